This is an optimization exercise on Yosys and OpenROAD, whose aim is small area, a short achievable clock period and few clock cycles, not a production implementation.
At most, simulation tests tie the RTL to the original design; equivalence was not proved.
Order is by start time. A run may have started before the one above it ended, and the first run may already hold edits.
The series may have gaps, and a smaller design here may also do less where the tests do not look.
Function not checked in runs 3 to 10: the RTL went through the layout flow alone.

File: run.sh
#!/bin/bash
# synth_recipe.tcl (not shown) runs the flow's synth.tcl, then flattens the netlist and writes it again
# the make line also repeats each setting of config.mk as NAME=value (left out here)
make -C /OpenROAD-flow-scripts/flow DESIGN_CONFIG=/design/flow/config.mk WORK_HOME=/design/flow/orfs CLKGATE_MAP_FILE= SYNTH_SCRIPT=/design/flow/synth_recipe.tcl finish
File: config.mk
export PLATFORM = sky130hd
export DESIGN_NAME = pae_a_decoder
export DESIGN_NICKNAME = pae_a_decoder
export VERILOG_FILES = /design/flow/design.v
export SDC_FILE = /design/flow/constraint.sdc
export NUM_CORES = 4
export LEC_CHECK = 0
export CAP_MARGIN = 20
export CORE_MARGIN = 2
export CORE_UTILIZATION = 40
export PLACE_DENSITY = 0.6
export SLEW_MARGIN = 20
File: constraint.sdc
create_clock -name core_clock -period 8.0 [get_ports {clk}]
set_input_delay 1.6000 -clock core_clock [delete_from_list [all_inputs] [get_ports {clk}]]
set_output_delay 1.6000 -clock core_clock [all_outputs]
set_load 0.01 [all_outputs]
File: design.v
module pae_a_decoder (
    input  wire       clk,
    input  wire       rst,
    input  wire       start,
    output wire       busy,
    output wire       done,
    output reg  [3:0] err,
    output reg  [3:0] width,
    output reg        order,
    output reg  [1:0] mode,
    input  wire       in_valid,
    input  wire [7:0] in_data,
    input  wire       in_last,
    output wire       in_ready,
    output wire       out_valid,
    output wire [7:0] out_data,
    input  wire       out_ready
);
    localparam [3:0] E_NONE       = 4'd0,
                     E_INV_SIZE   = 4'd6,
                     E_NON_SQUARE = 4'd7,
                     E_RUN_OVF    = 4'd8,
                     E_DATA_OVF   = 4'd9,
                     E_TRUNC      = 4'd10;
    localparam [3:0] S_IDLE   = 4'd0,
                     S_HDR    = 4'd1,    
                     S_ORDER  = 4'd2,    
                     S_PSTART = 4'd3,    
                     S_PREFIX = 4'd4,    
                     S_OFFSET = 4'd5,    
                     S_FILL   = 4'd6,    
                     S_DATA0  = 4'd7,    
                     S_DATA1  = 4'd8,    
                     S_MODE0  = 4'd9,
                     S_MODE1  = 4'd10,
                     S_DRAIN  = 4'd11,   
                     S_DONE   = 4'd12;
    reg [3:0]  state;
    reg [7:0]  cur_byte;
    reg [3:0]  bits_left;
    reg        cur_last;
    reg        plane;           
    reg [12:0] npairs;          
    reg [12:0] pcnt;            
    reg [3:0]  cls;             
    reg [4:0]  obits;           
    reg [15:0] oval;            
    reg [16:0] run_left;        
    reg [7:0]  hdr;
    reg [3:0]  hcnt;
    reg        dhi;             
    reg [5:0]  pack_sr;         
    reg [1:0]  pack_cnt;
    reg [7:0]  obuf;
    reg        ofull;
    wire bit_state = (state == S_HDR)    || (state == S_ORDER)  ||
                     (state == S_PSTART) || (state == S_PREFIX) ||
                     (state == S_OFFSET) || (state == S_DATA0)  ||
                     (state == S_DATA1)  || (state == S_MODE0)  ||
                     (state == S_MODE1);
    wire have_bit  = (bits_left != 4'd0);
    wire cur_bit   = cur_byte[7];
    wire can_push  = !ofull || out_ready;
    wire take_bit  = bit_state && have_bit &&
                     ((state != S_DATA1) || can_push);
    assign in_ready  = bit_state && !have_bit && !cur_last;
    assign out_valid = ofull;
    assign out_data  = obuf;
    assign busy      = (state != S_IDLE) && (state != S_DONE);
    assign done      = (state == S_DONE);
    reg        push;
    reg [1:0]  push_val;
    wire [15:0] oval_next = {oval[14:0], cur_bit};
    wire [16:0] base_len  = (17'd2 << cls) - 17'd1;
    wire [16:0] run_len   = base_len + {1'b0, oval_next};
    wire [17:0] run_end   = {5'd0, pcnt} + {1'b0, run_len};
    wire [12:0] pcnt_inc  = pcnt + 13'd1;
    wire        plane_full_next = (pcnt_inc == npairs);
    wire [3:0]  hw = hdr[6:3];
    wire [3:0]  hh = {hdr[2:0], cur_bit};
    wire [7:0]  wsq = hw * hw;
    always @(*) begin
        push     = 1'b0;
        push_val = 2'd0;
        if (state == S_FILL && can_push) begin
            push = 1'b1;
        end else if (state == S_DATA1 && take_bit && {dhi, cur_bit} != 2'd0) begin
            push     = 1'b1;
            push_val = {dhi, cur_bit};
        end
    end
    always @(posedge clk) begin
        if (rst) begin
            state     <= S_IDLE;
            bits_left <= 4'd0;
            cur_last  <= 1'b0;
            ofull     <= 1'b0;
            pack_cnt  <= 2'd0;
            err       <= E_NONE;
        end else begin
            if (ofull && out_ready)
                ofull <= 1'b0;
            if (in_ready && in_valid) begin
                cur_byte  <= in_data;
                bits_left <= 4'd8;
                cur_last  <= in_last;
            end
            if (take_bit) begin
                cur_byte  <= {cur_byte[6:0], 1'b0};
                bits_left <= bits_left - 4'd1;
            end
            if (push) begin
                if (pack_cnt == 2'd3) begin
                    obuf     <= {pack_sr, push_val};
                    ofull    <= 1'b1;
                    pack_cnt <= 2'd0;
                end else begin
                    pack_sr  <= {pack_sr[3:0], push_val};
                    pack_cnt <= pack_cnt + 2'd1;
                end
            end
            if (bit_state && !have_bit && cur_last) begin
                err   <= E_TRUNC;
                state <= S_DRAIN;
            end
            case (state)
            S_IDLE, S_DONE: begin
                if (start) begin
                    state     <= S_HDR;
                    hcnt      <= 4'd0;
                    bits_left <= 4'd0;
                    cur_last  <= 1'b0;
                    pack_cnt  <= 2'd0;
                    plane     <= 1'b0;
                    err       <= E_NONE;
                    mode      <= 2'd0;
                end else begin
                    state <= S_IDLE;
                end
            end
            S_HDR: if (take_bit) begin
                hdr  <= {hdr[6:0], cur_bit};
                hcnt <= hcnt + 4'd1;
                if (hcnt == 4'd7) begin
                    width  <= hw;
                    npairs <= {wsq, 5'd0};
                    if (hw != hh) begin
                        err   <= E_NON_SQUARE;
                        state <= S_DRAIN;
                    end else if (hw == 4'd0) begin
                        err   <= E_INV_SIZE;
                        state <= S_DRAIN;
                    end else begin
                        state <= S_ORDER;
                    end
                end
            end
            S_ORDER: if (take_bit) begin
                order <= cur_bit;
                state <= S_PSTART;
            end
            S_PSTART: if (take_bit) begin
                pcnt  <= 13'd0;
                cls   <= 4'd0;
                state <= cur_bit ? S_DATA0 : S_PREFIX;
            end
            S_PREFIX: if (take_bit) begin
                if (cur_bit) begin
                    if (cls == 4'd15) begin
                        err   <= E_RUN_OVF;
                        state <= S_DRAIN;
                    end else begin
                        cls <= cls + 4'd1;
                    end
                end else begin
                    obits <= {1'b0, cls} + 5'd1;
                    oval  <= 16'd0;
                    state <= S_OFFSET;
                end
            end
            S_OFFSET: if (take_bit) begin
                oval  <= oval_next;
                obits <= obits - 5'd1;
                if (obits == 5'd1) begin
                    if (run_end > {5'd0, npairs}) begin
                        err   <= E_DATA_OVF;
                        state <= S_DRAIN;
                    end else begin
                        run_left <= run_len;
                        state    <= S_FILL;
                    end
                end
            end
            S_FILL: if (can_push) begin
                pcnt     <= pcnt_inc;
                run_left <= run_left - 17'd1;
                if (plane_full_next) begin
                    state <= plane ? S_DRAIN : S_MODE0;
                end else if (run_left == 17'd1) begin
                    state <= S_DATA0;
                end
            end
            S_DATA0: if (take_bit) begin
                dhi   <= cur_bit;
                state <= S_DATA1;
            end
            S_DATA1: if (take_bit) begin
                if ({dhi, cur_bit} == 2'd0) begin
                    cls   <= 4'd0;
                    state <= S_PREFIX;
                end else begin
                    pcnt <= pcnt_inc;
                    if (plane_full_next)
                        state <= plane ? S_DRAIN : S_MODE0;
                    else
                        state <= S_DATA0;
                end
            end
            S_MODE0: if (take_bit) begin
                plane <= 1'b1;
                if (cur_bit) begin
                    state <= S_MODE1;
                end else begin
                    mode  <= 2'd0;
                    state <= S_PSTART;
                end
            end
            S_MODE1: if (take_bit) begin
                mode  <= {1'b0, cur_bit} + 2'd1;
                state <= S_PSTART;
            end
            S_DRAIN: begin
                if (!ofull || out_ready)
                    state <= S_DONE;
            end
            default: state <= S_IDLE;
            endcase
        end
    end
endmodule
==> results of run 1 <==
worst max-delay path by stage:
stage	to	slack (ns)	from	depth (start not counted)
floorplan	run_left[0]	1.52	cls[3]	27
global placement	run_left[7]	1.75	cls[0]	28
detailed placement	run_left[5]	1.51	cls[0]	27
CTS	run_left[5]	1.46	cls[0]	27
global route	run_left[4]	0.93	cls[0]	27
finish	run_left[1]	1.45	cls[0]	27
kinds of logic (layout without fill, tap and decap cells):
kind of cell,Yosys count,after routing,share of synthesized area
compound gates,199,199,0.158
xor+xnor,58,58,0.0640
buf+inv,105,147,0.0489
flops,118,118,0.405
fa+ha+maj,71,71,0.108
simple gates,368,368,0.215
mux,1,1,0.00120
metrics by stage:
| step | utilization | setup WS (ns) | instance area [µm²] |
|---|---|---|---|
| final | 0.472 | 1.45 | 9610 |
| after CTS | 0.472 | 1.46 | 9610 |
| after global placement | 0.441 | 1.75 | 8980 |
| after floorplan | - | 1.52 | 8360 |
| after global routing | 0.472 | 0.928 | 9610 |
| after detailed placement | 0.441 | 1.51 | 8980 |
flip-flops by register name (all words and copies together) (netlist names), 5 cells and up:
register / flops
oval: 15
hdr: 7
obuf: 8
pack_sr: 6
run_left: 17
cur_byte: 8
npairs: 6
obits: 5
pcnt: 13
cells in the final DEF (no fill, tap or decap), types with 4 or more instances in the layout:
cell / netlist / routed
a211oi_1: 7 / 6
a211oi_2: 3 / 4
a21o_1: 13 / 13
a21oi_1: 55 / 55
a31oi_1: 11 / 11
and2_1: 8 / 8
and3_1: 12 / 12
buf_4: 2 / 6
bufinv_16: 0 / 4
clkbuf_16: 0 / 17
clkdlybuf4s50_1: 0 / 36
clkinv_4: 0 / 5
dfxtp_1: 16 / 16
edfxtp_1: 102 / 102
ha_1: 69 / 69
inv_1: 73 / 73
nand2_1: 88 / 88
nand2b_1: 16 / 16
nand3_1: 31 / 31
nand3b_1: 6 / 6
nand4_1: 10 / 10
nor2_1: 112 / 112
nor2b_1: 13 / 13
nor3_1: 24 / 24
nor3b_1: 7 / 7
nor4_1: 15 / 14
o211ai_1: 6 / 6
o21a_1: 9 / 9
o21ai_0: 42 / 42
o31ai_1: 8 / 8
o41ai_1: 6 / 6
or2_2: 6 / 6
or3_1: 4 / 4
xnor2_1: 29 / 29
xor2_1: 27 / 27
cells in the mapped netlist, drive strengths merged, types with 8 or more instances:
cell / count / share of area
a21oi: 58 / 0.037
nand3: 32 / 0.020
nor2: 112 / 0.050
a31oi: 11 / 0.0082
and2: 8 / 0.0060
xnor2: 29 / 0.030
o21a: 9 / 0.0081
a21o: 13 / 0.012
clkbuf: 21 / 0.0094
nor2b: 13 / 0.0097
nor3: 24 / 0.014
o21ai: 45 / 0.027
o31ai: 9 / 0.0087
edfxtp: 102 / 0.37
a211oi: 10 / 0.011
buf: 11 / 0.0067
and3: 13 / 0.010
nor4: 15 / 0.011
nand2b: 16 / 0.012
dfxtp: 16 / 0.038
ha: 69 / 0.10
inv: 73 / 0.033
nand4: 10 / 0.0075
xor2: 27 / 0.028
nand2: 88 / 0.040
cell type report:
| cell class | instances | share of cell area |
|---|---|---|
| clock buffer | 17 | 0.0443 |
| clock inverter | 15 | 0.0213 |
| inverter | 73 | 0.0285 |
| timing repair buffer | 42 | 0.0422 |
| multi-input combinational | 697 | 0.477 |
| sequential | 118 | 0.352 |
| tap | 270 | 0.0351 |
routing by layer:
metal | vias to the layer above | GRT usage
li1 | 3378 | -
met1 | 3207 | 0.264
met2 | 205 | 0.294
met3 | 47 | 0.0353
met4 | 0 | 0.0790
met5 | - | 0
worst max-delay path, delay by kind of cell, from the launching register on:
family	cells	cell delay, ns
AOI/OAI and AO/OA	12	2.47
xor gates and xnor gates	2	0.34
adders and majority gates	6	1.77
buffers and inverters	3	0.43
DFF	1	0.47
and+or+nand+nor	4	0.73
==> metrics.yaml, run 1 <==
global_route:
  grt_usage: 0.190
  grt_max_degree: 28
  grt_first_pass_wirelength_um: 33400
  grt_overflow: 0
  grt_pass1_vias: 6542
  antenna_found_initial: 0
cts:
  cts_buffers: 17
  cts-htree-levels: 4
  path_clk_slew_ns: 0.06
  ctsResizeCount: 0
  clkLatencyLatePin_ns: 0.42
  cts_setup_buffers: 0
  cts_sinks: 118
  root_buffer: "clkbuf_16"
  cts.hold.buffers_added: 0
  cts_max_path_buffers: 2
  cts_tree: "built"
synthesis:
  synth_edf_count: 102
  ys_warn_count: 1
  synth_area_per_cell_um2: 9.09
  ys_types: 75
  synth-seq-area-share: 0.405
  ys_ff_latch: 118
  async_flop_share: 0
  syn-num-nets: 1005
  synth-main-ff-cell: "edfxtp_1"
  syn_inst: 920
  synth_area_um2: 8360
routing:
  drt_iter0_drc: 709
  wl_per_cell_um: 16.5
  first_pass_iters: 6
  dr_wl_met3_um: 961
  num_vias: 6837
  wl_um: 20400
  final_antenna_net_count: 0
  top_layer: "met4"
  wl_met1_um: 9680
  avgViaCountPerCell: 5.55
  wl_met2_um: 9130
  drc: 0
sta:
  tightest_slew_ns: 1.07
  grt_setup_unrepaired: "no"
  hold_viol_final: 0
  fin_tns_setup_ns: 0
  setup_viol: 0
  clock_skew_ns: 0.00777
  report.final.slew_viol_count: 0
  period_needed_ns: 6.55
  fin_crit_sh: 0.819
  fmax_mhz: 153
  fin_hold_ws_ns: 0.428
  max_slew_margin: 0.282
placement:
  finalWeightedCongestion: 0.887
  hpwl_um: 15100
  portBuffers: 36
  place_inst: 1200
layout:
  seq_area_um2: 3380
  fin_cells: 1232
  nNetsFinal: 1034
  num_antenna_cells: 0
  syn_to_final_growth_pct: 14.9
  fillers: 1939
  drive_gt1_frac: 0.0634
  multi_input_area_um2: 4580
critical_path:
  reg2reg_depth: 27
  worstSetupStartpointType: "flip-flop"
  reg2reg_to: "run_left[1]"
  rr_startpoint: "cls[0]"
  cp_data_arrival_time_ns: 6.66
  crit_fanout: 17
  required_ns: 8.11
  critical_path_class: "reg2reg"
  slowest_stage: "edfxtp_1"
  cp-end-kind: "flip-flop"
  cp_slowest_stage_delay_ns: 0.47
  r2r_slack_ns: 1.45
floorplanning:
  core_area_um2: 20400
  fp.dieW_um: 149
  fp.dieH_um: 149
  fp.dieArea_um2: 22100
  start_util: 0.411
  pin_count: 37
  num_rows: 52
worst_hold_path:
  hold_end: "obuf[7]"
  hp-start: "pack_sr[5]"
  holdPathStages: 0
  min_path_type: "reg2reg"
job:
  maxCapViolations: 0
run_status:
  status: "timing/DRC/antenna clean"
Testbench counts, summed over its fixed seeds: cycles 256,059.
Power of run 1 is not shown: the default activity estimate is doubtful for this run.
==> inputs of run 2 (changes only) <==
==> design.v (replaced) <==
module pae_a_decoder (
    input  wire       clk,
    input  wire       rst,
    input  wire       start,
    output wire       busy,
    output wire       done,
    output reg  [3:0] err,
    output reg  [3:0] width,
    output reg        order,
    output reg  [1:0] mode,
    input  wire       in_valid,
    input  wire [7:0] in_data,
    input  wire       in_last,
    output wire       in_ready,
    output wire       out_valid,
    output wire [7:0] out_data,
    input  wire       out_ready
);
    localparam [3:0] E_NONE       = 4'd0,
                     E_INV_SIZE   = 4'd6,
                     E_NON_SQUARE = 4'd7,
                     E_RUN_OVF    = 4'd8,
                     E_DATA_OVF   = 4'd9,
                     E_TRUNC      = 4'd10;
    localparam [3:0] P_IDLE = 4'd0,
                     P_HDR  = 4'd1,    
                     P_OT   = 4'd2,    
                     P_DATA = 4'd3,    
                     P_PRE  = 4'd4,    
                     P_OFF  = 4'd5,    
                     P_CHK  = 4'd6,    
                     P_MODE = 4'd7,    
                     P_T1   = 4'd8,    
                     P_END  = 4'd9;    
    reg        busy_r, done_r;
    reg [3:0]  ps;
    reg [9:0]  win;
    reg [3:0]  rp;           
    reg        wlast;        
    wire [10:0] wx = {win, 1'b0};
    wire        b1 = wx[rp];             
    wire        b0 = wx[rp - 4'd1];      
    wire        have2 = (rp >= 4'd2);
    wire        have1 = (rp != 4'd0);
    assign in_ready = busy_r && !wlast &&
                      ((ps == P_HDR) ||
                       ((rp <= 4'd2) && (ps != P_END)));
    wire       ld = in_ready && in_valid;
    reg        plane;
    reg [12:0] prem;         
    reg [3:0]  k;            
    reg [12:0] rv;           
    reg        big;          
    wire [7:0]  wsq   = width * width;
    wire [12:0] npl   = {wsq, 5'd0};
    wire [12:0] rlen  = rv - 13'd1;
    wire        rovf  = big || (rlen > prem);
    wire        rfull = (rlen == prem);
    reg [12:0] rz;           
    reg [1:0]  cnt;          
    reg [5:0]  pk;           
    reg [7:0]  obuf;
    reg        ofull;
    reg [1:0]  fq0, fq1, fq2, fq3;
    reg [2:0]  fc;
    wire       can_push = !ofull || out_ready;
    wire [2:0] room     = 3'd4 - {1'b0, cnt};
    wire       rz_nz    = (rz != 13'd0);
    wire       rz_last  = (rz <= {10'd0, room});
    wire       pop      = can_push && !rz_nz && (fc != 3'd0);
    wire       efree    = (!rz_nz && (fc == 3'd0)) ||
                          (can_push && rz_nz && rz_last && (fc == 3'd0)) ||
                          (can_push && !rz_nz && (fc == 3'd1));
    reg        push;         
    reg        hand;         
    reg [1:0]  cons;         
    always @(*) begin
        push = 1'b0;
        hand = 1'b0;
        cons = 2'd0;
        case (ps)
        P_OT, P_MODE, P_PRE, P_OFF: if (have2) cons = 2'd2;
        P_DATA: if (have2 && ({b1, b0} == 2'd0 || fc != 3'd4 || pop)) begin
                    cons = 2'd2;
                    push = ({b1, b0} != 2'd0);
                end
        P_T1:   if (have1) cons = 2'd1;
        P_CHK:  hand = !rovf && efree;
        default: ;
        endcase
    end
    wire hdr_take = (ps == P_HDR) && (rp[3]);
    wire [3:0] rp_c = hdr_take ? rp - 4'd8 : rp - {2'd0, cons};
    always @(posedge clk) begin
        if (rst) begin
            busy_r <= 1'b0;
            done_r <= 1'b0;
            ps     <= P_IDLE;
            ofull  <= 1'b0;
            err    <= E_NONE;
            rz     <= 13'd0;
            fc     <= 3'd0;
            cnt    <= 2'd0;
            pk     <= 6'd0;
        end else begin
            done_r <= 1'b0;
            if (ld) begin
                win   <= {win[1:0], in_data};
                wlast <= in_last;
            end
            rp <= rp_c + (ld ? 4'd8 : 4'd0);
            case (ps)
            P_HDR: if (hdr_take) begin
                width <= win[7:4];
                if (win[7:4] != win[3:0]) begin
                    err <= E_NON_SQUARE;
                    ps  <= P_END;
                end else if (win[7:4] == 4'd0) begin
                    err <= E_INV_SIZE;
                    ps  <= P_END;
                end else begin
                    ps  <= P_OT;
                end
            end
            P_OT: if (have2) begin
                order <= b1;
                plane <= 1'b0;
                prem  <= npl;
                k     <= 4'd0;
                ps    <= b0 ? P_DATA : P_PRE;
            end else if (wlast) begin
                err <= E_TRUNC;
                ps  <= P_END;
            end
            P_DATA: if (have2) begin
                if ({b1, b0} == 2'd0) begin
                    k  <= 4'd0;
                    ps <= P_PRE;
                end else if (push) begin
                    prem <= prem - 13'd1;
                    if (prem == 13'd1)
                        ps <= plane ? P_END : P_MODE;
                end
            end else if (wlast) begin
                err <= E_TRUNC;
                ps  <= P_END;
            end
            P_PRE: if (have2) begin
                big <= (k >= 4'd6);
                if (b1 && b0) begin
                    if (k == 4'd7) begin
                        err <= E_RUN_OVF;
                        ps  <= P_END;
                    end else begin
                        k <= k + 4'd1;
                    end
                end else if (b1) begin
                    rv <= 13'd1;
                    k  <= k + 4'd1;
                    ps <= P_OFF;
                end else begin
                    rv <= {11'd1, b0};
                    ps <= (k == 4'd0) ? P_CHK : P_OFF;
                end
            end else if (wlast) begin
                err <= E_TRUNC;
                ps  <= P_END;
            end
            P_OFF: if (have2) begin
                rv <= {rv[10:0], b1, b0};
                k  <= k - 4'd1;
                if (k == 4'd1)
                    ps <= P_CHK;
            end else if (wlast) begin
                err <= E_TRUNC;
                ps  <= P_END;
            end
            P_CHK: begin
                if (rovf) begin
                    err <= E_DATA_OVF;
                    ps  <= P_END;
                end else if (hand) begin
                    prem <= prem - rlen;
                    if (rfull)
                        ps <= plane ? P_END : P_MODE;
                    else
                        ps <= P_DATA;
                end
            end
            P_MODE: if (have2) begin
                if (b1) begin
                    mode <= {1'b0, b0} + 2'd1;
                    ps   <= P_T1;
                end else begin
                    mode  <= 2'd0;
                    plane <= 1'b1;
                    prem  <= npl;
                    k     <= 4'd0;
                    ps    <= b0 ? P_DATA : P_PRE;
                end
            end else if (wlast) begin
                err <= E_TRUNC;
                ps  <= P_END;
            end
            P_T1: if (have1) begin
                plane <= 1'b1;
                prem  <= npl;
                k     <= 4'd0;
                ps    <= b1 ? P_DATA : P_PRE;
            end else if (wlast) begin
                err <= E_TRUNC;
                ps  <= P_END;
            end
            P_END: begin
                if (!rz_nz && fc == 3'd0 && can_push && busy_r && !done_r) begin
                    done_r <= 1'b1;
                    busy_r <= 1'b0;
                    ps     <= P_IDLE;
                end
            end
            default: ;
            endcase
            if (can_push) begin
                if (rz_nz) begin
                    if (rz_last) begin
                        rz  <= 13'd0;
                        cnt <= cnt + rz[1:0];
                    end else begin
                        rz  <= rz - {10'd0, room};
                        cnt <= 2'd0;
                    end
                    if (!rz_last || rz[2:0] == room) begin
                        obuf  <= {pk, 2'b00};
                        ofull <= 1'b1;
                        pk    <= 6'd0;
                    end else if (ofull) begin
                        ofull <= 1'b0;
                    end
                end else if (fc != 3'd0) begin
                    cnt <= cnt + 2'd1;
                    case (cnt)
                    2'd0: pk[5:4] <= fq0;
                    2'd1: pk[3:2] <= fq0;
                    2'd2: pk[1:0] <= fq0;
                    default: ;
                    endcase
                    if (cnt == 2'd3) begin
                        obuf  <= {pk, fq0};
                        ofull <= 1'b1;
                        pk    <= 6'd0;
                    end else if (ofull) begin
                        ofull <= 1'b0;
                    end
                end else if (ofull) begin
                    ofull <= 1'b0;
                end
            end
            case ({push, pop})
            2'b01: begin
                fq0 <= fq1; fq1 <= fq2; fq2 <= fq3;
                fc  <= fc - 3'd1;
            end
            2'b10: begin
                case (fc[1:0])
                2'd0: fq0 <= {b1, b0};
                2'd1: fq1 <= {b1, b0};
                2'd2: fq2 <= {b1, b0};
                default: fq3 <= {b1, b0};
                endcase
                fc <= fc + 3'd1;
            end
            2'b11: begin
                fq0 <= (fc == 3'd1) ? {b1, b0} : fq1;
                fq1 <= (fc == 3'd2) ? {b1, b0} : fq2;
                fq2 <= (fc == 3'd3) ? {b1, b0} : fq3;
                fq3 <= {b1, b0};
            end
            default: ;
            endcase
            if (hand)
                rz <= rlen;
            if (start && !busy_r) begin
                busy_r <= 1'b1;
                ps     <= P_HDR;
                rp     <= 4'd0;
                wlast  <= 1'b0;
                rz     <= 13'd0;
                fc     <= 3'd0;
                cnt    <= 2'd0;
                pk     <= 6'd0;
                err    <= E_NONE;
                mode   <= 2'd0;
            end
        end
    end
    assign busy      = busy_r;
    assign done      = done_r;
    assign out_valid = ofull;
    assign out_data  = obuf;
endmodule
==> run 2 against run 1 <==
Compared with the run above:
- cell area down 12%
- global-route usage grew 0.51 points
- non-clock buffer count unchanged
- critical path type unchanged
- critical path depth shrank 15
- die area fell by 9.2%
- hold slack gained 0.0058 ns
- sequential cell count down 13
- still clean
- sequential share of layout area shrank 2.0 points
==> metrics.yaml, run 2 <==
floorplanning:
  pin_count: 37  # unchanged
  fp.dieArea_um2: 20100  # was 22,100 µm²
  num_rows: 50  # was 52
  fp.dieW_um: 142  # was 149 µm
  fp.dieH_um: 142  # was 149 µm
  start_util: 0.406  # was 0.411
  core_area_um2: 18600  # was 20,400 µm²
sta:
  fin_hold_ws_ns: 0.433  # was 0.428 ns
  clock_skew_ns: 0.00790  # was 0.00777 ns
  hold_viol_final: 0  # unchanged
  setup_viol: 0  # unchanged
  max_slew_margin: 0.280  # was 0.282
  grt_setup_unrepaired: "no"  # unchanged
  report.final.slew_viol_count: 0  # unchanged
  period_needed_ns: 4.49  # was 6.55 ns
  tightest_slew_ns: 1.08  # was 1.07 ns
  fin_crit_sh: 0.561  # was 0.819
  fmax_mhz: 223  # was 153 MHz
  fin_tns_setup_ns: 0  # unchanged
critical_path:
  critPathLaunch: "rv[4]"  # was cls[0]
  reg2reg_to: "err[0]"  # was run_left[1]
  critical_path_class: "reg2reg"  # unchanged
  required_ns: 8.26  # was 8.11 ns
  reg2reg_depth: 12  # was 27
  crit_fanout: 7  # was 17
  worstSetupStartpointType: "flip-flop"  # unchanged
  cp-end-kind: "flip-flop"  # unchanged
  r2r_slack_ns: 3.51  # was 1.45 ns
  rr_startpoint: "rv[4]"  # was cls[0]
  cp_data_arrival_time_ns: 4.75  # was 6.66 ns
  critPathCapture: "err[0]"  # was run_left[1]
synthesis:
  synth_area_per_cell_um2: 8.90  # was 9.09 µm²
  ys_ff_latch: 105  # was 118
  ys_warn_count: 1  # unchanged
  synth-seq-area-share: 0.370  # was 0.405
  synth_area_um2: 7580  # was 8360 µm²
  synth_common_cells: "nor2_1, nand2_1, edfxtp_1, a21oi_1, o21ai_0"  # was nor2_1, edfxtp_1, nand2_1, inv_1, ha_1
  yosysTopAreaCell: "edfxtp_1"  # unchanged
  synth.area.top_cells: "edfxtp_1, dfxtp_1, ha_1, nor2_1, xnor2_1"  # was edfxtp_1, ha_1, nor2_1, nand2_1, dfxtp_1
  yosysMostFrequentCell: "nor2_1"  # unchanged
  synth_edf_count: 70  # was 102
  syn-num-nets: 911  # was 1,005
  syn_inst: 851  # was 920
  ys_types: 84  # was 75
  synth-main-ff-cell: "edfxtp_1"  # unchanged
  async_flop_share: 0  # unchanged
  synth_top_cell_area_share: 0.277  # was 0.366
cts:
  cts.hold.buffers_added: 0  # unchanged
  cts-htree-levels: 3  # was 4
  cts_buffers: 9  # was 17
  cts_tree: "built"  # unchanged
  ctsResizeCount: 0  # unchanged
  clkLatencyLatePin_ns: 0.36  # was 0.42 ns
  root_buffer: "clkbuf_16"  # unchanged
  cts_sinks: 105  # was 118
  path_clk_slew_ns: 0.08  # was 0.06 ns
  cts_setup_buffers: 0  # unchanged
  cts_max_path_buffers: 2  # unchanged
routing:
  num_vias: 6440  # was 6,837
  drt_iter0_drc: 607  # was 709
  avgViaCountPerCell: 5.82  # was 5.55
  wl_per_cell_um: 17.4  # was 16.5 µm
  final_antenna_net_count: 0  # unchanged
  drc: 0  # unchanged
  wl_um: 19300  # was 20,400 µm
  first_pass_iters: 5  # was 6
global_route:
  grt_overflow: 0  # unchanged
  grt_first_pass_wirelength_um: 31100  # was 33,400 µm
  grt_pass1_vias: 6000  # was 6,542
  grt_max_degree: 29  # was 28
  grt_usage: 0.195  # was 0.190
  antenna_found_initial: 0  # unchanged
placement:
  portBuffers: 36  # unchanged
  finalWeightedCongestion: 0.895  # was 0.887
  place_inst: 1090  # was 1,200
  hpwl_um: 14300  # was 15,100 µm
layout:
  top_regs: "prem x13, rv x13, rz x13"  # was run_left x17, oval x15, pcnt x13
  layout.cells.most_common: "nor2_1"  # unchanged
  syn_to_final_growth_pct: 11.6  # was 14.9%
  fin_cells: 1106  # was 1,232
  nNetsFinal: 927  # was 1,034
  drive_gt1_frac: 0.0573  # was 0.0634
  num_antenna_cells: 0  # unchanged
  final_cell_mix: "nor2_1, nand2_1, edfxtp_1, a21oi_1, o21ai_0"  # was nor2_1, edfxtp_1, nand2_1, inv_1, ha_1
run_status:
  status: "timing/DRC/antenna clean"  # unchanged
worst_hold_path:
  min_path_type: "reg2reg"  # unchanged
job:
  maxCapViolations: 0  # unchanged
run 2: kinds of logic (layout without fill, tap and decap cells):
| logic type | count (synthesis) | in the layout | share of synthesized area |
|---|---|---|---|
| DFF | 105 | 105 | 0.370 |
| buffers and inverters | 78 | 99 | 0.0393 |
| AOI/OAI and AO/OA | 216 | 216 | 0.194 |
| muxes | 17 | 17 | 0.0276 |
| xor gates and xnor gates | 52 | 52 | 0.0637 |
| adders and majority gates | 48 | 48 | 0.0806 |
| and+or+nand+nor | 335 | 335 | 0.224 |
run 2: final cells by class:
cell class | instances | area [µm²]
Clock buffer | 10 | 250
Clock inverter | 6 | 53.8
Fill cell | 1837 | 10200
Inverter | 41 | 154
Multi-Input combinational cell | 668 | 4490
Sequential cell | 105 | 2800
Tap cell | 234 | 293
Timing Repair Buffer | 42 | 405
run 2: through the flow:
step / cell area, µm² / util / setup slack [ns]
3_3_place_gp: 8140 / 0.437 / 3.40
4_1_cts: 8450 / 0.453 / 3.56
6_report: 8450 / 0.453 / 3.51
2_1_floorplan: 7580 / - / 3.10
3_5_place_dp: 8140 / 0.437 / 3.32
5_1_grt: 8450 / 0.453 / 3.22
run 2: how the worst min path moves through the flow:
stage          startpoint       to  slack, ns  depth (start not counted)
4_1_cts             pk[0]  obuf[2]       0.43                          0
2_1_floorplan       pk[0]  obuf[2]       0.40                          0
5_1_grt             pk[1]  obuf[3]       0.44                          0
6_report            pk[0]  obuf[2]       0.43                          0
3_3_place_gp        pk[2]  obuf[4]       0.41                          0
3_5_place_dp        pk[0]  obuf[2]       0.41                          0
run 2: worst max-delay path: stages (launching register included):
cell       delay (ns)
edfxtp_1         0.49
nor4_1           0.69
nand2_1          0.17
xor2_1           0.27
ha_1             0.32
a21o_1           0.20
or3_1            0.35
o211ai_1         0.24
o2111ai_2        0.24
a221o_1          0.50
a311oi_4         0.46
o21ai_1          0.17
a32o_1           0.28
run 2: per-layer routing:
metal,track usage,part of all wire,vias up
met3,0.0226,0.043,29
met4,0.0621,0.018,2
met1,0.275,0.47,3030
li1,-,-,3184
met2,0.314,0.47,195
met5,0.0226,0.0030,-
Testbench counts for the RTL of run 2, summed over its fixed seeds: cycles 74,298.
Power of run 2 is not shown: the default activity estimate is doubtful for this run.
==> inputs of run 3 (changes only) <==
--- a/design.v
+++ b/design.v
@@ -33,11 +33,11 @@
                      P_T1   = 4'd8,    
-                     P_END  = 4'd9;    
+                     P_END  = 4'd9,    
+                     P_FIX  = 4'd10;   
     reg        busy_r, done_r;
     reg [3:0]  ps;
-    reg [9:0]  win;
+    reg [9:0]  win;          
     reg [3:0]  rp;           
     reg        wlast;        
-    wire [10:0] wx = {win, 1'b0};
-    wire        b1 = wx[rp];             
-    wire        b0 = wx[rp - 4'd1];      
+    wire        b1 = win[9];             
+    wire        b0 = win[8];             
     wire        have2 = (rp >= 4'd2);
@@ -49,3 +49,3 @@
     reg        plane;
-    reg [12:0] prem;         
+    reg [12:0] pm;           
     reg [3:0]  k;            
@@ -53,7 +53,7 @@
     reg        big;          
+    reg        off;          
     wire [7:0]  wsq   = width * width;
-    wire [12:0] npl   = {wsq, 5'd0};
-    wire [12:0] rlen  = rv - 13'd1;
-    wire        rovf  = big || (rlen > prem);
-    wire        rfull = (rlen == prem);
+    wire [12:0] npl1  = {wsq, 5'd1};
+    wire        rovf  = big || (rv > pm);
+    wire        rfull = (rv == pm);
     reg [12:0] rz;           
@@ -67,4 +67,4 @@
     wire [2:0] room     = 3'd4 - {1'b0, cnt};
-    wire       rz_nz    = (rz != 13'd0);
-    wire       rz_last  = (rz <= {10'd0, room});
+    wire       rz_nz    = (rz[12:1] != 12'd0);
+    wire       rz_last  = (rz <= {10'd0, room} + 13'd1);
     wire       pop      = can_push && !rz_nz && (fc != 3'd0);
@@ -82,3 +82,3 @@
         P_OT, P_MODE, P_PRE, P_OFF: if (have2) cons = 2'd2;
-        P_DATA: if (have2 && ({b1, b0} == 2'd0 || fc != 3'd4 || pop)) begin
+        P_DATA: if (have2 && ({b1, b0} == 2'd0 || fc != 3'd4)) begin
                     cons = 2'd2;
@@ -92,2 +92,8 @@
     wire hdr_take = (ps == P_HDR) && (rp[3]);
+    wire [9:0] wsh = (cons == 2'd2) ? {win[7:0], 2'b00} :
+                     (cons == 2'd1) ? {win[8:0], 1'b0} : win;
+    wire        pm_ld  = (ps == P_OT) || (ps == P_T1) || ((ps == P_MODE) && !b1);
+    wire [12:0] pm_sum = pm - rv;
+    wire        pm_upd = ((ps == P_DATA) && push && !off) || hand || (ps == P_FIX);
+    wire [12:0] pm_n   = pm_ld ? npl1 : pm_upd ? pm_sum : pm;
     wire [3:0] rp_c = hdr_take ? rp - 4'd8 : rp - {2'd0, cons};
@@ -107,13 +113,20 @@
             if (ld) begin
-                win   <= {win[1:0], in_data};
+                case (rp_c[1:0])
+                2'd0:    win <= {in_data, 2'b00};
+                2'd1:    win <= {wsh[9], in_data, 1'b0};
+                default: win <= {wsh[9:8], in_data};
+                endcase
                 wlast <= in_last;
+            end else begin
+                win <= wsh;
             end
             rp <= rp_c + (ld ? 4'd8 : 4'd0);
+            pm <= pm_n;
             case (ps)
             P_HDR: if (hdr_take) begin
-                width <= win[7:4];
-                if (win[7:4] != win[3:0]) begin
+                width <= win[9:6];
+                if (win[9:6] != win[5:2]) begin
                     err <= E_NON_SQUARE;
                     ps  <= P_END;
-                end else if (win[7:4] == 4'd0) begin
+                end else if (win[9:6] == 4'd0) begin
                     err <= E_INV_SIZE;
@@ -127,3 +140,4 @@
                 plane <= 1'b0;
-                prem  <= npl;
+                off   <= 1'b0;
+                rv    <= 13'd1;
                 k     <= 4'd0;
@@ -136,7 +150,8 @@
                 if ({b1, b0} == 2'd0) begin
-                    k  <= 4'd0;
-                    ps <= P_PRE;
+                    k   <= 4'd0;
+                    rv  <= 13'h1fff;
+                    ps  <= off ? P_FIX : P_PRE;
                 end else if (push) begin
-                    prem <= prem - 13'd1;
-                    if (prem == 13'd1)
+                    off <= 1'b0;
+                    if (off ? (pm == 13'd1) : (pm == 13'd2))
                         ps <= plane ? P_END : P_MODE;
@@ -182,3 +197,4 @@
                 end else if (hand) begin
-                    prem <= prem - rlen;
+                    off <= 1'b1;
+                    rv  <= 13'd1;
                     if (rfull)
@@ -196,3 +212,4 @@
                     plane <= 1'b1;
-                    prem  <= npl;
+                    off   <= 1'b0;
+                    rv    <= 13'd1;
                     k     <= 4'd0;
@@ -206,3 +223,4 @@
                 plane <= 1'b1;
-                prem  <= npl;
+                off   <= 1'b0;
+                rv    <= 13'd1;
                 k     <= 4'd0;
@@ -213,2 +231,6 @@
             end
+            P_FIX: begin
+                off <= 1'b0;
+                ps  <= P_PRE;
+            end
             P_END: begin
@@ -226,3 +248,3 @@
                         rz  <= 13'd0;
-                        cnt <= cnt + rz[1:0];
+                        cnt <= cnt + rz[1:0] - 2'd1;
                     end else begin
@@ -231,3 +253,3 @@
                     end
-                    if (!rz_last || rz[2:0] == room) begin
+                    if (!rz_last || rz[2:0] == room + 3'd1) begin
                         obuf  <= {pk, 2'b00};
@@ -280,3 +302,3 @@
             if (hand)
-                rz <= rlen;
+                rz <= rv;
             if (start && !busy_r) begin
==> run 3 against run 2 <==
Compared with the run above:
- still clean on timing, DRC and antenna
- utilization up 0.50 points
- synthesized cell count down 3.2%
- via count down 4.6%
- global-route usage down 0.27 points
- sequential cell count up 1
- sequential share of layout area up 1.5 points
- register-to-register slack better by 0.51 ns
- synthesized area down 4.4%
- clock-buffer cell count up 2
- largest cell class unchanged
==> metrics.yaml, run 3 <==
synthesis:
  yosysTopAreaCell: "edfxtp_1"  # unchanged
  synth.area.top_cells: "edfxtp_1, dfxtp_1, ha_1, nor2_1, nand2_1"  # was edfxtp_1, dfxtp_1, ha_1, nor2_1, xnor2_1
  synth_area_um2: 7240  # was 7580 µm²
  syn_inst: 824  # was 851
  async_flop_share: 0  # unchanged
  ys_types: 71  # was 84
  synth-seq-area-share: 0.391  # was 0.370
  synth_area_per_cell_um2: 8.79  # was 8.90 µm²
  synth-main-ff-cell: "edfxtp_1"  # unchanged
  ys_ff_latch: 106  # was 105
  yosysMostFrequentCell: "nor2_1"  # unchanged
  syn-num-nets: 883  # was 911
  synth_top_cell_area_share: 0.294  # was 0.277
  synth_edf_count: 71  # was 70
  ys_warn_count: 1  # unchanged
  synth_common_cells: "nor2_1, nand2_1, edfxtp_1, o21ai_0, a21oi_1"  # was nor2_1, nand2_1, edfxtp_1, a21oi_1, o21ai_0
sta:
  period_needed_ns: 4.07  # was 4.49 ns
  max_slew_margin: 0.278  # was 0.280
  setup_viol: 0  # unchanged
  layout_setup_ws_ns: 3.93  # was 3.51 ns
  fmax_mhz: 245  # was 223 MHz
  report.final.slew_viol_count: 0  # unchanged
  clock_skew_ns: 0.0114  # was 0.00790 ns
  fin_tns_setup_ns: 0  # unchanged
  grt_setup_unrepaired: "no"  # unchanged
  hold_viol_final: 0  # unchanged
  tightest_slew_ns: 1.07  # was 1.08 ns
  fin_crit_sh: 0.509  # was 0.561
run_status:
  status: "timing/DRC/antenna clean"  # unchanged
cts:
  cts.hold.buffers_added: 0  # unchanged
  ctsResizeCount: 0  # unchanged
  cts_max_path_buffers: 2  # unchanged
  root_buffer: "clkbuf_16"  # unchanged
  cts_tree: "built"  # unchanged
  path_clk_slew_ns: 0.07  # was 0.08 ns
  clkLatencyLatePin_ns: 0.35  # was 0.36 ns
  cts_buffers: 9  # unchanged
  cts_setup_buffers: 0  # unchanged
  cts-htree-levels: 3  # unchanged
  cts_sinks: 106  # was 105
critical_path:
  rr_startpoint: "cnt[0]"  # was rv[4]
  required_ns: 6.40  # was 8.26 ns
  r2r_slack_ns: 4.02  # was 3.51 ns
  cp-end-kind: "primary output"  # was flip-flop
  critPathCapture: "in_ready"  # was err[0]
  critical_path_class: "reg2out"  # was reg2reg
  cp_slowest_stage_delay_ns: 0.63  # was 0.69 ns
  slowest_stage: "clkdlybuf4s50_1"  # was nor4_1
  cp_data_arrival_time_ns: 2.47  # was 4.75 ns
  crit_fanout: 29  # was 7
  reg2reg_to: "pm[12]"  # was err[0]
  path_cells: "buf_4 > nand2b_1 > nor3_1 > a21oi_1 > nor3b_1 > clkdlybuf4s50_1"  # was nor4_1 > nand2_1 > xor2_1 > ha_1 > a21o_1 > or3_1 > o211ai_1 > o2111ai_2 > a221o_1 > a311oi_4 > o21ai_1 > a32o_1
  reg2reg_depth: 11  # was 12
  critPathLaunch: "ps[0]"  # was rv[4]
  worstSetupStartpointType: "flip-flop"  # unchanged
layout:
  nNetsFinal: 903  # was 927
  drive_gt1_frac: 0.0660  # was 0.0573
  syn_to_final_growth_pct: 12.9  # was 11.6%
  top_regs: "pm x13, rv x13, rz x13"  # was prem x13, rv x13, rz x13
  fin_cells: 1078  # was 1,106
  final_cell_mix: "nor2_1, nand2_1, edfxtp_1, o21ai_0, a21oi_1"  # was nor2_1, nand2_1, edfxtp_1, a21oi_1, o21ai_0
  layout.cells.most_common: "nor2_1"  # unchanged
  num_antenna_cells: 0  # unchanged
routing:
  drt_iter0_drc: 521  # was 607
  num_vias: 6142  # was 6,440
  first_pass_iters: 5  # unchanged
  avgViaCountPerCell: 5.70  # was 5.82
  final_antenna_net_count: 0  # unchanged
  drc: 0  # unchanged
  wl_per_cell_um: 16.9  # was 17.4 µm
  wl_um: 18300  # was 19,300 µm
placement:
  portBuffers: 36  # unchanged
  dp_slack_ns: 3.26  # was 3.32 ns
  place_inst: 1062  # was 1,090
  finalWeightedCongestion: 0.936  # was 0.895
  hpwl_um: 13300  # was 14,300 µm
floorplanning:
  start_util: 0.406  # about the same
  fp.dieW_um: 139  # was 142 µm
  pin_count: 37  # unchanged
  core_area_um2: 17800  # was 18,600 µm²
  num_rows: 49  # was 50
  fp.dieH_um: 139  # was 142 µm
  fp.dieArea_um2: 19200  # was 20,100 µm²
global_route:
  grt.busiest_layer: "met2"  # unchanged
  grtUsageMet1: 0.266  # was 0.275
  grt_max_degree: 30  # was 29
  grt_use_met3: 0.0383  # was 0.0226
  grt_pass1_vias: 5867  # was 6,000
  grt_overflow: 0  # unchanged
  antenna_found_initial: 0  # unchanged
  grt_first_pass_wirelength_um: 30400  # was 31,100 µm
  grt_usage: 0.193  # was 0.195
  gr-usage-met2: 0.313  # was 0.314
worst_hold_path:
  min_path_type: "reg2reg"  # unchanged
  holdPathStages: 0  # unchanged
job:
  maxCapViolations: 0  # unchanged
==> run 3: routing by layer <==
metal / vias to the layer above / share of wire
met5: - / 0
met3: 26 / 0.047
met1: 2893 / 0.47
met4: 0 / 0.015
met2: 172 / 0.47
li1: 3051 / -
==> run 3: critical path, delay by kind of cell, from the launching register on <==
kind,cells,cell delay [ns]
buf+inv,2,0.94
simple gates,3,0.79
flops,1,0.31
compound gates,1,0.07
==> run 3: metrics by stage <==
| step | hold WS, ns | area (µm²) | util |
|---|---|---|---|
| floorplan | 0.402 | 7240 | - |
| global placement | 0.414 | 7830 | 0.439 |
| detailed placement | 0.410 | 7830 | 0.439 |
| CTS | 0.428 | 8170 | 0.458 |
| global route | 0.441 | 8180 | 0.458 |
| finish | 0.424 | 8180 | 0.458 |
==> run 3: worst min-delay path by stage <==
stage / end / slack, ns / startpoint
floorplan: obuf[2] / 0.40 / pk[0]
CTS: obuf[6] / 0.43 / pk[4]
finish: obuf[6] / 0.42 / pk[4]
global placement: obuf[7] / 0.41 / pk[5]
global route: obuf[3] / 0.44 / pk[1]
detailed placement: obuf[6] / 0.41 / pk[4]
==> run 3: layout make-up <==
cell class | count | area, µm²
clock buffer | 12 | 289
clock inverter | 4 | 51.3
fill | 1713 | 9660
inverter | 48 | 180
multi-input combinational | 628 | 4070
sequential | 106 | 2830
tap | 229 | 287
timing repair buffer | 51 | 473
==> run 3: logic make-up after synthesis <==
group / share of synthesized area
flip-flops: 0.391
AO/OA/AOI/OAI: 0.206
buffers and inverters: 0.0506
XOR/XNOR: 0.0302
AND/OR/NAND/NOR: 0.213
multiplexers: 0.0282
adder cells (fa/ha/maj): 0.0809
Power of run 3 is not shown: the default activity estimate is doubtful for this run.
==> inputs of run 4 (changes only) <==
--- a/design.v
+++ b/design.v
@@ -63,4 +63,6 @@
     reg        ofull;
-    reg [1:0]  fq0, fq1, fq2, fq3;
-    reg [2:0]  fc;
+    localparam QD = 4;       
+    reg [2*QD-1:0] fq;       
+    reg [3:0]  fc;
+    wire [1:0] fq0 = fq[1:0];
     wire       can_push = !ofull || out_ready;
@@ -69,6 +71,6 @@
     wire       rz_last  = (rz <= {10'd0, room} + 13'd1);
-    wire       pop      = can_push && !rz_nz && (fc != 3'd0);
-    wire       efree    = (!rz_nz && (fc == 3'd0)) ||
-                          (can_push && rz_nz && rz_last && (fc == 3'd0)) ||
-                          (can_push && !rz_nz && (fc == 3'd1));
+    wire       pop      = can_push && !rz_nz && (fc != 4'd0);
+    wire       efree    = (!rz_nz && (fc == 4'd0)) ||
+                          (can_push && rz_nz && rz_last && (fc == 4'd0)) ||
+                          (can_push && !rz_nz && (fc == 4'd1));
     reg        push;         
@@ -82,3 +84,3 @@
         P_OT, P_MODE, P_PRE, P_OFF: if (have2) cons = 2'd2;
-        P_DATA: if (have2 && ({b1, b0} == 2'd0 || fc != 3'd4)) begin
+        P_DATA: if (have2 && ({b1, b0} == 2'd0 || fc != QD)) begin
                     cons = 2'd2;
@@ -91,2 +93,11 @@
     end
+    reg [2*QD-1:0] fq_n;
+    wire [3:0] widx = fc - {3'd0, pop};
+    integer i;
+    always @(*) begin
+        fq_n = pop ? {2'b00, fq[2*QD-1:2]} : fq;
+        if (push)
+            for (i = 0; i < QD; i = i + 1)
+                if (widx == i) fq_n[2*i +: 2] = {b1, b0};
+    end
     wire hdr_take = (ps == P_HDR) && (rp[3]);
@@ -236,3 +247,3 @@
             P_END: begin
-                if (!rz_nz && fc == 3'd0 && can_push && busy_r && !done_r) begin
+                if (!rz_nz && fc == 4'd0 && can_push && busy_r && !done_r) begin
                     done_r <= 1'b1;
@@ -260,3 +271,3 @@
                     end
-                end else if (fc != 3'd0) begin
+                end else if (fc != 4'd0) begin
                     cnt <= cnt + 2'd1;
@@ -279,24 +290,4 @@
             end
-            case ({push, pop})
-            2'b01: begin
-                fq0 <= fq1; fq1 <= fq2; fq2 <= fq3;
-                fc  <= fc - 3'd1;
-            end
-            2'b10: begin
-                case (fc[1:0])
-                2'd0: fq0 <= {b1, b0};
-                2'd1: fq1 <= {b1, b0};
-                2'd2: fq2 <= {b1, b0};
-                default: fq3 <= {b1, b0};
-                endcase
-                fc <= fc + 3'd1;
-            end
-            2'b11: begin
-                fq0 <= (fc == 3'd1) ? {b1, b0} : fq1;
-                fq1 <= (fc == 3'd2) ? {b1, b0} : fq2;
-                fq2 <= (fc == 3'd3) ? {b1, b0} : fq3;
-                fq3 <= {b1, b0};
-            end
-            default: ;
-            endcase
+            fq <= fq_n;
+            fc <= fc + {3'd0, push} - {3'd0, pop};
             if (hand)
--- a/config.mk
+++ b/config.mk
@@ -11,2 +11,3 @@
 export PLACE_DENSITY = 0.6
+export SETUP_SLACK_MARGIN = 4.5
 export SLEW_MARGIN = 20
==> run 4 against run 3 <==
Compared with the run above:
- non-clock buffer count increased by 10
- still clean
- sequential cell count increased by 1
- register-to-register slack improved by 0.60 ns
- worst setup slack improved by 0.64 ns
- die area increased by 2.0%
- critical path type unchanged
==> metrics.yaml, run 4 <==
run_status:
  status: "timing/DRC/antenna clean"  # unchanged
global_route:
  grt_overflow: 0  # unchanged
  grt_max_degree: 40  # was 30
  antenna_found_initial: 0  # unchanged
  grt_pass1_vias: 5970  # was 5,867
  grt_first_pass_wirelength_um: 31400  # was 30,400 µm
  grt_usage: 0.197  # was 0.193
floorplanning:
  pin_count: 37  # unchanged
  fp.dieW_um: 140  # was 139 µm
  start_util: 0.410  # was 0.406
  fp.dieArea_um2: 19600  # was 19,200 µm²
  fp.dieH_um: 140  # was 139 µm
  core_area_um2: 18000  # was 17,800 µm²
  num_rows: 49  # unchanged
layout:
  nNetsFinal: 917  # was 903
  final_cell_area_um2: 8550  # was 8180 µm²
  layout.cells.most_common: "edfxtp_1"  # was nor2_1
  final_cell_mix: "edfxtp_1, nor2_1, a21oi_1, nand2_1, o21ai_0"  # was nor2_1, nand2_1, edfxtp_1, o21ai_0, a21oi_1
  top_regs: "pm x13, rv x13, rz x13"  # unchanged
  num_antenna_cells: 0  # unchanged
  syn_to_final_growth_pct: 15.8  # was 12.9%
  drive_gt1_frac: 0.0999  # was 0.0660
routing:
  wl_per_cell_um: 17.6  # was 16.9 µm
  final_antenna_net_count: 0  # unchanged
  avgViaCountPerCell: 5.86  # was 5.70
  wl_um: 19100  # was 18,300 µm
  drt_iter0_drc: 728  # was 521
  drc: 0  # unchanged
  first_pass_iters: 5  # unchanged
  num_vias: 6384  # was 6,142
synthesis:
  synth_comb_area_leader: "simple AND/OR/NAND/NOR gates"  # unchanged
  synth-seq-area-share: 0.386  # was 0.391
  synth_area_per_cell_um2: 8.93  # was 8.79 µm²
  synth_common_cells: "nor2_1, edfxtp_1, a21oi_1, nand2_1, o21ai_0"  # was nor2_1, nand2_1, edfxtp_1, o21ai_0, a21oi_1
  ys_warn_count: 1  # unchanged
  yosysTopAreaCell: "edfxtp_1"  # unchanged
  synth_top_cell_area_share: 0.289  # was 0.294
  syn-num-nets: 888  # was 883
  syn_inst: 827  # was 824
  synth-compound-area-share: 0.205  # was 0.206
  synth_area_um2: 7390  # was 7240 µm²
  synth_xor_xnor_area_share: 0.0261  # was 0.0302
  synthSimpleGateAreaFrac: 0.213  # about the same
  synth_edf_count: 71  # unchanged
  synth.area.top_cells: "edfxtp_1, dfxtp_1, ha_1, a21oi_1, nor2_1"  # was edfxtp_1, dfxtp_1, ha_1, nor2_1, nand2_1
  synthAdderAreaFrac: 0.0837  # was 0.0809
  yosys-mux-area-fraction: 0.0405  # was 0.0282
  yosysMostFrequentCell: "nor2_1"  # unchanged
  ys_types: 77  # was 71
  ys_ff_latch: 107  # was 106
  synth-main-ff-cell: "edfxtp_1"  # unchanged
  async_flop_share: 0  # unchanged
worst_hold_path:
  hp-start: "pk[2]"  # was pk[4]
  min_path_type: "reg2reg"  # unchanged
cts:
  root_buffer: "clkbuf_16"  # unchanged
  cts_max_path_buffers: 2  # unchanged
  clkLatencyLatePin_ns: 0.36  # was 0.35 ns
  cts-htree-levels: 3  # unchanged
  cts_sinks: 107  # was 106
  cts_buffers: 9  # unchanged
  cts_tree: "built"  # unchanged
  path_clk_slew_ns: 0.08  # was 0.07 ns
  cts.hold.buffers_added: 0  # unchanged
sta:
  setup_viol: 0  # unchanged
  period_needed_ns: 3.43  # was 4.07 ns
  report.final.slew_viol_count: 0  # unchanged
  fmax_mhz: 291  # was 245 MHz
  fin_crit_sh: 0.429  # was 0.509
  grt_setup_unrepaired: "yes"  # was no
  clock_skew_ns: 0.0116  # was 0.0114 ns
  max_slew_margin: 0.372  # was 0.278
  tightest_slew_ns: 0.938  # was 1.07 ns
  fin_tns_setup_ns: 0  # unchanged
  fin_hold_ws_ns: 0.436  # was 0.424 ns
  hold_viol_final: 0  # unchanged
placement:
  portBuffers: 36  # unchanged
  place_area_um2: 7970  # was 7830 µm²
  finalWeightedCongestion: 0.903  # was 0.936
  hpwl_um: 13600  # was 13,300 µm
critical_path:
  worstSetupStartpointType: "flip-flop"  # unchanged
  crit_fanout: 39  # was 29
  required_ns: 6.40  # about the same
  critical_path_class: "reg2out"  # unchanged
  cp_data_arrival_time_ns: 1.83  # was 2.47 ns
  cp-end-kind: "primary output"  # unchanged
  rr_startpoint: "rp[3]"  # was cnt[0]
  critPathLaunch: "ps[3]"  # was ps[0]
job:
  maxCapViolations: 0  # unchanged
==> run 4: what timing repair did <==
item,CTS,global route
setup buffers,11,2
resized for setup,27,12
endpoints found under the setup margin,72,57
hold endpoints to repair,0,0
pin swaps,9,8
==> run 4: cell type report <==
class | count | area, µm²
Clock buffer | 11 | 254
Clock inverter | 5 | 41.3
Fill cell | 1792 | 9470
Inverter | 47 | 180
Multi-Input combinational cell | 630 | 4350
Sequential cell | 107 | 2850
Tap cell | 229 | 287
Timing Repair Buffer | 61 | 589
==> run 4: path summary, 6_finish.rpt <==
| check | endpoint | slack (ns) | cells after the start |
|---|---|---|---|
| worst min register to register | obuf[4] | 0.44 | 0 |
| worst max-delay path | in_ready | 4.57 | 6 |
| worst min-delay path | obuf[4] | 0.44 | 0 |
| worst max register to register | win[9] | 4.62 | 10 |
==> run 4: cells by family after synthesis <==
family / after synthesis
muxes: 29
AOI/OAI and AO/OA: 235
xor gates and xnor gates: 22
buffers and inverters: 90
and+or+nand+nor: 297
DFF: 107
adders and majority gates: 47
==> run 4: worst max-delay path: stages, from the launching register on <==
cell and delay [ns]:
dfxtp_1 0.34, buf_8 0.24, nand2b_4 0.20, nor3_4 0.05, a21o_1 0.18, and3_1 0.18, dlygate4sd2_1 0.28
==> run 4: through the flow <==
step                      worst slack [ns]   util  instances
after floorplan                       4.50      -        827
after global placement                3.08  0.442       1061
after detailed placement              3.04  0.442       1061
after CTS                             4.50  0.469       1088
after global routing                  4.44  0.475       1090
final                                 4.57  0.475       1090
==> run 4: per-layer routing <==
layer	track usage	vias to the layer above	part of all wire
met5	0	-	0
met4	0.0705	0	0.023
met3	0.0243	36	0.043
met2	0.316	182	0.46
met1	0.276	3016	0.47
li1	-	3150	-
Power of run 4 is not shown: the default activity estimate is doubtful for this run.
==> inputs of run 5 (changes only) <==
--- a/design.v
+++ b/design.v
@@ -35,2 +35,3 @@
                      P_FIX  = 4'd10;   
+    localparam QD = 4;                 
     reg        busy_r, done_r;
@@ -40,9 +41,7 @@
     reg        wlast;        
-    wire        b1 = win[9];             
-    wire        b0 = win[8];             
-    wire        have2 = (rp >= 4'd2);
-    wire        have1 = (rp != 4'd0);
-    assign in_ready = busy_r && !wlast &&
-                      ((ps == P_HDR) ||
-                       ((rp <= 4'd2) && (ps != P_END)));
+    wire       b1    = win[9];           
+    wire       b0    = win[8];           
+    wire       have2 = (rp >= 4'd2);
+    wire       have1 = (rp != 4'd0);
+    assign in_ready = busy_r && !wlast && (rp <= 4'd2);
     wire       ld = in_ready && in_valid;
@@ -50,2 +49,3 @@
     reg [12:0] pm;           
+    reg        off;
     reg [3:0]  k;            
@@ -53,3 +53,3 @@
     reg        big;          
-    reg        off;          
+    reg        rpend;        
     wire [7:0]  wsq   = width * width;
@@ -63,3 +63,2 @@
     reg        ofull;
-    localparam QD = 4;       
     reg [2*QD-1:0] fq;       
@@ -72,7 +71,7 @@
     wire       pop      = can_push && !rz_nz && (fc != 4'd0);
-    wire       efree    = (!rz_nz && (fc == 4'd0)) ||
-                          (can_push && rz_nz && rz_last && (fc == 4'd0)) ||
-                          (can_push && !rz_nz && (fc == 4'd1));
+    wire       take     = (rpend || (ps == P_CHK)) &&
+                          ((!rz_nz && (fc == 4'd0)) ||
+                           (can_push && rz_nz && rz_last && (fc == 4'd0)) ||
+                           (can_push && !rz_nz && (fc == 4'd1)));
     reg        push;         
-    reg        hand;         
     reg [1:0]  cons;         
@@ -80,7 +79,7 @@
         push = 1'b0;
-        hand = 1'b0;
         cons = 2'd0;
         case (ps)
-        P_OT, P_MODE, P_PRE, P_OFF: if (have2) cons = 2'd2;
-        P_DATA: if (have2 && ({b1, b0} == 2'd0 || fc != QD)) begin
+        P_OT, P_MODE: if (have2) cons = 2'd2;
+        P_PRE, P_OFF: if (have2 && !rpend) cons = 2'd2;
+        P_DATA: if (have2 && !rpend && ({b1, b0} == 2'd0 || fc != QD)) begin
                     cons = 2'd2;
@@ -89,3 +88,2 @@
         P_T1:   if (have1) cons = 2'd1;
-        P_CHK:  hand = !rovf && efree;
         default: ;
@@ -102,10 +100,12 @@
     end
-    wire hdr_take = (ps == P_HDR) && (rp[3]);
-    wire [9:0] wsh = (cons == 2'd2) ? {win[7:0], 2'b00} :
-                     (cons == 2'd1) ? {win[8:0], 1'b0} : win;
+    wire       hdr_take = (ps == P_HDR) && rp[3];
+    wire [3:0] rp_c = hdr_take ? 4'd0 : rp - {2'd0, cons};
+    wire [9:0] wsh  = (cons == 2'd2) ? {win[7:0], 2'b00} :
+                      (cons == 2'd1) ? {win[8:0], 1'b0} : win;
+    wire [12:0] pm_op  = (ps == P_DATA) ? 13'd1 :
+                         (ps == P_FIX)  ? 13'h1fff : rv;
+    wire [12:0] pm_sum = pm - pm_op;
     wire        pm_ld  = (ps == P_OT) || (ps == P_T1) || ((ps == P_MODE) && !b1);
-    wire [12:0] pm_sum = pm - rv;
-    wire        pm_upd = ((ps == P_DATA) && push && !off) || hand || (ps == P_FIX);
-    wire [12:0] pm_n   = pm_ld ? npl1 : pm_upd ? pm_sum : pm;
-    wire [3:0] rp_c = hdr_take ? rp - 4'd8 : rp - {2'd0, cons};
+    wire        pm_upd = ((ps == P_DATA) && push && !off) ||
+                         (ps == P_CHK) || (ps == P_FIX);
     always @(posedge clk) begin
@@ -118,5 +118,6 @@
             rz     <= 13'd0;
-            fc     <= 3'd0;
+            fc     <= 4'd0;
             cnt    <= 2'd0;
             pk     <= 6'd0;
+            rpend  <= 1'b0;
         end else begin
@@ -134,3 +135,6 @@
             rp <= rp_c + (ld ? 4'd8 : 4'd0);
-            pm <= pm_n;
+            if (pm_ld)
+                pm <= npl1;
+            else if (pm_upd)
+                pm <= pm_sum;
             case (ps)
@@ -152,3 +156,2 @@
                 off   <= 1'b0;
-                rv    <= 13'd1;
                 k     <= 4'd0;
@@ -160,10 +163,11 @@
             P_DATA: if (have2) begin
-                if ({b1, b0} == 2'd0) begin
-                    k   <= 4'd0;
-                    rv  <= 13'h1fff;
-                    ps  <= off ? P_FIX : P_PRE;
-                end else if (push) begin
-                    off <= 1'b0;
-                    if (off ? (pm == 13'd1) : (pm == 13'd2))
-                        ps <= plane ? P_END : P_MODE;
+                if (cons != 2'd0) begin
+                    if ({b1, b0} == 2'd0) begin
+                        k  <= 4'd0;
+                        ps <= off ? P_FIX : P_PRE;
+                    end else begin
+                        off <= 1'b0;
+                        if (off ? (pm == 13'd1) : (pm == 13'd2))
+                            ps <= plane ? P_END : P_MODE;
+                    end
                 end
@@ -174,17 +178,19 @@
             P_PRE: if (have2) begin
-                big <= (k >= 4'd6);
-                if (b1 && b0) begin
-                    if (k == 4'd7) begin
-                        err <= E_RUN_OVF;
-                        ps  <= P_END;
+                if (!rpend) begin
+                    big <= (k >= 4'd6);
+                    if (b1 && b0) begin
+                        if (k == 4'd7) begin
+                            err <= E_RUN_OVF;
+                            ps  <= P_END;
+                        end else begin
+                            k <= k + 4'd1;
+                        end
+                    end else if (b1) begin
+                        rv <= 13'd1;
+                        k  <= k + 4'd1;
+                        ps <= P_OFF;
                     end else begin
-                        k <= k + 4'd1;
+                        rv <= {11'd1, b0};
+                        ps <= (k == 4'd0) ? P_CHK : P_OFF;
                     end
-                end else if (b1) begin
-                    rv <= 13'd1;
-                    k  <= k + 4'd1;
-                    ps <= P_OFF;
-                end else begin
-                    rv <= {11'd1, b0};
-                    ps <= (k == 4'd0) ? P_CHK : P_OFF;
                 end
@@ -195,6 +201,8 @@
             P_OFF: if (have2) begin
-                rv <= {rv[10:0], b1, b0};
-                k  <= k - 4'd1;
-                if (k == 4'd1)
-                    ps <= P_CHK;
+                if (!rpend) begin
+                    rv <= {rv[10:0], b1, b0};
+                    k  <= k - 4'd1;
+                    if (k == 4'd1)
+                        ps <= P_CHK;
+                end
             end else if (wlast) begin
@@ -207,5 +215,5 @@
                     ps  <= P_END;
-                end else if (hand) begin
-                    off <= 1'b1;
-                    rv  <= 13'd1;
+                end else begin
+                    rpend <= !take;
+                    off   <= 1'b1;
                     if (rfull)
@@ -224,3 +232,2 @@
                     off   <= 1'b0;
-                    rv    <= 13'd1;
                     k     <= 4'd0;
@@ -235,3 +242,2 @@
                 off   <= 1'b0;
-                rv    <= 13'd1;
                 k     <= 4'd0;
@@ -247,3 +253,3 @@
             P_END: begin
-                if (!rz_nz && fc == 4'd0 && can_push && busy_r && !done_r) begin
+                if (!rpend && !rz_nz && fc == 4'd0 && can_push) begin
                     done_r <= 1'b1;
@@ -290,6 +296,9 @@
             end
+            if (take) begin
+                rz <= (rpend || !rovf) ? rv : 13'd0;
+                if (rpend)
+                    rpend <= 1'b0;
+            end
             fq <= fq_n;
             fc <= fc + {3'd0, push} - {3'd0, pop};
-            if (hand)
-                rz <= rv;
             if (start && !busy_r) begin
@@ -300,5 +309,6 @@
                 rz     <= 13'd0;
-                fc     <= 3'd0;
+                fc     <= 4'd0;
                 cnt    <= 2'd0;
                 pk     <= 6'd0;
+                rpend  <= 1'b0;
                 err    <= E_NONE;
--- a/config.mk
+++ b/config.mk
@@ -11,3 +11,3 @@
 export PLACE_DENSITY = 0.6
-export SETUP_SLACK_MARGIN = 4.5
+export SETUP_SLACK_MARGIN = 5
 export SLEW_MARGIN = 20
==> run 5 against run 4 <==
Compared with the run above:
- non-clock buffer count rose by 60
- sequential share of layout area fell by 3.7 points
- first-iteration DRC count rose by 0.69%
- utilization rose by 4.3 points
- final cell count rose by 10%
- critical endpoint is now fq[4]
- hold slack improved by 0.0082 ns
- die area rose by 3.7%
- sequential cell count rose by 1
- largest cell class unchanged
- via count rose by 12%
- synthesized area rose by 3.8%
- clock skew fell by 0.0025 ns
==> metrics.yaml, run 5 <==
critical_path:
  slowest_stage: "or3_4"  # was dfxtp_1
  crit_fanout: 3  # was 39
  critPathCapture: "fq[4]"  # was in_ready
  cp_data_arrival_time_ns: 3.33  # was 1.83 ns
  rr_startpoint: "rz[5]"  # was rp[3]
  r2r_slack_ns: 4.95  # was 4.62 ns
  reg2reg_to: "fq[4]"  # was win[9]
  path_delay_family: "simple AND/OR/NAND/NOR gates"  # was buffers and inverters
  required_ns: 8.10  # was 6.40 ns
  critPathLaunch: "out_ready"  # was ps[3]
  path_cells: "buf_6 > nand2b_4 > nand3_4 > inv_4 > ha_4 > ha_4 > xor2_1 > or3_4 > or3_4 > mux2i_1"  # was buf_8 > nand2b_4 > nor3_4 > a21o_1 > and3_1 > dlygate4sd2_1
  reg2reg_depth: 11  # was 10
  cp_slowest_stage_delay_ns: 0.39  # was 0.34 ns
  cp-end-kind: "flip-flop"  # was primary output
  worstSetupStartpointType: "input port"  # was flip-flop
  critical_path_class: "in2reg"  # was reg2out
  crit_buf_inv: 2  # unchanged
  cp_num_cells: 10  # was 6
sta:
  grt_setup_unrepaired: "yes"  # unchanged
  tightest_slew_ns: 0.840  # was 0.938 ns
  hold_viol_final: 0  # unchanged
  clock_skew_ns: 0.00912  # was 0.0116 ns
  report.final.slew_viol_count: 0  # unchanged
  fin_crit_sh: 0.403  # was 0.429
  fin_tns_setup_ns: 0  # unchanged
  setup_viol: 0  # unchanged
  max_slew_margin: 0.436  # was 0.372
  period_needed_ns: 3.22  # was 3.43 ns
  fmax_mhz: 310  # was 291 MHz
placement:
  portBuffers: 36  # unchanged
  finalWeightedCongestion: 0.866  # was 0.903
  hpwl_um: 14400  # was 13,600 µm
cts:
  clkLatencyLatePin_ns: 0.36  # about the same
  cts_sinks: 108  # was 107
  cts_max_path_buffers: 2  # unchanged
  root_buffer: "clkbuf_16"  # unchanged
  cts.hold.buffers_added: 0  # unchanged
  cts_buffers: 9  # unchanged
  path_clk_slew_ns: 0.08  # about the same
  cts_tree: "built"  # unchanged
  cts-htree-levels: 3  # unchanged
synthesis:
  synth-seq-area-share: 0.375  # was 0.386
  ys_warn_count: 1  # unchanged
  synth-main-ff-cell: "edfxtp_1"  # unchanged
  syn_inst: 869  # was 827
  ys_types: 77  # unchanged
  yosysTopAreaCell: "edfxtp_1"  # unchanged
  synth_top_cell_area_share: 0.278  # was 0.289
  synth_edf_count: 71  # unchanged
  ys_ff_latch: 108  # was 107
  synth.area.top_cells: "edfxtp_1, dfxtp_1, ha_1, o21ai_0, a21oi_1"  # was edfxtp_1, dfxtp_1, ha_1, a21oi_1, nor2_1
  syn-num-nets: 941  # was 888
  async_flop_share: 0  # unchanged
  synth_area_um2: 7670  # was 7390 µm²
  synth_common_cells: "nor2_1, o21ai_0, edfxtp_1, a21oi_1"  # was nor2_1, edfxtp_1, a21oi_1, nand2_1, o21ai_0
  synth_area_per_cell_um2: 8.82  # was 8.93 µm²
  yosysMostFrequentCell: "nor2_1"  # unchanged
routing:
  first_pass_iters: 8  # was 5
  drt_iter0_drc: 733  # was 728
  num_vias: 7138  # was 6,384
  drc: 0  # unchanged
  avgViaCountPerCell: 5.95  # was 5.86
  final_antenna_net_count: 0  # unchanged
  wl_um: 21900  # was 19,100 µm
  wl_per_cell_um: 18.2  # was 17.6 µm
global_route:
  grt_first_pass_wirelength_um: 34300  # was 31,400 µm
  grt_usage: 0.211  # was 0.197
  grt_max_degree: 26  # was 40
  grt_pass1_vias: 6528  # was 5,970
  grt_overflow: 0  # unchanged
  antenna_found_initial: 0  # unchanged
floorplanning:
  fp.dieH_um: 142  # was 140 µm
  core_area_um2: 18800  # was 18,000 µm²
  num_rows: 50  # was 49
  pin_count: 37  # unchanged
  start_util: 0.409  # was 0.410
  fp.dieArea_um2: 20300  # was 19,600 µm²
  fp.dieW_um: 142  # was 140 µm
layout:
  syn_to_final_growth_pct: 26.7  # was 15.8%
  top_regs: "pm x13, rv x13, rz x13"  # unchanged
  num_antenna_cells: 0  # unchanged
  final_cell_mix: "nor2_1, buf_4, edfxtp_1, o21ai_0, a21oi_1"  # was edfxtp_1, nor2_1, a21oi_1, nand2_1, o21ai_0
  nNetsFinal: 1033  # was 917
  drive_gt1_frac: 0.197  # was 0.0999
worst_hold_path:
  min_path_type: "reg2reg"  # unchanged
job:
  maxCapViolations: 0  # unchanged
run_status:
  status: "timing/DRC/antenna clean"  # unchanged
[run 5: cell count changes after synthesis, moves of 9 or more]
cell	delta
o21ai_0	+26
a22oi_1	+17
and3_1	+12
nor3_1	-12
ha_1	+10
a221oi_1	-9
mux2i_1	-9
nand2_1	-9
nand3_1	+9
o22ai_1	-9
[run 5: layout make-up]
class,instances,area (µm²)
inverters,53,215
well taps,234,293
clock buffers,10,229
multi-input cells,668,4810
clock inverters,6,95.1
fillers,1705,9050
flip-flops and latches,108,2880
repair buffers,121,1190
[run 5: what timing repair did]
item / 4_1_cts / 5_1_grt
setup buffers: 41 / 28
resized for setup: 67 / 36
pin swaps: 18 / 26
gates cloned: 4 / 1
setup endpoints to repair: 93 / 65
[run 5: per-layer routing]
metal  GRT usage  routed length (µm)  up-vias
met2       0.335               10200      271
met5           0                   0        -
li1            -                   -     3421
met4      0.0928                 907        0
met3      0.0246                1190       80
met1       0.291                9620     3366
[run 5: how the worst min path moves through the flow]
stage	startpoint	endpoint	slack (ns)	cells after the start
floorplan	pk[1]	obuf[3]	0.41	0
global placement	pk[0]	obuf[2]	0.43	0
detailed placement	pk[0]	obuf[2]	0.42	0
CTS	pk[0]	obuf[2]	0.44	0
global route	pk[0]	obuf[2]	0.45	0
finish	pk[0]	obuf[2]	0.44	0
[run 5: cells by family (layout without fill, tap and decap cells)]
kind of cell,count (synthesis),in the layout,share of synthesized area
multiplexers,13,13,0.0170
adder cells (fa/ha/maj),58,58,0.0995
AND/OR/NAND/NOR,303,304,0.208
flip-flops,108,108,0.375
XOR/XNOR,29,29,0.0331
buffers and inverters,94,190,0.0478
AO/OA/AOI/OAI,264,264,0.220
[run 5: through the flow]
| stage | cell area, µm² | setup slack [ns] | utilization | cells | hold slack [ns] |
|---|---|---|---|---|---|
| floorplan | 7760 | 4.36 | - | 869 | 0.409 |
| global placement | 8320 | 3.91 | 0.443 | 1110 | 0.425 |
| detailed placement | 8320 | 3.87 | 0.444 | 1110 | 0.423 |
| CTS | 9360 | 4.76 | 0.498 | 1171 | 0.443 |
| global route | 9720 | 4.71 | 0.518 | 1200 | 0.455 |
| finish | 9720 | 4.78 | 0.518 | 1200 | 0.444 |
Power of run 5 is not shown: the default activity estimate is doubtful for this run.
==> inputs of run 6 (changes only) <==
--- a/design.v
+++ b/design.v
@@ -30,3 +30,2 @@
                      P_OFF  = 4'd5,    
-                     P_CHK  = 4'd6,    
                      P_MODE = 4'd7,    
@@ -45,4 +44,5 @@
     wire       have1 = (rp != 4'd0);
-    assign in_ready = busy_r && !wlast && (rp <= 4'd2);
-    wire       ld = in_ready && in_valid;
+    reg        in_rdy;       
+    assign in_ready = in_rdy;
+    wire       ld = in_rdy && in_valid;
     reg        plane;
@@ -56,4 +56,2 @@
     wire [12:0] npl1  = {wsq, 5'd1};
-    wire        rovf  = big || (rv > pm);
-    wire        rfull = (rv == pm);
     reg [12:0] rz;           
@@ -63,5 +61,6 @@
     reg        ofull;
-    reg [2*QD-1:0] fq;       
-    reg [3:0]  fc;
-    wire [1:0] fq0 = fq[1:0];
+    reg [1:0]  fq [0:QD-1];
+    reg [1:0]  fwp, frp;     
+    reg [2:0]  fc;           
+    wire [1:0] fq0 = fq[frp];
     wire       can_push = !ofull || out_ready;
@@ -70,7 +69,7 @@
     wire       rz_last  = (rz <= {10'd0, room} + 13'd1);
-    wire       pop      = can_push && !rz_nz && (fc != 4'd0);
-    wire       take     = (rpend || (ps == P_CHK)) &&
-                          ((!rz_nz && (fc == 4'd0)) ||
-                           (can_push && rz_nz && rz_last && (fc == 4'd0)) ||
-                           (can_push && !rz_nz && (fc == 4'd1)));
+    wire       pop      = can_push && !rz_nz && (fc != 3'd0);
+    wire       take     = rpend &&
+                          ((!rz_nz && (fc == 3'd0)) ||
+                           (can_push && rz_nz && rz_last && (fc == 3'd0)) ||
+                           (can_push && !rz_nz && (fc == 3'd1)));
     reg        push;         
@@ -83,3 +82,3 @@
         P_PRE, P_OFF: if (have2 && !rpend) cons = 2'd2;
-        P_DATA: if (have2 && !rpend && ({b1, b0} == 2'd0 || fc != QD)) begin
+        P_DATA: if (have2 && !rpend && ({b1, b0} == 2'd0 || fc != 3'd4)) begin
                     cons = 2'd2;
@@ -91,11 +90,2 @@
     end
-    reg [2*QD-1:0] fq_n;
-    wire [3:0] widx = fc - {3'd0, pop};
-    integer i;
-    always @(*) begin
-        fq_n = pop ? {2'b00, fq[2*QD-1:2]} : fq;
-        if (push)
-            for (i = 0; i < QD; i = i + 1)
-                if (widx == i) fq_n[2*i +: 2] = {b1, b0};
-    end
     wire       hdr_take = (ps == P_HDR) && rp[3];
@@ -104,8 +94,14 @@
                       (cons == 2'd1) ? {win[8:0], 1'b0} : win;
+    wire [12:0] rv_nx  = (ps == P_PRE) ? {11'd1, b0} : {rv[10:0], b1, b0};
+    wire        rcomp  = (cons != 2'd0) &&
+                         (((ps == P_PRE) && !b1 && (k == 4'd0)) ||
+                          ((ps == P_OFF) && (k == 4'd1)));
     wire [12:0] pm_op  = (ps == P_DATA) ? 13'd1 :
-                         (ps == P_FIX)  ? 13'h1fff : rv;
-    wire [12:0] pm_sum = pm - pm_op;
+                         (ps == P_FIX)  ? 13'h1fff : rv_nx;
+    wire [13:0] pm_dif = {1'b0, pm} - {1'b0, pm_op};
+    wire [12:0] pm_sum = pm_dif[12:0];
+    wire        rovf   = ((ps == P_OFF) && big) || pm_dif[13];
+    wire        rfull  = (rv_nx == pm);
     wire        pm_ld  = (ps == P_OT) || (ps == P_T1) || ((ps == P_MODE) && !b1);
-    wire        pm_upd = ((ps == P_DATA) && push && !off) ||
-                         (ps == P_CHK) || (ps == P_FIX);
+    wire        pm_upd = ((ps == P_DATA) && push && !off) || rcomp || (ps == P_FIX);
     always @(posedge clk) begin
@@ -114,2 +110,3 @@
             done_r <= 1'b0;
+            in_rdy <= 1'b0;
             ps     <= P_IDLE;
@@ -118,3 +115,5 @@
             rz     <= 13'd0;
-            fc     <= 4'd0;
+            fc     <= 3'd0;
+                fwp    <= 2'd0;
+                frp    <= 2'd0;
             cnt    <= 2'd0;
@@ -135,2 +134,3 @@
             rp <= rp_c + (ld ? 4'd8 : 4'd0);
+            in_rdy <= in_rdy ? !ld : (busy_r && !wlast && (rp_c <= 4'd2));
             if (pm_ld)
@@ -192,4 +192,5 @@
                     end else begin
-                        rv <= {11'd1, b0};
-                        ps <= (k == 4'd0) ? P_CHK : P_OFF;
+                        rv <= rv_nx;
+                        if (k != 4'd0)
+                            ps <= P_OFF;
                     end
@@ -202,6 +203,4 @@
                 if (!rpend) begin
-                    rv <= {rv[10:0], b1, b0};
+                    rv <= rv_nx;
                     k  <= k - 4'd1;
-                    if (k == 4'd1)
-                        ps <= P_CHK;
                 end
@@ -211,15 +210,2 @@
             end
-            P_CHK: begin
-                if (rovf) begin
-                    err <= E_DATA_OVF;
-                    ps  <= P_END;
-                end else begin
-                    rpend <= !take;
-                    off   <= 1'b1;
-                    if (rfull)
-                        ps <= plane ? P_END : P_MODE;
-                    else
-                        ps <= P_DATA;
-                end
-            end
             P_MODE: if (have2) begin
@@ -248,2 +234,18 @@
             end
+            default: ;
+            endcase
+            if (rcomp) begin
+                if (rovf) begin
+                    err <= E_DATA_OVF;
+                    ps  <= P_END;
+                end else begin
+                    rpend <= 1'b1;
+                    off   <= 1'b1;
+                    if (rfull)
+                        ps <= plane ? P_END : P_MODE;
+                    else
+                        ps <= P_DATA;
+                end
+            end
+            case (ps)
             P_FIX: begin
@@ -253,5 +255,6 @@
             P_END: begin
-                if (!rpend && !rz_nz && fc == 4'd0 && can_push) begin
+                if (!rpend && !rz_nz && fc == 3'd0 && can_push) begin
                     done_r <= 1'b1;
                     busy_r <= 1'b0;
+                    in_rdy <= 1'b0;
                     ps     <= P_IDLE;
@@ -277,3 +280,3 @@
                     end
-                end else if (fc != 4'd0) begin
+                end else if (fc != 3'd0) begin
                     cnt <= cnt + 2'd1;
@@ -297,10 +300,15 @@
             if (take) begin
-                rz <= (rpend || !rovf) ? rv : 13'd0;
-                if (rpend)
-                    rpend <= 1'b0;
+                rz    <= rv;
+                rpend <= 1'b0;
             end
-            fq <= fq_n;
-            fc <= fc + {3'd0, push} - {3'd0, pop};
+            if (push) begin
+                fq[fwp] <= {b1, b0};
+                fwp     <= fwp + 2'd1;
+            end
+            if (pop)
+                frp <= frp + 2'd1;
+            fc <= fc + {2'd0, push} - {2'd0, pop};
             if (start && !busy_r) begin
                 busy_r <= 1'b1;
+                in_rdy <= 1'b1;
                 ps     <= P_HDR;
@@ -309,3 +317,5 @@
                 rz     <= 13'd0;
-                fc     <= 4'd0;
+                fc     <= 3'd0;
+                fwp    <= 2'd0;
+                frp    <= 2'd0;
                 cnt    <= 2'd0;
--- a/config.mk
+++ b/config.mk
@@ -11,3 +11,3 @@
 export PLACE_DENSITY = 0.6
-export SETUP_SLACK_MARGIN = 5
+export SETUP_SLACK_MARGIN = 4.0
 export SLEW_MARGIN = 20
==> run 6 against run 5 <==
Compared with the run above:
- hold slack got worse by 0.0092 ns
- die area rose by 0.24%
- via count is 7.5% lower
- first-iteration DRC count is 30% lower
- synthesized area rose by 0.24%
- final cell count shrank 6.4%
- non-clock buffer count fell by 77
- fmax down 13%
- cell area is 9.2% lower
- clock skew is 0.0027 ns higher
- synthesized cell count is 1.7% lower
- critical endpoint is now pm[12]
- utilization fell by 4.8 points
==> metrics.yaml, run 6 <==
routing:
  num_vias: 6606  # was 7,138
  avgViaCountPerCell: 5.88  # was 5.95
  final_antenna_net_count: 0  # unchanged
  drc: 0  # unchanged
  wl_per_cell_um: 17.9  # was 18.2 µm
  first_pass_iters: 5  # was 8
  wl_um: 20100  # was 21,900 µm
  drt_iter0_drc: 516  # was 733
synthesis:
  ys_types: 82  # was 77
  ys_warn_count: 1  # unchanged
  synth_area_per_cell_um2: 9.00  # was 8.82 µm²
  yosysTopAreaCell: "edfxtp_1"  # unchanged
  async_flop_share: 0  # unchanged
  syn-num-nets: 914  # was 941
  synth-compound-area-share: 0.207  # was 0.220
  synth_xor_xnor_area_share: 0.0376  # was 0.0331
  synth_top_cell_area_share: 0.277  # was 0.278
  synth_comb_area_leader: "simple AND/OR/NAND/NOR gates"  # was compound AO/OA/AOI/OAI gates
  syn_inst: 854  # was 869
  synth.area.top_cells: "edfxtp_1, dfxtp_1, ha_1, nor2_1, a21oi_1"  # was edfxtp_1, dfxtp_1, ha_1, o21ai_0, a21oi_1
  synth_edf_count: 71  # unchanged
  synth-main-ff-cell: "edfxtp_1"  # unchanged
  yosys-mux-area-fraction: 0.0151  # was 0.0170
  synth_common_cells: "nor2_1, nand2_1, edfxtp_1, a21oi_1, o21ai_0"  # was nor2_1, o21ai_0, edfxtp_1, a21oi_1
  synth_area_um2: 7690  # was 7670 µm²
  ys_ff_latch: 114  # was 108
  synth-seq-area-share: 0.389  # was 0.375
  synthAdderAreaFrac: 0.0798  # was 0.0995
  synthSimpleGateAreaFrac: 0.228  # was 0.208
  yosysMostFrequentCell: "nor2_1"  # unchanged
cts:
  cts-htree-levels: 4  # was 3
  cts_tree: "built"  # unchanged
  cts_setup_buffers: 0  # was 41
  cts_buffers: 17  # was 9
  cts.hold.buffers_added: 0  # unchanged
  root_buffer: "clkbuf_16"  # unchanged
  clkLatencyLatePin_ns: 0.42  # was 0.36 ns
  cts_max_path_buffers: 2  # unchanged
  cts_sinks: 114  # was 108
  path_clk_slew_ns: 0.06  # was 0.08 ns
sta:
  fin_tns_setup_ns: 0  # unchanged
  setup_viol: 0  # unchanged
  clock_skew_ns: 0.0118  # was 0.00912 ns
  fin_crit_sh: 0.465  # was 0.403
  fmax_mhz: 269  # was 310 MHz
  hold_viol_final: 0  # unchanged
  grt_setup_unrepaired: "no"  # was yes
  tightest_slew_ns: 0.961  # was 0.840 ns
  period_needed_ns: 3.72  # was 3.22 ns
  report.final.slew_viol_count: 0  # unchanged
  max_slew_margin: 0.358  # was 0.436
global_route:
  grt_usage: 0.203  # was 0.211
  grt_overflow: 0  # unchanged
  grt_first_pass_wirelength_um: 32700  # was 34,300 µm
  grt_max_degree: 37  # was 26
  grt_pass1_vias: 6046  # was 6,528
  antenna_found_initial: 0  # unchanged
placement:
  place_area_um2: 8220  # was 8320 µm²
  place_inst: 1091  # was 1,110
  hpwl_um: 14300  # was 14,400 µm
  finalWeightedCongestion: 0.966  # was 0.866
  portBuffers: 36  # unchanged
floorplanning:
  start_util: 0.410  # was 0.409
  fp.dieArea_um2: 20300  # about the same
  fp.dieW_um: 143  # was 142 µm
  num_rows: 50  # unchanged
  fp.dieH_um: 143  # was 142 µm
  pin_count: 37  # unchanged
  core_area_um2: 18800  # unchanged
layout:
  num_antenna_cells: 0  # unchanged
  final_cell_area_um2: 8820  # was 9720 µm²
  final_cell_mix: "nor2_1, nand2_1, edfxtp_1, a21oi_1, o21ai_0"  # was nor2_1, buf_4, edfxtp_1, o21ai_0, a21oi_1
  fin_cells: 1123  # was 1,200
  top_regs: "pm x13, rv x13, rz x13"  # unchanged
  layout.cells.most_common: "nor2_1"
  drive_gt1_frac: 0.0810  # was 0.197
  nNetsFinal: 936  # was 1,033
  syn_to_final_growth_pct: 14.7  # was 26.7%
critical_path:
  crit_fanout: 19  # was 3
  cp_data_arrival_time_ns: 3.86  # was 3.33 ns
  required_ns: 8.14  # was 8.10 ns
  worstSetupStartpointType: "flip-flop"  # was input port
  critical_path_class: "reg2reg"  # was in2reg
  r2r_slack_ns: 4.28  # was 4.95 ns
  cp-end-kind: "flip-flop"  # unchanged
job:
  maxCapViolations: 0  # unchanged
run_status:
  status: "timing/DRC/antenna clean"  # unchanged
worst_hold_path:
  min_path_type: "reg2reg"  # unchanged
[run 6: changes by cell type after synthesis, moves of 8 or more]
cell	previous run	this run
o21ai_0	76	46
nand2_1	53	72
a221oi_1	1	16
inv_1	52	38
nor3_1	22	36
nor2_1	77	90
ha_1	53	41
and2_1	13	24
clkbuf_1	36	26
and3_1	19	10
nand3_1	24	16
[run 6: cell families after synthesis]
| group | count (synthesis) |
|---|---|
| xor gates and xnor gates | 33 |
| DFF | 114 |
| buffers and inverters | 79 |
| AOI/OAI and AO/OA | 238 |
| adders and majority gates | 46 |
| muxes | 9 |
| and+or+nand+nor | 335 |
[run 6: repair_timing]
| item | in CTS | in global routing |
|---|---|---|
| setup endpoints to repair | 8 | 18 |
| hold endpoints to repair | 0 | 0 |
| gates resized for setup | 4 | 7 |
[run 6: metrics by stage]
stage / hold slack, ns / setup slack, ns / util
6_report: 0.435 / 4.28 / 0.470
5_1_grt: 0.448 / 4.02 / 0.470
4_1_cts: 0.437 / 4.05 / 0.469
3_5_place_dp: 0.419 / 3.66 / 0.438
3_3_place_gp: 0.424 / 3.74 / 0.438
2_1_floorplan: 0.409 / 4.42 / -
[run 6: worst paths after layout]
kind | from | endpoint | cells past startpoint
setup / recovery | ps[2] | pm[12] | 12
hold / removal | pk[2] | obuf[4] | 0
setup reg to reg | ps[2] | pm[12] | 12
hold reg to reg | pk[2] | obuf[4] | 0
[run 6: routing by layer]
metal	global-route usage	wire, µm	part of all wire
met4	0.0443	223	0.011
met5	0	0	0
met2	0.313	9010	0.45
met1	0.295	9820	0.49
met3	0.0399	1090	0.054
[run 6: layout make-up]
cell class	count	area, µm²
multi-input cells	661	4390
clock buffers	20	479
repair buffers	44	420
flip-flops and latches	114	3000
well taps	234	293
fillers	1783	9950
inverters	38	143
clock inverters	12	93.8
[run 6: critical path, stage by stage, from the launching register on]
cell and delay (ns):
dfxtp_2 0.55, or4b_4 0.63, nand2_1 0.16, nand2_1 0.07
nand2_1 0.07, ha_1 0.26, nor2b_1 0.17, o31a_1 0.27
or4_1 0.46, a31o_2 0.24, o41ai_1 0.29, xor2_1 0.18
o21ai_0 0.08
Power of run 6 is not shown: the default activity estimate is doubtful for this run.
==> inputs of run 7 (changes only) <==
--- a/config.mk
+++ b/config.mk
@@ -11,3 +11,3 @@
 export PLACE_DENSITY = 0.6
-export SETUP_SLACK_MARGIN = 4.0
+export SETUP_SLACK_MARGIN = 4.5
 export SLEW_MARGIN = 20
==> run 7 against run 6 <==
Compared with the run above:
- still clean
- clock skew down 0.0021 ns
- first-iteration DRC count down 9.9%
- critical path depth unchanged
- synthesized area unchanged
- utilization up 1.7 points
- wire length up 2.5%
- critical path type unchanged
- largest cell class unchanged
==> metrics.yaml, run 7 <==
floorplanning:
  core_area_um2: 18800  # unchanged
  num_rows: 50  # unchanged
  pin_count: 37  # unchanged
  fp.dieW_um: 143  # unchanged
  fp.dieArea_um2: 20300  # unchanged
  fp.dieH_um: 143  # unchanged
  start_util: 0.410  # unchanged
cts:
  root_buffer: "clkbuf_16"  # unchanged
  cts_sinks: 114  # unchanged
  cts_max_path_buffers: 2  # unchanged
  path_clk_slew_ns: 0.06  # about the same
  cts.hold.buffers_added: 0  # unchanged
  cts_tree: "built"  # unchanged
  cts_buffers: 17  # unchanged
  clkLatencyLatePin_ns: 0.42  # about the same
  cts-htree-levels: 4  # unchanged
layout:
  layout.cells.most_common: "nor2_1"  # unchanged
  fillers: 1795  # was 1,783
  fin_cells: 1141  # was 1,123
  drive_gt1_frac: 0.117  # was 0.0810
  num_antenna_cells: 0  # unchanged
  top_regs: "pm x13, rv x13, rz x13"  # unchanged
  final_cell_area_um2: 9140  # was 8820 µm²
  nNetsFinal: 954  # was 936
  final_cell_mix: "nor2_1, edfxtp_1, nand2_1, a21oi_1, o21ai_0"  # was nor2_1, nand2_1, edfxtp_1, a21oi_1, o21ai_0
  syn_to_final_growth_pct: 18.9  # was 14.7%
critical_path:
  path_cells: "or4b_4 > nand2_2 > nand2_1 > nand2_2 > ha_4 > nor2b_1 > o31a_1 > or4_4 > a31o_4 > o41ai_4 > xor2_1 > o21ai_0"  # was or4b_4 > nand2_1 > nand2_1 > nand2_1 > ha_1 > nor2b_1 > o31a_1 > or4_1 > a31o_2 > o41ai_1 > xor2_1 > o21ai_0
  critical_path_class: "reg2reg"  # unchanged
  worstSetupStartpointType: "flip-flop"  # unchanged
  crit_buf_inv: 0  # unchanged
  r2r_slack_ns: 4.48  # was 4.28 ns
  required_ns: 8.14  # about the same
  critPathLaunch: "ps[2]"  # unchanged
  cp_data_arrival_time_ns: 3.67  # was 3.86 ns
  reg2reg_depth: 12  # unchanged
  cp_num_cells: 12  # unchanged
  critPathCapture: "pm[12]"  # unchanged
  crit_path_frequent_cell: "nand2_2"  # was nand2_1
  crit_fanout: 19  # unchanged
  path_delay_family: "simple AND/OR/NAND/NOR gates"  # unchanged
  rr_startpoint: "ps[2]"  # unchanged
  cp_slowest_stage_delay_ns: 0.53  # was 0.63 ns
  cp-end-kind: "flip-flop"  # unchanged
  reg2reg_to: "pm[12]"  # unchanged
  slowest_stage: "or4b_4"  # unchanged
synthesis:
  synth_top_cell_area_share: 0.277  # unchanged
  synth.area.top_cells: "edfxtp_1, dfxtp_1, ha_1, nor2_1, a21oi_1"  # unchanged
  synth-main-ff-cell: "edfxtp_1"  # unchanged
  synth_common_cells: "nor2_1, nand2_1, edfxtp_1, a21oi_1, o21ai_0"  # unchanged
  ys_ff_latch: 114  # unchanged
  syn-num-nets: 914  # unchanged
  synth_area_um2: 7690  # unchanged
  synth_area_per_cell_um2: 9.00  # unchanged
  synth_edf_count: 71  # unchanged
  ys_types: 82  # unchanged
  yosysMostFrequentCell: "nor2_1"  # unchanged
  synth-seq-area-share: 0.389  # unchanged
  yosysTopAreaCell: "edfxtp_1"  # unchanged
  syn_inst: 854  # unchanged
  ys_warn_count: 1  # unchanged
  async_flop_share: 0  # unchanged
placement:
  finalWeightedCongestion: 0.913  # was 0.966
  place_area_um2: 8220  # unchanged
  hpwl_um: 14200  # was 14,300 µm
  portBuffers: 36  # unchanged
  place_inst: 1091  # unchanged
run_status:
  status: "timing/DRC/antenna clean"  # unchanged
sta:
  grt_setup_unrepaired: "yes"  # was no
  report.final.slew_viol_count: 0  # unchanged
  fin_crit_sh: 0.440  # was 0.465
  period_needed_ns: 3.52  # was 3.72 ns
  tightest_slew_ns: 0.934  # was 0.961 ns
  setup_viol: 0  # unchanged
  hold_viol_final: 0  # unchanged
  clock_skew_ns: 0.00976  # was 0.0118 ns
  fmax_mhz: 284  # was 269 MHz
  fin_hold_ws_ns: 0.439  # was 0.435 ns
  fin_tns_setup_ns: 0  # unchanged
  max_slew_margin: 0.371  # was 0.358
global_route:
  grt_overflow: 0  # unchanged
  antenna_found_initial: 0  # unchanged
  grt_usage: 0.205  # was 0.203
  grt_pass1_vias: 6138  # was 6,046
  grt_first_pass_wirelength_um: 33000  # was 32,700 µm
  grt_max_degree: 37  # unchanged
job:
  maxCapViolations: 0  # unchanged
routing:
  num_vias: 6758  # was 6,606
  final_antenna_net_count: 0  # unchanged
  first_pass_iters: 5  # unchanged
  wl_per_cell_um: 18.1  # was 17.9 µm
  wl_um: 20600  # was 20,100 µm
  avgViaCountPerCell: 5.92  # was 5.88
  drt_iter0_drc: 465  # was 516
  drc: 0  # unchanged
worst_hold_path:
  min_path_type: "reg2reg"  # unchanged
run 7: cell counts after synthesis:
Identical to the previous run, type by type.
run 7: worst min-delay path by stage:
stage	end	from	cells after the start
6_report	obuf[3]	pk[1]	0
5_1_grt	obuf[3]	pk[1]	0
4_1_cts	obuf[7]	pk[5]	0
3_5_place_dp	obuf[7]	pk[5]	0
3_3_place_gp	obuf[3]	pk[1]	0
2_1_floorplan	obuf[3]	pk[1]	0
run 7: cells by family after synthesis:
| logic type | share of synthesized area |
|---|---|
| compound gates | 0.207 |
| xor+xnor | 0.0376 |
| fa+ha+maj | 0.0798 |
| buf+inv | 0.0431 |
| flops | 0.389 |
| mux | 0.0151 |
| simple gates | 0.228 |
run 7: through the flow:
stage / worst slack, ns / util
after detailed placement: 3.74 / 0.438
after global routing: 4.39 / 0.487
after global placement: 3.76 / 0.438
final: 4.48 / 0.487
after floorplan: 4.50 / -
after CTS: 4.51 / 0.477
run 7: per-layer routing:
layer / global-route usage / part of all wire / vias to the layer above
met5: 0 / 0 / -
li1: - / - / 3264
met4: 0.0563 / 0.013 / 0
met3: 0.0386 / 0.054 / 21
met1: 0.287 / 0.46 / 3245
met2: 0.324 / 0.47 / 228
run 7: cell type report:
type                    instances  area, µm²  share of cell area
multi-input cells             661       4490               0.492
flip-flops and latches        114       3000               0.329
repair buffers                 62        592              0.0647
clock buffers                  17        425              0.0465
well taps                     234        293              0.0320
clock inverters                15        183              0.0200
inverters                      38        150              0.0164
run 7: what timing repair did:
item                                    CTS  global route
pin swaps                                 2             7
gates resized for setup                  23            17
gates cloned                              0             0
endpoints found under the setup margin   35            24
setup buffers                             5            13
run 7: worst register-to-register path: stages (launching register included):
cell     delay [ns]
dfxtp_4        0.48
or4b_4         0.54
nand2_2        0.11
nand2_1        0.07
nand2_2        0.09
ha_4           0.21
nor2b_1        0.15
o31a_1         0.32
or4_4          0.45
a31o_4         0.26
o41ai_4        0.31
xor2_1         0.17
o21ai_0        0.08
Power of run 7 is not shown: the default activity estimate is doubtful for this run.
==> inputs of run 8 (changes only) <==
--- a/design.v
+++ b/design.v
@@ -68,3 +68,4 @@
     wire       rz_nz    = (rz[12:1] != 12'd0);
-    wire       rz_last  = (rz <= {10'd0, room} + 13'd1);
+    wire       rz_last  = (rz <= {9'd0, room} + 13'd4);
+    wire       rz_cmpl  = (rz > {10'd0, room});
     wire       pop      = can_push && !rz_nz && (fc != 3'd0);
@@ -94,3 +95,8 @@
                       (cons == 2'd1) ? {win[8:0], 1'b0} : win;
-    wire [12:0] rv_nx  = (ps == P_PRE) ? {11'd1, b0} : {rv[10:0], b1, b0};
+    wire        s_pre  = (ps == P_PRE);
+    wire        s_dat  = (ps == P_DATA);
+    wire        s_fix  = (ps == P_FIX);
+    wire [12:0] rv_nx  = {(s_pre || s_dat) ? 11'd0 : rv[10:0],
+                          s_pre || (!s_dat && (b1 || s_fix)),
+                          s_pre ? b0 : (s_dat || b0 || s_fix)};
     wire        rcomp  = (cons != 2'd0) &&
@@ -98,5 +104,3 @@
                           ((ps == P_OFF) && (k == 4'd1)));
-    wire [12:0] pm_op  = (ps == P_DATA) ? 13'd1 :
-                         (ps == P_FIX)  ? 13'h1fff : rv_nx;
-    wire [13:0] pm_dif = {1'b0, pm} - {1'b0, pm_op};
+    wire [13:0] pm_dif = {1'b0, pm} - {1'b0, rv_nx};
     wire [12:0] pm_sum = pm_dif[12:0];
@@ -166,2 +170,3 @@
                         k  <= 4'd0;
+                        rv <= 13'h1fff;
                         ps <= off ? P_FIX : P_PRE;
@@ -273,3 +278,3 @@
                     end
-                    if (!rz_last || rz[2:0] == room + 3'd1) begin
+                    if (rz_cmpl) begin
                         obuf  <= {pk, 2'b00};
==> run 8 against run 7 <==
Compared with the run above:
- still clean
- global-route usage is 0.56 points lower
- sequential share of layout area increased by 1.6 points
- critical path depth decreased by 5
- clock-buffer cell count is 1 higher
- final cell count fell by 5.6%
- critical path type is now in2reg
- critical endpoint is now rz[6]
- largest cell class unchanged
- highest routed layer unchanged
==> metrics.yaml, run 8 <==
layout:
  syn_to_final_growth_pct: 18.3  # was 18.9%
  layout.cells.most_common: "nor2_1"  # unchanged
  fin_cells: 1077  # was 1,141
  top_regs: "pm x13, rv x13, rz x13"  # unchanged
  fillers: 1733  # was 1,795
  final_cell_area_um2: 8720  # was 9140 µm²
  final_cell_mix: "nor2_1, nand2_1, edfxtp_1, a21oi_1"  # was nor2_1, edfxtp_1, nand2_1, a21oi_1, o21ai_0
  nNetsFinal: 893  # was 954
  num_antenna_cells: 0  # unchanged
  drive_gt1_frac: 0.120  # was 0.117
global_route:
  antenna_found_initial: 0  # unchanged
  grt_usage: 0.199  # was 0.205
  grt_overflow: 0  # unchanged
  grt_first_pass_wirelength_um: 31300  # was 33,000 µm
  grt_max_degree: 28  # was 37
  grt_pass1_vias: 6121  # was 6,138
critical_path:
  crit_fanout: 13  # was 19
  reg2reg_to: "in_rdy"  # was pm[12]
  path_delay_family: "compound AO/OA/AOI/OAI gates"  # was simple AND/OR/NAND/NOR gates
  cp_data_arrival_time_ns: 3.72  # was 3.67 ns
  cp_num_cells: 7  # was 12
  slowest_stage: "a21oi_1"  # was or4b_4
  critPathCapture: "rz[6]"  # was pm[12]
  reg2reg_depth: 12  # unchanged
  cp-end-kind: "flip-flop"  # unchanged
  critical_path_class: "in2reg"  # was reg2reg
  required_ns: 8.35  # was 8.14 ns
  cp_slowest_stage_delay_ns: 0.87  # was 0.53 ns
  crit_buf_inv: 1  # was 0
  rr_startpoint: "rp[2]"  # was ps[2]
  worstSetupStartpointType: "input port"  # was flip-flop
  path_cells: "clkdlybuf4s50_1 > nand2b_4 > nand2_1 > a21oi_1 > a221o_1 > nand2_1 > a21oi_1"  # was or4b_4 > nand2_2 > nand2_1 > nand2_2 > ha_4 > nor2b_1 > o31a_1 > or4_4 > a31o_4 > o41ai_4 > xor2_1 > o21ai_0
  r2r_slack_ns: 4.65  # was 4.48 ns
  critPathLaunch: "out_ready"  # was ps[2]
synthesis:
  synth_area_per_cell_um2: 9.25  # was 9.00 µm²
  synth-main-ff-cell: "edfxtp_1"  # unchanged
  yosysMostFrequentCell: "nor2_1"  # unchanged
  ys_types: 83  # was 82
  ys_ff_latch: 114  # unchanged
  syn_inst: 797  # was 854
  async_flop_share: 0  # unchanged
  yosysTopAreaCell: "edfxtp_1"  # unchanged
  syn-num-nets: 855  # was 914
  synth_top_cell_area_share: 0.289  # was 0.277
  synth.area.top_cells: "edfxtp_1, dfxtp_1, ha_1, a21oi_1, nor2_1"  # was edfxtp_1, dfxtp_1, ha_1, nor2_1, a21oi_1
  synth-seq-area-share: 0.406  # was 0.389
  ys_warn_count: 1  # unchanged
  synth_edf_count: 71  # unchanged
  synth_area_um2: 7370  # was 7690 µm²
  synth_common_cells: "nor2_1, nand2_1, edfxtp_1, a21oi_1, dfxtp_1"  # was nor2_1, nand2_1, edfxtp_1, a21oi_1, o21ai_0
routing:
  wl_um: 18900  # was 20,600 µm
  drc: 0  # unchanged
  num_vias: 6217  # was 6,758
  avgViaCountPerCell: 5.77  # was 5.92
  wl_per_cell_um: 17.6  # was 18.1 µm
  final_antenna_net_count: 0  # unchanged
  first_pass_iters: 5  # unchanged
  drt_iter0_drc: 544  # was 465
placement:
  place_inst: 1032  # was 1,091
  hpwl_um: 13600  # was 14,200 µm
  portBuffers: 36  # unchanged
  finalWeightedCongestion: 0.927  # was 0.913
  place_area_um2: 7920  # was 8220 µm²
  dp_slack_ns: 3.74  # about the same
run_status:
  status: "timing/DRC/antenna clean"  # unchanged
sta:
  period_needed_ns: 3.37  # was 3.52 ns
  layout_setup_ws_ns: 4.63  # was 4.48 ns
  report.final.slew_viol_count: 0  # unchanged
  hold_viol_final: 0  # unchanged
  fin_crit_sh: 0.422  # was 0.440
  tightest_slew_ns: 1.02  # was 0.934 ns
  fmax_mhz: 297  # was 284 MHz
  grt_setup_unrepaired: "yes"  # unchanged
  setup_viol: 0  # unchanged
  max_slew_margin: 0.322  # was 0.371
  clock_skew_ns: 0.00847  # was 0.00976 ns
  fin_tns_setup_ns: 0  # unchanged
cts:
  cts_tree: "built"  # unchanged
  cts_max_path_buffers: 2  # unchanged
  cts_sinks: 114  # unchanged
  path_clk_slew_ns: 0.06  # about the same
  cts.hold.buffers_added: 0  # unchanged
  cts-htree-levels: 4  # unchanged
  clkLatencyLatePin_ns: 0.42  # about the same
  cts_buffers: 17  # unchanged
  root_buffer: "clkbuf_16"  # unchanged
floorplanning:
  pin_count: 37  # unchanged
  fp.dieW_um: 140  # was 143 µm
  fp.dieArea_um2: 19500  # was 20,300 µm²
  start_util: 0.409  # was 0.410
  fp.dieH_um: 140  # was 143 µm
  num_rows: 49  # was 50
  core_area_um2: 18000  # was 18,800 µm²
worst_hold_path:
  min_path_type: "reg2reg"  # unchanged
job:
  maxCapViolations: 0  # unchanged
run 8: changes by cell type after synthesis, sizes merged, moves of 6 or more:
cell | previous run | this run
o31a | 7 | 0
nand2 | 72 | 78
and2 | 30 | 16
o21ai | 52 | 42
xor2 | 11 | 19
a211oi | 10 | 18
xnor2 | 22 | 11
a21o | 5 | 12
nor2 | 91 | 85
inv | 38 | 30
run 8: layout make-up:
| cell class | instances | area, µm² | share of cell area |
|---|---|---|---|
| clock inverter | 14 | 153 | 0.0175 |
| inverter | 30 | 115 | 0.0132 |
| tap | 229 | 287 | 0.0329 |
| multi-input combinational | 615 | 4190 | 0.480 |
| sequential | 114 | 3010 | 0.345 |
| timing repair buffer | 57 | 531 | 0.0608 |
| clock buffer | 18 | 439 | 0.0504 |
run 8: how the worst min path moves through the flow:
stage	start	endpoint	depth (start not counted)
after floorplan	pk[1]	obuf[3]	0
after global placement	pk[4]	obuf[6]	0
after detailed placement	pk[4]	obuf[6]	0
after CTS	pk[4]	obuf[6]	0
after global routing	pk[4]	obuf[6]	0
final	pk[4]	obuf[6]	0
run 8: cell families (layout without fill, tap and decap cells):
logic type | after synthesis | in the layout | share of synthesized area
mux | 9 | 9 | 0.0158
compound gates | 226 | 226 | 0.207
simple gates | 306 | 306 | 0.218
fa+ha+maj | 44 | 44 | 0.0798
flops | 114 | 114 | 0.406
xor+xnor | 30 | 30 | 0.0357
buf+inv | 68 | 119 | 0.0377
run 8: metrics by stage:
stage               hold WS (ns)  utilization
finish                     0.436        0.484
global route               0.447        0.484
CTS                        0.436        0.474
detailed placement         0.420        0.439
global placement           0.421        0.439
floorplan                  0.409            -
run 8: repair_timing:
action,in CTS,in global routing
setup buffers,1,12
endpoints found under the setup margin,48,53
resized for setup,8,19
pin swaps,1,4
endpoints found under the hold margin,0,0
run 8: per-layer routing:
layer | wire (µm) | part of all wire | GRT usage
met2 | 9070 | 0.48 | 0.320
met5 | 0 | 0 | 0
met4 | 354 | 0.019 | 0.0874
met3 | 1020 | 0.054 | 0.0396
met1 | 8500 | 0.45 | 0.261
Power of run 8 is not shown: the default activity estimate is doubtful for this run.
==> inputs of run 9 (changes only) <==
--- a/config.mk
+++ b/config.mk
@@ -10,2 +10,3 @@
 export CORE_UTILIZATION = 40
+export CTS_BUF_LIST = sky130_fd_sc_hd__clkbuf_4
 export PLACE_DENSITY = 0.6
==> run 9 against run 8 <==
Compared with the run above:
- still clean
- clock skew is 0.0085 ns higher
- sequential share of layout area up 1.4 points
- first-iteration DRC count decreased by 25%
- die area is the same
- clock-buffer cell count is 1 lower
- fmax is 0.98% higher
- worst setup slack gained 0.033 ns
- synthesized area unchanged
- global-route usage decreased by 0.27 points
- critical path type unchanged
- highest routed layer unchanged
==> metrics.yaml, run 9 <==
critical_path:
  slowest_stage: "clkdlybuf4s50_1"  # was a21oi_1
  required_ns: 8.42  # was 8.35 ns
  path_cells: "clkdlybuf4s50_1 > nand2b_1 > and3_2 > ha_1 > inv_1 > ha_1 > inv_1 > fa_1 > xor2_1 > xnor2_1 > nor2_1"  # was clkdlybuf4s50_1 > nand2b_4 > nand2_1 > a21oi_1 > a221o_1 > nand2_1 > a21oi_1
  reg2reg_depth: 12  # unchanged
  critical_path_class: "in2reg"  # unchanged
  cp_data_arrival_time_ns: 3.75  # was 3.72 ns
  cp_num_cells: 11  # was 7
  crit_buf_inv: 3  # was 1
  worstSetupStartpointType: "input port"  # unchanged
  path_delay_family: "adder cells"  # was compound AO/OA/AOI/OAI gates
  cp_slowest_stage_delay_ns: 0.41  # was 0.87 ns
  crit_fanout: 5  # was 13
  cp-end-kind: "flip-flop"  # unchanged
synthesis:
  synth-seq-area-share: 0.406  # unchanged
  ys_types: 83  # unchanged
  synth_common_cells: "nor2_1, nand2_1, edfxtp_1, a21oi_1, dfxtp_1"  # unchanged
  synth_edf_count: 71  # unchanged
  synth-main-ff-cell: "edfxtp_1"  # unchanged
  yosysMostFrequentCell: "nor2_1"  # unchanged
  yosys-mux-area-fraction: 0.0158  # unchanged
  synth_xor_xnor_area_share: 0.0357  # unchanged
  async_flop_share: 0  # unchanged
  syn-num-nets: 855  # unchanged
  yosysTopAreaCell: "edfxtp_1"  # unchanged
  synth_area_per_cell_um2: 9.25  # unchanged
  synth.area.top_cells: "edfxtp_1, dfxtp_1, ha_1, a21oi_1, nor2_1"  # unchanged
  syn_inst: 797  # unchanged
  synth_area_um2: 7370  # unchanged
  synth_top_cell_area_share: 0.289  # unchanged
  synth_comb_area_leader: "simple AND/OR/NAND/NOR gates"  # unchanged
  ys_ff_latch: 114  # unchanged
  ys_warn_count: 1  # unchanged
  synthSimpleGateAreaFrac: 0.218  # unchanged
  synth-compound-area-share: 0.207  # unchanged
  synthAdderAreaFrac: 0.0798  # unchanged
layout:
  final_cell_area_um2: 8370  # was 8720 µm²
  final_cell_mix: "nor2_1, nand2_1, edfxtp_1, a21oi_1"  # unchanged
  syn_to_final_growth_pct: 13.6  # was 18.3%
  fillers: 1780  # was 1,733
  nNetsFinal: 891  # was 893
  layout.cells.most_common: "nor2_1"  # unchanged
  num_antenna_cells: 0  # unchanged
  top_regs: "pm x13, rv x13, rz x13"  # unchanged
  drive_gt1_frac: 0.116  # was 0.120
routing:
  wl_um: 18700  # was 18,900 µm
  avgViaCountPerCell: 5.75  # was 5.77
  drc: 0  # unchanged
  final_antenna_net_count: 0  # unchanged
  wl_per_cell_um: 17.4  # was 17.6 µm
  num_vias: 6177  # was 6,217
  drt_iter0_drc: 406  # was 544
  first_pass_iters: 5  # unchanged
cts:
  cts_buffers: 17  # unchanged
  cts_max_path_buffers: 2  # unchanged
  path_clk_slew_ns: 0.12  # was 0.06 ns
  cts_tree: "built"  # unchanged
  clkLatencyLatePin_ns: 0.54  # was 0.42 ns
  cts_sinks: 114  # unchanged
  cts-htree-levels: 4  # unchanged
  root_buffer: "clkbuf_4"  # was clkbuf_16
floorplanning:
  core_area_um2: 18000  # unchanged
  num_rows: 49  # unchanged
  start_util: 0.409  # unchanged
  fp.dieArea_um2: 19500  # unchanged
  fp.dieW_um: 140  # unchanged
  pin_count: 37  # unchanged
  fp.dieH_um: 140  # unchanged
worst_hold_path:
  min_path_type: "reg2reg"  # unchanged
  holdPathStages: 0  # unchanged
global_route:
  grt_max_degree: 28  # unchanged
  grt_first_pass_wirelength_um: 31100  # was 31,300 µm
  grt_overflow: 0  # unchanged
  grt_pass1_vias: 6053  # was 6,121
  antenna_found_initial: 0  # unchanged
  grt_usage: 0.196  # was 0.199
placement:
  portBuffers: 36  # unchanged
  dp_slack_ns: 3.74  # unchanged
  finalWeightedCongestion: 0.927  # unchanged
  place_area_um2: 7920  # unchanged
  hpwl_um: 13600  # unchanged
run_status:
  status: "timing/DRC/antenna clean"  # unchanged
sta:
  period_needed_ns: 3.34  # was 3.37 ns
  max_slew_margin: 0.324  # was 0.322
  fin_crit_sh: 0.417  # was 0.422
  tightest_slew_ns: 1.01  # was 1.02 ns
  fin_tns_setup_ns: 0  # unchanged
  setup_viol: 0  # unchanged
  report.final.slew_viol_count: 0  # unchanged
  hold_viol_final: 0  # unchanged
  layout_setup_ws_ns: 4.66  # was 4.63 ns
  fmax_mhz: 299  # was 297 MHz
  clock_skew_ns: 0.0170  # was 0.00847 ns
  grt_setup_unrepaired: "no"  # was yes
job:
  maxCapViolations: 0  # unchanged
## run 9: cell counts after synthesis
Identical to the previous run, type by type.
## run 9: final timing paths
kind / from / endpoint / slack, ns
min reg2reg: pk[4] / obuf[6] / 0.45
max reg2reg: win[9] / in_rdy / 4.70
min: pk[4] / obuf[6] / 0.45
max: out_ready / fc[2] / 4.66
## run 9: final cells by class
class,count,area (µm²),area share
Clock buffer,17,128,0.0152
Clock inverter,15,156,0.0187
Inverter,30,115,0.0137
Multi-Input combinational cell,615,4170,0.498
Sequential cell,114,3010,0.359
Tap cell,229,287,0.0342
Timing Repair Buffer,55,515,0.0616
## run 9: stage by stage
step	hold slack [ns]	utilization	std cells
after floorplan	0.409	-	797
after global placement	0.421	0.439	1032
after detailed placement	0.420	0.439	1032
after CTS	0.450	0.456	1065
after global routing	0.465	0.464	1075
final	0.452	0.464	1075
## run 9: kinds of logic after synthesis
logic type	after synthesis
simple gates	306
compound gates	226
flops	114
buf+inv	68
fa+ha+maj	44
xor+xnor	30
mux	9
## run 9: timing repair
item,4_1_cts,5_1_grt
pin swaps,1,2
cloned,0,0
gates resized for setup,7,15
endpoints found under the setup margin,48,32
setup buffers,1,10
hold buffers,0,0
## run 9: metal layers
| metal | wire [µm] | vias to the layer above | global-route usage | share of wire |
|---|---|---|---|---|
| met5 | 0 | - | 0 | 0 |
| met4 | 347 | 0 | 0.0637 | 0.019 |
| met3 | 1040 | 28 | 0.0465 | 0.055 |
| met2 | 8950 | 187 | 0.321 | 0.48 |
| met1 | 8340 | 2933 | 0.257 | 0.45 |
| li1 | - | 3029 | - | - |
Power of run 9 is not shown: the default activity estimate is doubtful for this run.
==> inputs of run 10 (changes only) <==
==> design.v (replaced) <==
module pae_a_decoder (
    input  wire       clk,
    input  wire       rst,
    input  wire       start,
    output wire       busy,
    output wire       done,
    output reg  [3:0] err,
    output reg  [3:0] width,
    output reg        order,
    output reg  [1:0] mode,
    input  wire       in_valid,
    input  wire [7:0] in_data,
    input  wire       in_last,
    output wire       in_ready,
    output wire       out_valid,
    output wire [7:0] out_data,
    input  wire       out_ready
);
    localparam [3:0] E_NONE       = 4'd0,
                     E_INV_SIZE   = 4'd6,
                     E_NON_SQUARE = 4'd7,
                     E_RUN_OVF    = 4'd8,
                     E_DATA_OVF   = 4'd9,
                     E_TRUNC      = 4'd10;
    localparam [3:0] P_IDLE = 4'd0,
                     P_HDR  = 4'd1,    
                     P_OT   = 4'd2,    
                     P_DATA = 4'd3,    
                     P_PRE  = 4'd4,    
                     P_OFF  = 4'd5,    
                     P_CHK  = 4'd6,    
                     P_MODE = 4'd7,    
                     P_T1   = 4'd8,    
                     P_END  = 4'd9,    
                     P_FIX  = 4'd10;   
    reg        busy_r, done_r;
    reg [3:0]  ps;
    reg [9:0]  win;          
    reg [3:0]  rp;           
    reg        wlast;        
    wire        b1 = win[9];             
    wire        b0 = win[8];             
    wire        have2 = (rp >= 4'd2);
    wire        have1 = (rp != 4'd0);
    assign in_ready = busy_r && !wlast &&
                      ((ps == P_HDR) ||
                       ((rp <= 4'd2) && (ps != P_END)));
    wire       ld = in_ready && in_valid;
    reg        plane;
    reg [12:0] pm;           
    reg [3:0]  k;            
    reg [12:0] rv;           
    reg        big;          
    reg        off;          
    wire [7:0]  wsq   = width * width;
    wire [12:0] npl1  = {wsq, 5'd1};
    wire        rovf  = big || (rv > pm);
    wire        rfull = (rv == pm);
    reg [12:0] rz;           
    reg [1:0]  cnt;          
    reg [5:0]  pk;           
    reg [7:0]  obuf;
    reg        ofull;
    localparam QD = 4;       
    reg [2*QD-1:0] fq;       
    reg [3:0]  fc;
    wire [1:0] fq0 = fq[1:0];
    wire       can_push = !ofull || out_ready;
    wire [2:0] room     = 3'd4 - {1'b0, cnt};
    wire       rz_nz    = (rz[12:1] != 12'd0);
    wire       rz_last  = (rz <= {9'd0, room} + 13'd4);
    wire       rz_cmpl  = (rz > {10'd0, room});
    wire       pop      = can_push && !rz_nz && (fc != 4'd0);
    wire       efree    = (!rz_nz && (fc == 4'd0)) ||
                          (can_push && rz_nz && rz_last && (fc == 4'd0)) ||
                          (can_push && !rz_nz && (fc == 4'd1));
    reg        push;         
    reg        hand;         
    reg [1:0]  cons;         
    always @(*) begin
        push = 1'b0;
        hand = 1'b0;
        cons = 2'd0;
        case (ps)
        P_OT, P_MODE, P_PRE, P_OFF: if (have2) cons = 2'd2;
        P_DATA: if (have2 && ({b1, b0} == 2'd0 || fc != QD)) begin
                    cons = 2'd2;
                    push = ({b1, b0} != 2'd0);
                end
        P_T1:   if (have1) cons = 2'd1;
        P_CHK:  hand = !rovf && efree;
        default: ;
        endcase
    end
    reg [2*QD-1:0] fq_n;
    wire [3:0] widx = fc - {3'd0, pop};
    integer i;
    always @(*) begin
        fq_n = pop ? {2'b00, fq[2*QD-1:2]} : fq;
        if (push)
            for (i = 0; i < QD; i = i + 1)
                if (widx == i) fq_n[2*i +: 2] = {b1, b0};
    end
    wire hdr_take = (ps == P_HDR) && (rp[3]);
    wire [9:0] wsh = (cons == 2'd2) ? {win[7:0], 2'b00} :
                     (cons == 2'd1) ? {win[8:0], 1'b0} : win;
    wire        pm_ld  = (ps == P_OT) || (ps == P_T1) || ((ps == P_MODE) && !b1);
    wire [12:0] pm_sum = pm - rv;
    wire        pm_upd = ((ps == P_DATA) && push && !off) || hand || (ps == P_FIX);
    wire [12:0] pm_n   = pm_ld ? npl1 : pm_upd ? pm_sum : pm;
    wire [3:0] rp_c = hdr_take ? rp - 4'd8 : rp - {2'd0, cons};
    always @(posedge clk) begin
        if (rst) begin
            busy_r <= 1'b0;
            done_r <= 1'b0;
            ps     <= P_IDLE;
            ofull  <= 1'b0;
            err    <= E_NONE;
            rz     <= 13'd0;
            fc     <= 3'd0;
            cnt    <= 2'd0;
            pk     <= 6'd0;
        end else begin
            done_r <= 1'b0;
            if (ld) begin
                case (rp_c[1:0])
                2'd0:    win <= {in_data, 2'b00};
                2'd1:    win <= {wsh[9], in_data, 1'b0};
                default: win <= {wsh[9:8], in_data};
                endcase
                wlast <= in_last;
            end else begin
                win <= wsh;
            end
            rp <= rp_c + (ld ? 4'd8 : 4'd0);
            pm <= pm_n;
            case (ps)
            P_HDR: if (hdr_take) begin
                width <= win[9:6];
                if (win[9:6] != win[5:2]) begin
                    err <= E_NON_SQUARE;
                    ps  <= P_END;
                end else if (win[9:6] == 4'd0) begin
                    err <= E_INV_SIZE;
                    ps  <= P_END;
                end else begin
                    ps  <= P_OT;
                end
            end
            P_OT: if (have2) begin
                order <= b1;
                plane <= 1'b0;
                off   <= 1'b0;
                rv    <= 13'd1;
                k     <= 4'd0;
                ps    <= b0 ? P_DATA : P_PRE;
            end else if (wlast) begin
                err <= E_TRUNC;
                ps  <= P_END;
            end
            P_DATA: if (have2) begin
                if ({b1, b0} == 2'd0) begin
                    k   <= 4'd0;
                    rv  <= 13'h1fff;
                    ps  <= off ? P_FIX : P_PRE;
                end else if (push) begin
                    off <= 1'b0;
                    if (off ? (pm == 13'd1) : (pm == 13'd2))
                        ps <= plane ? P_END : P_MODE;
                end
            end else if (wlast) begin
                err <= E_TRUNC;
                ps  <= P_END;
            end
            P_PRE: if (have2) begin
                big <= (k >= 4'd6);
                if (b1 && b0) begin
                    if (k == 4'd7) begin
                        err <= E_RUN_OVF;
                        ps  <= P_END;
                    end else begin
                        k <= k + 4'd1;
                    end
                end else if (b1) begin
                    rv <= 13'd1;
                    k  <= k + 4'd1;
                    ps <= P_OFF;
                end else begin
                    rv <= {11'd1, b0};
                    ps <= (k == 4'd0) ? P_CHK : P_OFF;
                end
            end else if (wlast) begin
                err <= E_TRUNC;
                ps  <= P_END;
            end
            P_OFF: if (have2) begin
                rv <= {rv[10:0], b1, b0};
                k  <= k - 4'd1;
                if (k == 4'd1)
                    ps <= P_CHK;
            end else if (wlast) begin
                err <= E_TRUNC;
                ps  <= P_END;
            end
            P_CHK: begin
                if (rovf) begin
                    err <= E_DATA_OVF;
                    ps  <= P_END;
                end else if (hand) begin
                    off <= 1'b1;
                    rv  <= 13'd1;
                    if (rfull)
                        ps <= plane ? P_END : P_MODE;
                    else
                        ps <= P_DATA;
                end
            end
            P_MODE: if (have2) begin
                if (b1) begin
                    mode <= {1'b0, b0} + 2'd1;
                    ps   <= P_T1;
                end else begin
                    mode  <= 2'd0;
                    plane <= 1'b1;
                    off   <= 1'b0;
                    rv    <= 13'd1;
                    k     <= 4'd0;
                    ps    <= b0 ? P_DATA : P_PRE;
                end
            end else if (wlast) begin
                err <= E_TRUNC;
                ps  <= P_END;
            end
            P_T1: if (have1) begin
                plane <= 1'b1;
                off   <= 1'b0;
                rv    <= 13'd1;
                k     <= 4'd0;
                ps    <= b1 ? P_DATA : P_PRE;
            end else if (wlast) begin
                err <= E_TRUNC;
                ps  <= P_END;
            end
            P_FIX: begin
                off <= 1'b0;
                ps  <= P_PRE;
            end
            P_END: begin
                if (!rz_nz && fc == 4'd0 && can_push && busy_r && !done_r) begin
                    done_r <= 1'b1;
                    busy_r <= 1'b0;
                    ps     <= P_IDLE;
                end
            end
            default: ;
            endcase
            if (can_push) begin
                if (rz_nz) begin
                    if (rz_last) begin
                        rz  <= 13'd0;
                        cnt <= cnt + rz[1:0] - 2'd1;
                    end else begin
                        rz  <= rz - {10'd0, room};
                        cnt <= 2'd0;
                    end
                    if (rz_cmpl) begin
                        obuf  <= {pk, 2'b00};
                        ofull <= 1'b1;
                        pk    <= 6'd0;
                    end else if (ofull) begin
                        ofull <= 1'b0;
                    end
                end else if (fc != 4'd0) begin
                    cnt <= cnt + 2'd1;
                    case (cnt)
                    2'd0: pk[5:4] <= fq0;
                    2'd1: pk[3:2] <= fq0;
                    2'd2: pk[1:0] <= fq0;
                    default: ;
                    endcase
                    if (cnt == 2'd3) begin
                        obuf  <= {pk, fq0};
                        ofull <= 1'b1;
                        pk    <= 6'd0;
                    end else if (ofull) begin
                        ofull <= 1'b0;
                    end
                end else if (ofull) begin
                    ofull <= 1'b0;
                end
            end
            fq <= fq_n;
            fc <= fc + {3'd0, push} - {3'd0, pop};
            if (hand)
                rz <= rv;
            if (start && !busy_r) begin
                busy_r <= 1'b1;
                ps     <= P_HDR;
                rp     <= 4'd0;
                wlast  <= 1'b0;
                rz     <= 13'd0;
                fc     <= 3'd0;
                cnt    <= 2'd0;
                pk     <= 6'd0;
                err    <= E_NONE;
                mode   <= 2'd0;
            end
        end
    end
    assign busy      = busy_r;
    assign done      = done_r;
    assign out_valid = ofull;
    assign out_data  = obuf;
endmodule
--- a/config.mk
+++ b/config.mk
@@ -10,3 +10,2 @@
 export CORE_UTILIZATION = 40
-export CTS_BUF_LIST = sky130_fd_sc_hd__clkbuf_4
 export PLACE_DENSITY = 0.6
==> run 10 against run 9 <==
Compared with the run above:
- sequential share of layout area down 2.3 points
- final cell count up 1.6%
- critical path depth down 2
- non-clock buffer count up 2
- register-to-register slack about the same
- cell area up 1.6%
- wire length up 1.8%
- sequential cell count down 7
- fmax down 2.6%
- clock skew down 0.0072 ns
- critical endpoint is now rv[8]
==> metrics.yaml, run 10 <==
layout:
  top_regs: "pm x13, rv x13, rz x13"  # unchanged
  fillers: 1728  # was 1,780
  fin_cells: 1092  # was 1,075
  multi_input_area_um2: 4280  # was 4170 µm²
  seq_area_um2: 2860  # was 3010 µm²
  nNetsFinal: 919  # was 891
  syn_to_final_growth_pct: 14.9  # was 13.6%
  final_cell_mix: "nand2_1, nor2_1, edfxtp_1, o21ai_0, inv_1"  # was nor2_1, nand2_1, edfxtp_1, a21oi_1
  drive_gt1_frac: 0.0904  # was 0.116
  num_antenna_cells: 0  # unchanged
placement:
  portBuffers: 36  # unchanged
  finalWeightedCongestion: 0.907  # was 0.927
  place_inst: 1064  # was 1,032
  dp_slack_ns: 3.64  # was 3.74 ns
  hpwl_um: 13700  # was 13,600 µm
synthesis:
  synth_top_cell_area_share: 0.288  # was 0.289
  synth_area_um2: 7410  # was 7370 µm²
  syn_inst: 834  # was 797
  ys_types: 78  # was 83
  syn-num-nets: 895  # was 855
  synth.area.top_cells: "edfxtp_1, dfxtp_1, ha_1, o21ai_0, nor2_1"  # was edfxtp_1, dfxtp_1, ha_1, a21oi_1, nor2_1
  ys_warn_count: 1  # unchanged
  ys_ff_latch: 107  # was 114
  synth_area_per_cell_um2: 8.88  # was 9.25 µm²
  synth_common_cells: "nor2_1, nand2_1, edfxtp_1, o21ai_0, inv_1"  # was nor2_1, nand2_1, edfxtp_1, a21oi_1, dfxtp_1
  async_flop_share: 0  # unchanged
  yosysMostFrequentCell: "nor2_1"  # unchanged
  yosysTopAreaCell: "edfxtp_1"  # unchanged
  synth_edf_count: 71  # unchanged
  synth-seq-area-share: 0.385  # was 0.406
  synth-main-ff-cell: "edfxtp_1"  # unchanged
run_status:
  status: "timing/DRC/antenna clean"  # unchanged
cts:
  clkLatencyLatePin_ns: 0.37  # was 0.54 ns
  cts_max_path_buffers: 2  # unchanged
  root_buffer: "clkbuf_16"  # was clkbuf_4
  cts_tree: "built"  # unchanged
  path_clk_slew_ns: 0.07  # was 0.12 ns
  cts-htree-levels: 3  # was 4
  cts_sinks: 107  # was 114
  cts_buffers: 9  # was 17
routing:
  avgViaCountPerCell: 5.75  # about the same
  drt_iter0_drc: 572  # was 406
  num_vias: 6279  # was 6,177
  wl_per_cell_um: 17.4  # about the same
  wl_um: 19000  # was 18,700 µm
  drc: 0  # unchanged
  first_pass_iters: 5  # unchanged
  final_antenna_net_count: 0  # unchanged
sta:
  fmax_mhz: 292  # was 299 MHz
  layout_setup_ws_ns: 4.57  # was 4.66 ns
  fin_crit_sh: 0.429  # was 0.417
  report.final.slew_viol_count: 0  # unchanged
  grt_setup_unrepaired: "yes"  # was no
  tightest_slew_ns: 0.944  # was 1.01 ns
  period_needed_ns: 3.43  # was 3.34 ns
  max_slew_margin: 0.369  # was 0.324
  hold_viol_final: 0  # unchanged
  clock_skew_ns: 0.00980  # was 0.0170 ns
  setup_viol: 0  # unchanged
  fin_tns_setup_ns: 0  # unchanged
worst_hold_path:
  hp-start: "pk[2]"  # was pk[4]
  min_path_type: "reg2reg"  # unchanged
floorplanning:
  core_area_um2: 18100  # was 18,000 µm²
  num_rows: 49  # unchanged
  start_util: 0.409  # about the same
  fp.dieH_um: 140  # about the same
  fp.dieArea_um2: 19600  # was 19,500 µm²
  fp.dieW_um: 140  # about the same
  pin_count: 37  # unchanged
global_route:
  grt_pass1_vias: 5854  # was 6,053
  grt_overflow: 0  # unchanged
  grt_first_pass_wirelength_um: 30600  # was 31,100 µm
  antenna_found_initial: 0  # unchanged
  grt_usage: 0.195  # was 0.196
  grt_max_degree: 36  # was 28
critical_path:
  required_ns: 8.08  # was 8.42 ns
  r2r_slack_ns: 4.69  # was 4.70 ns
  rr_startpoint: "rp[1]"  # was win[9]
  crit_fanout: 13  # was 5
  cp_data_arrival_time_ns: 3.51  # was 3.75 ns
  cp-end-kind: "flip-flop"  # unchanged
  critical_path_class: "in2reg"  # unchanged
  worstSetupStartpointType: "input port"  # unchanged
  critPathLaunch: "out_ready"  # unchanged
job:
  maxCapViolations: 0  # unchanged
==> run 10: cells by family after synthesis <==
family                   count (synthesis)  synth area share
AO/OA/AOI/OAI                          237             0.207
flip-flops                             107             0.385
AND/OR/NAND/NOR                        305             0.216
adder cells (fa/ha/maj)                 47            0.0845
buffers and inverters                   94            0.0512
XOR/XNOR                                23            0.0272
multiplexers                            21            0.0289
==> run 10: worst max-delay path: stages <==
cell and delay (ns):
clkdlybuf4s50_1 0.51, nor2b_4 0.07, buf_4 0.14, nor2_1 0.12, nand3b_1 0.10, o21ai_2 0.26
a21oi_1 0.18, nor4_4 0.33, buf_12 0.18
==> run 10: final cells by class <==
class | instances | share of cell area
clock buffers | 10 | 0.0294
clock inverters | 6 | 0.0107
inverters | 50 | 0.0225
multi-input cells | 633 | 0.503
flip-flops and latches | 107 | 0.336
well taps | 229 | 0.0337
repair buffers | 57 | 0.0648
==> run 10: stage by stage <==
step	instance area [µm²]	hold WS (ns)	util
floorplan	7420	0.409	-
global placement	7950	0.420	0.440
detailed placement	7950	0.418	0.440
CTS	8390	0.436	0.464
global route	8510	0.441	0.470
finish	8510	0.441	0.470
==> run 10: layer usage <==
layer	share of wire	wire (µm)	track usage	vias to the layer above
met4	0.024	460	0.0781	0
li1	-	-	-	3115
met1	0.46	8700	0.265	2950
met2	0.47	8900	0.313	178
met5	0	0	0	-
met3	0.050	946	0.0308	36
==> run 10: what timing repair did <==
action | 4_1_cts | 5_1_grt
resized for setup | 19 | 10
endpoints found under the setup margin | 85 | 50
gates cloned | 0 | 0
hold buffers | 0 | 0
hold endpoints to repair | 0 | 0
setup buffers | 3 | 8
pin swaps | 4 | 5
==> run 10: final timing paths <==
check                  to  cells past startpoint
setup / recovery    rv[8]                      9
hold / removal    obuf[4]                      0
setup reg to reg   win[7]                      9
hold reg to reg   obuf[4]                      0
Power of run 10 is not shown: the default activity estimate is doubtful for this run.
==> inputs of run 11 (changes only) <==
--- a/design.v
+++ b/design.v
@@ -60,5 +60,4 @@
     reg [1:0]  cnt;          
-    reg [5:0]  pk;           
-    reg [7:0]  obuf;
-    reg        ofull;
+    reg [7:0]  ob;           
+    reg        ofull;        
     localparam QD = 4;       
@@ -68,2 +67,3 @@
     wire       can_push = !ofull || out_ready;
+    wire [7:0] ob_base  = ofull ? 8'd0 : ob;
     wire [2:0] room     = 3'd4 - {1'b0, cnt};
@@ -121,3 +121,3 @@
             cnt    <= 2'd0;
-            pk     <= 6'd0;
+            ob     <= 8'd0;
         end else begin
@@ -265,25 +265,10 @@
                     end
-                    if (rz_cmpl) begin
-                        obuf  <= {pk, 2'b00};
-                        ofull <= 1'b1;
-                        pk    <= 6'd0;
-                    end else if (ofull) begin
-                        ofull <= 1'b0;
-                    end
+                    ob    <= ob_base;
+                    ofull <= rz_cmpl;
                 end else if (fc != 4'd0) begin
-                    cnt <= cnt + 2'd1;
-                    case (cnt)
-                    2'd0: pk[5:4] <= fq0;
-                    2'd1: pk[3:2] <= fq0;
-                    2'd2: pk[1:0] <= fq0;
-                    default: ;
-                    endcase
-                    if (cnt == 2'd3) begin
-                        obuf  <= {pk, fq0};
-                        ofull <= 1'b1;
-                        pk    <= 6'd0;
-                    end else if (ofull) begin
-                        ofull <= 1'b0;
-                    end
-                end else if (ofull) begin
+                    cnt   <= cnt + 2'd1;
+                    ob    <= ob_base | ({fq0, 6'd0} >> {cnt, 1'b0});
+                    ofull <= (cnt == 2'd3);
+                end else begin
+                    ob    <= ob_base;
                     ofull <= 1'b0;
@@ -303,3 +288,3 @@
                 cnt    <= 2'd0;
-                pk     <= 6'd0;
+                ob     <= 8'd0;
                 err    <= E_NONE;
@@ -312,3 +297,3 @@
     assign out_valid = ofull;
-    assign out_data  = obuf;
+    assign out_data  = ob;
 endmodule
--- a/config.mk
+++ b/config.mk
@@ -10,2 +10,3 @@
 export CORE_UTILIZATION = 40
+export CTS_BUF_LIST = sky130_fd_sc_hd__clkbuf_8
 export PLACE_DENSITY = 0.6
==> run 11 against run 10 <==
Compared with the run above:
- still clean on timing, DRC and antenna
- synthesized area is 6.6% lower
- fmax is 4.1% higher
- wire length is 4.8% lower
- critical path depth is 3 lower
- register-to-register slack better by 0.06 ns
- clock skew is 0.00060 ns lower
- global-route usage is 0.89 points higher
- clock-buffer cell count is 1 lower
- sequential share of layout area hardly changed
- cell area is 7.1% lower
- hold slack better by 0.021 ns
- final cell count is 2.9% lower
- largest cell class unchanged
==> metrics.yaml, run 11 <==
run_status:
  status: "timing/DRC/antenna clean"  # unchanged
cts:
  cts_max_path_buffers: 2  # unchanged
  cts_tree: "built"  # unchanged
  clkLatencyLatePin_ns: 0.39  # was 0.37 ns
  cts_buffers: 9  # unchanged
  cts-htree-levels: 3  # unchanged
  path_clk_slew_ns: 0.11  # was 0.07 ns
  cts_sinks: 101  # was 107
  cts.hold.buffers_added: 0  # unchanged
  root_buffer: "clkbuf_8"  # was clkbuf_16
synthesis:
  yosysTopAreaCell: "edfxtp_1"  # unchanged
  synth-seq-area-share: 0.383  # was 0.385
  synth.area.top_cells: "edfxtp_1, dfxtp_1, ha_1, a21oi_1, nor2_1"  # was edfxtp_1, dfxtp_1, ha_1, o21ai_0, nor2_1
  ys_types: 70  # was 78
  ys_warn_count: 1  # unchanged
  synth-main-ff-cell: "edfxtp_1"  # unchanged
  synth_area_per_cell_um2: 8.65  # was 8.88 µm²
  syn_inst: 800  # was 834
  synth_area_um2: 6920  # was 7410 µm²
  async_flop_share: 0  # unchanged
  ys_ff_latch: 101  # was 107
  syn-num-nets: 858  # was 895
  synth_top_cell_area_share: 0.273  # was 0.288
  synth_common_cells: "nor2_1, a21oi_1, edfxtp_1, nand2_1, o21ai_0"  # was nor2_1, nand2_1, edfxtp_1, o21ai_0, inv_1
  yosysMostFrequentCell: "nor2_1"  # unchanged
  synth_edf_count: 63  # was 71
routing:
  drc: 0  # unchanged
  first_pass_iters: 7  # was 5
  final_antenna_net_count: 0  # unchanged
  wl_per_cell_um: 17.1  # was 17.4 µm
  wl_um: 18100  # was 19,000 µm
  num_vias: 6044  # was 6,279
  drt_iter0_drc: 709  # was 572
  avgViaCountPerCell: 5.70  # was 5.75
floorplanning:
  num_rows: 48  # was 49
  fp.dieH_um: 136  # was 140 µm
  fp.dieW_um: 136  # was 140 µm
  fp.dieArea_um2: 18400  # was 19,600 µm²
  core_area_um2: 17100  # was 18,100 µm²
  start_util: 0.404  # was 0.409
  pin_count: 37  # unchanged
placement:
  place_area_um2: 7510  # was 7950 µm²
  portBuffers: 36  # unchanged
  finalWeightedCongestion: 0.872  # was 0.907
  hpwl_um: 13000  # was 13,700 µm
layout:
  drive_gt1_frac: 0.0910  # was 0.0904
  num_antenna_cells: 0  # unchanged
  top_regs: "pm x13, rv x13, rz x13"  # unchanged
  final_cell_mix: "nor2_1, a21oi_1, edfxtp_1, nand2_1, o21ai_0"  # was nand2_1, nor2_1, edfxtp_1, o21ai_0, inv_1
  nNetsFinal: 889  # was 919
  syn_to_final_growth_pct: 14.2  # was 14.9%
  layout.cells.most_common: "nor2_1"
  final_cell_area_um2: 7910  # was 8510 µm²
  fillers: 1673  # was 1,728
critical_path:
  crit_fanout: 27  # was 13
  worstSetupStartpointType: "flip-flop"  # was input port
  cp_data_arrival_time_ns: 1.69  # was 3.51 ns
  required_ns: 6.40  # was 8.08 ns
  critical_path_class: "reg2out"  # was in2reg
  cp-end-kind: "primary output"  # was flip-flop
global_route:
  grt_usage: 0.204  # was 0.195
  grt_first_pass_wirelength_um: 29600  # was 30,600 µm
  grt_max_degree: 29  # was 36
  antenna_found_initial: 0  # unchanged
  grt_pass1_vias: 5672  # was 5,854
  grt_overflow: 0  # unchanged
sta:
  hold_viol_final: 0  # unchanged
  tightest_slew_ns: 0.770  # was 0.944 ns
  max_slew_margin: 0.487  # was 0.369
  fin_tns_setup_ns: 0  # unchanged
  setup_viol: 0  # unchanged
  fmax_mhz: 304  # was 292 MHz
  report.final.slew_viol_count: 0  # unchanged
  period_needed_ns: 3.29  # was 3.43 ns
  grt_setup_unrepaired: "no"  # was yes
  fin_crit_sh: 0.412  # was 0.429
  clock_skew_ns: 0.00921  # was 0.00980 ns
job:
  maxCapViolations: 0  # unchanged
worst_hold_path:
  min_path_type: "reg2reg"  # unchanged
[run 11: per-stage QoR]
| stage | hold WS (ns) | instances | setup slack, ns | util |
|---|---|---|---|---|
| CTS | 0.466 | 1054 | 4.21 | 0.456 |
| detailed placement | 0.450 | 1033 | 3.34 | 0.439 |
| floorplan | 0.424 | 800 | 4.51 | - |
| global placement | 0.450 | 1033 | 3.38 | 0.439 |
| finish | 0.461 | 1060 | 4.71 | 0.462 |
| global route | 0.495 | 1060 | 4.54 | 0.462 |
[run 11: worst paths after layout]
kind,from,endpoint,slack (ns),cells past startpoint
worst max register to register,cnt[0],rz[5],4.75,13
worst min-delay path,ob[1],ob[1],0.46,2
worst max-delay path,ps[2],in_ready,4.71,6
worst min register to register,ob[1],ob[1],0.46,2
[run 11: cell type report]
class,instances,area (µm²),share of cell area
Inverter,48,180,0.0228
Multi-Input combinational cell,613,4050,0.512
Sequential cell,101,2660,0.336
Timing Repair Buffer,58,567,0.0717
Clock buffer,9,124,0.0157
Tap cell,225,282,0.0356
Clock inverter,6,47.5,0.00601
[run 11: critical path: stages, from the launching register on]
cell and delay, ns:
dfxtp_1 0.36, buf_8 0.20, nor2_4 0.08, nand2_1 0.12
a22oi_1 0.09, nor3b_2 0.24, dlymetal6s2s_1 0.19
[run 11: cells by family (layout without fill, tap and decap cells)]
group | Yosys count | in the layout | synth area share
flops | 101 | 101 | 0.383
xor+xnor | 25 | 25 | 0.0316
fa+ha+maj | 44 | 44 | 0.0839
buf+inv | 86 | 121 | 0.0488
compound gates | 228 | 228 | 0.209
mux | 19 | 19 | 0.0280
simple gates | 297 | 297 | 0.216
[run 11: timing repair]
item,in CTS,in global routing
resized for setup,13,15
pin swaps,4,1
setup buffers,6,6
endpoints found under the setup margin,81,62
[run 11: per-layer routing]
metal / wire length [µm] / global-route usage
met5: 0 / 0
met4: 533 / 0.0839
met3: 824 / 0.0292
met2: 8320 / 0.327
met1: 8420 / 0.278
Testbench counts for the RTL of run 11, summed over its fixed seeds: cycles 74,138.
Power of run 11 is not shown: the default activity estimate is doubtful for this run.
==> inputs of run 12 (changes only) <==
--- a/config.mk
+++ b/config.mk
@@ -12,3 +12,3 @@
 export PLACE_DENSITY = 0.6
-export SETUP_SLACK_MARGIN = 4.5
+export SETUP_SLACK_MARGIN = 4.75
 export SLEW_MARGIN = 20
==> run 12 against run 11 <==
Compared with the run above:
- first-iteration DRC count down 14%
- critical path depth down 1
- worst setup slack better by 0.073 ns
- utilization up 0.93 points
- die area unchanged
- final cell count up 0.66%
- non-clock buffer count up 6
- via count up 0.51%
- hold slack better by 0.0090 ns
- wire length up 0.69%
- critical path type unchanged
- largest cell class unchanged
==> metrics.yaml, run 12 <==
run_status:
  status: "timing/DRC/antenna clean"  # unchanged
critical_path:
  slowest_stage: "dfxtp_1"  # unchanged
  worstSetupStartpointType: "flip-flop"  # unchanged
  critPathCapture: "in_ready"  # unchanged
  reg2reg_to: "win[9]"  # was rz[5]
  reg2reg_depth: 10  # was 13
  r2r_slack_ns: 4.88  # was 4.75 ns
  cp_num_cells: 5  # was 6
  crit_fanout: 26  # was 27
  path_cells: "buf_8 > nor2_4 > a22oi_2 > nor3b_2 > clkbuf_2"  # was buf_8 > nor2_4 > nand2_1 > a22oi_1 > nor3b_2 > dlymetal6s2s_1
  cp_data_arrival_time_ns: 1.62  # was 1.69 ns
  critical_path_class: "reg2out"  # unchanged
  critPathLaunch: "ps[1]"  # was ps[2]
  rr_startpoint: "rp[1]"  # was cnt[0]
  crit_buf_inv: 2  # unchanged
  cp_slowest_stage_delay_ns: 0.33  # was 0.36 ns
  path_delay_family: "simple AND/OR/NAND/NOR gates"  # unchanged
  required_ns: 6.40  # about the same
  cp-end-kind: "primary output"  # unchanged
sta:
  fin_tns_setup_ns: 0  # unchanged
  tightest_slew_ns: 0.818  # was 0.770 ns
  period_needed_ns: 3.22  # was 3.29 ns
  fmax_mhz: 310  # was 304 MHz
  grt_setup_unrepaired: "yes"  # was no
  report.final.slew_viol_count: 0  # unchanged
  fin_crit_sh: 0.403  # was 0.412
  hold_viol_final: 0  # unchanged
  setup_viol: 0  # unchanged
  layout_setup_ws_ns: 4.78  # was 4.71 ns
  max_slew_margin: 0.452  # was 0.487
  clock_skew_ns: 0.0162  # was 0.00921 ns
floorplanning:
  num_rows: 48  # unchanged
  start_util: 0.404  # unchanged
  fp.dieW_um: 136  # unchanged
  core_area_um2: 17100  # unchanged
  fp.dieArea_um2: 18400  # unchanged
  fp.dieH_um: 136  # unchanged
  pin_count: 37  # unchanged
synthesis:
  syn_inst: 800  # unchanged
  yosysMostFrequentCell: "nor2_1"  # unchanged
  synth_area_per_cell_um2: 8.65  # unchanged
  synth-seq-area-share: 0.383  # unchanged
  synth_common_cells: "nor2_1, a21oi_1, edfxtp_1, nand2_1, o21ai_0"  # unchanged
  ys_ff_latch: 101  # unchanged
  yosysTopAreaCell: "edfxtp_1"  # unchanged
  async_flop_share: 0  # unchanged
  synth-main-ff-cell: "edfxtp_1"  # unchanged
  synth_edf_count: 63  # unchanged
  synth.area.top_cells: "edfxtp_1, dfxtp_1, ha_1, a21oi_1, nor2_1"  # unchanged
  synth_area_um2: 6920  # unchanged
  ys_warn_count: 1  # unchanged
  ys_types: 70  # unchanged
  synth_top_cell_area_share: 0.273  # unchanged
  syn-num-nets: 858  # unchanged
placement:
  hpwl_um: 12900  # was 13,000 µm
  portBuffers: 36  # unchanged
  place_inst: 1033  # unchanged
  dp_slack_ns: 3.59  # was 3.34 ns
  finalWeightedCongestion: 0.883  # was 0.872
global_route:
  grt_overflow: 0  # unchanged
  antenna_found_initial: 0  # unchanged
  grt_usage: 0.205  # was 0.204
  grt_pass1_vias: 5696  # was 5,672
  grt_first_pass_wirelength_um: 29800  # was 29,600 µm
  grt_max_degree: 29  # unchanged
layout:
  fin_cells: 1067  # was 1,060
  top_regs: "pm x13, rv x13, rz x13"  # unchanged
  syn_to_final_growth_pct: 16.5  # was 14.2%
  drive_gt1_frac: 0.120  # was 0.0910
  nNetsFinal: 895  # was 889
  num_antenna_cells: 0  # unchanged
  final_cell_mix: "nor2_1, a21oi_1, edfxtp_1, nand2_1, o21ai_0"  # unchanged
  layout.cells.most_common: "nor2_1"  # unchanged
routing:
  drc: 0  # unchanged
  num_vias: 6075  # was 6,044
  wl_um: 18200  # was 18,100 µm
  first_pass_iters: 5  # was 7
  drt_iter0_drc: 608  # was 709
  wl_per_cell_um: 17.1  # about the same
  final_antenna_net_count: 0  # unchanged
  avgViaCountPerCell: 5.69  # was 5.70
cts:
  cts.hold.buffers_added: 0  # unchanged
  cts_buffers: 9  # unchanged
  cts_sinks: 101  # unchanged
  cts-htree-levels: 3  # unchanged
  cts_tree: "built"  # unchanged
  cts_max_path_buffers: 2  # unchanged
  path_clk_slew_ns: 0.11  # about the same
  clkLatencyLatePin_ns: 0.39  # about the same
  root_buffer: "clkbuf_8"  # unchanged
job:
  maxCapViolations: 0  # unchanged
worst_hold_path:
  min_path_type: "reg2reg"  # unchanged
run 12: cell counts after synthesis:
Identical to the previous run, type by type.
run 12: area by class of cell:
type | instances | area [µm²]
fill | 1664 | 9050
clock buffer | 9 | 124
multi-input combinational | 613 | 4120
timing repair buffer | 64 | 606
clock inverter | 7 | 90.1
inverter | 48 | 184
tap | 225 | 282
sequential | 101 | 2660
run 12: cells by family after synthesis:
kind of cell    Yosys count  share of synthesized area
compound gates          228                      0.209
fa+ha+maj                44                     0.0839
xor+xnor                 25                     0.0316
flops                   101                      0.383
simple gates            297                      0.216
buf+inv                  86                     0.0488
mux                      19                     0.0280
run 12: worst min path at each step:
stage                     startpoint       end  cells past startpoint
after floorplan               win[8]  width[2]                      0
after global placement         ob[1]     ob[1]                      2
after detailed placement       ob[1]     ob[1]                      2
after CTS                      ob[1]     ob[1]                      2
after global routing           ob[0]     ob[0]                      2
final                          ob[0]     ob[0]                      2
run 12: through the flow:
| step | instance area [µm²] | util | hold WS [ns] |
|---|---|---|---|
| 2_1_floorplan | 7000 | - | 0.424 |
| 3_3_place_gp | 7560 | 0.442 | 0.454 |
| 3_5_place_dp | 7560 | 0.442 | 0.457 |
| 4_1_cts | 7960 | 0.465 | 0.473 |
| 5_1_grt | 8060 | 0.471 | 0.492 |
| 6_report | 8060 | 0.471 | 0.470 |
run 12: timing repair:
action / CTS / global route
pin swaps: 4 / 3
endpoints found under the setup margin: 90 / 79
gates resized for setup: 21 / 21
setup buffers: 12 / 6
run 12: worst reg2reg max path: cells and delay by family, from the launching register on:
| family | cells | cell delay, ns |
|---|---|---|
| flops | 1 | 0.44 |
| mux | 1 | 0.28 |
| compound gates | 1 | 0.20 |
| simple gates | 5 | 1.05 |
| buf+inv | 1 | 0.19 |
| fa+ha+maj | 2 | 0.72 |
run 12: layer usage:
layer	vias up	part of all wire	GRT usage
li1	3004	-	-
met1	2849	0.46	0.286
met2	194	0.46	0.324
met3	28	0.055	0.0393
met4	0	0.018	0.0637
met5	-	0	0
Power of run 12 is not shown: the default activity estimate is doubtful for this run.
==> inputs of run 13 (changes only) <==
--- a/config.mk
+++ b/config.mk
@@ -12,3 +12,3 @@
 export PLACE_DENSITY = 0.6
-export SETUP_SLACK_MARGIN = 4.75
+export SETUP_SLACK_MARGIN = 5
 export SLEW_MARGIN = 20
==> run 13 against run 12 <==
Compared with the run above:
- global-route usage up 1.2 points
- still clean
- first-iteration DRC count down 11%
- clock-buffer cell count stayed put
- worst setup slack gained 0.069 ns
==> metrics.yaml, run 13 <==
run_status:
  status: "timing/DRC/antenna clean"  # unchanged
sta:
  tightest_slew_ns: 0.696  # was 0.818 ns
  layout_setup_ws_ns: 4.85  # was 4.78 ns
  fin_tns_setup_ns: 0  # unchanged
  report.final.slew_viol_count: 0  # unchanged
  hold_viol_final: 0  # unchanged
  clock_skew_ns: 0.0139  # was 0.0162 ns
  grt_setup_unrepaired: "yes"  # unchanged
  period_needed_ns: 3.15  # was 3.22 ns
  fin_crit_sh: 0.394  # was 0.403
  setup_viol: 0  # unchanged
  max_slew_margin: 0.532  # was 0.452
  fmax_mhz: 317  # was 310 MHz
layout:
  nNetsFinal: 949  # was 895
  drive_gt1_frac: 0.210  # was 0.120
  num_antenna_cells: 0  # unchanged
  fin_cells: 1121  # was 1,067
  multi_input_area_um2: 4330  # was 4120 µm²
  seq_area_um2: 2670  # was 2660 µm²
  layout.cells.most_common: "nor2_1"  # unchanged
  final_cell_mix: "nor2_1, a21oi_1, edfxtp_1, buf_4, nand2_1"  # was nor2_1, a21oi_1, edfxtp_1, nand2_1, o21ai_0
  final_cell_area_um2: 8880  # was 8060 µm²
  syn_to_final_growth_pct: 28.3  # was 16.5%
  fillers: 1579  # was 1,664
  top_regs: "pm x13, rv x13, rz x13"  # unchanged
placement:
  place_area_um2: 7590  # was 7560 µm²
  hpwl_um: 12900  # about the same
  place_inst: 1035  # was 1,033
  dp_slack_ns: 3.62  # was 3.59 ns
  finalWeightedCongestion: 0.920  # was 0.883
  portBuffers: 36  # unchanged
routing:
  first_pass_iters: 6  # was 5
  final_antenna_net_count: 0  # unchanged
  wl_per_cell_um: 17.5  # was 17.1 µm
  num_vias: 6415  # was 6,075
  drc: 0  # unchanged
  avgViaCountPerCell: 5.72  # was 5.69
  drt_iter0_drc: 541  # was 608
  wl_um: 19600  # was 18,200 µm
cts:
  cts-htree-levels: 3  # unchanged
  cts.hold.buffers_added: 0  # unchanged
  path_clk_slew_ns: 0.11  # about the same
  root_buffer: "clkbuf_8"  # unchanged
  clkLatencyLatePin_ns: 0.39  # about the same
  cts_tree: "built"  # unchanged
  cts_max_path_buffers: 2  # unchanged
  cts_buffers: 9  # unchanged
  cts_sinks: 101  # unchanged
synthesis:
  synth_area_um2: 6920  # unchanged
  syn_inst: 800  # unchanged
  synth_common_cells: "nor2_1, a21oi_1, edfxtp_1, nand2_1, o21ai_0"  # unchanged
  yosysTopAreaCell: "edfxtp_1"  # unchanged
  synth-seq-area-share: 0.383  # unchanged
  synth_area_per_cell_um2: 8.65  # unchanged
  ys_warn_count: 1  # unchanged
  async_flop_share: 0  # unchanged
  synth.area.top_cells: "edfxtp_1, dfxtp_1, ha_1, a21oi_1, nor2_1"  # unchanged
  ys_ff_latch: 101  # unchanged
  yosysMostFrequentCell: "nor2_1"  # unchanged
  synth-main-ff-cell: "edfxtp_1"  # unchanged
  synth_top_cell_area_share: 0.273  # unchanged
  syn-num-nets: 858  # unchanged
  ys_types: 70  # unchanged
  synth_edf_count: 63  # unchanged
critical_path:
  crit_buf_inv: 2  # unchanged
  rr_startpoint: "rv[10]"  # was rp[1]
  critPathLaunch: "ps[1]"  # unchanged
  worstSetupStartpointType: "flip-flop"  # unchanged
  required_ns: 6.40  # about the same
  path_cells: "buf_12 > nor2_4 > nand2_1 > a22oi_1 > nor3b_2 > buf_2"  # was buf_8 > nor2_4 > a22oi_2 > nor3b_2 > clkbuf_2
  crit_fanout: 13  # was 26
  path_delay_family: "flip-flops"  # was simple AND/OR/NAND/NOR gates
  cp_data_arrival_time_ns: 1.55  # was 1.62 ns
  cp-end-kind: "primary output"  # unchanged
  cp_slowest_stage_delay_ns: 0.36  # was 0.33 ns
  reg2reg_depth: 13  # was 10
  slowest_stage: "dfxtp_2"  # was dfxtp_1
  critical_path_class: "reg2out"  # unchanged
  cp_num_cells: 6  # was 5
global_route:
  grt_first_pass_wirelength_um: 31400  # was 29,800 µm
  grt_max_degree: 29  # unchanged
  grt_pass1_vias: 5991  # was 5,696
  grt_usage: 0.218  # was 0.205
  antenna_found_initial: 0  # unchanged
  grt_overflow: 0  # unchanged
worst_hold_path:
  hp-start: "ob[1]"  # was ob[0]
  min_path_type: "reg2reg"  # unchanged
  holdPathStages: 2  # unchanged
floorplanning:
  num_rows: 48  # unchanged
  start_util: 0.404  # unchanged
  fp.dieArea_um2: 18400  # unchanged
  core_area_um2: 17100  # unchanged
  fp.dieH_um: 136  # unchanged
  pin_count: 37  # unchanged
  fp.dieW_um: 136  # unchanged
job:
  maxCapViolations: 0  # unchanged
## run 13: cell counts after synthesis
No cell type changed its count.
## run 13: cell families (layout without fill, tap and decap cells)
group | Yosys count | in the layout | synth area share
AND/OR/NAND/NOR | 297 | 297 | 0.216
AO/OA/AOI/OAI | 228 | 228 | 0.209
flip-flops | 101 | 101 | 0.383
buffers and inverters | 86 | 182 | 0.0488
adder cells (fa/ha/maj) | 44 | 44 | 0.0839
XOR/XNOR | 25 | 25 | 0.0316
multiplexers | 19 | 19 | 0.0280
## run 13: area by class of cell
type | instances | share of cell area
Clock inverter | 7 | 0.00818
Multi-Input combinational cell | 613 | 0.488
Inverter | 48 | 0.0210
Sequential cell | 101 | 0.301
Tap cell | 225 | 0.0317
Clock buffer | 9 | 0.0140
Timing Repair Buffer | 118 | 0.136
## run 13: metal layers
layer / global-route usage / wire (µm) / vias up
li1: - / - / 3118
met1: 0.294 / 8700 / 3023
met2: 0.352 / 9260 / 215
met3: 0.0329 / 1000 / 59
met4: 0.0868 / 630 / 0
met5: 0 / 0 / -
## run 13: final timing paths
path                   end  slack [ns]
hold reg to reg      ob[1]        0.47
setup reg to reg     rz[2]        5.01
setup / recovery  in_ready        4.85
hold / removal       ob[1]        0.47
## run 13: repair_timing
action | 4_1_cts | 5_1_grt
setup endpoints to repair | 96 | 78
pin swaps | 8 | 32
resized for setup | 64 | 51
setup buffers | 40 | 25
cloned | 4 | 1
## run 13: worst register-to-register path, cell delays in order, from the launching register on
cell and delay (ns):
edfxtp_1 0.47, inv_1 0.14, ha_4 0.23, a21o_1 0.22
buf_4 0.14, a221o_1 0.35, nor3_2 0.21, nor2_1 0.08
nor3b_4 0.17, and2b_4 0.19, buf_4 0.16, clkbuf_16 0.16
a221oi_1 0.32, nor2_1 0.07
## run 13: through the flow
| stage | util | hold WS, ns |
|---|---|---|
| global placement | 0.443 | 0.451 |
| floorplan | - | 0.424 |
| global route | 0.519 | 0.508 |
| CTS | 0.493 | 0.476 |
| detailed placement | 0.443 | 0.460 |
| finish | 0.519 | 0.474 |
Power of run 13 is not shown: the default activity estimate is doubtful for this run.
==> inputs of run 14 (changes only) <==
--- a/config.mk
+++ b/config.mk
@@ -9,6 +9,6 @@
 export CORE_MARGIN = 2
-export CORE_UTILIZATION = 40
+export CORE_UTILIZATION = 60
 export CTS_BUF_LIST = sky130_fd_sc_hd__clkbuf_8
-export PLACE_DENSITY = 0.6
-export SETUP_SLACK_MARGIN = 5
+export PLACE_DENSITY = 0.8
+export SETUP_SLACK_MARGIN = 4.75
 export SLEW_MARGIN = 20
==> run 14 against run 13 <==
Compared with the run above:
- die area fell by 32%
- cell area is 11% lower
- wire length shrank 6.2%
- critical path depth stayed put
- utilization is 18 points higher
- sequential cell count unchanged
- hold slack lost 0.011 ns
- final cell count down 12%
- still clean on timing, DRC and antenna
==> metrics.yaml, run 14 <==
cts:
  cts-htree-levels: 3  # unchanged
  cts_tree: "built"  # unchanged
  cts_sinks: 101  # unchanged
  cts.hold.buffers_added: 0  # unchanged
  root_buffer: "clkbuf_8"  # unchanged
  cts_max_path_buffers: 2  # unchanged
  clkLatencyLatePin_ns: 0.40  # was 0.39 ns
  path_clk_slew_ns: 0.11  # about the same
  cts_buffers: 9  # unchanged
sta:
  max_slew_margin: 0.451  # was 0.532
  setup_viol: 0  # unchanged
  period_needed_ns: 3.26  # was 3.15 ns
  fmax_mhz: 306  # was 317 MHz
  fin_crit_sh: 0.408  # was 0.394
  fin_tns_setup_ns: 0  # unchanged
  report.final.slew_viol_count: 0  # unchanged
  hold_viol_final: 0  # unchanged
  tightest_slew_ns: 0.819  # was 0.696 ns
  grt_setup_unrepaired: "yes"  # unchanged
  clock_skew_ns: 0.0159  # was 0.0139 ns
global_route:
  antenna_found_initial: 0  # unchanged
  grt_first_pass_wirelength_um: 29600  # was 31,400 µm
  grt_overflow: 0  # unchanged
  grt_max_degree: 29  # unchanged
  grt_pass1_vias: 6076  # was 5,991
  grt_usage: 0.291  # was 0.218
run_status:
  status: "timing/DRC/antenna clean"  # unchanged
synthesis:
  synth_area_um2: 6920  # unchanged
  synth_edf_count: 63  # unchanged
  ys_ff_latch: 101  # unchanged
  yosysMostFrequentCell: "nor2_1"  # unchanged
  syn-num-nets: 858  # unchanged
  synth-main-ff-cell: "edfxtp_1"  # unchanged
  synth.area.top_cells: "edfxtp_1, dfxtp_1, ha_1, a21oi_1, nor2_1"  # unchanged
  synth_common_cells: "nor2_1, a21oi_1, edfxtp_1, nand2_1, o21ai_0"  # unchanged
  async_flop_share: 0  # unchanged
  ys_types: 70  # unchanged
  yosysTopAreaCell: "edfxtp_1"  # unchanged
  synth_area_per_cell_um2: 8.65  # unchanged
  ys_warn_count: 1  # unchanged
  syn_inst: 800  # unchanged
  synth-seq-area-share: 0.383  # unchanged
  synth_top_cell_area_share: 0.273  # unchanged
floorplanning:
  core_area_um2: 11300  # was 17,100 µm²
  start_util: 0.611  # was 0.404
  num_rows: 39  # was 48
  fp.dieH_um: 111  # was 136 µm
  fp.dieW_um: 111  # was 136 µm
  fp.dieArea_um2: 12400  # was 18,400 µm²
  pin_count: 37  # unchanged
layout:
  syn_to_final_growth_pct: 14.1  # was 28.3%
  num_antenna_cells: 0  # unchanged
  final_cell_mix: "nor2_1, a21oi_1, edfxtp_1, nand2_1, o21ai_0"  # was nor2_1, a21oi_1, edfxtp_1, buf_4, nand2_1
  drive_gt1_frac: 0.113  # was 0.210
  utilization: 0.698  # was 0.519
  nNetsFinal: 892  # was 949
  top_regs: "pm x13, rv x13, rz x13"  # unchanged
  layout.cells.most_common: "nor2_1"  # unchanged
  final_cell_area_um2: 7900  # was 8880 µm²
critical_path:
  path_cells: "buf_8 > nor2_4 > nand2_1 > a22oi_1 > nor3b_2 > clkbuf_2"  # was buf_12 > nor2_4 > nand2_1 > a22oi_1 > nor3b_2 > buf_2
  crit_fanout: 27  # was 13
  slowest_stage: "dfxtp_1"  # was dfxtp_2
  required_ns: 6.40  # about the same
  cp_data_arrival_time_ns: 1.66  # was 1.55 ns
  cp-end-kind: "primary output"  # unchanged
  critical_path_class: "reg2out"  # unchanged
  cp_slowest_stage_delay_ns: 0.36  # about the same
  worstSetupStartpointType: "flip-flop"  # unchanged
routing:
  final_antenna_net_count: 0  # unchanged
  num_vias: 6365  # was 6,415
  drc: 0  # unchanged
  avgViaCountPerCell: 6.48  # was 5.72
  wl_per_cell_um: 18.7  # was 17.5 µm
  first_pass_iters: 5  # was 6
  wl_um: 18400  # was 19,600 µm
  drt_iter0_drc: 692  # was 541
placement:
  finalWeightedCongestion: 1.03  # was 0.920
  portBuffers: 36  # unchanged
  hpwl_um: 13100  # was 12,900 µm
  place_area_um2: 7430  # was 7590 µm²
job:
  maxCapViolations: 0  # unchanged
worst_hold_path:
  min_path_type: "reg2reg"  # unchanged
run 14: cell counts after synthesis:
Identical to the previous run, type by type.
run 14: stage by stage:
stage | worst slack, ns | hold slack (ns) | cells
floorplan | 4.60 | 0.424 | 800
global placement | 3.69 | 0.447 | 948
detailed placement | 3.52 | 0.451 | 948
CTS | 4.57 | 0.466 | 975
global route | 4.66 | 0.489 | 982
finish | 4.74 | 0.462 | 982
run 14: cell type report:
class	instances	area [µm²]
clock inverters	6	47.5
inverters	48	184
multi-input cells	613	4120
flip-flops and latches	101	2660
well taps	143	179
repair buffers	61	569
clock buffers	10	138
fillers	892	3420
run 14: cells by family (layout without fill, tap and decap cells):
kind of cell	Yosys count	after routing	share of synthesized area
flops	101	101	0.383
mux	19	19	0.0280
fa+ha+maj	44	44	0.0839
buf+inv	86	125	0.0488
compound gates	228	228	0.209
xor+xnor	25	25	0.0316
simple gates	297	297	0.216
run 14: worst max-delay path: cells and delay by family (launching register included):
kind | cells | cell delay [ns]
simple gates | 3 | 0.44
compound gates | 1 | 0.08
buf+inv | 2 | 0.38
flops | 1 | 0.36
run 14: what timing repair did:
item	in CTS	in global routing
resized for setup	26	14
pin swaps	4	2
setup buffers	11	7
endpoints found under the setup margin	91	67
run 14: metal layers:
metal  track usage  share of wire  up-vias
met2         0.502           0.50      298
met1         0.382           0.42     3023
met4        0.0905          0.022        0
li1              -              -     3002
met5             0              0        -
met3        0.0425          0.066       42
run 14: final timing paths:
check             cells past startpoint        to  slack [ns]   from
setup / recovery                      6  in_ready        4.74  ps[2]
hold / removal                        2     ob[1]        0.46  ob[1]
setup reg to reg                     10    win[9]        4.93  rp[3]
hold reg to reg                       2     ob[1]        0.46  ob[1]
Power of run 14 is not shown: the default activity estimate is doubtful for this run.
==> inputs of run 15 (changes only) <==
==> flow/run.sh (new file) <==
#!/bin/bash
# The standard layout (standard.sh, ORFS from synthesis to finish),
# with one change: the buffers that ORFS puts on every input and output port
# are the platform's smallest buffer, sky130_fd_sc_hd__buf_1, instead of the
# cell buffer_ports picks by default (clkdlybuf4s50_1). The resizer may still
# resize them. The make output goes to layout.log; ORFS keeps each step's
# log under orfs/logs.
set -euo pipefail
export BUFFER_PORTS_ARGS="-buffer_cell sky130_fd_sc_hd__buf_1"
bash standard.sh > layout.log 2>&1
==> standard.sh (new file) <==
#!/bin/bash
# synth_recipe.tcl (not shown) runs the flow's synth.tcl, then flattens the netlist and writes it again
# the make line also repeats each setting of config.mk as NAME=value (left out here)
make -C /OpenROAD-flow-scripts/flow DESIGN_CONFIG=/design/flow/config.mk WORK_HOME=/design/flow/orfs CLKGATE_MAP_FILE= SYNTH_SCRIPT=/design/flow/synth_recipe.tcl "${@:-finish}"
--- a/config.mk
+++ b/config.mk
@@ -9,5 +9,5 @@
 export CORE_MARGIN = 2
-export CORE_UTILIZATION = 60
+export CORE_UTILIZATION = 40
 export CTS_BUF_LIST = sky130_fd_sc_hd__clkbuf_8
-export PLACE_DENSITY = 0.8
+export PLACE_DENSITY = 0.6
 export SETUP_SLACK_MARGIN = 4.75
removed: run.sh
==> run 15 against run 14 <==
Compared with the run above:
- non-clock buffer count down 1
- synthesized area did not move
- wire length fell by 3.5%
- sequential cell count stayed put
- critical path depth shrank 2
- worst setup slack worse by 0.011 ns
- clock skew decreased by 0.0020 ns
- synthesized cell count is the same
- final cell count rose by 8.2%
- via count down 5.4%
- critical endpoint unchanged
==> metrics.yaml, run 15 <==
routing:
  final_antenna_net_count: 0  # unchanged
  drc: 0  # unchanged
  wl_met1_um: 8320  # was 7650 µm
  first_pass_iters: 5  # unchanged
  num_vias: 6024  # was 6,365
  wl_per_cell_um: 16.7  # was 18.7 µm
  drt_iter0_drc: 643  # was 692
  avgViaCountPerCell: 5.67  # was 6.48
  top_layer: "met4"  # unchanged
  dr_wl_met3_um: 732  # was 1210 µm
  wl_um: 17700  # was 18,400 µm
  wl_met2_um: 8240  # was 9100 µm
floorplanning:
  fp.dieW_um: 136  # was 111 µm
  fp.dieH_um: 136  # was 111 µm
  core_area_um2: 17100  # was 11,300 µm²
  pin_count: 37  # unchanged
  fp.dieArea_um2: 18400  # was 12,400 µm²
  start_util: 0.404  # was 0.611
  num_rows: 48  # was 39
sta:
  clock_skew_ns: 0.0139  # was 0.0159 ns
  period_needed_ns: 3.27  # was 3.26 ns
  report.final.slew_viol_count: 0  # unchanged
  fmax_mhz: 305  # was 306 MHz
  fin_tns_setup_ns: 0  # unchanged
  hold_viol_final: 0  # unchanged
  fin_crit_sh: 0.409  # was 0.408
  tightest_slew_ns: 0.850  # was 0.819 ns
  grt_setup_unrepaired: "yes"  # unchanged
  max_slew_margin: 0.432  # was 0.451
  setup_viol: 0  # unchanged
layout:
  syn_to_final_growth_pct: 12.5  # was 14.1%
  nNetsFinal: 891  # was 892
  top_regs: "pm x13, rv x13, rz x13"  # unchanged
  final_cell_mix: "nor2_1, a21oi_1, edfxtp_1, nand2_1, o21ai_0"  # unchanged
  drive_gt1_frac: 0.106  # was 0.113
  utilization: 0.455  # was 0.698
  num_antenna_cells: 0  # unchanged
  layout.cells.most_common: "nor2_1"  # unchanged
run_status:
  status: "timing/DRC/antenna clean"  # unchanged
critical_path:
  critPathLaunch: "rp[1]"  # was ps[2]
  path_cells: "a211oi_2 > a22oi_1 > nor3b_2 > clkbuf_2"  # was buf_8 > nor2_4 > nand2_1 > a22oi_1 > nor3b_2 > clkbuf_2
  cp_slowest_stage_delay_ns: 0.53  # was 0.36 ns
  slowest_stage: "edfxtp_1"  # was dfxtp_1
  cp_data_arrival_time_ns: 1.67  # was 1.66 ns
  required_ns: 6.40  # about the same
  path_delay_family: "flip-flops"  # was simple AND/OR/NAND/NOR gates
  crit_buf_inv: 1  # was 2
  critical_path_class: "reg2out"  # unchanged
  worstSetupStartpointType: "flip-flop"  # unchanged
  cp_num_cells: 4  # was 6
  r2r_slack_ns: 4.92  # was 4.93 ns
  reg2reg_depth: 9  # was 10
  cp-end-kind: "primary output"  # unchanged
  reg2reg_to: "win[9]"  # unchanged
  rr_startpoint: "rp[1]"  # was rp[3]
  critPathCapture: "in_ready"  # unchanged
  crit_fanout: 6  # was 27
synthesis:
  async_flop_share: 0  # unchanged
  syn_inst: 800  # unchanged
  ys_ff_latch: 101  # unchanged
  yosysMostFrequentCell: "nor2_1"  # unchanged
  synth_edf_count: 63  # unchanged
  synth-seq-area-share: 0.383  # unchanged
  syn-num-nets: 858  # unchanged
  synth_top_cell_area_share: 0.273  # unchanged
  yosysTopAreaCell: "edfxtp_1"  # unchanged
  synth-main-ff-cell: "edfxtp_1"  # unchanged
  synth_area_per_cell_um2: 8.65  # unchanged
  synth.area.top_cells: "edfxtp_1, dfxtp_1, ha_1, a21oi_1, nor2_1"  # unchanged
  synth_area_um2: 6920  # unchanged
  ys_types: 70  # unchanged
  synth_common_cells: "nor2_1, a21oi_1, edfxtp_1, nand2_1, o21ai_0"  # unchanged
  ys_warn_count: 1  # unchanged
cts:
  root_buffer: "clkbuf_8"  # unchanged
  cts_buffers: 9  # unchanged
  cts-htree-levels: 3  # unchanged
  path_clk_slew_ns: 0.10  # was 0.11 ns
  clkLatencyLatePin_ns: 0.39  # was 0.40 ns
  cts_max_path_buffers: 2  # unchanged
  cts_tree: "built"  # unchanged
  cts_sinks: 101  # unchanged
  cts.hold.buffers_added: 0  # unchanged
global_route:
  antenna_found_initial: 0  # unchanged
  grt_max_degree: 29  # unchanged
  grt_pass1_vias: 5442  # was 6,076
  grt_overflow: 0  # unchanged
  grt_first_pass_wirelength_um: 28800  # was 29,600 µm
  grt_usage: 0.200  # was 0.291
placement:
  portBuffers: 36  # unchanged
  hpwl_um: 12800  # was 13,100 µm
  finalWeightedCongestion: 0.896  # was 1.03
worst_hold_path:
  min_path_type: "reg2reg"  # unchanged
job:
  maxCapViolations: 0  # unchanged
==> run 15: cell types whose count changed in the layout (fill, tap and decap cells not counted), moves of 2 or more <==
cell	before	now
a21oi_1	71	73
buf_1	0	34
clkinv_4	3	0
a21oi_2	7	5
inv_8	0	2
clkdlybuf4s50_1	33	0
buf_4	21	19
==> run 15: worst min path at each step <==
| stage | to | slack (ns) | cells after the start | start |
|---|---|---|---|---|
| after floorplan | width[2] | 0.42 | 0 | win[8] |
| after global placement | ob[1] | 0.45 | 2 | ob[1] |
| after detailed placement | ob[1] | 0.45 | 2 | ob[1] |
| after CTS | ob[1] | 0.47 | 2 | ob[1] |
| after global routing | err[2] | 0.49 | 2 | err[2] |
| final | ob[0] | 0.46 | 2 | ob[0] |
==> run 15: through the flow <==
stage               instance area, µm²  std cells  hold slack, ns  setup WS, ns
floorplan                         7000        800           0.424          4.60
global placement                  7330       1033           0.447          4.02
detailed placement                7330       1033           0.451          3.99
CTS                               7650       1055           0.467          4.49
global route                      7790       1063           0.493          4.65
finish                            7790       1063           0.462          4.73
==> run 15: metal layers <==
layer / up-vias / track usage
li1: 2983 / -
met1: 2844 / 0.285
met2: 162 / 0.309
met3: 35 / 0.0232
met4: 0 / 0.0799
met5: - / 0
==> run 15: cell type report <==
cell class	instances	area [µm²]
Timing Repair Buffer	60	370
Fill cell	1662	9330
Tap cell	225	282
Multi-Input combinational cell	613	4090
Sequential cell	101	2660
Clock buffer	9	124
Clock inverter	7	78.8
Inverter	48	184
==> run 15: cells by family (layout without fill, tap and decap cells) <==
logic type,Yosys count,in the layout,synth area share
compound gates,228,228,0.209
xor+xnor,25,25,0.0316
fa+ha+maj,44,44,0.0839
buf+inv,86,124,0.0488
flops,101,101,0.383
mux,19,19,0.0280
simple gates,297,297,0.216
==> run 15: timing repair <==
| action | CTS | global route |
|---|---|---|
| setup buffers | 6 | 8 |
| pin swaps | 4 | 2 |
| gates cloned | 0 | 0 |
| endpoints found under the setup margin | 75 | 53 |
| endpoints found under the hold margin | 0 | 0 |
| gates resized for setup | 12 | 17 |
==> run 15: worst register-to-register path, cell delays in order, from the launching register on <==
cell and delay [ns]:
edfxtp_1 0.53, or3_4 0.54, nor2_2 0.22, nor2_4 0.11
ha_1 0.24, fa_1 0.49, nand2_1 0.08, o21ai_4 0.20
nand4_1 0.16, mux2_2 0.29
Power of run 15 is not shown: the default activity estimate is doubtful for this run.
==> inputs of run 16 (changes only) <==
==> flow/run.sh (replaced) <==
#!/bin/bash
# Layout flow: the standard synthesis (standard.sh synth), then the
# combinational gates between the flip-flops re-mapped for area by ABC
# (flow/resyn.ys; the flip-flops are untouched), then the rest of the
# standard ORFS flow (standard.sh) on that netlist, with the port buffers
# made of sky130_fd_sc_hd__buf_1 instead of the default cell. Each tool's
# output goes to its own log here: synth.log, resyn.log, layout.log (and
# ORFS's step logs under orfs/logs).
set -euo pipefail
WORK=$(pwd)
export BUFFER_PORTS_ARGS="-buffer_cell sky130_fd_sc_hd__buf_1"
R=$WORK/orfs/results/${FLOW_PLATFORM}/pae_a_decoder/base
LIB=$FLOW_HOME/platforms/${FLOW_PLATFORM}/lib/sky130_fd_sc_hd__tt_025C_1v80.lib

bash standard.sh synth > synth.log 2>&1

cp "$R/1_2_yosys.v" "$WORK/std_netlist.v"
sed -e "s#{LIB}#$LIB#g" -e "s#{STD}#$WORK/std_netlist.v#g" -e "s#{TOP}#$FLOW_TOP#g" \
    -e "s#{ABC}#$WORK/flow/resyn.abc#g" -e "s#{STAT}#$WORK/resyn_stat.txt#g" \
    -e "s#{OUT}#$WORK/resyn_netlist.v#g" flow/resyn.ys > resyn_run.ys
YOSYS=$(command -v yosys || echo "$FLOW_HOME/../tools/install/yosys/bin/yosys")
"$YOSYS" -s resyn_run.ys > resyn.log 2>&1

# same flip-flops, by instance name, as the standard synthesis
ffs() { grep -oE 'sky130_fd_sc_hd__(e?dfxtp|dfrtp|dfstp|sdfxtp)_[0-9]+ +[^ ]+' "$1" | sort; }
if ! cmp -s <(ffs "$WORK/std_netlist.v") <(ffs "$WORK/resyn_netlist.v"); then
    echo "resynthesis changed the flip-flops; keeping the standard netlist" >> resyn.log
else
    cp "$WORK/resyn_netlist.v" "$R/1_2_yosys.v"
    rm -f "$R/1_synth.odb" "$R/1_synth.sdc"
fi

bash standard.sh > layout.log 2>&1
==> flow/resyn.abc (new file) <==
strash
&get -n
&deepsyn -T 30
&put
dch
map -a
topo
==> flow/resyn.ys (new file) <==
# Re-map the combinational logic of the standard synthesis for area. The
# flip-flops are kept as they are (same instances, names and cell types);
# only the gates between them are rebuilt by ABC.
read_liberty -ignore_miss_func {LIB}
read_verilog {STD}
hierarchy -top {TOP}
setattr -mod -set keep_hierarchy 1 sky130_fd_sc_hd__dfxtp_1 sky130_fd_sc_hd__edfxtp_1 sky130_fd_sc_hd__dfrtp_1 sky130_fd_sc_hd__dfstp_1 sky130_fd_sc_hd__dfbbp_1 sky130_fd_sc_hd__sdfxtp_1 sky130_fd_sc_hd__dlxtp_1
flatten
select {TOP}
opt -purge
abc -liberty {LIB} -dont_use *lpflow* -dont_use *probe* -script {ABC}
opt_clean -purge
hilomap -singleton -hicell sky130_fd_sc_hd__conb_1 HI -locell sky130_fd_sc_hd__conb_1 LO
splitnets
opt_clean -purge
tee -o {STAT} stat -liberty {LIB}
write_verilog -noattr -noexpr -nohex -nodec -selected {OUT}
==> run 16 against run 15 <==
Compared with the run above:
- still clean
- sequential share of layout area is 2.3 points higher
- first-iteration DRC count is 5.9% lower
- utilization is 7.5 points higher
- worst setup slack worse by 1.5 ns
- non-clock buffer count is 68 higher
- clock skew is 0.0055 ns higher
- highest routed layer unchanged
==> metrics.yaml, run 16 <==
run_status:
  status: "timing/DRC/antenna clean"  # unchanged
critical_path:
  critPathLaunch: "pm[0]"  # was rp[1]
  reg2reg_to: "pm[2]"  # was win[9]
  slowest_stage: "edfxtp_1"  # unchanged
  crit_fanout: 2  # was 6
  critPathCapture: "pm[2]"  # was in_ready
  required_ns: 8.25  # was 6.40 ns
  cp-end-kind: "flip-flop"  # was primary output
  worstSetupStartpointType: "flip-flop"  # unchanged
  reg2reg_depth: 34  # was 9
  rr_startpoint: "pm[0]"  # was rp[1]
  critical_path_class: "reg2reg"  # was reg2out
  cp_data_arrival_time_ns: 5.01  # was 1.67 ns
  cp_slowest_stage_delay_ns: 0.45  # was 0.53 ns
  r2r_slack_ns: 3.24  # was 4.92 ns
  crit_path_frequent_cell: "buf_4"
layout:
  final_cell_area_um2: 7320  # was 7790 µm²
  syn_to_final_growth_pct: 30.0  # was 12.5%
  num_antenna_cells: 0  # unchanged
  layout.cells.most_common: "nand2_1"  # was nor2_1
  drive_gt1_frac: 0.226  # was 0.106
  nNetsFinal: 893  # was 891
  top_regs: "pm x13, rv x13, rz x13"  # unchanged
  final_cell_mix: "nand2_1, clkinv_1, nor2_1, buf_4, edfxtp_1"  # was nor2_1, a21oi_1, edfxtp_1, nand2_1, o21ai_0
  fillers: 1259  # was 1,662
cts:
  cts_buffers: 9  # unchanged
  clkLatencyLatePin_ns: 0.40  # was 0.39 ns
  cts_sinks: 101  # unchanged
  root_buffer: "clkbuf_8"  # unchanged
  cts-htree-levels: 3  # unchanged
  cts_max_path_buffers: 2  # unchanged
  cts_tree: "built"  # unchanged
  path_clk_slew_ns: 0.11  # was 0.10 ns
sta:
  setup_viol: 0  # unchanged
  grt_setup_unrepaired: "yes"  # unchanged
  fmax_mhz: 210  # was 305 MHz
  max_slew_margin: 0.353  # was 0.432
  tightest_slew_ns: 0.962  # was 0.850 ns
  fin_crit_sh: 0.595  # was 0.409
  hold_viol_final: 0  # unchanged
  report.final.slew_viol_count: 0  # unchanged
  clock_skew_ns: 0.0194  # was 0.0139 ns
  period_needed_ns: 4.76  # was 3.27 ns
  fin_tns_setup_ns: 0  # unchanged
synthesis:
  synth_area_per_cell_um2: 7.62  # was 8.65 µm²
  synth_area_um2: 5630  # was 6920 µm²
  syn-num-nets: 753  # was 858
  ys_warn_count: 1  # unchanged
  syn_inst: 739  # was 800
global_route:
  grt_pass1_vias: 5741  # was 5,442
  grt_max_degree: 17  # was 29
  grt_overflow: 0  # unchanged
  grt_usage: 0.257  # was 0.200
  grt_first_pass_wirelength_um: 29700  # was 28,800 µm
  antenna_found_initial: 0  # unchanged
routing:
  avgViaCountPerCell: 5.66  # was 5.67
  wl_per_cell_um: 17.8  # was 16.7 µm
  wl_um: 19000  # was 17,700 µm
  final_antenna_net_count: 0  # unchanged
  drt_iter0_drc: 605  # was 643
  num_vias: 6025  # was 6,024
  drc: 0  # unchanged
  first_pass_iters: 5  # unchanged
floorplanning:
  pin_count: 37  # unchanged
  core_area_um2: 13800  # was 17,100 µm²
  num_rows: 43  # was 48
  fp.dieArea_um2: 15000  # was 18,400 µm²
  fp.dieH_um: 123  # was 136 µm
  start_util: 0.407  # was 0.404
  fp.dieW_um: 123  # was 136 µm
placement:
  portBuffers: 36  # unchanged
  place_area_um2: 6130  # was 7330 µm²
  hpwl_um: 12100  # was 12,800 µm
  finalWeightedCongestion: 0.959  # was 0.896
worst_hold_path:
  min_path_type: "reg2reg"  # unchanged
job:
  maxCapViolations: 0  # unchanged
==> run 16: stage by stage <==
step                utilization  setup WS (ns)  cells  hold slack [ns]
floorplan                     -           3.69    739            0.455
global placement          0.443           3.39    957            0.456
detailed placement        0.443           3.29    957            0.462
CTS                       0.504           3.59   1045            0.464
global route              0.530           3.20   1064            0.508
finish                    0.530           3.24   1064            0.473
==> run 16: worst min-delay path by stage <==
stage	slack [ns]	to	depth (start not counted)	startpoint
after global routing	0.51	err[2]	2	err[2]
after global placement	0.46	err[2]	2	err[2]
final	0.47	err[2]	2	err[2]
after floorplan	0.45	fc[3]	1	fc[3]
after CTS	0.46	err[2]	2	err[2]
after detailed placement	0.46	err[2]	2	err[2]
==> run 16: layout make-up <==
cell class                 count  area, µm²  share of cell area
inverter                     118        488              0.0666
clock inverter                 7       30.0             0.00410
multi-input combinational    521       2870               0.392
clock buffer                   9        124              0.0169
sequential                   101       2670               0.364
tap                          180        225              0.0308
timing repair buffer         128        920               0.126
==> run 16: worst max-delay path: cells and delay by family, from the launching register on <==
kind / cells / cell delay (ns)
AND/OR/NAND/NOR: 4 / 0.61
AO/OA/AOI/OAI: 1 / 0.13
buffers and inverters: 29 / 3.41
flip-flops: 1 / 0.45
==> run 16: layer usage <==
layer | share of wire | up-vias | track usage
met3 | 0.070 | 76 | 0.0400
met4 | 0.052 | 0 | 0.129
met2 | 0.48 | 296 | 0.431
met1 | 0.40 | 2827 | 0.322
li1 | - | 2826 | -
met5 | 0 | - | 0
==> run 16: repair_timing <==
| item | in CTS | in global routing |
|---|---|---|
| setup buffers | 70 | 19 |
| resized for setup | 48 | 56 |
| setup endpoints to repair | 93 | 87 |
| cloned | 2 | 0 |
| hold buffers | 0 | 0 |
| pin swaps | 22 | 24 |
Power of run 16 is not shown: the default activity estimate is doubtful for this run.
==> inputs of run 17 (changes only) <==
==> flow/resyn.abc (replaced) <==
strash
&get -n
&deepsyn -T 30
&put
dch
map
topo
==> run 17 against run 16 <==
Compared with the run above:
- final cell count down 3.4%
- hold slack better by 0.014 ns
- sequential cell count is the same
- via count down 6.0%
- fmax grew 46%
- die area rose by 1.0%
- worst setup slack improved by 1.5 ns
- sequential share of layout area up 1.5 points
- cell area fell by 4.0%
- critical endpoint is now pm[11]
- largest cell class unchanged
==> metrics.yaml, run 17 <==
run_status:
  status: "timing/DRC/antenna clean"  # unchanged
sta:
  max_slew_margin: 0.469  # was 0.353
  fin_tns_setup_ns: 0  # unchanged
  hold_viol_final: 0  # unchanged
  tightest_slew_ns: 0.789  # was 0.962 ns
  grt_setup_unrepaired: "yes"  # unchanged
  fin_crit_sh: 0.407  # was 0.595
  period_needed_ns: 3.25  # was 4.76 ns
  clock_skew_ns: 0.00617  # was 0.0194 ns
  setup_viol: 0  # unchanged
  fmax_mhz: 307  # was 210 MHz
  report.final.slew_viol_count: 0  # unchanged
global_route:
  grt_overflow: 0  # unchanged
  grt_usage: 0.227  # was 0.257
  grt_max_degree: 16  # was 17
  antenna_found_initial: 0  # unchanged
  grt_first_pass_wirelength_um: 26500  # was 29,700 µm
  grt_pass1_vias: 5296  # was 5,741
critical_path:
  reg2reg_depth: 16  # was 34
  path_cells: "or2b_4 > o21ai_4 > a21oi_4 > o21bai_4 > a21oi_2 > o211ai_1 > nand3_2 > a21oi_2 > o21bai_1 > o2bb2ai_1 > a31oi_2 > o21bai_4 > nand3_4 > buf_4 > a31oi_4 > buf_12"
  cp_slowest_stage_delay_ns: 0.43  # was 0.45 ns
  critical_path_class: "reg2reg"  # unchanged
  critPathCapture: "pm[11]"  # was pm[2]
  required_ns: 8.10  # was 8.25 ns
  r2r_slack_ns: 4.75  # was 3.24 ns
  cp_data_arrival_time_ns: 3.36  # was 5.01 ns
  cp-end-kind: "flip-flop"  # unchanged
  cp_num_cells: 16  # was 34
  path_delay_family: "compound AO/OA/AOI/OAI gates"  # was buffers and inverters
  rr_startpoint: "rv[0]"  # was pm[0]
  worstSetupStartpointType: "flip-flop"  # unchanged
  crit_fanout: 13  # was 2
  slowest_stage: "edfxtp_1"  # unchanged
  critPathLaunch: "rv[0]"  # was pm[0]
  reg2reg_to: "pm[11]"  # was pm[2]
  crit_buf_inv: 2  # was 29
layout:
  drive_gt1_frac: 0.177  # was 0.226
  top_regs: "pm x13, rv x13, rz x13"  # unchanged
  num_antenna_cells: 0  # unchanged
  layout.cells.most_common: "nand2_1"  # unchanged
  multi_input_area_um2: 2930  # was 2870 µm²
  final_cell_mix: "nand2_1, clkinv_1, nor2_1, edfxtp_1, o21ai_0"  # was nand2_1, clkinv_1, nor2_1, buf_4, edfxtp_1
  nNetsFinal: 857  # was 893
  fillers: 1329  # was 1,259
  seq_area_um2: 2660  # was 2670 µm²
  syn_to_final_growth_pct: 23.5  # was 30.0%
floorplanning:
  num_rows: 43  # unchanged
  fp.dieArea_um2: 15200  # was 15,000 µm²
  fp.dieW_um: 123  # about the same
  fp.dieH_um: 123  # about the same
  core_area_um2: 13900  # was 13,800 µm²
  pin_count: 37  # unchanged
  start_util: 0.410  # was 0.407
synthesis:
  ys_warn_count: 1  # unchanged
  synth_area_um2: 5690  # was 5630 µm²
  syn_inst: 746  # was 739
  syn-num-nets: 760  # was 753
  synth_area_per_cell_um2: 7.63  # was 7.62 µm²
routing:
  final_antenna_net_count: 0  # unchanged
  avgViaCountPerCell: 5.51  # was 5.66
  wl_per_cell_um: 16.4  # was 17.8 µm
  drc: 0  # unchanged
  drt_iter0_drc: 542  # was 605
  first_pass_iters: 6  # was 5
  wl_um: 16900  # was 19,000 µm
  num_vias: 5663  # was 6,025
cts:
  cts_max_path_buffers: 2  # unchanged
  cts_tree: "built"  # unchanged
  root_buffer: "clkbuf_8"  # unchanged
  cts.hold.buffers_added: 0  # unchanged
  cts_sinks: 101  # unchanged
  clkLatencyLatePin_ns: 0.38  # was 0.40 ns
  cts-htree-levels: 3  # unchanged
  cts_buffers: 9  # unchanged
  path_clk_slew_ns: 0.09  # was 0.11 ns
worst_hold_path:
  min_path_type: "reg2reg"  # unchanged
placement:
  portBuffers: 36  # unchanged
  finalWeightedCongestion: 1.02  # was 0.959
  hpwl_um: 12200  # was 12,100 µm
job:
  maxCapViolations: 0  # unchanged
run 17: worst min path at each step:
stage                  end   start  cells after the start  slack, ns
floorplan            fc[3]   fc[3]                      1       0.45
global placement     ob[7]   ob[7]                      2       0.47
detailed placement  err[0]  err[0]                      2       0.48
CTS                 err[0]  err[0]                      2       0.49
global route        err[0]  err[0]                      2       0.52
finish              err[0]  err[0]                      2       0.49
run 17: final cells by class:
class / instances / share of cell area
inverters: 117 / 0.0662
clock inverters: 5 / 0.00356
well taps: 180 / 0.0320
repair buffers: 85 / 0.0817
flip-flops and latches: 101 / 0.379
multi-input cells: 529 / 0.416
clock buffers: 11 / 0.0215
run 17: stage by stage:
| stage | cell area (µm²) | instances | hold slack (ns) | setup WS [ns] | utilization |
|---|---|---|---|---|---|
| 5_1_grt | 7030 | 1028 | 0.517 | 4.59 | 0.506 |
| 6_report | 7030 | 1028 | 0.488 | 4.75 | 0.506 |
| 3_5_place_dp | 6160 | 964 | 0.477 | 4.11 | 0.444 |
| 4_1_cts | 6710 | 1008 | 0.491 | 4.68 | 0.483 |
| 3_3_place_gp | 6160 | 964 | 0.471 | 4.19 | 0.444 |
| 2_1_floorplan | 5780 | 746 | 0.455 | 4.71 | - |
run 17: what timing repair did:
action | in CTS | in global routing
cloned | 1 | 0
setup buffers | 27 | 20
endpoints found under the setup margin | 66 | 91
pin swaps | 14 | 23
gates resized for setup | 34 | 49
run 17: worst min-delay path, cell delays in order, from the launching register on:
cell and delay, ns:
dfxtp_1 0.33, nand3_1 0.08, nand2_1 0.04
run 17: per-layer routing:
| layer | up-vias | global-route usage | share of wire |
|---|---|---|---|
| li1 | 2801 | - | - |
| met1 | 2646 | 0.284 | 0.44 |
| met2 | 177 | 0.382 | 0.48 |
| met3 | 39 | 0.0526 | 0.053 |
| met4 | 0 | 0.0831 | 0.026 |
| met5 | - | 0 | 0 |
Power of run 17 is not shown: the default activity estimate is doubtful for this run.
==> inputs of run 18 (changes only) <==
==> flow/resyn.abc (replaced) <==
strash
&get -n
&deepsyn -T 30
&st
&dch
&nf
&st
&syn2
&if -g -K 6
&synch2
&nf
&put
topo
--- a/config.mk
+++ b/config.mk
@@ -12,3 +12,3 @@
 export PLACE_DENSITY = 0.6
-export SETUP_SLACK_MARGIN = 4.75
+export SETUP_SLACK_MARGIN = 5
 export SLEW_MARGIN = 20
==> run 18 against run 17 <==
Compared with the run above:
- via count decreased by 4.4%
- cell area up 1.5%
- wire length is 0.35% lower
- clock-buffer cell count is 2 lower
==> metrics.yaml, run 18 <==
layout:
  num_antenna_cells: 0  # unchanged
  multi_input_area_um2: 3420  # was 2930 µm²
  seq_area_um2: 2670  # was 2660 µm²
  fillers: 1341  # was 1,329
  fin_cells: 921  # was 1,028
  nNetsFinal: 750  # was 857
  layout.cells.most_common: "nand2_1"  # unchanged
  drive_gt1_frac: 0.162  # was 0.177
  top_regs: "pm x13, rv x13, rz x13"  # unchanged
  syn_to_final_growth_pct: 23.2  # was 23.5%
  final_cell_mix: "nand2_1, nor2_1, edfxtp_1, buf_4, a21oi_1"  # was nand2_1, clkinv_1, nor2_1, edfxtp_1, o21ai_0
critical_path:
  required_ns: 6.40  # was 8.10 ns
  cp_slowest_stage_delay_ns: 0.42  # was 0.43 ns
  cp_num_cells: 4  # was 16
  crit_fanout: 2  # was 13
  crit_buf_inv: 1  # was 2
  cp-end-kind: "primary output"  # was flip-flop
  critical_path_class: "reg2out"  # was reg2reg
  path_delay_family: "flip-flops"  # was compound AO/OA/AOI/OAI gates
  r2r_slack_ns: 5.05  # was 4.75 ns
  path_cells: "a211oi_2 > a21oi_2 > nor3b_2 > buf_2"  # was or2b_4 > o21ai_4 > a21oi_4 > o21bai_4 > a21oi_2 > o211ai_1 > nand3_2 > a21oi_2 > o21bai_1 > o2bb2ai_1 > a31oi_2 > o21bai_4 > nand3_4 > buf_4 > a31oi_4 > buf_12
  reg2reg_to: "pm[5]"  # was pm[11]
  worstSetupStartpointType: "flip-flop"  # unchanged
  rr_startpoint: "rz[4]"  # was rv[0]
  reg2reg_depth: 12  # was 16
  slowest_stage: "edfxtp_1"  # unchanged
  cp_data_arrival_time_ns: 1.51  # was 3.36 ns
routing:
  num_vias: 5412  # was 5,663
  first_pass_iters: 5  # was 6
  final_antenna_net_count: 0  # unchanged
  wl_um: 16800  # was 16,900 µm
  drt_iter0_drc: 473  # was 542
  drc: 0  # unchanged
  avgViaCountPerCell: 5.88  # was 5.51
  wl_per_cell_um: 18.3  # was 16.4 µm
sta:
  setup_viol: 0  # unchanged
  period_needed_ns: 3.11  # was 3.25 ns
  grt_setup_unrepaired: "yes"  # unchanged
  fin_tns_setup_ns: 0  # unchanged
  fmax_mhz: 322  # was 307 MHz
  clock_skew_ns: 0.0120  # was 0.00617 ns
  hold_viol_final: 0  # unchanged
  max_slew_margin: 0.361  # was 0.469
  fin_crit_sh: 0.389  # was 0.407
  report.final.slew_viol_count: 0  # unchanged
  tightest_slew_ns: 0.951  # was 0.789 ns
floorplanning:
  fp.dieArea_um2: 15500  # was 15,200 µm²
  core_area_um2: 14000  # was 13,900 µm²
  num_rows: 43  # unchanged
  start_util: 0.414  # was 0.410
  fp.dieW_um: 124  # was 123 µm
  fp.dieH_um: 124  # was 123 µm
  pin_count: 37  # unchanged
cts:
  cts_buffers: 9  # unchanged
  cts_max_path_buffers: 2  # unchanged
  root_buffer: "clkbuf_8"  # unchanged
  path_clk_slew_ns: 0.10  # was 0.09 ns
  cts-htree-levels: 3  # unchanged
  cts_tree: "built"  # unchanged
  cts_sinks: 101  # unchanged
  clkLatencyLatePin_ns: 0.39  # was 0.38 ns
run_status:
  status: "timing/DRC/antenna clean"  # unchanged
global_route:
  gr-usage-met2: 0.354  # was 0.382
  grt_max_degree: 25  # was 16
  grt_first_pass_wirelength_um: 26900  # was 26,500 µm
  grtUsageMet1: 0.273  # was 0.284
  grt_use_met3: 0.0442  # was 0.0526
  grt_pass1_vias: 5248  # was 5,296
  grt_overflow: 0  # unchanged
  antenna_found_initial: 0  # unchanged
  grt.busiest_layer: "met2"  # unchanged
  grt_usage: 0.215  # was 0.227
worst_hold_path:
  hp-start: "ob[3]"  # was err[0]
  holdPathStages: 2  # unchanged
  hold_end: "ob[3]"  # was err[0]
  min_path_type: "reg2reg"  # unchanged
synthesis:
  synth_area_um2: 5790  # was 5690 µm²
  synth_area_per_cell_um2: 8.97  # was 7.63 µm²
  syn_inst: 646  # was 746
  ys_warn_count: 1  # unchanged
  syn-num-nets: 660  # was 760
placement:
  place_inst: 865  # was 964
  portBuffers: 36  # unchanged
  hpwl_um: 11800  # was 12,200 µm
  finalWeightedCongestion: 0.908  # was 1.02
job:
  maxCapViolations: 0  # unchanged
[run 18: cell types whose count changed in the layout (fill, tap and decap cells not counted), moves of 14 or more]
cell      delta
o21ai_0     -14
nand2_1     -52
nor2_1      -21
xnor2_1     +22
clkinv_1    -89
nand2b_1    +23
[run 18: timing repair]
item | in CTS | in global routing
setup buffers | 27 | 11
pin swaps | 19 | 20
hold buffers | 0 | 0
resized for setup | 41 | 36
endpoints found under the setup margin | 99 | 73
gates cloned | 1 | 1
[run 18: area by class of cell]
type,count,share of cell area
inverters,17,0.00999
well taps,180,0.0316
clock inverters,7,0.0103
clock buffers,9,0.0174
flip-flops and latches,101,0.373
repair buffers,79,0.0780
multi-input cells,528,0.479
[run 18: metal layers]
| layer | vias to the layer above | part of all wire | wire [µm] |
|---|---|---|---|
| met5 | - | 0 | 0 |
| met4 | 0 | 0.028 | 463 |
| met3 | 39 | 0.059 | 988 |
| met2 | 176 | 0.48 | 8140 |
| met1 | 2588 | 0.43 | 7230 |
| li1 | 2609 | - | - |
[run 18: worst max-delay path by stage]
stage / from / to / slack [ns]
4_1_cts: rp[0] / in_ready / 4.85
5_1_grt: rp[0] / in_ready / 4.78
3_3_place_gp: rst / ob[6] / 3.87
6_report: rp[0] / in_ready / 4.89
3_5_place_dp: rst / ob[4] / 3.80
2_1_floorplan: out_ready / pm[0] / 4.55
[run 18: through the flow]
step / worst slack (ns) / instance area [µm²] / hold WS [ns] / util
floorplan: 4.55 / 5900 / 0.463 / -
global placement: 3.87 / 6280 / 0.447 / 0.449
detailed placement: 3.80 / 6280 / 0.457 / 0.449
CTS: 4.85 / 6880 / 0.480 / 0.492
global route: 4.78 / 7140 / 0.512 / 0.510
finish: 4.89 / 7140 / 0.475 / 0.510
[run 18: worst register-to-register path, cell delays in order (launching register included)]
cell,delay [ns]
dfxtp_1,0.39
or4_1,0.61
nor4_4,0.27
nand4_1,0.19
buf_4,0.20
a21oi_2,0.15
o21a_4,0.18
inv_4,0.04
nor3_4,0.17
nor3_4,0.08
nor2_4,0.16
buf_6,0.12
buf_12,0.11
Power of run 18 is not shown: the default activity estimate is doubtful for this run.
==> inputs of run 19 (changes only) <==
--- a/config.mk
+++ b/config.mk
@@ -12,3 +12,3 @@
 export PLACE_DENSITY = 0.6
-export SETUP_SLACK_MARGIN = 5
+export SETUP_SLACK_MARGIN = 4.75
 export SLEW_MARGIN = 20
==> run 19 against run 18 <==
Compared with the run above:
- largest cell class unchanged
- cell area down 6.0%
- register-to-register slack lost 0.25 ns
- via count fell by 1.9%
- clock skew hardly changed
- critical path depth grew 2
- fmax is 5.0% lower
- synthesized area did not move
- still clean
- synthesized cell count is the same
- final cell count down 2.7%
==> metrics.yaml, run 19 <==
global_route:
  grt_usage: 0.208  # was 0.215
  grt_first_pass_wirelength_um: 26100  # was 26,900 µm
  antenna_found_initial: 0  # unchanged
  grt_pass1_vias: 5042  # was 5,248
  grt_overflow: 0  # unchanged
  grt_max_degree: 25  # unchanged
layout:
  top_regs: "pm x13, rv x13, rz x13"  # unchanged
  syn_to_final_growth_pct: 15.7  # was 23.2%
  layout.cells.most_common: "nand2_1"  # unchanged
  fillers: 1354  # was 1,341
  num_antenna_cells: 0  # unchanged
  final_cell_mix: "nand2_1, nor2_1, edfxtp_1, a21oi_1, buf_1"  # was nand2_1, nor2_1, edfxtp_1, buf_4, a21oi_1
  drive_gt1_frac: 0.0894  # was 0.162
  nNetsFinal: 725  # was 750
critical_path:
  r2r_slack_ns: 4.80  # was 5.05 ns
  crit_fanout: 14  # was 2
  reg2reg_to: "rv[10]"  # was pm[5]
  critPathLaunch: "ps[1]"  # was rp[0]
  critical_path_class: "reg2out"  # unchanged
  cp-end-kind: "primary output"  # unchanged
  rr_startpoint: "ps[0]"  # was rz[4]
  cp_data_arrival_time_ns: 1.67  # was 1.51 ns
  worstSetupStartpointType: "flip-flop"  # unchanged
  required_ns: 6.40  # about the same
  reg2reg_depth: 8  # was 12
routing:
  drc: 0  # unchanged
  num_vias: 5310  # was 5,412
  final_antenna_net_count: 0  # unchanged
  first_pass_iters: 6  # was 5
  wl_um: 16200  # was 16,800 µm
  avgViaCountPerCell: 5.93  # was 5.88
  wl_per_cell_um: 18.0  # was 18.3 µm
  drt_iter0_drc: 616  # was 473
sta:
  hold_viol_final: 0  # unchanged
  max_slew_margin: 0.446  # was 0.361
  period_needed_ns: 3.27  # was 3.11 ns
  fin_crit_sh: 0.409  # was 0.389
  fin_tns_setup_ns: 0  # unchanged
  tightest_slew_ns: 0.830  # was 0.951 ns
  clock_skew_ns: 0.0122  # was 0.0120 ns
  setup_viol: 0  # unchanged
  fmax_mhz: 306  # was 322 MHz
  report.final.slew_viol_count: 0  # unchanged
  grt_setup_unrepaired: "yes"  # unchanged
  fin_hold_ws_ns: 0.473  # was 0.475 ns
cts:
  root_buffer: "clkbuf_8"  # unchanged
  cts_max_path_buffers: 2  # unchanged
  cts_tree: "built"  # unchanged
  cts_sinks: 101  # unchanged
  path_clk_slew_ns: 0.10  # about the same
  cts-htree-levels: 3  # unchanged
  cts_buffers: 9  # unchanged
  clkLatencyLatePin_ns: 0.39  # about the same
floorplanning:
  fp.dieH_um: 124  # unchanged
  start_util: 0.414  # unchanged
  fp.dieW_um: 124  # unchanged
  fp.dieArea_um2: 15500  # unchanged
  core_area_um2: 14000  # unchanged
  pin_count: 37  # unchanged
  num_rows: 43  # unchanged
run_status:
  status: "timing/DRC/antenna clean"  # unchanged
synthesis:
  syn-num-nets: 660  # unchanged
  synth_area_um2: 5790  # unchanged
  ys_warn_count: 1  # unchanged
  synth_area_per_cell_um2: 8.97  # unchanged
  syn_inst: 646  # unchanged
job:
  maxCapViolations: 0  # unchanged
worst_hold_path:
  min_path_type: "reg2reg"  # unchanged
  holdPathStages: 2  # unchanged
  hp-start: "ob[1]"  # was ob[3]
  hold_end: "ob[1]"  # was ob[3]
placement:
  portBuffers: 36  # unchanged
  hpwl_um: 11600  # was 11,800 µm
  finalWeightedCongestion: 0.902  # was 0.908
==> run 19: worst max-delay path by stage <==
stage                     endpoint  slack, ns
after floorplan              pm[0]       4.55
after CTS                 in_ready       4.68
after global routing      in_ready       4.59
final                     in_ready       4.73
after global placement       ob[4]       4.02
after detailed placement     ob[5]       3.97
==> run 19: cell type report <==
cell class | instances | area, µm² | area share
Multi-Input combinational cell | 528 | 3260 | 0.486
Sequential cell | 101 | 2660 | 0.397
Timing Repair Buffer | 54 | 295 | 0.0440
Tap cell | 180 | 225 | 0.0336
Clock buffer | 9 | 124 | 0.0185
Clock inverter | 7 | 71.3 | 0.0106
Inverter | 17 | 68.8 | 0.0103
==> run 19: per-layer routing <==
layer | GRT usage | vias up | wire (µm)
met4 | 0.0899 | 0 | 451
li1 | - | 2551 | -
met3 | 0.0361 | 38 | 872
met1 | 0.274 | 2520 | 7140
met5 | 0 | - | 0
met2 | 0.336 | 201 | 7690
==> run 19: worst max-delay path, stage by stage (launching register included) <==
cell and delay [ns]:
dfxtp_2 0.42, nor2_4 0.14, nand2_2 0.10, nor2_1 0.14, a21oi_1 0.07, nor3b_2 0.24, buf_1 0.17
==> run 19: repair_timing <==
action                                  CTS  global route
gates resized for setup                  17            10
setup buffers                             5             9
hold buffers                              0             0
pin swaps                                 6             4
hold endpoints to repair                  0             0
endpoints found under the setup margin   84            70
==> run 19: per-stage QoR <==
step	setup WS, ns	cell area [µm²]	util	instances
floorplan	4.55	5880	-	646
global placement	4.02	6270	0.448	866
detailed placement	3.97	6270	0.448	866
CTS	4.68	6590	0.471	887
global route	4.59	6710	0.479	896
finish	4.73	6710	0.479	896
Power of run 19 is not shown: the default activity estimate is doubtful for this run.
==> inputs of run 20 (changes only) <==
--- a/design.v
+++ b/design.v
@@ -44,6 +44,5 @@
     wire        have1 = (rp != 4'd0);
-    assign in_ready = busy_r && !wlast &&
-                      ((ps == P_HDR) ||
-                       ((rp <= 4'd2) && (ps != P_END)));
-    wire       ld = in_ready && in_valid;
+    reg        in_rdy;       
+    assign in_ready = in_rdy;
+    wire       ld = in_rdy && in_valid;
     reg        plane;
@@ -70,4 +69,14 @@
     wire       rz_nz    = (rz[12:1] != 12'd0);
-    wire       rz_last  = (rz <= {9'd0, room} + 13'd4);
-    wire       rz_cmpl  = (rz > {10'd0, room});
+    wire       rz_hi0   = (rz[12:4] == 9'd0);
+    reg        rz_lo_le, rz_lo_gt;
+    always @(*) begin
+        case (cnt)
+        2'd0:    begin rz_lo_le = (rz[3:0] <= 4'd8); rz_lo_gt = (rz[3:0] > 4'd4); end
+        2'd1:    begin rz_lo_le = (rz[3:0] <= 4'd7); rz_lo_gt = (rz[3:0] > 4'd3); end
+        2'd2:    begin rz_lo_le = (rz[3:0] <= 4'd6); rz_lo_gt = (rz[3:0] > 4'd2); end
+        default: begin rz_lo_le = (rz[3:0] <= 4'd5); rz_lo_gt = (rz[3:0] > 4'd1); end
+        endcase
+    end
+    wire       rz_last  = rz_hi0 && rz_lo_le;
+    wire       rz_cmpl  = !rz_hi0 || rz_lo_gt;
     wire       pop      = can_push && !rz_nz && (fc != 4'd0);
@@ -115,2 +124,3 @@
             done_r <= 1'b0;
+            in_rdy <= 1'b0;
             ps     <= P_IDLE;
@@ -135,2 +145,3 @@
             rp <= rp_c + (ld ? 4'd8 : 4'd0);
+            in_rdy <= in_rdy ? !ld : (busy_r && !wlast && (rp_c <= 4'd2));
             pm <= pm_n;
@@ -251,2 +262,3 @@
                     busy_r <= 1'b0;
+                    in_rdy <= 1'b0;
                     ps     <= P_IDLE;
@@ -282,2 +294,3 @@
                 busy_r <= 1'b1;
+                in_rdy <= 1'b1;
                 ps     <= P_HDR;
==> run 20 against run 19 <==
Compared with the run above:
- final cell count decreased by 1.2%
- global-route usage increased by 0.060 points
- non-clock buffer count rose by 6
- critical path type is now in2reg
- largest cell class unchanged
==> metrics.yaml, run 20 <==
sta:
  report.final.slew_viol_count: 0  # unchanged
  fin_crit_sh: 0.408  # was 0.409
  tightest_slew_ns: 1.04  # was 0.830 ns
  fin_tns_setup_ns: 0  # unchanged
  max_slew_margin: 0.297  # was 0.446
  grt_setup_unrepaired: "yes"  # unchanged
  hold_viol_final: 0  # unchanged
  fmax_mhz: 306  # about the same
  setup_viol: 0  # unchanged
  clock_skew_ns: 0.00987  # was 0.0122 ns
  period_needed_ns: 3.26  # was 3.27 ns
routing:
  num_vias: 5256  # was 5,310
  wl_per_cell_um: 18.2  # was 18.0 µm
  first_pass_iters: 5  # was 6
  avgViaCountPerCell: 5.94  # was 5.93
  drc: 0  # unchanged
  drt_iter0_drc: 455  # was 616
  final_antenna_net_count: 0  # unchanged
  wl_um: 16100  # was 16,200 µm
worst_hold_path:
  holdPathStages: 1  # was 2
  min_path_type: "reg2reg"  # unchanged
  hold_end: "ob[4]"  # was ob[1]
  hp-start: "ob[4]"  # was ob[1]
cts:
  cts_tree: "built"  # unchanged
  cts_max_path_buffers: 2  # unchanged
  path_clk_slew_ns: 0.11  # was 0.10 ns
  clkLatencyLatePin_ns: 0.39  # about the same
  cts-htree-levels: 3  # unchanged
  cts_sinks: 102  # was 101
  cts.hold.buffers_added: 0  # unchanged
  root_buffer: "clkbuf_8"  # unchanged
  cts_buffers: 9  # unchanged
global_route:
  grt_overflow: 0  # unchanged
  antenna_found_initial: 0  # unchanged
  grt_pass1_vias: 4876  # was 5,042
  grt_usage: 0.208  # about the same
  grt_max_degree: 25  # unchanged
  grt_first_pass_wirelength_um: 24800  # was 26,100 µm
critical_path:
  slowest_stage: "nor3_4"  # was dfxtp_2
  critical_path_class: "in2reg"  # was reg2out
  cp_num_cells: 11  # was 6
  crit_buf_inv: 4  # was 1
  path_delay_family: "simple AND/OR/NAND/NOR gates"  # unchanged
  worstSetupStartpointType: "input port"  # was flip-flop
  reg2reg_depth: 12  # was 8
  rr_startpoint: "rv[2]"  # was ps[0]
  crit_fanout: 6  # was 14
  r2r_slack_ns: 4.87  # was 4.80 ns
  cp_data_arrival_time_ns: 3.39  # was 1.67 ns
  required_ns: 8.12  # was 6.40 ns
  cp_slowest_stage_delay_ns: 0.26  # was 0.42 ns
  reg2reg_to: "pm[8]"  # was rv[10]
  cp-end-kind: "flip-flop"  # was primary output
  path_cells: "buf_6 > nand2b_4 > nand4_1 > buf_6 > o21ai_4 > o211ai_1 > buf_4 > nor3b_4 > nor3_4 > nor3_4 > clkbuf_16"  # was nor2_4 > nand2_2 > nor2_1 > a21oi_1 > nor3b_2 > buf_1
layout:
  drive_gt1_frac: 0.0993  # was 0.0894
  layout.cells.most_common: "nor2_1"  # was nand2_1
  num_antenna_cells: 0  # unchanged
  top_regs: "pm x13, rv x13, rz x13"  # unchanged
  syn_to_final_growth_pct: 16.9  # was 15.7%
  final_cell_mix: "nor2_1, edfxtp_1, nand2_1, a21oi_1, dfxtp_1"  # was nand2_1, nor2_1, edfxtp_1, a21oi_1, buf_1
  final_cell_area_um2: 6740  # was 6710 µm²
  fillers: 1359  # was 1,354
  nNetsFinal: 714  # was 725
floorplanning:
  num_rows: 43  # unchanged
  pin_count: 37  # unchanged
  start_util: 0.412  # was 0.414
  fp.dieH_um: 124  # about the same
  core_area_um2: 14000  # unchanged
  fp.dieArea_um2: 15400  # was 15,500 µm²
  fp.dieW_um: 124  # about the same
synthesis:
  synth_area_um2: 5760  # was 5790 µm²
  syn_inst: 629  # was 646
  ys_warn_count: 1  # unchanged
  synth_area_per_cell_um2: 9.16  # was 8.97 µm²
  syn-num-nets: 643  # was 660
placement:
  portBuffers: 36  # unchanged
  hpwl_um: 11400  # was 11,600 µm
  place_area_um2: 6200  # was 6270 µm²
  finalWeightedCongestion: 0.944  # was 0.902
run_status:
  status: "timing/DRC/antenna clean"  # unchanged
job:
  maxCapViolations: 0  # unchanged
-- run 20: cell type report --
cell class | instances | area (µm²) | share of cell area
clock buffers | 9 | 124 | 0.0184
clock inverters | 7 | 81.3 | 0.0121
multi-input cells | 516 | 3210 | 0.477
well taps | 180 | 225 | 0.0334
repair buffers | 60 | 377 | 0.0559
inverters | 11 | 43.8 | 0.00650
flip-flops and latches | 102 | 2680 | 0.397
-- run 20: worst max-delay path by stage --
| stage | endpoint | slack (ns) | startpoint |
|---|---|---|---|
| final | rv[5] | 4.74 | out_ready |
| after global routing | rv[5] | 4.67 | out_ready |
| after CTS | pm[4] | 4.75 | pm[0] |
| after detailed placement | ob[6] | 3.46 | rst |
| after global placement | ob[5] | 3.63 | rst |
| after floorplan | rv[0] | 4.30 | out_ready |
-- run 20: layer usage --
metal | GRT usage | up-vias | wire length, µm
li1 | - | 2510 | -
met1 | 0.265 | 2552 | 7170
met2 | 0.345 | 164 | 7710
met3 | 0.0481 | 30 | 821
met4 | 0.0758 | 0 | 399
met5 | 0 | - | 0
-- run 20: repair_timing --
action,4_1_cts,5_1_grt
endpoints found under the setup margin,65,59
pin swaps,5,11
gates resized for setup,12,22
gates cloned,0,1
endpoints found under the hold margin,0,0
setup buffers,7,13
-- run 20: stage by stage --
step / utilization / cells / hold WS (ns) / setup slack [ns]
after floorplan: - / 629 / 0.458 / 4.30
after global placement: 0.443 / 848 / 0.450 / 3.63
after detailed placement: 0.443 / 848 / 0.453 / 3.46
after CTS: 0.467 / 871 / 0.479 / 4.75
after global routing: 0.482 / 885 / 0.511 / 4.67
final: 0.482 / 885 / 0.477 / 4.74
Testbench counts for the RTL of run 20, summed over its fixed seeds: cycles 74,266.
Power of run 20 is not shown: the default activity estimate is doubtful for this run.
==> inputs of run 21 (changes only) <==
--- a/config.mk
+++ b/config.mk
@@ -12,3 +12,3 @@
 export PLACE_DENSITY = 0.6
-export SETUP_SLACK_MARGIN = 4.75
+export SETUP_SLACK_MARGIN = 5
 export SLEW_MARGIN = 20
==> run 21 against run 20 <==
Compared with the run above:
- first-iteration DRC count is 19% higher
- clock-buffer cell count unchanged
- highest routed layer unchanged
- final cell count increased by 1.9%
- critical path type unchanged
- hold slack got worse by 0.0027 ns
==> metrics.yaml, run 21 <==
global_route:
  antenna_found_initial: 0  # unchanged
  grt_first_pass_wirelength_um: 25600  # was 24,800 µm
  grt_max_degree: 25  # unchanged
  grt_usage: 0.216  # was 0.208
  grt_overflow: 0  # unchanged
  grt_pass1_vias: 5070  # was 4,876
critical_path:
  path_delay_family: "buffers and inverters"  # was simple AND/OR/NAND/NOR gates
  worstSetupStartpointType: "input port"  # unchanged
  slowest_stage: "nor3b_4"  # was nor3_4
  crit_path_frequent_cell: "buf_6"
  crit_buf_inv: 5  # was 4
  path_cells: "buf_8 > nand2b_4 > nand4_1 > buf_6 > o21ai_4 > o211ai_1 > buf_4 > nor3b_4 > buf_6 > nor3_2 > nor2_4 > buf_12"  # was buf_6 > nand2b_4 > nand4_1 > buf_6 > o21ai_4 > o211ai_1 > buf_4 > nor3b_4 > nor3_4 > nor3_4 > clkbuf_16
  crit_fanout: 13  # was 6
  cp-end-kind: "flip-flop"  # unchanged
  cp_data_arrival_time_ns: 3.28  # was 3.39 ns
  required_ns: 8.11  # was 8.12 ns
  cp_slowest_stage_delay_ns: 0.25  # was 0.26 ns
  critical_path_class: "in2reg"  # unchanged
cts:
  cts-htree-levels: 3  # unchanged
  clkLatencyLatePin_ns: 0.40  # was 0.39 ns
  cts_sinks: 102  # unchanged
  path_clk_slew_ns: 0.09  # was 0.11 ns
  cts_buffers: 9  # unchanged
  cts_tree: "built"  # unchanged
  cts_max_path_buffers: 2  # unchanged
  root_buffer: "clkbuf_8"  # unchanged
placement:
  place_area_um2: 6230  # was 6200 µm²
  portBuffers: 36  # unchanged
  hpwl_um: 11200  # was 11,400 µm
  finalWeightedCongestion: 0.925  # was 0.944
floorplanning:
  fp.dieH_um: 124  # unchanged
  core_area_um2: 14000  # unchanged
  fp.dieW_um: 124  # unchanged
  pin_count: 37  # unchanged
  fp.dieArea_um2: 15400  # unchanged
  num_rows: 43  # unchanged
  start_util: 0.412  # unchanged
sta:
  fin_tns_setup_ns: 0  # unchanged
  max_slew_margin: 0.304  # was 0.297
  fin_hold_ws_ns: 0.474  # was 0.477 ns
  setup_viol: 0  # unchanged
  fin_crit_sh: 0.395  # was 0.408
  tightest_slew_ns: 1.03  # was 1.04 ns
  period_needed_ns: 3.16  # was 3.26 ns
  report.final.slew_viol_count: 0  # unchanged
  clock_skew_ns: 0.0120  # was 0.00987 ns
  fmax_mhz: 316  # was 306 MHz
  grt_setup_unrepaired: "yes"  # unchanged
  hold_viol_final: 0  # unchanged
routing:
  wl_um: 16300  # was 16,100 µm
  first_pass_iters: 9  # was 5
  drt_iter0_drc: 542  # was 455
  num_vias: 5338  # was 5,256
  drc: 0  # unchanged
  wl_per_cell_um: 18.1  # was 18.2 µm
  avgViaCountPerCell: 5.92  # was 5.94
  final_antenna_net_count: 0  # unchanged
layout:
  num_antenna_cells: 0  # unchanged
  layout.cells.most_common: "nor2_1"  # unchanged
  drive_gt1_frac: 0.148  # was 0.0993
  syn_to_final_growth_pct: 21.6  # was 16.9%
  fillers: 1334  # was 1,359
  final_cell_area_um2: 7010  # was 6740 µm²
  final_cell_mix: "nor2_1, edfxtp_1, nand2_1, a21oi_1, dfxtp_1"  # unchanged
  nNetsFinal: 731  # was 714
  top_regs: "pm x13, rv x13, rz x13"  # unchanged
job:
  maxCapViolations: 0  # unchanged
synthesis:
  ys_warn_count: 1  # unchanged
  synth_area_per_cell_um2: 9.16  # unchanged
  synth_area_um2: 5760  # unchanged
  syn-num-nets: 643  # unchanged
  syn_inst: 629  # unchanged
run_status:
  status: "timing/DRC/antenna clean"  # unchanged
worst_hold_path:
  min_path_type: "reg2reg"  # unchanged
## run 21: layout make-up
type | instances | area (µm²) | area share
Inverter | 11 | 46.3 | 0.00661
Sequential cell | 102 | 2680 | 0.383
Multi-Input combinational cell | 516 | 3310 | 0.473
Clock inverter | 7 | 90.1 | 0.0129
Tap cell | 180 | 225 | 0.0321
Timing Repair Buffer | 77 | 527 | 0.0752
Clock buffer | 9 | 124 | 0.0177
## run 21: through the flow
stage	worst slack [ns]	utilization	cells
after global placement	3.76	0.446	849
after CTS	4.89	0.488	894
after floorplan	4.30	-	629
after detailed placement	3.61	0.446	849
after global routing	4.74	0.501	902
final	4.84	0.501	902
## run 21: worst paths after layout
path / from / endpoint / slack [ns] / cells after the start
setup / recovery: out_ready / pm[3] / 4.84 / 12
hold / removal: ob[0] / ob[0] / 0.47 / 1
setup reg to reg: pm[0] / pm[3] / 4.90 / 12
hold reg to reg: ob[0] / ob[0] / 0.47 / 1
## run 21: routing by layer
metal / track usage / share of wire
met5: 0 / 0
met4: 0.0892 / 0.027
met3: 0.0325 / 0.052
met2: 0.360 / 0.48
met1: 0.280 / 0.44
## run 21: timing repair
action,CTS,global route
setup buffers,28,8
pin swaps,16,14
cloned,1,0
setup endpoints to repair,83,65
resized for setup,32,29
hold buffers,0,0
Power of run 21 is not shown: the default activity estimate is doubtful for this run.

==> what the ideal ports hide <==
In the flow no input, the clock included, has a driving cell. The finished layouts below were timed again as built, in two steps.
Step 1 sets driving cells, clkbuf_16 on the clock port and buf_2 on the other inputs (assumed; they add their load-dependent delay and slew).
Step 2, shift: input delay + t, output delay - t, t = (earliest + latest rising clock arrival at the registers) / 2. This alone moves slack from input paths to output paths.
Three values: ideal ports, drivers, drivers and shift; two values: the first two.
| run | shift t [ns] | slack for setup (ns) | hold slack, ns | cell pins on the clock port's net |
|---|---|---|---|---|
| run 1 | 0.462 | 1.449 / 1.449 / 1.449 | 0.428 / 0.428 / 0.428 | 1 |
| run 2 | 0.397 | 3.510 / 3.510 / 3.318 | 0.433 / 0.433 / 0.433 | 1 |
| run 3 | 0.391 | 3.925 / 3.884 / 3.577 | 0.424 / 0.424 / 0.424 | 1 |
| run 4 | 0.403 | 4.569 / 4.524 / 4.336 | 0.436 / 0.436 / 0.436 | 1 |
| run 5 | 0.397 | 4.775 / 4.783 / 4.386 | 0.444 / 0.444 / 0.444 | 1 |
| run 6 | 0.463 | 4.278 / 4.278 / 3.984 | 0.435 / 0.435 / 0.435 | 1 |
| run 7 | 0.465 | 4.477 / 4.477 / 4.251 | 0.439 / 0.439 / 0.439 | 1 |
| run 8 | 0.461 | 4.628 / 4.643 / 4.183 | 0.436 / 0.436 / 0.436 | 1 |
| run 9 | 0.568 | 4.661 / 4.677 / 4.109 | 0.452 / 0.452 / 0.452 | 1 |
| run 10 | 0.408 | 4.571 / 4.559 / 4.180 | 0.441 / 0.441 / 0.441 | 1 |
| run 11 | 0.430 | 4.705 / 4.665 / 4.297 | 0.461 / 0.461 / 0.461 | 1 |
| run 12 | 0.425 | 4.778 / 4.738 / 4.421 | 0.470 / 0.470 / 0.470 | 1 |
| run 13 | 0.426 | 4.847 / 4.807 / 4.495 | 0.474 / 0.474 / 0.474 | 1 |
| run 14 | 0.423 | 4.737 / 4.702 / 4.387 | 0.462 / 0.462 / 0.462 | 1 |
| run 15 | 0.424 | 4.725 / 4.687 / 4.503 | 0.462 / 0.462 / 0.462 | 1 |
| run 16 | 0.422 | 3.242 / 3.242 / 3.242 | 0.473 / 0.473 / 0.473 | 1 |
| run 17 | 0.418 | 4.747 / 4.747 / 4.494 | 0.488 / 0.488 / 0.488 | 1 |
| run 18 | 0.423 | 4.891 / 4.855 / 4.535 | 0.475 / 0.475 / 0.475 | 1 |
| run 19 | 0.420 | 4.727 / 4.690 / 4.337 | 0.473 / 0.473 / 0.473 | 1 |
| run 20 | 0.417 | 4.737 / 4.730 / 4.313 | 0.477 / 0.477 / 0.477 | 1 |
| run 21 | 0.431 | 4.838 / 4.823 / 4.392 | 0.474 / 0.474 / 0.474 | 1 |
After both steps setup and hold are still met in every run listed. The setup slack of run 9, which loses most, moves by +0.016 ns with the drivers and by -0.552 ns with both steps.
